Source: an optimization exercise on an open RTL-to-GDS flow (aim: small area). Production flows keep margins and buffers that such runs may drop.
RTL that was checked went through simulation tests only; none was proved equivalent to the original.
The runs stand in the order in which they began. Some may have run side by side, so a run need not build on the results above it, and the first need not be the original design.
The series may have gaps, and a smaller design here may also do less where the tests do not look.
Function not checked in run 1: the RTL went through the layout flow alone.
The clock port is modelled as an ideal driver; clocking choices that lean on that would not hold on a real chip.
Power figures rest on the tool's default switching activity, not on a simulated workload.

### design.v
module tpms_window #(
    parameter [33:0] REF = 34'd0,
    parameter [33:0] TOL = 34'd0
) (
    input  wire [31:0] d,
    output wire        match
);
    wire [33:0] d_ext = {2'b00, d};
    wire [33:0] diff  = (d_ext >= REF) ? (d_ext - REF) : (REF - d_ext);
    assign match = (diff < TOL);
endmodule
module tpms_classifier #(
    parameter [31:0] SHORT_US     = 32'd123,
    parameter [31:0] LONG_US      = 32'd244,
    parameter [31:0] TOLERANCE_US = 32'd61
) (
    input  wire        level,
    input  wire [31:0] d,
    output reg  [2:0]  sym,
    output wire        is_start
);
    localparam [33:0] SHORT_REF = {2'b00, SHORT_US};
    localparam [33:0] LONG_REF  = {2'b00, LONG_US};
    localparam [33:0] START_REF = {1'b0, LONG_US, 1'b0};    
    localparam [33:0] TOL       = {2'b00, TOLERANCE_US};
    wire short_match, long_match, start_match;
    tpms_window #(.REF(SHORT_REF), .TOL(TOL)) u_short (.d(d), .match(short_match));
    tpms_window #(.REF(LONG_REF),  .TOL(TOL)) u_long  (.d(d), .match(long_match));
    tpms_window #(.REF(START_REF), .TOL(TOL)) u_start (.d(d), .match(start_match));
    always @(*) begin
        if (short_match)
            sym = {2'b00, level};
        else if (long_match)
            sym = {2'b01, level};
        else
            sym = 3'b100;
    end
    assign is_start = level & start_match;
endmodule
module tpms_line_decoder (
    input  wire       phase,
    input  wire       lvl,
    input  wire [2:0] sym,
    input  wire       init_lvl,
    output reg        next_phase,
    output reg        next_lvl,
    output reg        emit,
    output reg        bit_out,
    output reg        viol
);
    wire sym_reset = sym[2];
    wire sym_long  = sym[1];
    wire sym_level = sym[0];
    always @(*) begin
        next_phase = 1'b0;
        next_lvl   = init_lvl;
        emit       = 1'b0;
        bit_out    = 1'b0;
        viol       = 1'b0;
        if (sym_reset) begin
        end else if (!phase) begin
            if (sym_level != lvl) begin
                viol = 1'b1;
            end else if (!sym_long) begin
                next_phase = 1'b1;
                next_lvl   = lvl;
            end else begin
                next_phase = 1'b0;
                next_lvl   = ~lvl;
                emit       = 1'b1;
                bit_out    = ~lvl;
            end
        end else begin
            if (!sym_long && (sym_level == ~lvl)) begin
                next_phase = 1'b0;
                next_lvl   = lvl;
                emit       = 1'b1;
                bit_out    = lvl;
            end else begin
                viol = 1'b1;
            end
        end
    end
endmodule
module tpms_validator (
    input  wire [59:0] frame,
    output reg         valid,
    output wire [31:0] sensor_id,
    output wire [15:0] pressure,
    output wire [15:0] temperature,
    output wire [1:0]  battery,
    output wire [63:0] raw_bits,
    output wire [15:0] raw_count
);
    localparam [7:0]  CRC_POLY  = 8'h07;
    localparam [15:0] TEMP_BIAS = 16'd50;
    reg [7:0] crc;
    integer i;
    always @(*) begin
        crc = 8'h00;
        for (i = 51; i >= 0; i = i - 1) begin
            if (crc[7] ^ frame[i])
                crc = {crc[6:0], 1'b0} ^ CRC_POLY;
            else
                crc = {crc[6:0], 1'b0};
        end
        valid = (crc == frame[59:52]);
    end
    assign sensor_id   = {8'h00, frame[41:18]};
    assign pressure    = {7'h00, frame[17:9]};
    assign temperature = {8'h00, frame[7:0]} - TEMP_BIAS;
    assign battery     = 2'b10;                   
    assign raw_bits    = {4'h0, frame};
    assign raw_count   = 16'd60;
endmodule
module tpms_decoder (
    input  wire        clk,
    input  wire        rst,
    input  wire        cmd_valid,
    input  wire [34:0] cmd,
    output reg         out_valid,
    output reg  [31:0] rec_sensor_id,
    output reg  [15:0] rec_pressure,
    output reg  [15:0] rec_temperature,
    output reg  [1:0]  rec_battery,
    output reg  [63:0] rec_raw_bits,
    output reg  [15:0] rec_raw_count
);
    localparam [31:0] SHORT_US       = 32'd123;
    localparam [31:0] LONG_US        = 32'd244;
    localparam [31:0] TOLERANCE_US   = 32'd61;
    localparam [15:0] MIN_BITS       = 16'd60;
    localparam [15:0] PREAMBLE_LEN   = 16'd8;
    localparam        PREAMBLE_BIT   = 1'b0;
    localparam        INVERT_BITS    = 1'b0;
    localparam        MAN_INIT_LEVEL = 1'b0;
    localparam        ACC_WIDTH      = 64;
    localparam [1:0] OP_FEED  = 2'b00;
    localparam [1:0] OP_RESET = 2'b01;
    localparam [1:0] OP_ALLOC = 2'b10;
    localparam [1:0] OP_FREE  = 2'b11;
    localparam [1:0] FR_RESET    = 2'b00;
    localparam [1:0] FR_PREAMBLE = 2'b01;
    localparam [1:0] FR_PAYLOAD  = 2'b10;
    reg                 live;
    reg [1:0]           frame;
    reg                 man_phase;
    reg                 man_lvl;
    reg [15:0]          pre_count;
    reg [ACC_WIDTH-1:0] acc_value;
    reg [15:0]          acc_count;
    wire [1:0]  op          = cmd[34:33];
    wire        cmd_level   = cmd[32];
    wire [31:0] cmd_dur     = cmd[31:0];
    wire        operands_ok = (cmd[32:0] == 33'd0);
    wire [2:0] sym;
    wire       is_start;
    wire       ld_phase, ld_lvl, ld_emit, ld_bit, ld_viol;
    tpms_classifier #(
        .SHORT_US(SHORT_US), .LONG_US(LONG_US), .TOLERANCE_US(TOLERANCE_US)
    ) u_classifier (
        .level(cmd_level), .d(cmd_dur), .sym(sym), .is_start(is_start)
    );
    tpms_line_decoder u_line_decoder (
        .phase(man_phase), .lvl(man_lvl), .sym(sym), .init_lvl(MAN_INIT_LEVEL),
        .next_phase(ld_phase), .next_lvl(ld_lvl), .emit(ld_emit),
        .bit_out(ld_bit), .viol(ld_viol)
    );
    wire                 used_bit  = ld_bit ^ INVERT_BITS;
    wire [ACC_WIDTH-1:0] acc_next  = {acc_value[ACC_WIDTH-2:0], used_bit};
    wire [15:0]          count_next = acc_count + 16'd1;
    wire [15:0]          pre_next  = pre_count + 16'd1;
    wire        frame_ok;
    wire [31:0] v_sensor_id;
    wire [15:0] v_pressure, v_temperature, v_raw_count;
    wire [1:0]  v_battery;
    wire [63:0] v_raw_bits;
    tpms_validator u_validator (
        .frame(acc_next[59:0]), .valid(frame_ok),
        .sensor_id(v_sensor_id), .pressure(v_pressure),
        .temperature(v_temperature), .battery(v_battery),
        .raw_bits(v_raw_bits), .raw_count(v_raw_count)
    );
    reg                 n_live;
    reg [1:0]           n_frame;
    reg                 n_phase, n_lvl;
    reg [15:0]          n_pre_count;
    reg [ACC_WIDTH-1:0] n_acc_value;
    reg [15:0]          n_acc_count;
    reg                 n_emit;
    task automatic go_init;
        begin
            n_frame     = FR_RESET;
            n_phase     = 1'b0;
            n_lvl       = MAN_INIT_LEVEL;
            n_pre_count = 16'd0;
            n_acc_value = {ACC_WIDTH{1'b0}};
            n_acc_count = 16'd0;
        end
    endtask
    always @(*) begin
        n_live      = live;
        n_frame     = frame;
        n_phase     = man_phase;
        n_lvl       = man_lvl;
        n_pre_count = pre_count;
        n_acc_value = acc_value;
        n_acc_count = acc_count;
        n_emit      = 1'b0;
        if (cmd_valid) begin
            case (op)
                OP_FEED: begin
                    if (live) begin
                        if (frame == FR_RESET) begin
                            if (is_start) begin
                                go_init;
                                n_frame = FR_PREAMBLE;
                            end
                        end else if (sym[2] || ld_viol) begin
                            go_init;                          
                        end else begin
                            n_phase = ld_phase;
                            n_lvl   = ld_lvl;
                            if (ld_emit) begin
                                if (frame == FR_PREAMBLE) begin
                                    if (used_bit != PREAMBLE_BIT) begin
                                        go_init;              
                                    end else begin
                                        n_pre_count = pre_next;
                                        if (pre_next == PREAMBLE_LEN)
                                            n_frame = FR_PAYLOAD;
                                    end
                                end else begin
                                    if (acc_count == ACC_WIDTH) begin
                                        go_init;              
                                    end else if (count_next == MIN_BITS) begin
                                        n_emit = frame_ok;
                                        go_init;              
                                    end else begin
                                        n_acc_value = acc_next;
                                        n_acc_count = count_next;
                                    end
                                end
                            end
                        end
                    end
                end
                OP_RESET: begin
                    if (operands_ok && live)
                        go_init;
                end
                OP_ALLOC: begin
                    if (operands_ok) begin
                        go_init;
                        n_live = 1'b1;
                    end
                end
                OP_FREE: begin
                    if (operands_ok && live)
                        n_live = 1'b0;
                end
            endcase
        end
    end
    always @(posedge clk) begin
        if (rst) begin
            live            <= 1'b0;
            frame           <= FR_RESET;
            man_phase       <= 1'b0;
            man_lvl         <= MAN_INIT_LEVEL;
            pre_count       <= 16'd0;
            acc_value       <= {ACC_WIDTH{1'b0}};
            acc_count       <= 16'd0;
            out_valid       <= 1'b0;
            rec_sensor_id   <= 32'd0;
            rec_pressure    <= 16'd0;
            rec_temperature <= 16'd0;
            rec_battery     <= 2'd0;
            rec_raw_bits    <= 64'd0;
            rec_raw_count   <= 16'd0;
        end else begin
            live      <= n_live;
            frame     <= n_frame;
            man_phase <= n_phase;
            man_lvl   <= n_lvl;
            pre_count <= n_pre_count;
            acc_value <= n_acc_value;
            acc_count <= n_acc_count;
            out_valid <= n_emit;
            if (n_emit) begin
                rec_sensor_id   <= v_sensor_id;
                rec_pressure    <= v_pressure;
                rec_temperature <= v_temperature;
                rec_battery     <= v_battery;
                rec_raw_bits    <= v_raw_bits;
                rec_raw_count   <= v_raw_count;
            end else begin
                rec_sensor_id   <= 32'd0;
                rec_pressure    <= 16'd0;
                rec_temperature <= 16'd0;
                rec_battery     <= 2'd0;
                rec_raw_bits    <= 64'd0;
                rec_raw_count   <= 16'd0;
            end
        end
    end
endmodule
### run.sh
#!/bin/bash
# synth_recipe.tcl (not shown) runs the flow's synth.tcl, then flattens the netlist and writes it again
# the make line also repeats each setting of config.mk as NAME=value (left out here)
make -C /OpenROAD-flow-scripts/flow DESIGN_CONFIG=/design/flow/config.mk WORK_HOME=/design/flow/orfs CLKGATE_MAP_FILE= SYNTH_SCRIPT=/design/flow/synth_recipe.tcl finish
### config.mk
export PLATFORM = sky130hd
export DESIGN_NAME = tpms_decoder
export DESIGN_NICKNAME = tpms_decoder
export VERILOG_FILES = /design/flow/design.v
export SDC_FILE = /design/flow/constraint.sdc
export NUM_CORES = 4
export LEC_CHECK = 0
export CAP_MARGIN = 20
export CORE_MARGIN = 2
export CORE_UTILIZATION = 40
export SLEW_MARGIN = 20
### constraint.sdc
create_clock -name core_clock -period 8.0 [get_ports {clk}]
set_input_delay 1.6000 -clock core_clock [delete_from_list [all_inputs] [get_ports {clk}]]
set_output_delay 1.6000 -clock core_clock [all_outputs]
set_load 0.01 [all_outputs]
==> impl_results.md, run 1 <==
- Status: no timing/DRC/antenna violations
- Initial antenna violation count: 0
- Min-Delay Endpoint: man_lvl$_SDFFE_PP0P_
- Buffers and inverters on the worst path: 3
- Slew HR: 45.0%
- Clock skew: 0.0133 ns
- Crit path arrival time: 7.43 ns
- Flop2flop setup slack: 3.05 ns
- Slew Limit Fails: 0
- Area Overhead vs Synth: 18.4%
- Setup violators final: 0
- Share of cells above drive strength 1: 9.67%
- Hold Path Depth: 2
- Power Dens Cells: 128 nW/um2
- Pleak: 0.00509 uW
- Combinational share of power: 10.8%
- Clock share of power: 45.7%
- Antenna Cells: 0
- Worst Hold Class: reg2reg
- Int Power: 1320 uW
- Psw: 569 uW
- Yosys top cell by area: dfxtp_1
- Crit-path max FO: 69
- Post-route DRC: 0
- Starting Density: 40.7%
- HPWL Detailed: 28400 um
- Drt first pass iters: 6
- CTS root buf: clkbuf_16
- Dominant synthesized flop cell: dfxtp_1
- Sequential area share after synthesis: 26.5%
- Setup bufs post-CTS: 0
- Peak VDD IR: 0.139 mV
- Synth top area share: 26.5%
- Slowest stage cell on the critical path: or4_1
- Final Non-Filler Cells: 1999
- Core Rows: 64
- Synthesized cell area: 12400 um2
- RSZ-0062 raised after global routing: false
- Vias in the first global route: 11200
- Most repeated library cell on the critical path: or4_1
- Reg2reg start: acc_value[40]$_SDFFE_PP0P_
- Critical path class: in2reg
- Post-synthesis area per instance: 8.22 um2
- Hold slack: 0.484 ns
- Maximum clock frequency: 141 MHz
- Post-Syn Instances: 1514
- Detail Route Antenna Nets: 0
- Tmin final: 7.07 ns
- Die area: 32500 um2
- Final Hold Viols: 0
- Routed vias/inst: 5.99
- YS warnings: 4
- Die width: 180 um
- Logic depth of the worst setup path including buffers: 20
- Ordered cell list for the critical path: clkdlybuf4s50_1 -> or4_1 -> nor4_4 -> o311ai_1 -> o21ai_0 -> nand4_1 -> or4_1 -> nor3_1 -> a31oi_2 -> ha_1 -> inv_1 -> nor2_1 -> a21o_1 -> and2_1 -> a32oi_1 -> xnor3_1 -> mux2i_1 -> a2111oi_4 -> buf_12 -> nor4b_2
- CTS tree: built
- Max cap viols: 0
- Core box area: 30600 um2
- GP Congestion: 0.990
- TritonCTS buffer count: 17
- Async SR Flop Fraction: 0%
- First-pass GRT wire length: 63000 um
- Largest net degree at the start of global routing: 70
- CTS Hold Bufs: 0
- IO Pins: 185
- Reg2reg end: rec_temperature[14]$_SDFF_PP0_
- FF+latch count, synth: 165
- Gr ovfl total: 0
- Die height: 180 um
- Commonest cells in the netlist: dfxtp_1, a21oi_1, o21ai_0
- Clock Path Buffers: 2
- Tot GR Track Use: 23.6%
- PortBufs: 152
- Period utilization: 88.4%
- Largest cells by area after synthesis: dfxtp_1, buf_4, xnor3_1
- Dpl cells: 1967
- Hold Crit Start: man_lvl$_SDFFE_PP0P_
- Largest stage delay, worst path: 0.69 ns
- Final core utilization: 48.2%
- Routed wire per std cell: 19.7 um
- DRT Wirelength: 39400 um
- Post-CTS resize count: 0
- Most numerous cell in the Yosys netlist: dfxtp_1
- Netlist cell types: 97
- Htree depth: 4
- Cell family with most CP delay: simple AND/OR/NAND/NOR gates
- Slew @ Worst Pin: 0.815 ns
- Nets: 1650
- Startpoint Class: input port
- Vias: 12000
- Power Total: 1890 uW
- Clk latency of the worst-skew pair: 0.44 ns
- Switching share of power: 30.2%
- Crit end category: flop
- 1st-iter DRT viols: 1060
- CP Data Required Time: 8.35 ns
- Clock transition at path regs: 0.08 ns
- Sequential power share: 43.5%
- Post-Route Setup TNS: 0 ns
- Post-synth EDFFs: 0
- Clock sinks: 165
- R2R depth: 13
[registers in the layout, summed over array words and instances, names as in the netlist]
register         count
rec_raw_bits        28
man_phase            1
frame                2
rec_raw_count        1
acc_count           16
pre_count           16
acc_value           59
rec_sensor_id       23
rec_temperature      9
rec_pressure         8
man_lvl              1
live                 1
[logic make-up after synthesis]
group                      share of synthesized area (%)
and+or+nand+nor                                     25.1
AOI/OAI and AO/OA                                   20.6
buffers and inverters                               10.3
DFF                                                 26.5
xor gates and xnor gates                            13.9
adders and majority gates                           2.21
muxes                                               1.32
other                                             0.0301
[metrics by stage]
step,worst slack (ns),area (um2)
global placement,0.731,14100
detailed placement,0.490,14100
CTS,0.934,14700
global route,0.491,14700
floorplan,1.71,12600
finish,0.925,14700
[worst min-delay path: cells and delay by family, from the launching register on]
family,cells,cell delay (ns)
flip-flops,1,0.33
AND/OR/NAND/NOR,1,0.06
AO/OA/AOI/OAI,1,0.05
[layer usage]
metal | vias to the layer above | track usage, % | part of all wire (%)
met5 | - | 0 | 0
met4 | 0 | 7.65 | 2.6
met3 | 67 | 3.58 | 7.3
met2 | 562 | 37.4 | 45
met1 | 5707 | 32.9 | 45
li1 | 5644 | - | -
[how the worst max path moves through the flow]
stage / startpoint / to / slack (ns)
final: cmd[24] / rec_temperature[14]$_SDFF_PP0_ / 0.93
after global routing: cmd[2] / rec_temperature[14]$_SDFF_PP0_ / 0.49
after CTS: cmd[2] / rec_temperature[14]$_SDFF_PP0_ / 0.93
after detailed placement: cmd[2] / rec_temperature[14]$_SDFF_PP0_ / 0.49
after global placement: cmd[24] / rec_temperature[14]$_SDFF_PP0_ / 0.73
after floorplan: cmd[3] / rec_raw_bits[17]$_SDFF_PP0_ / 1.71
[power by group through the flow]
stage                     registers (uW)  clock network, uW  logic, uW
after floorplan                      841                  0        128
after global placement               841                  0        199
after detailed placement             841                  0        197
after CTS                            821                877        198
after global routing                 821                916        217
final                                821                863        203
[cell type report]
cell class                 count  area (um2)
fill                        2922       15900
inverter                      49         184
tap                          396         495
clock inverter                15         198
clock buffer                  17         425
multi-input combinational   1134        8020
timing repair buffer         223        2110
sequential                   165        3300
[layout by cell type, fill, tap and decap left out, drive strengths merged, types with 32 or more instances in the layout]
| cell type | synthesis | final |
|---|---|---|
| nor3 | 56 | 56 |
| nand2 | 57 | 57 |
| nand3 | 49 | 49 |
| conb | 1 | 32 |
| nor2 | 56 | 56 |
| buf | 112 | 72 |
| nor4 | 36 | 36 |
| a21oi | 117 | 117 |
| xor2 | 32 | 32 |
| nand4 | 92 | 92 |
| clkdlybuf4s50 | 0 | 151 |
| o21ai | 109 | 109 |
| inv | 48 | 55 |
| and2 | 73 | 73 |
| dfxtp | 165 | 165 |
| xnor2 | 71 | 71 |
==> inputs of run 2 (changes only) <==
==> design.v (replaced) <==
module tpms_decoder (
    input  wire        clk,
    input  wire        rst,
    input  wire        cmd_valid,
    input  wire [34:0] cmd,
    output wire        out_valid,
    output wire [31:0] rec_sensor_id,
    output wire [15:0] rec_pressure,
    output wire [15:0] rec_temperature,
    output wire [1:0]  rec_battery,
    output wire [63:0] rec_raw_bits,
    output wire [15:0] rec_raw_count
);
    reg        live;        
    reg        act;         
    reg        phase;       
    reg [6:0]  cnt;         
    reg [59:0] acc;         
    reg [7:0]  crc;
    reg        vld;
    wire [1:0]  op    = cmd[34:33];
    wire        level = cmd[32];
    wire [31:0] d     = cmd[31:0];
    wire        opnd0 = (cmd[32:0] == 33'd0);
    wire feed  = cmd_valid & (op == 2'b00);
    wire fe    = feed & live;
    wire alloc = cmd_valid & (op == 2'b10) & opnd0;
    wire rstc  = cmd_valid & (op == 2'b01) & opnd0 & live;
    wire freec = cmd_valid & (op == 2'b11) & opnd0 & live;
    wire dsm  = (d[31:10] == 22'd0);
    wire [9:0] dl = d[9:0];
    wire w_short = dsm & (dl >= 10'd63)  & (dl <= 10'd183);
    wire w_long  = dsm & (dl >= 10'd184) & (dl <= 10'd304);
    wire w_start = dsm & (dl >= 10'd428) & (dl <= 10'd548);
    wire b      = acc[0];
    wire e      = b ^ phase;                  
    wire ok     = (level == e) & (w_short | (w_long & ~phase));
    wire shift  = phase | ~w_short;           
    wire bitv   = ~level;
    wire pre    = (cnt[6:3] == 4'd0);
    wire last   = cnt[6] & cnt[1] & cnt[0];    
    wire kill   = ~ok | (shift & pre & ~level) | (shift & last);
    wire       fb       = (crc[7] ^ bitv) & (cnt[6] | cnt[5] | cnt[4]);
    wire [7:0] crc_step = {crc[6:0], 1'b0} ^ {5'b0, fb, fb, fb};
    wire       crc_ok   = (crc_step == acc[58:51]);
    always @(posedge clk) begin
        if (feed & shift) begin
            acc <= {acc[58:0], bitv};
            crc <= crc_step;
        end
        if (rst) begin
            live <= 1'b0;
            vld  <= 1'b0;
        end else begin
            if (alloc)
                live <= 1'b1;
            else if (freec)
                live <= 1'b0;
            vld <= fe & act & ok & shift & last & crc_ok;
        end
        if (alloc | rstc)
            act <= 1'b0;
        else if (fe)
            act <= act ? ~kill : (level & w_start);
        if (!act) begin
            phase <= 1'b0;
            cnt   <= 7'd0;
        end else if (fe) begin
            phase <= ~phase & w_short;
            if (shift)
                cnt <= cnt + 7'd1;
        end
    end
    wire [59:0] f = acc & {60{vld}};
    wire [15:0] t = {8'h00, f[7:0]} - 16'd50;
    assign out_valid       = vld;
    assign rec_sensor_id   = {8'h00, f[41:18]};
    assign rec_pressure    = {7'h00, f[17:9]};
    assign rec_temperature = t & {16{vld}};
    assign rec_battery     = {vld, 1'b0};
    assign rec_raw_bits    = {4'h0, f};
    assign rec_raw_count   = {10'd0, vld, vld, vld, vld, 2'b00};
endmodule
==> run 2 against run 1 <==
Compared with the run above: final cell count shrank 70%; power shrank 59%; worst setup slack gained 2.6 ns; die area shrank 66%; clock skew shrank 0.0044 ns; count of clock-buffer cells in the layout shrank 8; wire length shrank 80%; register-to-register slack gained 2.6 ns; global-route usage shrank 9.4 points; via count shrank 77%; non-clock buffer count shrank 70.
==> impl_results.md, run 2 <==
- Synth top area share: 49.8% (was 26.5%)
- Top Registers: acc x60, crc x8, cnt x7 (was acc_value x59, rec_raw_bits x28, rec_sensor_id x23)
- Switching share of power: 20.4% (was 30.2%)
- Worst Hold Class: reg2reg (unchanged)
- Crit end category: output pin (was flop)
- Final Hold Viols: 0 (unchanged)
- Yosys top cell by area: edfxtp_1 (was dfxtp_1)
- Die area: 11100 um2 (was 32500 um2)
- Power Total: 771 uW (was 1890 uW)
- Clock Path Buffers: 2 (unchanged)
- Psw: 157 uW (was 569 uW)
- Synthesized cell area: 4100 um2 (was 12400 um2)
- Sequential power share: 59.5% (was 43.5%)
- Setup violators final: 0 (unchanged)
- DRT Wirelength: 7800 um (was 39400 um)
- Slew HR: 34.4% (was 45.0%)
- Slew Limit Fails: 0 (unchanged)
- Max reg flops: 60 (was 59)
- Setup bufs post-CTS: 0 (unchanged)
- Dominant synthesized flop cell: edfxtp_1 (was dfxtp_1)
- Core Rows: 36 (was 64)
- RSZ-0062 raised after global routing: false (unchanged)
- Drt first pass iters: 4 (was 6)
- Flop2flop setup slack: 5.67 ns (was 3.05 ns)
- Int Power: 614 uW (was 1320 uW)
- Gr ovfl total: 0 (unchanged)
- Slowest stage cell on the critical path: clkdlybuf4s50_1 (was or4_1)
- Area Overhead vs Synth: 33.6% (was 18.4%)
- Largest net degree at the start of global routing: 75 (was 70)
- Tot GR Track Use: 14.2% (was 23.6%)
- Die height: 105 um (was 180 um)
- CTS tree: built (unchanged)
- Clock sinks: 79 (was 165)
- Dpl cells: 586 (was 1967)
- Top reg by flops: acc (was acc_value)
- Post-synth EDFFs: 68 (was 0)
- Hold Path Depth: 0 (was 2)
- Hold Crit Start: acc[40]$_DFFE_PP_ (was man_lvl$_SDFFE_PP0P_)
- HPWL Detailed: 5890 um (was 28400 um)
- Maximum clock frequency: 222 MHz (was 141 MHz)
- R2R depth: 4 (was 13)
- GP Congestion: 0.741 (was 0.990)
- Core box area: 9860 um2 (was 30600 um2)
- Commonest cells in the netlist: buf_4, edfxtp_1, and2_1 (was dfxtp_1, a21oi_1, o21ai_0)
- Peak VDD IR: 0.0710 mV (was 0.139 mV)
- Nets: 504 (was 1650)
- Sequential area share after synthesis: 55.2% (was 26.5%)
- First-pass GRT wire length: 12400 um (was 63000 um)
- Die width: 105 um (was 180 um)
- CTS Hold Bufs: 0 (unchanged)
- Clock transition at path regs: 0.07 ns (was 0.08 ns)
- Ordered cell list for the critical path: nand2_1 -> inv_1 -> o311a_1 -> nor4b_2 -> clkdlybuf4s50_1 (was clkdlybuf4s50_1 -> or4_1 -> nor4_4 -> o311ai_1 -> o21ai_0 -> nand4_1 -> or4_1 -> nor3_1 -> a31oi_2 -> ha_1 -> inv_1 -> nor2_1 -> a21o_1 -> and2_1 -> a32oi_1 -> xnor3_1 -> mux2i_1 -> a2111oi_4 -> buf_12 -> nor4b_2)
- Crit path arrival time: 2.91 ns (was 7.43 ns)
- Status: no timing/DRC/antenna violations (unchanged)
- Clock skew: 0.00887 ns (was 0.0133 ns)
- Antenna Cells: 0 (unchanged)
- Pre-CTS WS: 3.49 ns (was 0.490 ns)
- Starting Density: 41.5% (was 40.7%)
- Combinational share of power: 5.6% (was 10.8%)
- Most numerous cell in the Yosys netlist: buf_4 (was dfxtp_1)
- Clock share of power: 34.9% (was 45.7%)
- Pleak: 0.00188 uW (was 0.00509 uW)
- CTS root buf: clkbuf_8 (was clkbuf_16)
- Reg2reg start: phase$_SDFFE_PN0P_ (was acc_value[40]$_SDFFE_PP0P_)
- Reg2reg end: crc[3]$_DFFE_PP_ (was rec_temperature[14]$_SDFF_PP0_)
- Cell family with most CP delay: simple AND/OR/NAND/NOR gates (unchanged)
- Routed wire per std cell: 13.0 um (was 19.7 um)
- PortBufs: 152 (unchanged)
- Setup ws final: 3.49 ns (was 0.925 ns)
- Post-CTS resize count: 0 (unchanged)
- Post-route DRC: 0 (unchanged)
- Min-Delay Endpoint: acc[41]$_DFFE_PP_ (was man_lvl$_SDFFE_PP0P_)
- IO Pins: 185 (unchanged)
- Power Dens Cells: 141 nW/um2 (was 128 nW/um2)
- FF+latch count, synth: 79 (was 165)
- Largest cells by area after synthesis: edfxtp_1, buf_4, and2_1 (was dfxtp_1, buf_4, xnor3_1)
- Tmin final: 4.51 ns (was 7.07 ns)
- 1st-iter DRT viols: 98 (was 1060)
- CP Data Required Time: 6.40 ns (was 8.35 ns)
- Vias in the first global route: 2543 (was 11200)
- Slew @ Worst Pin: 0.983 ns (was 0.815 ns)
- Post-synthesis area per instance: 11.5 um2 (was 8.22 um2)
- Most frequent cells in the layout: clkdlybuf4s50_1, edfxtp_1, and2_1 (was dfxtp_1, clkdlybuf4s50_1, a21oi_1)
- Post-Route Setup TNS: 0 ns (unchanged)
- Startpoint Class: flop (was input port)
- Clk latency of the worst-skew pair: 0.35 ns (was 0.44 ns)
- Htree depth: 3 (was 4)
- Post-Syn Instances: 356 (was 1514)
- Critical path class: reg2out (was in2reg)
- Detail Route Antenna Nets: 0 (unchanged)
- Routed vias/inst: 4.66 (was 5.99)
- YS warnings: 1 (was 4)
- Max cap viols: 0 (unchanged)
- TritonCTS buffer count: 9 (was 17)
- Share of cells above drive strength 1: 3.64% (was 9.67%)
- Crit-path max FO: 74 (was 69)
- Vias: 2797 (was 12000)
- Largest stage delay, worst path: 0.67 ns (was 0.69 ns)
- Netlist cell types: 41 (was 97)
- Commonest non-fill, non-tap cell in the layout: clkdlybuf4s50_1 (was dfxtp_1)
- Period utilization: 56.4% (was 88.4%)
- Initial antenna violation count: 0 (unchanged)
- Buffers and inverters on the worst path: 2 (was 3)
- Final Non-Filler Cells: 600 (was 1999)
- Async SR Flop Fraction: 0% (unchanged)
-- run 2: cell count changes after synthesis, moves of 51 or more --
cell / before / now
xnor2_1: 68 / 6
dfxtp_1: 165 / 11
a21oi_1: 117 / 9
edfxtp_1: 0 / 68
nor3_1: 55 / 4
nand4_1: 92 / 6
clkbuf_1: 85 / 8
o21ai_0: 105 / 4
-- run 2: how the worst max path moves through the flow --
| stage | startpoint | end | slack, ns | depth (start not counted) |
|---|---|---|---|---|
| 2_1_floorplan | cmd[7] | acc[0]$_DFFE_PP_ | 2.29 | 5 |
| 3_3_place_gp | vld$_SDFF_PP0_ | rec_temperature[8] | 3.64 | 5 |
| 3_5_place_dp | vld$_SDFF_PP0_ | rec_temperature[13] | 3.49 | 5 |
| 4_1_cts | vld$_SDFF_PP0_ | rec_temperature[13] | 3.10 | 5 |
| 5_1_grt | vld$_SDFF_PP0_ | rec_temperature[13] | 3.21 | 5 |
| 6_report | vld$_SDFF_PP0_ | rec_temperature[13] | 3.49 | 5 |
-- run 2: final cells by class --
type / count / area (um2)
flip-flops and latches: 79 / 2260
clock buffers: 9 / 124
clock inverters: 5 / 51.3
well taps: 133 / 166
fillers: 846 / 4390
multi-input cells: 216 / 1320
inverters: 5 / 18.8
repair buffers: 153 / 1530
-- run 2: power groups by stage --
stage | Combinational (uW) | Clock [uW] | Sequential (uW)
6_report | 42.9 | 269 | 459
5_1_grt | 47.5 | 296 | 460
2_1_floorplan | 30.5 | 0 | 467
3_5_place_dp | 43.0 | 0 | 468
3_3_place_gp | 42.5 | 0 | 468
4_1_cts | 43.0 | 277 | 459
-- run 2: metal layers --
layer | GRT usage [%] | vias to the layer above | share of wire, %
met5 | 0 | - | 0
met4 | 6.00 | 0 | 1.9
met3 | 4.02 | 11 | 6.6
met2 | 22.6 | 135 | 48
met1 | 18.1 | 1291 | 44
li1 | - | 1360 | -
-- run 2: stage by stage --
stage          area (um2)  hold slack (ns)  util (%)
3_5_place_dp         5290            0.425      53.6
2_1_floorplan        4210            0.418         -
4_1_cts              5470            0.448      55.4
5_1_grt              5470            0.450      55.5
3_3_place_gp         5290            0.426      53.6
6_report             5470            0.447      55.5
-- run 2: logic make-up after synthesis --
kind of cell	Yosys count	share of synthesized area, %
AO/OA/AOI/OAI	36	5.83
XOR/XNOR	16	3.76
adder cells (fa/ha/maj)	2	0.611
buffers and inverters	92	15.8
flip-flops	79	55.2
other	1	0.0915
AND/OR/NAND/NOR	130	18.7
-- run 2: worst reg2reg max path: stages (launching register included) --
cell and delay, ns:
dfxtp_1 0.35, a2111o_1 0.40, nor4_4 0.63, nor2_4 0.23, buf_4 0.40
==> inputs of run 3 (changes only) <==
--- a/design.v
+++ b/design.v
@@ -15,7 +15,7 @@
     reg        act;         
     reg        phase;       
     reg [6:0]  cnt;         
-    reg [59:0] acc;         
+    reg [59:0] acc_n;       
     reg [7:0]  crc;
     reg        vld;
     wire [1:0]  op    = cmd[34:33];
@@ -23,16 +23,15 @@
     wire [31:0] d     = cmd[31:0];
     wire        opnd0 = (cmd[32:0] == 33'd0);
     wire feed  = cmd_valid & (op == 2'b00);
-    wire fe    = feed & live;
     wire alloc = cmd_valid & (op == 2'b10) & opnd0;
-    wire rstc  = cmd_valid & (op == 2'b01) & opnd0 & live;
-    wire freec = cmd_valid & (op == 2'b11) & opnd0 & live;
+    wire rstc  = cmd_valid & (op == 2'b01) & opnd0;
+    wire freec = cmd_valid & (op == 2'b11) & opnd0;
     wire dsm  = (d[31:10] == 22'd0);
     wire [9:0] dl = d[9:0];
     wire w_short = dsm & (dl >= 10'd63)  & (dl <= 10'd183);
     wire w_long  = dsm & (dl >= 10'd184) & (dl <= 10'd304);
     wire w_start = dsm & (dl >= 10'd428) & (dl <= 10'd548);
-    wire b      = acc[0];
+    wire b      = ~acc_n[0];
     wire e      = b ^ phase;                  
     wire ok     = (level == e) & (w_short | (w_long & ~phase));
     wire shift  = phase | ~w_short;           
@@ -40,12 +39,14 @@
     wire pre    = (cnt[6:3] == 4'd0);
     wire last   = cnt[6] & cnt[1] & cnt[0];    
     wire kill   = ~ok | (shift & pre & ~level) | (shift & last);
-    wire       fb       = (crc[7] ^ bitv) & (cnt[6] | cnt[5] | cnt[4]);
-    wire [7:0] crc_step = {crc[6:0], 1'b0} ^ {5'b0, fb, fb, fb};
-    wire       crc_ok   = (crc_step == acc[58:51]);
+    wire       in_c     = (cnt[6:3] == 4'd1);
+    wire       fb       = crc[7] & ~pre;
+    wire [7:0] crc_step = {crc[6:0], 1'b0} ^ {5'b0, fb, fb, fb} ^
+                          (in_c ? {bitv, 2'b00, bitv, bitv, 3'b000} : {7'b0, bitv});
+    wire       crc_ok   = (crc_step == 8'd0);
     always @(posedge clk) begin
         if (feed & shift) begin
-            acc <= {acc[58:0], bitv};
+            acc_n <= {acc_n[58:0], level};
             crc <= crc_step;
         end
         if (rst) begin
@@ -56,22 +57,22 @@
                 live <= 1'b1;
             else if (freec)
                 live <= 1'b0;
-            vld <= fe & act & ok & shift & last & crc_ok;
+            vld <= feed & live & act & ok & shift & last & crc_ok;
         end
         if (alloc | rstc)
             act <= 1'b0;
-        else if (fe)
+        else if (feed)
             act <= act ? ~kill : (level & w_start);
         if (!act) begin
             phase <= 1'b0;
             cnt   <= 7'd0;
-        end else if (fe) begin
+        end else if (feed) begin
             phase <= ~phase & w_short;
             if (shift)
                 cnt <= cnt + 7'd1;
         end
     end
-    wire [59:0] f = acc & {60{vld}};
+    wire [59:0] f = ~acc_n & {60{vld}};
     wire [15:0] t = {8'h00, f[7:0]} - 16'd50;
     assign out_valid       = vld;
     assign rec_sensor_id   = {8'h00, f[41:18]};
==> run 3 against run 2 <==
Compared with the run above: still clean; synthesized cell count is 2.0% higher; final cell count is 1.2% higher; via count is 1.6% higher; count of clock-buffer cells in the layout is 1 higher; final area is 1.2% lower; sequential share of layout area is 0.48 points higher; combinational power is 6.1% higher; area after synthesis is 1.8% lower; worst hold slack better by 0.0060 ns; clock power is 18% higher; fmax is 8.3% lower; clock skew is 0.0022 ns lower; critical path type unchanged.
==> impl_results.md, run 3 <==
- Status: no timing/DRC/antenna violations (unchanged)
- Filler Cells Inserted: 876 (was 846)
- Setup ws final: 3.08 ns (was 3.49 ns)
- Gr ovfl total: 0 (unchanged)
- Startpoint Class: flop (unchanged)
- Commonest non-fill, non-tap cell in the layout: clkdlybuf4s50_1 (unchanged)
- Crit end category: output pin (unchanged)
- YS warnings: 1 (unchanged)
- GP Congestion: 0.785 (was 0.741)
- R2R depth: 5 (was 4)
- Max cap viols: 0 (unchanged)
- Buffers and inverters on the worst path: 2 (unchanged)
- 1st-iter DRT viols: 111 (was 98)
- Post-CTS resize count: 0 (unchanged)
- Max reg flops: 60 (unchanged)
- CP Data Required Time: 6.40 ns (about the same)
- Routed wire per std cell: 13.4 um (was 13.0 um)
- Critical path class: reg2out (unchanged)
- RSZ-0062 raised after global routing: false (unchanged)
- CTS tree: built (unchanged)
- Vias: 2841 (was 2797)
- Setup bufs post-CTS: 0 (unchanged)
- Logic depth of the worst setup path including buffers: 5 (unchanged)
- Detail Route Antenna Nets: 0 (unchanged)
- Post-synthesis area per instance: 11.1 um2 (was 11.5 um2)
- Power Dens Cells: 152 nW/um2 (was 141 nW/um2)
- Cell family with most CP delay: buffers and inverters (was simple AND/OR/NAND/NOR gates)
- Period utilization: 61.5% (was 56.4%)
- Area Overhead vs Synth: 34.4% (was 33.6%)
- Most numerous cell in the Yosys netlist: buf_4 (unchanged)
- Clock transition at path regs: 0.08 ns (was 0.07 ns)
- Tmin final: 4.92 ns (was 4.51 ns)
- Clk latency of the worst-skew pair: 0.34 ns (was 0.35 ns)
- Post-Syn Instances: 363 (was 356)
- HPWL Detailed: 5960 um (was 5890 um)
- Setup violators final: 0 (unchanged)
- CTS Hold Bufs: 0 (unchanged)
- Drt first pass iters: 4 (unchanged)
- Slew HR: 33.3% (was 34.4%)
- Post-route DRC: 0 (unchanged)
- Nets: 509 (was 504)
- TritonCTS buffer count: 9 (unchanged)
- Hold slack: 0.453 ns (was 0.447 ns)
- Hold Path Depth: 0 (unchanged)
- Sequential area share after synthesis: 56.2% (was 55.2%)
- CTS root buf: clkbuf_8 (unchanged)
- Worst Hold Class: reg2reg (unchanged)
- Slowest stage cell on the critical path: inv_2 (was clkdlybuf4s50_1)
- Crit path arrival time: 3.32 ns (was 2.91 ns)
- Pre-CTS WS: 3.36 ns (was 3.49 ns)
- Synth top area share: 50.7% (was 49.8%)
- First-pass GRT wire length: 12800 um (was 12400 um)
- Peak VDD IR: 0.0743 mV (was 0.0710 mV)
- Post-Place Cell Area: 5190 um2 (was 5290 um2)
- Ordered cell list for the critical path: inv_2 -> nor2_1 -> o311ai_0 -> and4_1 -> clkdlybuf4s50_1 (was nand2_1 -> inv_1 -> o311a_1 -> nor4b_2 -> clkdlybuf4s50_1)
- Initial antenna violation count: 0 (unchanged)
- Design area: 5410 um2 (was 5470 um2)
- Netlist cell types: 49 (was 41)
- Yosys top cell by area: edfxtp_1 (unchanged)
- Die height: 104 um (was 105 um)
- Dominant synthesized flop cell: edfxtp_1 (unchanged)
- PortBufs: 152 (unchanged)
- Core box area: 9770 um2 (was 9860 um2)
- Largest net degree at the start of global routing: 65 (was 75)
- Maximum clock frequency: 203 MHz (was 222 MHz)
- Slew Limit Fails: 0 (unchanged)
- Async SR Flop Fraction: 0% (unchanged)
- Routed vias/inst: 4.68 (was 4.66)
- Synthesized cell area: 4020 um2 (was 4100 um2)
- Antenna Cells: 0 (unchanged)
- Final core utilization: 55.3% (was 55.5%)
- Vias in the first global route: 2666 (was 2543)
- Commonest cells in the netlist: buf_4, nor2_1, edfxtp_1 (was buf_4, edfxtp_1, and2_1)
- Top reg by flops: acc_n (was acc)
- Starting Density: 41.2% (was 41.5%)
- Most frequent cells in the layout: clkdlybuf4s50_1, nor2_1, edfxtp_1 (was clkdlybuf4s50_1, edfxtp_1, and2_1)
- Post-Route Setup TNS: 0 ns (unchanged)
- Clock sinks: 79 (unchanged)
- FF+latch count, synth: 79 (unchanged)
- Die width: 104 um (was 105 um)
- Slew @ Worst Pin: 1.00 ns (was 0.983 ns)
- Clock skew: 0.00669 ns (was 0.00887 ns)
- Final Hold Viols: 0 (unchanged)
- DRT Wirelength: 8120 um (was 7800 um)
- Largest cells by area after synthesis: edfxtp_1, buf_4, nor2_1 (was edfxtp_1, buf_4, and2_1)
- Clock Path Buffers: 2 (unchanged)
- Core Rows: 36 (unchanged)
- Top Registers: acc_n x60, crc x8, cnt x7 (was acc x60, crc x8, cnt x7)
- Pleak: 0.00183 uW (was 0.00188 uW)
- IO Pins: 185 (unchanged)
- Tot GR Track Use: 14.5% (was 14.2%)
- Share of cells above drive strength 1: 5.06% (was 3.64%)
- Die area: 10900 um2 (was 11100 um2)
- Post-synth EDFFs: 68 (unchanged)
- Largest stage delay, worst path: 0.76 ns (was 0.67 ns)
- Crit-path max FO: 64 (was 74)
- Htree depth: 3 (unchanged)
## run 3: final timing paths
check | startpoint | endpoint | slack (ns)
worst min register to register | acc_n[51]$_DFFE_PP_ | acc_n[52]$_DFFE_PP_ | 0.45
worst max register to register | phase$_SDFFE_PN0P_ | acc_n[16]$_DFFE_PP_ | 5.41
worst min-delay path | acc_n[51]$_DFFE_PP_ | acc_n[52]$_DFFE_PP_ | 0.45
worst max-delay path | vld$_SDFF_PP0_ | rec_temperature[10] | 3.08
## run 3: layout make-up
| class | count | area [um2] | area share [%] |
|---|---|---|---|
| clock inverter | 6 | 85.1 | 1.57 |
| inverter | 6 | 22.5 | 0.417 |
| timing repair buffer | 153 | 1530 | 28.3 |
| tap | 133 | 166 | 3.08 |
| multi-input combinational | 220 | 1210 | 22.4 |
| sequential | 79 | 2260 | 41.8 |
| clock buffer | 10 | 128 | 2.36 |
## run 3: stage by stage
step,total power [uW],cells
2_1_floorplan,500,394
3_3_place_gp,513,591
3_5_place_dp,514,591
4_1_cts,831,607
5_1_grt,855,607
6_report,823,607
## run 3: power breakdown
part | switching (uW) | total, uW | internal, uW
registers | 4.85 | 459 | 454
logic | 23.4 | 45.5 | 22.1
clock network | 143 | 318 | 175
total | 171 | 823 | 652
## run 3: per-layer routing
layer | vias up | track usage, % | share of wire [%]
met5 | - | 0 | 0
li1 | 1374 | - | -
met2 | 137 | 22.9 | 46
met4 | 0 | 4.34 | 1.1
met3 | 11 | 4.64 | 7.4
met1 | 1319 | 18.9 | 46
## run 3: cells by family (layout without fill, tap and decap cells)
group	Yosys count	in the layout	share of synthesized area, %
AND/OR/NAND/NOR	137	137	16.7
flip-flops	79	79	56.2
buffers and inverters	95	175	16.7
AO/OA/AOI/OAI	33	33	6.06
XOR/XNOR	13	13	2.83
multiplexers	3	3	0.777
adder cells (fa/ha/maj)	2	2	0.622
other	1	32	0.0932
==> inputs of run 4 (changes only) <==
==> flow/run.sh (new file) <==
#!/bin/bash
# The standard layout, with each port buffered by a sky130_fd_sc_hd__buf_1
# (buffer_ports otherwise picks clkdlybuf4s50_1, a larger delay buffer).
set -euo pipefail
export BUFFER_PORTS_ARGS="-buffer_cell sky130_fd_sc_hd__buf_1"
bash standard.sh > standard.log 2>&1
==> standard.sh (new file) <==
#!/bin/bash
# synth_recipe.tcl (not shown) runs the flow's synth.tcl, then flattens the netlist and writes it again
# the make line also repeats each setting of config.mk as NAME=value (left out here)
make -C /OpenROAD-flow-scripts/flow DESIGN_CONFIG=/design/flow/config.mk WORK_HOME=/design/flow/orfs CLKGATE_MAP_FILE= SYNTH_SCRIPT=/design/flow/synth_recipe.tcl "${@:-finish}"
removed: run.sh
==> run 4 against run 3 <==
Compared with the run above: still clean on timing, DRC and antenna; fmax rose by 8.6%; non-clock buffer count did not move; via count fell by 2.4%; die area did not move; flip-flop and latch count did not move; clock skew fell by 0.0013 ns; sequential power barely moved; utilization fell by 9.6 points; worst setup slack improved by 0.39 ns; global-route usage fell by 1.1 points; critical path type unchanged; largest power group unchanged; highest routed layer unchanged.
==> impl_results.md, run 4 <==
- Gr ovfl total: 0 (unchanged)
- Post-route DRC: 0 (unchanged)
- Post-Syn Instances: 363 (unchanged)
- Maximum clock frequency: 221 MHz (was 203 MHz)
- Critical path class: reg2out (unchanged)
- Core box area: 9770 um2 (unchanged)
- Initial antenna violation count: 0 (unchanged)
- Slew @ Worst Pin: 0.978 ns (was 1.00 ns)
- Async SR Flop Fraction: 0% (unchanged)
- Pre-CTS WS: 3.76 ns (was 3.36 ns)
- Dpl cells: 591 (unchanged)
- Vias: 2773 (was 2841)
- Period utilization: 56.6% (was 61.5%)
- Routed wire per std cell: 12.0 um (was 13.4 um)
- 1st-iter DRT viols: 150 (was 111)
- Max cap viols: 0 (unchanged)
- Clock Path Buffers: 2 (unchanged)
- Hold slack: 0.455 ns (was 0.453 ns)
- IO Pins: 185 (unchanged)
- Peak VDD IR: 0.124 mV (was 0.0743 mV)
- Status: no timing/DRC/antenna violations (unchanged)
- Power Dens Cells: 184 nW/um2 (was 152 nW/um2)
- Pleak: 0.00149 uW (was 0.00183 uW)
- PortBufs: 152 (unchanged)
- Post-CTS resize count: 0 (unchanged)
- Post-synthesis area per instance: 11.1 um2 (unchanged)
- Yosys top cell by area: edfxtp_1 (unchanged)
- Synthesized cell area: 4020 um2 (unchanged)
- Nets: 509 (unchanged)
- Sequential area share after synthesis: 56.2% (unchanged)
- Tot GR Track Use: 13.3% (was 14.5%)
- Detail Route Antenna Nets: 0 (unchanged)
- Crit path arrival time: 2.93 ns (was 3.32 ns)
- Largest net degree at the start of global routing: 65 (unchanged)
- Vias in the first global route: 2455 (was 2666)
- Netlist cell types: 49 (unchanged)
- Post-synth EDFFs: 68 (unchanged)
- Clock sinks: 79 (unchanged)
- Max reg flops: 60 (unchanged)
- Slew Limit Fails: 0 (unchanged)
- RSZ-0062 raised after global routing: false (unchanged)
- Clk latency of the worst-skew pair: 0.34 ns (about the same)
- TritonCTS buffer count: 9 (unchanged)
- Die height: 104 um (unchanged)
- GP Congestion: 0.844 (was 0.785)
- FF+latch count, synth: 79 (unchanged)
- Final Non-Filler Cells: 607 (unchanged)
- Crit end category: output pin (unchanged)
- Setup ws final: 3.47 ns (was 3.08 ns)
- Crit-path max FO: 64 (unchanged)
- Commonest cells in the netlist: buf_4, nor2_1, edfxtp_1 (unchanged)
- Most frequent cells in the layout: buf_1, nor2_1, edfxtp_1 (was clkdlybuf4s50_1, nor2_1, edfxtp_1)
- Power Total: 824 uW (was 823 uW)
- Flop2flop setup slack: 5.45 ns (was 5.41 ns)
- CP Data Required Time: 6.40 ns (about the same)
- Tmin final: 4.53 ns (was 4.92 ns)
- Clock skew: 0.00539 ns (was 0.00669 ns)
- First-pass GRT wire length: 11700 um (was 12800 um)
- Synth top area share: 50.7% (unchanged)
- Core Rows: 36 (unchanged)
- Startpoint Class: flop (unchanged)
- Slew HR: 34.8% (was 33.3%)
- Dominant synthesized flop cell: edfxtp_1 (unchanged)
- Worst Hold Class: reg2reg (unchanged)
- YS warnings: 1 (unchanged)
- Setup bufs post-CTS: 0 (unchanged)
- Drt first pass iters: 4 (unchanged)
- Largest cells by area after synthesis: edfxtp_1, buf_4, nor2_1 (unchanged)
- Commonest non-fill, non-tap cell in the layout: buf_1 (was clkdlybuf4s50_1)
- Antenna Cells: 0 (unchanged)
- CTS root buf: clkbuf_8 (unchanged)
- Routed vias/inst: 4.57 (was 4.68)
- Htree depth: 3 (unchanged)
- Final Hold Viols: 0 (unchanged)
- Top reg by flops: acc_n (unchanged)
- Area Overhead vs Synth: 11.1% (was 34.4%)
- Most numerous cell in the Yosys netlist: buf_4 (unchanged)
- Share of cells above drive strength 1: 5.49% (was 5.06%)
- DRT Wirelength: 7290 um (was 8120 um)
- CTS Hold Bufs: 0 (unchanged)
- Top Registers: acc_n x60, crc x8, cnt x7 (unchanged)
- Die area: 10900 um2 (unchanged)
- Clock transition at path regs: 0.09 ns (was 0.08 ns)
- Die width: 104 um (unchanged)
- Starting Density: 41.2% (unchanged)
- Post-Route Setup TNS: 0 ns (unchanged)
- Setup violators final: 0 (unchanged)
- HPWL Detailed: 5230 um (was 5960 um)
- CTS tree: built (unchanged)
-- run 4: critical path, stage by stage, from the launching register on --
cell and delay, ns:
dfxtp_1 0.44, inv_2 0.74, nor2_1 0.14, o311ai_0 0.67, and4_1 0.41, buf_1 0.18
-- run 4: path summary, 6_finish.rpt --
kind                                          start  depth (start not counted)                   to
worst max register to register   phase$_SDFFE_PN0P_                          6  cnt[0]$_SDFFE_PN0P_
worst max-delay path                 vld$_SDFF_PP0_                          5   rec_temperature[9]
worst min register to register  acc_n[57]$_DFFE_PP_                          0  acc_n[58]$_DFFE_PP_
worst min-delay path            acc_n[57]$_DFFE_PP_                          0  acc_n[58]$_DFFE_PP_
-- run 4: stage by stage --
| step | util (%) | instance area [um2] |
|---|---|---|
| after global routing | 45.7 | 4470 |
| after floorplan | - | 4140 |
| after detailed placement | 43.4 | 4240 |
| final | 45.7 | 4470 |
| after CTS | 45.7 | 4470 |
| after global placement | 43.4 | 4240 |
-- run 4: logic make-up after synthesis --
group | count (synthesis) | share of synthesized area, %
flops | 79 | 56.2
other cells | 1 | 0.0932
fa+ha+maj | 2 | 0.622
simple gates | 137 | 16.7
buf+inv | 95 | 16.7
compound gates | 33 | 6.06
xor+xnor | 13 | 2.83
mux | 3 | 0.777
-- run 4: report_power, final --
part           internal, uW  total (uW)  switching (uW)
combinational          10.3        33.8            23.5
sequential              454         459            4.81
clock                   180         331             151
-- run 4: area by class of cell --
class | instances | area (um2)
fillers | 935 | 5310
well taps | 133 | 166
clock inverters | 7 | 103
flip-flops and latches | 79 | 2260
inverters | 6 | 22.5
repair buffers | 153 | 578
clock buffers | 9 | 124
multi-input cells | 220 | 1210
-- run 4: metal layers --
layer | wire length, um | track usage [%] | vias to the layer above
met5 | 0 | 0 | -
met4 | 94 | 4.05 | 0
met1 | 3330 | 17.6 | 1243
met3 | 538 | 4.51 | 9
li1 | - | - | 1379
met2 | 3330 | 20.8 | 142
==> inputs of run 5 (changes only) <==
==> flow/run.sh (replaced) <==
#!/bin/bash
# The standard layout, with two changes:
# - each port is buffered by a sky130_fd_sc_hd__buf_1 (buffer_ports would
#   otherwise pick clkdlybuf4s50_1, a larger delay buffer);
# - clock tree synthesis without dummy loads, with clkbuf_8 buffers.
set -euo pipefail
export BUFFER_PORTS_ARGS="-buffer_cell sky130_fd_sc_hd__buf_1"
export CTS_ARGS="-sink_clustering_enable -repair_clock_nets -dont_use_dummy_load -buf_list sky130_fd_sc_hd__clkbuf_8"
bash standard.sh > standard.log 2>&1
==> run 5 against run 4 <==
Compared with the run above: critical endpoint unchanged; fmax up 0.40%; via count down 0.32%; combinational power about the same.
==> impl_results.md, run 5 <==
- YS warnings: 1 (unchanged)
- First-pass GRT wire length: 11600 um (was 11700 um)
- Routed wire per std cell: 12.1 um (was 12.0 um)
- Slew Limit Fails: 0 (unchanged)
- Crit-path max FO: 64 (unchanged)
- Post-Place Cell Area: 4240 um2 (unchanged)
- Vias: 2764 (was 2773)
- Sequential power share: 64.5% (was 55.7%)
- Netlist cell types: 49 (unchanged)
- Pre-CTS WS: 3.76 ns (unchanged)
- Largest net degree at the start of global routing: 65 (unchanged)
- Psw: 147 uW (was 179 uW)
- Die height: 104 um (unchanged)
- Combinational share of power: 4.8% (was 4.1%)
- Tot GR Track Use: 13.2% (was 13.3%)
- Power Dens Cells: 163 nW/um2 (was 184 nW/um2)
- Core box area: 9770 um2 (unchanged)
- Area Overhead vs Synth: 8.52% (was 11.1%)
- FF+latch count, synth: 79 (unchanged)
- Top Registers: acc_n x60, crc x8, cnt x7 (unchanged)
- 1st-iter DRT viols: 162 (was 150)
- Post-synth EDFFs: 68 (unchanged)
- RSZ-0062 raised after global routing: false (unchanged)
- Worst Hold Class: reg2reg (unchanged)
- TritonCTS buffer count: 9 (unchanged)
- Post-Syn Instances: 363 (unchanged)
- Hold Crit Start: acc_n[26]$_DFFE_PP_ (was acc_n[57]$_DFFE_PP_)
- Drt first pass iters: 4 (unchanged)
- Max cap viols: 0 (unchanged)
- Startpoint Class: flop (unchanged)
- Core Rows: 36 (unchanged)
- Dominant synthesized flop cell: edfxtp_1 (unchanged)
- Hold slack: 0.443 ns (was 0.455 ns)
- Top reg by flops: acc_n (unchanged)
- R2R depth: 6 (unchanged)
- Die width: 104 um (unchanged)
- Die area: 10900 um2 (unchanged)
- Clock share of power: 30.7% (was 40.2%)
- Async SR Flop Fraction: 0% (unchanged)
- Reg2reg start: phase$_SDFFE_PN0P_ (unchanged)
- Detail Route Antenna Nets: 0 (unchanged)
- Synth top area share: 50.7% (unchanged)
- IO Pins: 185 (unchanged)
- Antenna Cells: 0 (unchanged)
- Post-Route Setup TNS: 0 ns (unchanged)
- Crit end category: output pin (unchanged)
- Clk latency of the worst-skew pair: 0.34 ns (about the same)
- Slew HR: 35.1% (was 34.8%)
- Largest cells by area after synthesis: edfxtp_1, buf_4, nor2_1 (unchanged)
- Routed vias/inst: 4.61 (was 4.57)
- CTS root buf: clkbuf_8 (unchanged)
- PortBufs: 152 (unchanged)
- DRT Wirelength: 7280 um (was 7290 um)
- Setup violators final: 0 (unchanged)
- GP Congestion: 0.844 (unchanged)
- HPWL Detailed: 5230 um (unchanged)
- Initial antenna violation count: 0 (unchanged)
- Sequential area share after synthesis: 56.2% (unchanged)
- Post-synthesis area per instance: 11.1 um2 (unchanged)
- Htree depth: 3 (unchanged)
- Starting Density: 41.2% (unchanged)
- CP Data Required Time: 6.40 ns (about the same)
- Status: no timing/DRC/antenna violations (unchanged)
- CP startpoint: vld$_SDFF_PP0_ (unchanged)
- Commonest cells in the netlist: buf_4, nor2_1, edfxtp_1 (unchanged)
- Most frequent cells in the layout: buf_1, nor2_1, edfxtp_1 (unchanged)
- Post-CTS resize count: 0 (unchanged)
- Critical path class: reg2out (unchanged)
- Max reg flops: 60 (unchanged)
- Slew @ Worst Pin: 0.973 ns (was 0.978 ns)
- Vias in the first global route: 2441 (was 2455)
- Tmin final: 4.51 ns (was 4.53 ns)
- Clock sinks: 79 (unchanged)
- Switching share of power: 20.6% (was 21.8%)
- Synthesized cell area: 4020 um2 (unchanged)
- Nets: 509 (unchanged)
- Period utilization: 56.4% (was 56.6%)
- Int Power: 565 uW (was 644 uW)
- Maximum clock frequency: 222 MHz (was 221 MHz)
- Setup ws final: 3.49 ns (was 3.47 ns)
- Final Hold Viols: 0 (unchanged)
- Clock Path Buffers: 2 (unchanged)
- Filler Cells Inserted: 943 (was 935)
- Power Total: 712 uW (was 824 uW)
- CTS Hold Bufs: 0 (unchanged)
- Share of cells above drive strength 1: 4.07% (was 5.49%)
- Peak VDD IR: 0.0798 mV (was 0.124 mV)
- Most numerous cell in the Yosys netlist: buf_4 (unchanged)
- Yosys top cell by area: edfxtp_1 (unchanged)
- Design area: 4370 um2 (was 4470 um2)
- Setup bufs post-CTS: 0 (unchanged)
- Crit path arrival time: 2.91 ns (was 2.93 ns)
- Post-route DRC: 0 (unchanged)
- Hold Path Depth: 0 (unchanged)
- Commonest non-fill, non-tap cell in the layout: buf_1 (unchanged)
- Pleak: 0.00144 uW (was 0.00149 uW)
- Clock transition at path regs: 0.09 ns (about the same)
- Gr ovfl total: 0 (unchanged)
- Clock skew: 0.0257 ns (was 0.00539 ns)
- CTS tree: built (unchanged)
## run 5: final cells by class
cell class | instances | area (um2) | area share [%]
clock buffers | 9 | 124 | 2.84
well taps | 133 | 166 | 3.81
repair buffers | 153 | 578 | 13.2
multi-input cells | 220 | 1210 | 27.8
inverters | 6 | 22.5 | 0.516
flip-flops and latches | 79 | 2260 | 51.8
## run 5: cell families after synthesis
family	count (synthesis)	synth area share, %
other	1	0.0932
and+or+nand+nor	137	16.7
buffers and inverters	95	16.7
adders and majority gates	2	0.622
muxes	3	0.777
xor gates and xnor gates	13	2.83
DFF	79	56.2
AOI/OAI and AO/OA	33	6.06
## run 5: final timing paths
check	to	slack [ns]
worst max-delay path	rec_temperature[9]	3.49
worst min-delay path	acc_n[27]$_DFFE_PP_	0.44
worst max register to register	cnt[0]$_SDFFE_PN0P_	5.46
worst min register to register	acc_n[27]$_DFFE_PP_	0.44
## run 5: critical path, cell delays in order, from the launching register on
cell,delay (ns)
dfxtp_1,0.43
inv_2,0.75
nor2_1,0.14
o311ai_0,0.67
and4_1,0.41
buf_1,0.18
## run 5: routing by layer
| metal | up-vias | track usage (%) | share of wire, % |
|---|---|---|---|
| met5 | - | 0 | 0 |
| li1 | 1374 | - | - |
| met1 | 1232 | 17.5 | 47 |
| met2 | 145 | 20.6 | 45 |
| met3 | 13 | 3.95 | 6.5 |
| met4 | 0 | 4.63 | 1.6 |
## run 5: power by group through the flow
stage / clock network [uW] / registers [uW] / logic, uW
after CTS: 230 / 459 / 33.7
after floorplan: 0 / 468 / 32.3
after detailed placement: 0 / 468 / 33.8
final: 219 / 459 / 33.9
after global placement: 0 / 468 / 32.9
after global routing: 243 / 460 / 38.1
## run 5: per-stage QoR
step,instances,utilization (%)
finish,600,44.7
global route,600,44.7
CTS,600,44.7
detailed placement,591,43.4
global placement,591,43.4
floorplan,394,-
==> inputs of run 6 (changes only) <==
==> flow/run.sh (replaced) <==
#!/bin/bash
# The standard layout, with two changes:
# - each port is buffered by a sky130_fd_sc_hd__buf_1 (buffer_ports would
#   otherwise pick clkdlybuf4s50_1, a larger delay buffer);
# - clock tree synthesis without dummy loads, with large sink clusters.
set -euo pipefail
export BUFFER_PORTS_ARGS="-buffer_cell sky130_fd_sc_hd__buf_1"
export CTS_ARGS="-sink_clustering_enable -repair_clock_nets -dont_use_dummy_load -buf_list sky130_fd_sc_hd__clkbuf_16 -sink_clustering_size 100 -sink_clustering_max_diameter 500"
bash standard.sh > standard.log 2>&1
==> run 6 against run 5 <==
Compared with the run above: count of clock-buffer cells in the layout unchanged; combinational power about the same; still clean on timing, DRC and antenna; power increased by 15%; largest cell class unchanged; register-to-register slack about the same.
==> impl_results.md, run 6 <==
- Status: no timing/DRC/antenna violations (unchanged)
- Synthesized cell area: 4020 um2 (unchanged)
- IO Pins: 185 (unchanged)
- CTS tree: built (unchanged)
- Peak VDD IR: 0.117 mV (was 0.0798 mV)
- Crit end category: output pin (unchanged)
- Pre-CTS WS: 3.76 ns (unchanged)
- Slew Limit Fails: 0 (unchanged)
- Antenna Cells: 0 (unchanged)
- Initial antenna violation count: 0 (unchanged)
- Hold Path Depth: 0 (unchanged)
- Area Overhead vs Synth: 11.0% (was 8.52%)
- Flop2flop setup slack: 5.46 ns (about the same)
- Commonest non-fill, non-tap cell in the layout: buf_1 (unchanged)
- Synth top area share: 50.7% (unchanged)
- PortBufs: 152 (unchanged)
- Maximum clock frequency: 223 MHz (was 222 MHz)
- Nets: 509 (unchanged)
- Post-Route Setup TNS: 0 ns (unchanged)
- Routed vias/inst: 4.62 (was 4.61)
- Vias: 2773 (was 2764)
- RSZ-0062 raised after global routing: false (unchanged)
- TritonCTS buffer count: 9 (unchanged)
- DRT Wirelength: 7290 um (was 7280 um)
- Largest net degree at the start of global routing: 65 (unchanged)
- Reg2reg start: phase$_SDFFE_PN0P_ (unchanged)
- 1st-iter DRT viols: 171 (was 162)
- Startpoint Class: flop (unchanged)
- Tot GR Track Use: 13.2% (about the same)
- Drt first pass iters: 4 (unchanged)
- Largest cells by area after synthesis: edfxtp_1, buf_4, nor2_1 (unchanged)
- Die area: 10900 um2 (unchanged)
- Clock transition at path regs: 0.06 ns (was 0.09 ns)
- Setup violators final: 0 (unchanged)
- Most frequent cells in the layout: buf_1, nor2_1, edfxtp_1 (unchanged)
- Vias in the first global route: 2445 (was 2441)
- Yosys top cell by area: edfxtp_1 (unchanged)
- Dominant synthesized flop cell: edfxtp_1 (unchanged)
- Worst Hold Class: reg2reg (unchanged)
- Crit path arrival time: 2.89 ns (was 2.91 ns)
- Storage cell area: 2260 um2 (unchanged)
- Async SR Flop Fraction: 0% (unchanged)
- Htree depth: 3 (unchanged)
- Slew @ Worst Pin: 0.972 ns (was 0.973 ns)
- Min-Delay Endpoint: acc_n[27]$_DFFE_PP_ (unchanged)
- Reg2reg end: cnt[0]$_SDFFE_PN0P_ (unchanged)
- Routed wire per std cell: 12.1 um (about the same)
- Multi-input gate area: 1210 um2 (unchanged)
- Max reg flops: 60 (unchanged)
- Pleak: 0.00148 uW (was 0.00144 uW)
- Commonest cells in the netlist: buf_4, nor2_1, edfxtp_1 (unchanged)
- FF+latch count, synth: 79 (unchanged)
- Die width: 104 um (unchanged)
- Period utilization: 56.1% (was 56.4%)
- Setup bufs post-CTS: 0 (unchanged)
- Clock skew: 0.0175 ns (was 0.0257 ns)
- Most numerous cell in the Yosys netlist: buf_4 (unchanged)
- Post-route DRC: 0 (unchanged)
- Core Rows: 36 (unchanged)
- Die height: 104 um (unchanged)
- Post-Syn Instances: 363 (unchanged)
- Starting Density: 41.2% (unchanged)
- Clock sinks: 79 (unchanged)
- Detail Route Antenna Nets: 0 (unchanged)
- First-pass GRT wire length: 11600 um (about the same)
- Hold Crit Start: acc_n[26]$_DFFE_PP_ (unchanged)
- Share of cells above drive strength 1: 4.07% (unchanged)
- Max cap viols: 0 (unchanged)
- Crit-path max FO: 64 (unchanged)
- Post-synth EDFFs: 68 (unchanged)
- GR Util met1: 17.5% (about the same)
- GRT Max-Usage Layer: met2 (unchanged)
- Top Registers: acc_n x60, crc x8, cnt x7 (unchanged)
- Clock Path Buffers: 2 (unchanged)
- Post-synthesis area per instance: 11.1 um2 (unchanged)
- CP Data Required Time: 6.40 ns (about the same)
- CTS Hold Bufs: 0 (unchanged)
- Core box area: 9770 um2 (unchanged)
- Tmin final: 4.49 ns (was 4.51 ns)
- Gr ovfl total: 0 (unchanged)
- Final core utilization: 45.7% (was 44.7%)
- CTS root buf: clkbuf_16 (was clkbuf_8)
- Slew HR: 35.2% (was 35.1%)
- YS warnings: 1 (unchanged)
- Setup ws final: 3.51 ns (was 3.49 ns)
- M3 GR Usage: 4.14% (was 3.95%)
- R2R depth: 6 (unchanged)
- Sequential area share after synthesis: 56.2% (unchanged)
- Post-CTS resize count: 0 (unchanged)
- Final Hold Viols: 0 (unchanged)
- HPWL Detailed: 5230 um (unchanged)
- Netlist cell types: 49 (unchanged)
- Top reg by flops: acc_n (unchanged)
- GP Congestion: 0.844 (unchanged)
- M2 GR Usage: 20.7% (was 20.6%)
- Critical path class: reg2out (unchanged)
- Filler Cells Inserted: 931 (was 943)
- Clk latency of the worst-skew pair: 0.33 ns (was 0.34 ns)
- Power Dens Cells: 184 nW/um2 (was 163 nW/um2)
[run 6: how the worst max path moves through the flow]
stage | startpoint | to | depth (start not counted)
6_report | vld$_SDFF_PP0_ | rec_temperature[9] | 5
5_1_grt | vld$_SDFF_PP0_ | rec_temperature[13] | 5
4_1_cts | vld$_SDFF_PP0_ | rec_temperature[14] | 5
3_5_place_dp | vld$_SDFF_PP0_ | rec_temperature[14] | 5
3_3_place_gp | vld$_SDFF_PP0_ | rec_temperature[13] | 5
2_1_floorplan | cmd[2] | acc_n[0]$_DFFE_PP_ | 5
[run 6: cell families after synthesis]
logic type / Yosys count / share of synthesized area, %
other: 1 / 0.0932
AO/OA/AOI/OAI: 33 / 6.06
AND/OR/NAND/NOR: 137 / 16.7
XOR/XNOR: 13 / 2.83
adder cells (fa/ha/maj): 2 / 0.622
multiplexers: 3 / 0.777
buffers and inverters: 95 / 16.7
flip-flops: 79 / 56.2
[run 6: critical path, stage by stage, from the launching register on]
cell	delay, ns
dfxtp_1	0.42
inv_2	0.74
nor2_1	0.14
o311ai_0	0.67
and4_1	0.41
buf_1	0.18
[run 6: routing by layer]
| layer | wire, um | part of all wire (%) | vias to the layer above |
|---|---|---|---|
| li1 | - | - | 1373 |
| met1 | 3360 | 46 | 1238 |
| met2 | 3310 | 45 | 148 |
| met3 | 508 | 7.0 | 14 |
| met4 | 106 | 1.5 | 0 |
| met5 | 0 | 0 | - |
[run 6: final cells by class]
cell class	count	area share (%)
tap	133	3.72
timing repair buffer	153	12.9
multi-input combinational	220	27.2
inverter	6	0.504
clock buffer	9	5.04
sequential	79	50.6
[run 6: per-stage QoR]
step                      cell area (um2)  hold WS, ns  instances  total power, uW
after CTS                            4470        0.443        600              831
after global routing                 4470        0.456        600              853
after global placement               4240        0.434        591              501
after detailed placement             4240        0.434        591              502
final                                4470        0.447        600              822
after floorplan                      4140        0.427        394              500
[run 6: report_power, final]
part | switching [uW] | total (uW) | leakage [uW] | internal, uW
registers | 4.83 | 460 | 0.000713 | 455
logic | 23.5 | 33.8 | 0.000660 | 10.3
clock network | 131 | 328 | 0.000111 | 197
==> inputs of run 7 (changes only) <==
--- a/design.v
+++ b/design.v
@@ -17,7 +17,6 @@
     reg [6:0]  cnt;         
     reg [59:0] acc_n;       
     reg [7:0]  crc;
-    reg        vld;
     wire [1:0]  op    = cmd[34:33];
     wire        level = cmd[32];
     wire [31:0] d     = cmd[31:0];
@@ -27,10 +26,11 @@
     wire rstc  = cmd_valid & (op == 2'b01) & opnd0;
     wire freec = cmd_valid & (op == 2'b11) & opnd0;
     wire dsm  = (d[31:10] == 22'd0);
-    wire [9:0] dl = d[9:0];
-    wire w_short = dsm & (dl >= 10'd63)  & (dl <= 10'd183);
-    wire w_long  = dsm & (dl >= 10'd184) & (dl <= 10'd304);
-    wire w_start = dsm & (dl >= 10'd428) & (dl <= 10'd548);
+    wire [3:0] h  = d[9:6];
+    wire [5:0] lo = d[5:0];
+    wire w_short = dsm & (((h == 4'd0) & (&lo)) | (h == 4'd1) | ((h == 4'd2) & (lo <= 6'd55)));
+    wire w_long  = dsm & (((h == 4'd2) & (lo > 6'd55)) | (h == 4'd3) | ((h == 4'd4) & (lo <= 6'd48)));
+    wire w_start = dsm & (((h == 4'd6) & (lo >= 6'd44)) | (h == 4'd7) | ((h == 4'd8) & (lo <= 6'd36)));
     wire b      = ~acc_n[0];
     wire e      = b ^ phase;                  
     wire ok     = (level == e) & (w_short | (w_long & ~phase));
@@ -43,23 +43,18 @@
     wire       fb       = crc[7] & ~pre;
     wire [7:0] crc_step = {crc[6:0], 1'b0} ^ {5'b0, fb, fb, fb} ^
                           (in_c ? {bitv, 2'b00, bitv, bitv, 3'b000} : {7'b0, bitv});
-    wire       crc_ok   = (crc_step == 8'd0);
     always @(posedge clk) begin
         if (feed & shift) begin
             acc_n <= {acc_n[58:0], level};
             crc <= crc_step;
         end
-        if (rst) begin
+        if (rst)
             live <= 1'b0;
-            vld  <= 1'b0;
-        end else begin
-            if (alloc)
-                live <= 1'b1;
-            else if (freec)
-                live <= 1'b0;
-            vld <= feed & live & act & ok & shift & last & crc_ok;
-        end
-        if (alloc | rstc)
+        else if (alloc)
+            live <= 1'b1;
+        else if (freec)
+            live <= 1'b0;
+        if (rst | alloc | rstc)
             act <= 1'b0;
         else if (feed)
             act <= act ? ~kill : (level & w_start);
@@ -68,12 +63,21 @@
             cnt   <= 7'd0;
         end else if (feed) begin
             phase <= ~phase & w_short;
-            if (shift)
+            if (shift & ok)
                 cnt <= cnt + 7'd1;
         end
     end
-    wire [59:0] f = ~acc_n & {60{vld}};
-    wire [15:0] t = {8'h00, f[7:0]} - 16'd50;
+    wire        vld = live & cnt[6] & cnt[2] & (crc == 8'd0);    
+    wire [59:0] f   = ~acc_n & {60{vld}};
+    wire [7:0] g  = ~acc_n[7:0];
+    wire       c3 = g[2] | g[1];
+    wire       c4 = g[3] | c3;
+    wire       c5 = g[4] & c4;
+    wire       c6 = g[5] & c5;
+    wire       c7 = g[6] | c6;
+    wire       c8 = g[7] | c7;
+    wire [15:0] t = {{8{~c8}}, ~(g[7] ^ c7), ~(g[6] ^ c6), g[5] ^ c5, g[4] ^ c4,
+                     ~(g[3] ^ c3), ~(g[2] ^ g[1]), ~g[1], g[0]};
     assign out_valid       = vld;
     assign rec_sensor_id   = {8'h00, f[41:18]};
     assign rec_pressure    = {7'h00, f[17:9]};
==> flow/run.sh (replaced) <==
#!/bin/bash
# The standard layout, with these changes:
# - each port is buffered by a sky130_fd_sc_hd__buf_1 (buffer_ports would
#   otherwise pick clkdlybuf4s50_1, a larger delay buffer);
# - clock tree synthesis without dummy loads;
# - the constant outputs share the synthesis's single tie cell instead of
#   getting one tie cell each.
set -euo pipefail
export BUFFER_PORTS_ARGS="-buffer_cell sky130_fd_sc_hd__buf_1"
export CTS_ARGS="-sink_clustering_enable -repair_clock_nets -dont_use_dummy_load -buf_list sky130_fd_sc_hd__clkbuf_8"
export SKIP_REPAIR_TIE_FANOUT=1
bash standard.sh > standard.log 2>&1
==> run 7 against run 6 <==
Compared with the run above: combinational power down 2%; critical path depth up 5; worst setup slack better by 0.63 ns; still clean; sequential share of layout area up 3.2 points; worst hold slack worse by 0.0096 ns; critical endpoint is now rec_temperature[7]; fmax up 16%; register-to-register slack better by 0.38 ns; power down 14%; utilization down 2.5 points; synthesized cell count down 3.6%; via count down 6.3%; global-route usage about the same.
==> impl_results.md, run 7 <==
- YS warnings: 1 (unchanged)
- Antenna Cells: 0 (unchanged)
- Post-Syn Instances: 350 (was 363)
- Reg2reg start: acc_n[0]$_DFFE_PP_ (was phase$_SDFFE_PN0P_)
- Peak VDD IR: 0.0645 mV (was 0.117 mV)
- Clk latency of the worst-skew pair: 0.34 ns (was 0.33 ns)
- Core box area: 9640 um2 (was 9770 um2)
- Initial antenna violation count: 0 (unchanged)
- GRT Max-Usage Layer: met2 (unchanged)
- RSZ-0062 raised after global routing: false (unchanged)
- FF+latch count, synth: 78 (was 79)
- PortBufs: 152 (unchanged)
- Post-synthesis area per instance: 11.2 um2 (was 11.1 um2)
- Critical path class: reg2out (unchanged)
- Setup bufs post-CTS: 0 (unchanged)
- IO Pins: 185 (unchanged)
- Starting Density: 40.6% (was 41.2%)
- Worst Hold Class: reg2reg (unchanged)
- Slew HR: 42.8% (was 35.2%)
- Post-synth EDFFs: 68 (unchanged)
- GP Congestion: 0.848 (was 0.844)
- Clock sinks: 78 (was 79)
- R2R depth: 6 (unchanged)
- Final core utilization: 43.2% (was 45.7%)
- Die area: 10600 um2 (was 10900 um2)
- Vias: 2598 (was 2773)
- Top Registers: acc_n x60, crc x8, cnt x7 (unchanged)
- Most frequent cells in the layout: buf_1, nor2_1, edfxtp_1 (unchanged)
- First-pass GRT wire length: 10800 um (was 11600 um)
- Final Hold Viols: 0 (unchanged)
- Sequential area share after synthesis: 57.3% (was 56.2%)
- Netlist cell types: 47 (was 49)
- Post-CTS resize count: 0 (unchanged)
- Design area: 4170 um2 (was 4470 um2)
- Core Rows: 36 (unchanged)
- CP Data Required Time: 6.40 ns (about the same)
- Post-Route Setup TNS: 0 ns (unchanged)
- Crit end category: output pin (unchanged)
- Hold Crit Start: acc_n[24]$_DFFE_PP_ (was acc_n[26]$_DFFE_PP_)
- Die height: 103 um (was 104 um)
- Final Non-Filler Cells: 558 (was 600)
- Hold Path Depth: 0 (unchanged)
- Dominant synthesized flop cell: edfxtp_1 (unchanged)
- Setup ws final: 4.14 ns (was 3.51 ns)
- TritonCTS buffer count: 9 (unchanged)
- M2 GR Usage: 21.3% (was 20.7%)
- Reg2reg end: cnt[5]$_SDFFE_PN0P_ (was cnt[0]$_SDFFE_PN0P_)
- Flop2flop setup slack: 5.84 ns (was 5.46 ns)
- Share of cells above drive strength 1: 4.71% (was 4.07%)
- DRT Wirelength: 7280 um (was 7290 um)
- Crit path arrival time: 2.26 ns (was 2.89 ns)
- Setup violators final: 0 (unchanged)
- Htree depth: 3 (unchanged)
- Maximum clock frequency: 259 MHz (was 223 MHz)
- Clock transition at path regs: 0.07 ns (was 0.06 ns)
- Dpl cells: 549 (was 591)
- Largest cells by area after synthesis: edfxtp_1, buf_4, nor2_1 (unchanged)
- CTS root buf: clkbuf_8 (was clkbuf_16)
- Vias in the first global route: 2285 (was 2445)
- Synth top area share: 52.2% (was 50.7%)
- Clock skew: 0.0233 ns (was 0.0175 ns)
- Pleak: 0.00140 uW (was 0.00148 uW)
- Routed vias/inst: 4.66 (was 4.62)
- Filler Cells Inserted: 935 (was 931)
- Most numerous cell in the Yosys netlist: buf_4 (unchanged)
- Commonest cells in the netlist: buf_4, nor2_1, edfxtp_1 (unchanged)
- Routed wire per std cell: 13.0 um (was 12.1 um)
- Area Overhead vs Synth: 6.59% (was 11.0%)
- Post-route DRC: 0 (unchanged)
- Async SR Flop Fraction: 0% (unchanged)
- Period utilization: 48.2% (was 56.1%)
- Largest net degree at the start of global routing: 69 (was 65)
- M3 GR Usage: 4.61% (was 4.14%)
- Commonest non-fill, non-tap cell in the layout: buf_1 (unchanged)
- CTS Hold Bufs: 0 (unchanged)
- Status: no timing/DRC/antenna violations (unchanged)
- Min-Delay Endpoint: acc_n[25]$_DFFE_PP_ (was acc_n[27]$_DFFE_PP_)
- Startpoint Class: flop (unchanged)
- Slew @ Worst Pin: 0.858 ns (was 0.972 ns)
- Max reg flops: 60 (unchanged)
- Drt first pass iters: 4 (unchanged)
- Tot GR Track Use: 13.3% (was 13.2%)
- GR Util met1: 17.5% (about the same)
- Power Dens Cells: 170 nW/um2 (was 184 nW/um2)
- Synthesized cell area: 3910 um2 (was 4020 um2)
- Clock Path Buffers: 2 (unchanged)
- CTS tree: built (unchanged)
- Slew Limit Fails: 0 (unchanged)
- Detail Route Antenna Nets: 0 (unchanged)
- Die width: 103 um (was 104 um)
- HPWL Detailed: 5180 um (was 5230 um)
- Post-Place Cell Area: 4040 um2 (was 4240 um2)
- Crit-path max FO: 4 (was 64)
- Yosys top cell by area: edfxtp_1 (unchanged)
- Top reg by flops: acc_n (unchanged)
- Nets: 472 (was 509)
- Tmin final: 3.86 ns (was 4.49 ns)
- 1st-iter DRT viols: 121 (was 171)
- Pre-CTS WS: 4.28 ns (was 3.76 ns)
- Gr ovfl total: 0 (unchanged)
- Max cap viols: 0 (unchanged)
## run 7: layout make-up
class / count / area (um2) / share of cell area (%)
well taps: 133 / 166 / 3.99
inverters: 7 / 26.3 / 0.630
repair buffers: 154 / 586 / 14.0
flip-flops and latches: 78 / 2240 / 53.8
multi-input cells: 177 / 1020 / 24.6
clock buffers: 9 / 124 / 2.97
## run 7: worst max-delay path by stage
| stage | from | endpoint |
|---|---|---|
| after detailed placement | cmd[11] | acc_n[42]$_DFFE_PP_ |
| after global placement | cmd[11] | acc_n[44]$_DFFE_PP_ |
| after CTS | acc_n[1]$_DFFE_PP_ | rec_temperature[7] |
| after global routing | acc_n[1]$_DFFE_PP_ | rec_temperature[7] |
| after floorplan | cmd[7] | acc_n[0]$_DFFE_PP_ |
| final | acc_n[1]$_DFFE_PP_ | rec_temperature[7] |
## run 7: worst max-delay path, stage by stage, from the launching register on
cell	delay (ns)
edfxtp_1	0.43
ha_1	0.22
ha_1	0.17
inv_1	0.05
ha_1	0.13
ha_1	0.13
inv_1	0.04
ha_1	0.17
ha_1	0.26
nor2_1	0.15
buf_1	0.17
## run 7: routing by layer
layer  share of wire (%)  vias to the layer above
li1                    -                     1275
met1                  47                     1214
met2                  46                      102
met3                 5.9                        7
met4                0.89                        0
met5                   0                        -
## run 7: through the flow
| step | total power, uW | hold WS (ns) |
|---|---|---|
| after floorplan | 494 | 0.427 |
| after global placement | 496 | 0.434 |
| after detailed placement | 497 | 0.437 |
| after CTS | 717 | 0.445 |
| after global routing | 737 | 0.452 |
| final | 709 | 0.437 |
## run 7: cell families after synthesis
family,share of synthesized area [%]
adder cells (fa/ha/maj),2.24
AO/OA/AOI/OAI,5.54
multiplexers,0.512
buffers and inverters,16.8
AND/OR/NAND/NOR,15.5
XOR/XNOR,2.02
flip-flops,57.3
other,0.0959
## run 7: report_power, final
part | switching [uW] | internal [uW]
Clock | 120 | 101
Sequential | 4.69 | 450
Combinational | 23.3 | 9.83
Total | 148 | 560
==> inputs of run 8 (changes only) <==
--- a/config.mk
+++ b/config.mk
@@ -5,7 +5,7 @@
 export SDC_FILE = /design/flow/constraint.sdc
 export NUM_CORES = 4
 export LEC_CHECK = 0
-export CAP_MARGIN = 20
+export CAP_MARGIN = 0
 export CORE_MARGIN = 2
 export CORE_UTILIZATION = 40
-export SLEW_MARGIN = 20
+export SLEW_MARGIN = 0
==> run 8 against run 7 <==
Compared with the run above: die area did not move; power did not move; critical endpoint unchanged; register-to-register slack barely moved; critical path type unchanged; largest cell class unchanged.
==> impl_results.md, run 8 <==
- Tot GR Track Use: 13.3% (unchanged)
- IO Pins: 185 (unchanged)
- CP startpoint: acc_n[1]$_DFFE_PP_ (unchanged)
- CTS root buf: clkbuf_8 (unchanged)
- Die height: 103 um (unchanged)
- Largest cells by area after synthesis: edfxtp_1, buf_4, nor2_1 (unchanged)
- Dpl cells: 549 (unchanged)
- Clock Path Buffers: 2 (unchanged)
- Slew HR: 42.8% (unchanged)
- Routed vias/inst: 4.66 (unchanged)
- Most numerous cell in the Yosys netlist: buf_4 (unchanged)
- Max reg flops: 60 (unchanged)
- CP Data Required Time: 6.40 ns (about the same)
- HPWL Detailed: 5180 um (unchanged)
- R2R depth: 6 (unchanged)
- Synthesized cell area: 3910 um2 (unchanged)
- First-pass GRT wire length: 10800 um (unchanged)
- Crit path arrival time: 2.26 ns (about the same)
- DRT Wirelength: 7280 um (unchanged)
- Reg2reg end: cnt[5]$_SDFFE_PN0P_ (unchanged)
- Pleak: 0.00140 uW (unchanged)
- Post-synthesis area per instance: 11.2 um2 (unchanged)
- Commonest cells in the netlist: buf_4, nor2_1, edfxtp_1 (unchanged)
- Most frequent cells in the layout: buf_1, nor2_1, edfxtp_1 (unchanged)
- Dominant synthesized flop cell: edfxtp_1 (unchanged)
- Die area: 10600 um2 (unchanged)
- CTS Hold Bufs: 0 (unchanged)
- Peak VDD IR: 0.0645 mV (unchanged)
- Final Non-Filler Cells: 558 (unchanged)
- Share of cells above drive strength 1: 4.71% (unchanged)
- Starting Density: 40.6% (unchanged)
- Startpoint Class: flop (unchanged)
- Status: no timing/DRC/antenna violations (unchanged)
- Initial antenna violation count: 0 (unchanged)
- Setup violators final: 0 (unchanged)
- Vias: 2598 (unchanged)
- Flop2flop setup slack: 5.84 ns (about the same)
- Gr ovfl total: 0 (unchanged)
- Post-CTS resize count: 0 (unchanged)
- GP Congestion: 0.848 (unchanged)
- Commonest non-fill, non-tap cell in the layout: buf_1 (unchanged)
- Clock skew: 0.0233 ns (unchanged)
- Sequential area share after synthesis: 57.3% (unchanged)
- YS warnings: 1 (unchanged)
- Post-Syn Instances: 350 (unchanged)
- Slew Limit Fails: 0 (unchanged)
- Detail Route Antenna Nets: 0 (unchanged)
- Die width: 103 um (unchanged)
- Antenna Cells: 0 (unchanged)
- Slew @ Worst Pin: 0.858 ns (unchanged)
- Core box area: 9640 um2 (unchanged)
- RSZ-0062 raised after global routing: false (unchanged)
- Vias in the first global route: 2285 (unchanged)
- Area Overhead vs Synth: 6.59% (unchanged)
- Filler Cells Inserted: 935 (unchanged)
- CTS tree: built (unchanged)
- Async SR Flop Fraction: 0% (unchanged)
- Tmin final: 3.86 ns (unchanged)
- Clock sinks: 78 (unchanged)
- Top reg by flops: acc_n (unchanged)
- Yosys top cell by area: edfxtp_1 (unchanged)
- Post-Route Setup TNS: 0 ns (unchanged)
- TritonCTS buffer count: 9 (unchanged)
- Critical path class: reg2out (unchanged)
- Power Dens Cells: 170 nW/um2 (unchanged)
- Core Rows: 36 (unchanged)
- Worst Hold Class: reg2reg (unchanged)
- Reg2reg start: acc_n[0]$_DFFE_PP_ (unchanged)
- Maximum clock frequency: 259 MHz (unchanged)
- Post-synth EDFFs: 68 (unchanged)
- Largest net degree at the start of global routing: 69 (unchanged)
- Synth top area share: 52.2% (unchanged)
- Setup bufs post-CTS: 0 (unchanged)
- Post-route DRC: 0 (unchanged)
- PortBufs: 152 (unchanged)
- Netlist cell types: 47 (unchanged)
- Final Hold Viols: 0 (unchanged)
- Top Registers: acc_n x60, crc x8, cnt x7 (unchanged)
- FF+latch count, synth: 78 (unchanged)
- Clock transition at path regs: 0.07 ns (about the same)
- Max cap viols: 0 (unchanged)
- Period utilization: 48.2% (unchanged)
- Crit end category: output pin (unchanged)
- Clk latency of the worst-skew pair: 0.34 ns (about the same)
- Crit-path max FO: 4 (unchanged)
- Critical Path End: rec_temperature[7] (unchanged)
- Htree depth: 3 (unchanged)
- Nets: 472 (unchanged)
- Routed wire per std cell: 13.0 um (unchanged)
- Drt first pass iters: 4 (unchanged)
- 1st-iter DRT viols: 121 (unchanged)
==> run 8: cell counts after synthesis <==
No cell type changed its count.
==> run 8: critical path: stages, from the launching register on <==
cell      delay, ns
edfxtp_1       0.43
ha_1           0.22
ha_1           0.17
inv_1          0.05
ha_1           0.13
ha_1           0.13
inv_1          0.04
ha_1           0.17
ha_1           0.26
nor2_1         0.15
buf_1          0.17
==> run 8: cell type report <==
type | instances | area, um2 | area share (%)
inverters | 7 | 26.3 | 0.630
multi-input cells | 177 | 1020 | 24.6
clock buffers | 9 | 124 | 2.97
flip-flops and latches | 78 | 2240 | 53.8
well taps | 133 | 166 | 3.99
repair buffers | 154 | 586 | 14.0
==> run 8: through the flow <==
| stage | power (uW) | setup slack (ns) | hold WS [ns] | area (um2) | util [%] |
|---|---|---|---|---|---|
| finish | 709 | 4.14 | 0.437 | 4170 | 43.2 |
| detailed placement | 497 | 4.28 | 0.437 | 4040 | 42.0 |
| global placement | 496 | 4.37 | 0.434 | 4040 | 42.0 |
| floorplan | 494 | 2.59 | 0.427 | 3910 | - |
| CTS | 717 | 4.10 | 0.445 | 4170 | 43.2 |
| global route | 737 | 3.97 | 0.452 | 4170 | 43.2 |
==> run 8: metal layers <==
| layer | vias up | global-route usage (%) | part of all wire [%] |
|---|---|---|---|
| met5 | - | 0 | 0 |
| met1 | 1214 | 17.5 | 47 |
| li1 | 1275 | - | - |
| met4 | 0 | 3.04 | 0.89 |
| met3 | 7 | 4.61 | 5.9 |
| met2 | 102 | 21.3 | 46 |
==> run 8: how the worst min path moves through the flow <==
| stage | start | endpoint | slack [ns] | depth (start not counted) |
|---|---|---|---|---|
| after floorplan | acc_n[9]$_DFFE_PP_ | acc_n[10]$_DFFE_PP_ | 0.43 | 0 |
| after global placement | acc_n[13]$_DFFE_PP_ | acc_n[14]$_DFFE_PP_ | 0.43 | 0 |
| after detailed placement | acc_n[24]$_DFFE_PP_ | acc_n[25]$_DFFE_PP_ | 0.44 | 0 |
| after CTS | acc_n[24]$_DFFE_PP_ | acc_n[25]$_DFFE_PP_ | 0.44 | 0 |
| after global routing | acc_n[24]$_DFFE_PP_ | acc_n[25]$_DFFE_PP_ | 0.45 | 0 |
| final | acc_n[24]$_DFFE_PP_ | acc_n[25]$_DFFE_PP_ | 0.44 | 0 |
==> run 8: cell families (layout without fill, tap and decap cells) <==
family / Yosys count / after routing / synth area share, %
AO/OA/AOI/OAI: 27 / 27 / 5.54
XOR/XNOR: 9 / 9 / 2.02
multiplexers: 2 / 2 / 0.512
adder cells (fa/ha/maj): 7 / 7 / 2.24
AND/OR/NAND/NOR: 131 / 131 / 15.5
other: 1 / 1 / 0.0959
flip-flops: 78 / 78 / 57.3
buffers and inverters: 95 / 170 / 16.8
==> run 8: where the power goes <==
part           internal (uW)  switching (uW)
sequential               450            4.69
clock                    101             120
combinational           9.83            23.3
total                    560             148
==> inputs of run 9 (changes only) <==
--- a/config.mk
+++ b/config.mk
@@ -7,5 +7,5 @@
 export LEC_CHECK = 0
 export CAP_MARGIN = 0
 export CORE_MARGIN = 2
-export CORE_UTILIZATION = 40
+export CORE_UTILIZATION = 65
 export SLEW_MARGIN = 0
==> run 9 against run 8 <==
Compared with the run above: non-clock buffer count stayed put; sequential share of layout area increased by 0.95 points; area after synthesis unchanged; clock skew decreased by 0.0049 ns; wire length is 0.69% higher; clock power about the same; final cell count decreased by 10%; worst setup slack got worse by 0.13 ns; combinational power barely moved.
==> impl_results.md, run 9 <==
- Yosys top cell by area: edfxtp_1 (unchanged)
- Most frequent cells in the layout: buf_1, nor2_1, edfxtp_1 (unchanged)
- RSZ-0062 raised after global routing: false (unchanged)
- CTS tree: built (unchanged)
- Max reg flops: 60 (unchanged)
- Dominant synthesized flop cell: edfxtp_1 (unchanged)
- Die area: 6650 um2 (was 10600 um2)
- Status: no timing/DRC/antenna violations (unchanged)
- Clock transition at path regs: 0.06 ns (was 0.07 ns)
- Post-CTS resize count: 0 (unchanged)
- Largest stage delay, worst path: 0.42 ns (was 0.43 ns)
- Sequential area share after synthesis: 57.3% (unchanged)
- Setup bufs post-CTS: 0 (unchanged)
- CP Data Required Time: 6.40 ns (about the same)
- Startpoint Class: flop (unchanged)
- Maximum clock frequency: 250 MHz (was 259 MHz)
- Slowest stage cell on the critical path: nand3_2 (was edfxtp_1)
- YS warnings: 1 (unchanged)
- R2R depth: 6 (unchanged)
- Critical path class: reg2out (unchanged)
- HPWL Detailed: 5390 um (was 5180 um)
- Reg2reg end: cnt[5]$_SDFFE_PN0P_ (unchanged)
- Drt first pass iters: 4 (unchanged)
- Largest cells by area after synthesis: edfxtp_1, buf_4, nor2_1 (unchanged)
- Cell family with most CP delay: simple AND/OR/NAND/NOR gates (was adder cells)
- Core box area: 5850 um2 (was 9640 um2)
- GP Congestion: 0.843 (was 0.848)
- Post-Route Setup TNS: 0 ns (unchanged)
- Clock Path Buffers: 2 (unchanged)
- Most numerous cell in the Yosys netlist: buf_4 (unchanged)
- Clk latency of the worst-skew pair: 0.34 ns (about the same)
- Detail Route Antenna Nets: 0 (unchanged)
- Post-synthesis area per instance: 11.2 um2 (unchanged)
- Top reg by flops: acc_n (unchanged)
- First-pass GRT wire length: 10400 um (was 10800 um)
- Starting Density: 66.8% (was 40.6%)
- Slew Limit Fails: 0 (unchanged)
- Share of cells above drive strength 1: 4.71% (unchanged)
- Power Total: 708 uW (was 709 uW)
- Reg2reg start: acc_n[0]$_DFFE_PP_ (unchanged)
- Tot GR Track Use: 21.5% (was 13.3%)
- Die height: 81.6 um (was 103 um)
- Crit path arrival time: 2.39 ns (was 2.26 ns)
- Nets: 472 (unchanged)
- Pre-CTS WS: 4.32 ns (was 4.28 ns)
- Period utilization: 49.9% (was 48.2%)
- Tmin final: 3.99 ns (was 3.86 ns)
- Post-Syn Instances: 350 (unchanged)
- Max cap viols: 0 (unchanged)
- TritonCTS buffer count: 9 (unchanged)
- IO Pins: 185 (unchanged)
- Die width: 81.6 um (was 103 um)
- Slew @ Worst Pin: 0.805 ns (was 0.858 ns)
- 1st-iter DRT viols: 155 (was 121)
- Hold Path Depth: 0 (unchanged)
- Setup ws final: 4.01 ns (was 4.14 ns)
- Flop2flop setup slack: 5.79 ns (was 5.84 ns)
- Gr ovfl total: 0 (unchanged)
- Final core utilization: 70.0% (was 43.2%)
- PortBufs: 152 (unchanged)
- Area Overhead vs Synth: 4.74% (was 6.59%)
- Antenna Cells: 0 (unchanged)
- Crit-path max FO: 22 (was 4)
- Commonest non-fill, non-tap cell in the layout: buf_1 (unchanged)
- Worst Hold Class: reg2reg (unchanged)
- Core Rows: 28 (was 36)
- Hold slack: 0.447 ns (was 0.437 ns)
- Crit end category: output pin (unchanged)
- Filler Cells Inserted: 455 (was 935)
- Synth top area share: 52.2% (unchanged)
- Vias: 2590 (was 2598)
- Buffers and inverters on the worst path: 2 (was 3)
- Min-Delay Endpoint: acc_n[28]$_DFFE_PP_ (was acc_n[25]$_DFFE_PP_)
- CTS Hold Bufs: 0 (unchanged)
- Pleak: 0.00140 uW (unchanged)
- Setup violators final: 0 (unchanged)
- Final Hold Viols: 0 (unchanged)
- Initial antenna violation count: 0 (unchanged)
- Netlist cell types: 47 (unchanged)
- Htree depth: 3 (unchanged)
- Synthesized cell area: 3910 um2 (unchanged)
- Slew HR: 46.3% (was 42.8%)
- Routed wire per std cell: 14.7 um (was 13.0 um)
- Clock skew: 0.0184 ns (was 0.0233 ns)
- Hold Crit Start: acc_n[27]$_DFFE_PP_ (was acc_n[24]$_DFFE_PP_)
- Vias in the first global route: 2192 (was 2285)
- Top Registers: acc_n x60, crc x8, cnt x7 (unchanged)
- CTS root buf: clkbuf_8 (unchanged)
- Power Dens Cells: 173 nW/um2 (was 170 nW/um2)
- DRT Wirelength: 7330 um (was 7280 um)
- Post-route DRC: 0 (unchanged)
- Clock sinks: 78 (unchanged)
- FF+latch count, synth: 78 (unchanged)
- CP startpoint: crc[3]$_DFFE_PP_ (was acc_n[1]$_DFFE_PP_)
- Routed vias/inst: 5.18 (was 4.66)
- Post-synth EDFFs: 68 (unchanged)
- Commonest cells in the netlist: buf_4, nor2_1, edfxtp_1 (unchanged)
- Async SR Flop Fraction: 0% (unchanged)
- Largest net degree at the start of global routing: 69 (unchanged)
- Peak VDD IR: 0.104 mV (was 0.0645 mV)
- Ordered cell list for the critical path: nor4_1 -> nand3_2 -> inv_1 -> and2_1 -> buf_1 (was ha_1 -> ha_1 -> inv_1 -> ha_1 -> ha_1 -> inv_1 -> ha_1 -> ha_1 -> nor2_1 -> buf_1)
run 9: cell counts after synthesis:
Identical to the previous run, type by type.
run 9: worst reg2reg max path, stage by stage (launching register included):
cell and delay [ns]:
edfxtp_1 0.44, xnor2_1 0.42, nand3_1 0.15, a21oi_1 0.30
o21ai_2 0.20, or4_1 0.51, a21boi_1 0.14
run 9: layer usage:
metal / share of wire, % / vias up / track usage [%]
met5: 0 / - / 0
met2: 48 / 116 / 35.7
met4: 1.7 / 0 / 8.31
li1: - / 1279 / -
met3: 6.7 / 11 / 5.71
met1: 44 / 1184 / 27.0
run 9: how the worst max path moves through the flow:
stage	endpoint	slack, ns	depth (start not counted)
2_1_floorplan	acc_n[0]$_DFFE_PP_	2.59	5
3_3_place_gp	cnt[5]$_SDFFE_PN0P_	4.34	7
3_5_place_dp	cnt[5]$_SDFFE_PN0P_	4.32	7
4_1_cts	rec_temperature[13]	3.95	5
5_1_grt	rec_temperature[13]	3.79	5
6_report	rec_temperature[13]	4.01	5
run 9: cell families (layout without fill, tap and decap cells):
| logic type | count (synthesis) | after routing | share of synthesized area [%] |
|---|---|---|---|
| and+or+nand+nor | 131 | 131 | 15.5 |
| buffers and inverters | 95 | 170 | 16.8 |
| DFF | 78 | 78 | 57.3 |
| AOI/OAI and AO/OA | 27 | 27 | 5.54 |
| xor gates and xnor gates | 9 | 9 | 2.02 |
| adders and majority gates | 7 | 7 | 2.24 |
| muxes | 2 | 2 | 0.512 |
| other | 1 | 1 | 0.0959 |
run 9: metrics by stage:
stage	instances	cell area, um2
6_report	500	4100
3_5_place_dp	491	3970
3_3_place_gp	491	3970
4_1_cts	500	4100
2_1_floorplan	350	3910
5_1_grt	500	4100
run 9: final cells by class:
type | count | area (um2) | area share, %
multi-input combinational | 177 | 1020 | 25.0
timing repair buffer | 154 | 586 | 14.3
clock buffer | 9 | 124 | 3.02
inverter | 7 | 26.3 | 0.642
tap | 75 | 93.8 | 2.29
sequential | 78 | 2240 | 54.8
run 9: power by group:
| part | leakage, uW | switching, uW | internal (uW) |
|---|---|---|---|
| registers | 0.000705 | 4.92 | 450 |
| clock network | 0.0000647 | 119 | 101 |
| logic | 0.000631 | 23.7 | 9.78 |
| total | 0.00140 | 148 | 560 |
==> inputs of run 10 (changes only) <==
==> flow/run.sh (replaced) <==
#!/bin/bash
# The standard layout, with these changes:
# - synthesis maps the logic for area: the same ORFS synthesis script, run
#   with a copy of ORFS's scripts folder whose abc_speed.script is replaced by
#   flow/abc_area.script (registers are mapped before abc, so they are the
#   standard synthesis's);
# - each port is buffered by a sky130_fd_sc_hd__buf_1 (buffer_ports would
#   otherwise pick clkdlybuf4s50_1, a larger delay buffer);
# - the clock reaches the registers through four clkbuf_8, one per group of
#   nearby registers, inserted before clock tree synthesis (flow/pre_cts.tcl);
# - the constant outputs share the synthesis's single tie cell instead of
#   getting one tie cell each.
set -euo pipefail
here=$PWD
rm -rf "$here/synth_scripts"
cp -r "$FLOW_HOME/scripts" "$here/synth_scripts"
cp "$here/flow/abc_area.script" "$here/synth_scripts/abc_speed.script"
export BUFFER_PORTS_ARGS="-buffer_cell sky130_fd_sc_hd__buf_1"
export PRE_CTS_TCL="$here/flow/pre_cts.tcl"
export CTS_ARGS="-clk_nets clk -dont_use_dummy_load -buf_list sky130_fd_sc_hd__clkbuf_8"
export SKIP_REPAIR_TIE_FANOUT=1
bash standard.sh SCRIPTS_DIR="$here/synth_scripts" synth > standard_synth.log 2>&1
bash standard.sh > standard.log 2>&1
==> flow/abc_area.script (new file) <==
strash
dc2
dch
map -a
topo
stime -c
dnsize -c
==> flow/pre_cts.tcl (new file) <==
# Clock distribution: the registers are split into four groups of nearly
# equal size (halves by x, then each half by y), and each group is driven by
# one clock buffer placed at the group's centroid. The clock port then feeds
# only these four buffers. The clock tree synthesis that follows is limited
# to the port net, so it adds nothing.
set clkbuf sky130_fd_sc_hd__clkbuf_8
set block [ord::get_db_block]
set dbu [$block getDbUnitsPerMicron]

set sinks {}
foreach pin [get_pins -of_objects [get_nets clk]] {
  set inst [sta::sta_to_db_inst [$pin instance]]
  set loc [$inst getLocation]
  lappend sinks [list [lindex $loc 0] [lindex $loc 1] $pin]
}

proc halves {items idx} {
  set s [lsort -integer -index $idx $items]
  set h [expr {[llength $s] / 2}]
  return [list [lrange $s 0 [expr {$h - 1}]] [lrange $s $h end]]
}

set groups {}
foreach half [halves $sinks 0] {
  foreach q [halves $half 1] {
    lappend groups $q
  }
}

set k 0
foreach g $groups {
  set sx 0
  set sy 0
  set pins {}
  foreach s $g {
    set sx [expr {$sx + [lindex $s 0]}]
    set sy [expr {$sy + [lindex $s 1]}]
    lappend pins [lindex $s 2]
  }
  set n [llength $g]
  set x [expr {double($sx) / $n / $dbu}]
  set y [expr {double($sy) / $n / $dbu}]
  puts "pre_cts: clock buffer $k drives $n registers, at $x $y"
  insert_buffer -buffer_cell $clkbuf -net clk -load_pins $pins -location [list $x $y] \
    -buffer_name clkbuf_q$k -net_name clk_q$k
  incr k
}
--- a/config.mk
+++ b/config.mk
@@ -5,7 +5,7 @@
 export SDC_FILE = /design/flow/constraint.sdc
 export NUM_CORES = 4
 export LEC_CHECK = 0
-export CAP_MARGIN = 0
+export CAP_MARGIN = 20
 export CORE_MARGIN = 2
-export CORE_UTILIZATION = 65
-export SLEW_MARGIN = 0
+export CORE_UTILIZATION = 40
+export SLEW_MARGIN = 20
==> run 10 against run 9 <==
Compared with the run above: global-route usage decreased by 8.5 points; critical endpoint is now rec_temperature[11]; largest power group unchanged; still clean on timing, DRC and antenna; clock power decreased by 35%; largest cell class unchanged; critical path type unchanged; area after synthesis decreased by 3.4%; sequential share of layout area increased by 1.7 points; fmax decreased by 13%; sequential power about the same; via count decreased by 2.5%.
==> impl_results.md, run 10 <==
- Status: no timing/DRC/antenna violations (unchanged)
- Clock transition at path regs: 0.12 ns (was 0.06 ns)
- Die area: 10200 um2 (was 6650 um2)
- Crit-path max FO: 68 (was 22)
- Largest net degree at the start of global routing: 71 (was 69)
- Reg2reg start: phase$_SDFFE_PN0P_ (was acc_n[0]$_DFFE_PP_)
- Min-Delay Endpoint: acc_n[47]$_DFFE_PP_ (was acc_n[28]$_DFFE_PP_)
- Post-CTS resize count: 0 (unchanged)
- Largest cells by area after synthesis: edfxtp_1, buf_4, nor2_1 (unchanged)
- Top Registers: acc_n x60, crc x8, cnt x7 (unchanged)
- Antenna Cells: 0 (unchanged)
- Post-Syn Instances: 351 (was 350)
- Power Total: 627 uW (was 708 uW)
- Fraction of the mapped netlist area in simple logic gates: 13.9% (was 15.5%)
- YS warnings: 1 (unchanged)
- Filler Cells Inserted: 894 (was 455)
- Most numerous cell in the Yosys netlist: nor2_1 (was buf_4)
- Crit path arrival time: 2.98 ns (was 2.39 ns)
- Post-Route Setup TNS: 0 ns (unchanged)
- Mux contribution to synthesized area: 0% (was 0.512%)
- Tot GR Track Use: 13.0% (was 21.5%)
- RSZ-0062 raised after global routing: false (unchanged)
- Final Non-Filler Cells: 541 (was 500)
- Clk latency of the worst-skew pair: 0.17 ns (was 0.34 ns)
- DRT Wirelength: 7040 um (was 7330 um)
- Yosys top cell by area: edfxtp_1 (unchanged)
- Routed vias/inst: 4.67 (was 5.18)
- Initial antenna violation count: 0 (unchanged)
- Critical path class: reg2out (unchanged)
- Design area: 3970 um2 (was 4100 um2)
- Core box area: 9200 um2 (was 5850 um2)
- 1st-iter DRT viols: 80 (was 155)
- Setup bufs post-CTS: 0 (unchanged)
- Reg2reg end: cnt[6]$_SDFFE_PN0P_ (was cnt[5]$_SDFFE_PN0P_)
- GP Congestion: 0.894 (was 0.843)
- Max reg flops: 60 (unchanged)
- Flop2flop setup slack: 5.75 ns (was 5.79 ns)
- Period utilization: 57.3% (was 49.9%)
- Post-synthesis area per instance: 10.8 um2 (was 11.2 um2)
- CTS Hold Bufs: 0 (unchanged)
- Die height: 101 um (was 81.6 um)
- Max cap viols: 0 (unchanged)
- Storage cell area: 2240 um2 (unchanged)
- Vias in the first global route: 2335 (was 2192)
- Hold Path Depth: 0 (unchanged)
- Share of cells above drive strength 1: 1.86% (was 4.71%)
- Hold slack: 0.463 ns (was 0.447 ns)
- Starting Density: 41.1% (was 66.8%)
- Detail Route Antenna Nets: 0 (unchanged)
- Async SR Flop Fraction: 0% (unchanged)
- First-pass GRT wire length: 11000 um (was 10400 um)
- CP Data Required Time: 6.40 ns (about the same)
- Final Hold Viols: 0 (unchanged)
- Setup violators final: 0 (unchanged)
- Slew Limit Fails: 0 (unchanged)
- Commonest cells in the netlist: nor2_1, buf_4, edfxtp_1 (was buf_4, nor2_1, edfxtp_1)
- Fraction of the mapped netlist area in adder cells: 2.32% (was 2.24%)
- Clock skew: 0.0141 ns (was 0.0184 ns)
- Worst Hold Class: reg2reg (unchanged)
- FF+latch count, synth: 78 (unchanged)
- Post-synth EDFFs: 68 (unchanged)
- HPWL Detailed: 5140 um (was 5390 um)
- Maximum clock frequency: 218 MHz (was 250 MHz)
- Dpl cells: 537 (was 491)
- Slew @ Worst Pin: 0.867 ns (was 0.805 ns)
- Pleak: 0.00128 uW (was 0.00140 uW)
- Hold Crit Start: acc_n[46]$_DFFE_PP_ (was acc_n[27]$_DFFE_PP_)
- Power Dens Cells: 158 nW/um2 (was 173 nW/um2)
- Peak VDD IR: 0.0651 mV (was 0.104 mV)
- Dominant synthesized flop cell: edfxtp_1 (unchanged)
- Core Rows: 35 (was 28)
- Synth top area share: 54.1% (was 52.2%)
- Routed wire per std cell: 13.0 um (was 14.7 um)
- Tmin final: 4.58 ns (was 3.99 ns)
- Crit end category: output pin (unchanged)
- Vias: 2524 (was 2590)
- Nets: 477 (was 472)
- Largest family of logic cells by synthesized area: buffers and inverters (unchanged)
- Post-Place Cell Area: 3920 um2 (was 3970 um2)
- CP startpoint: crc[2]$_DFFE_PP_ (was crc[3]$_DFFE_PP_)
- R2R depth: 10 (was 6)
- Commonest non-fill, non-tap cell in the layout: buf_1 (unchanged)
- Area Overhead vs Synth: 5.17% (was 4.74%)
- XOR/XNOR Fraction of Synth Area: 1.86% (was 2.02%)
- Most frequent cells in the layout: buf_1, nor2_1, edfxtp_1 (unchanged)
- Sequential area share after synthesis: 59.4% (was 57.3%)
- Synthesized cell area: 3780 um2 (was 3910 um2)
- Compound-Gate Fraction of Synth Area: 4.11% (was 5.54%)
- Gr ovfl total: 0 (unchanged)
- Top reg by flops: acc_n (unchanged)
- Slew HR: 42.2% (was 46.3%)
- Netlist cell types: 27 (was 47)
- PortBufs: 152 (unchanged)
- Die width: 101 um (was 81.6 um)
- Post-route DRC: 0 (unchanged)
- Startpoint Class: flop (unchanged)
- Multi-input gate area: 847 um2 (was 1020 um2)
- Drt first pass iters: 4 (unchanged)
- IO Pins: 185 (unchanged)
## run 10: cell types whose count changed in the layout (fill, tap and decap cells not counted), sizes merged, moves of 6 or more
cell | previous run | this run
inv | 7 | 0
nor2 | 74 | 84
a21oi | 3 | 9
clkinv | 0 | 29
## run 10: how the worst max path moves through the flow
| stage | to | slack, ns | cells past startpoint |
|---|---|---|---|
| 2_1_floorplan | cnt[6]$_SDFFE_PN0P_ | 1.84 | 13 |
| 3_3_place_gp | cnt[6]$_SDFFE_PN0P_ | 3.75 | 13 |
| 3_5_place_dp | cnt[6]$_SDFFE_PN0P_ | 3.67 | 13 |
| 4_1_cts | cnt[6]$_SDFFE_PN0P_ | 3.66 | 13 |
| 5_1_grt | rec_temperature[15] | 2.90 | 6 |
| 6_report | rec_temperature[11] | 3.42 | 6 |
## run 10: power by group
group / internal (uW) / total, uW / leakage (uW) / switching, uW
Combinational: 8.51 / 30.8 / 0.000543 / 22.3
Clock: 46.8 / 142 / 0.0000288 / 95.3
Sequential: 449 / 454 / 0.000705 / 4.51
Total: 504 / 627 / 0.00128 / 122
## run 10: critical path, cell delays in order (launching register included)
cell	delay, ns
edfxtp_1	0.43
nor4_1	0.31
nand3_1	0.10
nor2_1	0.35
clkinv_2	0.76
nor2_1	0.60
buf_1	0.20
## run 10: routing by layer
metal  routed length, um  GRT usage (%)  vias up
li1                    -              -     1268
met1                3210           18.3     1118
met2                3190           22.5      131
met3                 558           1.59        7
met4                  91           1.56        0
met5                   0              0        -
## run 10: layout make-up, without the clock buffers
cell class	instances	area share [%]
repair buffers	153	14.6
inverters	29	2.77
multi-input cells	166	21.3
well taps	111	3.50
flip-flops and latches	78	56.5
## run 10: cell families after synthesis
kind of cell | count (synthesis)
AO/OA/AOI/OAI | 26
flip-flops | 78
XOR/XNOR | 8
adder cells (fa/ha/maj) | 7
other | 1
buffers and inverters | 107
AND/OR/NAND/NOR | 124
## run 10: through the flow
| stage | utilization (%) | setup WS, ns |
|---|---|---|
| after global routing | 43.2 | 2.90 |
| after detailed placement | 42.6 | 3.67 |
| after floorplan | - | 1.84 |
| after global placement | 42.6 | 3.75 |
| after CTS | 43.2 | 3.66 |
| final | 43.2 | 3.42 |
==> inputs of run 11 (changes only) <==
--- a/flow/run.sh
+++ b/flow/run.sh
@@ -6,7 +6,7 @@
 #   standard synthesis's);
 # - each port is buffered by a sky130_fd_sc_hd__buf_1 (buffer_ports would
 #   otherwise pick clkdlybuf4s50_1, a larger delay buffer);
-# - the clock reaches the registers through four clkbuf_8, one per group of
+# - the clock reaches the registers through four clkbuf_16, one per group of
 #   nearby registers, inserted before clock tree synthesis (flow/pre_cts.tcl);
 # - the constant outputs share the synthesis's single tie cell instead of
 #   getting one tie cell each.
@@ -17,7 +17,7 @@
 cp "$here/flow/abc_area.script" "$here/synth_scripts/abc_speed.script"
 export BUFFER_PORTS_ARGS="-buffer_cell sky130_fd_sc_hd__buf_1"
 export PRE_CTS_TCL="$here/flow/pre_cts.tcl"
-export CTS_ARGS="-clk_nets clk -dont_use_dummy_load -buf_list sky130_fd_sc_hd__clkbuf_8"
+export CTS_ARGS="-clk_nets clk -dont_use_dummy_load -buf_list sky130_fd_sc_hd__clkbuf_16"
 export SKIP_REPAIR_TIE_FANOUT=1
 bash standard.sh SCRIPTS_DIR="$here/synth_scripts" synth > standard_synth.log 2>&1
 bash standard.sh > standard.log 2>&1
--- a/flow/pre_cts.tcl
+++ b/flow/pre_cts.tcl
@@ -1,9 +1,9 @@
 # Clock distribution: the registers are split into four groups of nearly
 # equal size (halves by x, then each half by y), and each group is driven by
-# one clock buffer placed at the group's centroid. The clock port then feeds
+# one clkbuf_16 placed at the group's centroid. The clock port then feeds
 # only these four buffers. The clock tree synthesis that follows is limited
 # to the port net, so it adds nothing.
-set clkbuf sky130_fd_sc_hd__clkbuf_8
+set clkbuf sky130_fd_sc_hd__clkbuf_16
 set block [ord::get_db_block]
 set dbu [$block getDbUnitsPerMicron]
 
==> run 11 against run 10 <==
Compared with the run above: final area increased by 1.1%; critical endpoint unchanged; still clean; clock power increased by 31%; final cell count unchanged; largest power group unchanged.
==> impl_results.md, run 11 <==
- Tot GR Track Use: 13.0% (about the same)
- Setup violators final: 0 (unchanged)
- Routed wire per std cell: 13.0 um (about the same)
- Post-synthesis area per instance: 10.8 um2 (unchanged)
- IO Pins: 185 (unchanged)
- Most frequent cells in the layout: buf_1, nor2_1, edfxtp_1 (unchanged)
- M1 WL: 3220 um (was 3210 um)
- Share of cells above drive strength 1: 1.86% (unchanged)
- Clock share of power: 27.7% (was 22.7%)
- Post-Syn Instances: 351 (unchanged)
- Power Dens Cells: 167 nW/um2 (was 158 nW/um2)
- Core box area: 9200 um2 (unchanged)
- Startpoint Class: flop (unchanged)
- Setup bufs post-CTS: 0 (unchanged)
- Async SR Flop Fraction: 0% (unchanged)
- Max cap viols: 0 (unchanged)
- Slew HR: 42.0% (was 42.2%)
- DRT Wirelength: 7030 um (was 7040 um)
- Sequential power share: 67.7% (was 72.4%)
- YS warnings: 1 (unchanged)
- Routed vias/inst: 4.68 (was 4.67)
- Multi-input gate area: 847 um2 (unchanged)
- Largest cells by area after synthesis: edfxtp_1, buf_4, nor2_1 (unchanged)
- 1st-iter DRT viols: 109 (was 80)
- Post-Route Setup TNS: 0 ns (unchanged)
- Filler Cells Inserted: 889 (was 894)
- Die height: 101 um (unchanged)
- Clock skew: 0.00903 ns (was 0.0141 ns)
- CTS Hold Bufs: 0 (unchanged)
- Core Rows: 35 (unchanged)
- Initial antenna violation count: 0 (unchanged)
- Crit path arrival time: 2.95 ns (was 2.98 ns)
- Flop2flop setup slack: 5.76 ns (was 5.75 ns)
- Int Power: 548 uW (was 504 uW)
- Clk latency of the worst-skew pair: 0.15 ns (was 0.17 ns)
- GP Congestion: 0.894 (unchanged)
- Antenna Cells: 0 (unchanged)
- Status: no timing/DRC/antenna violations (unchanged)
- Die area: 10200 um2 (unchanged)
- Die width: 101 um (unchanged)
- Combinational share of power: 4.6% (was 4.9%)
- Top Registers: acc_n x60, crc x8, cnt x7 (unchanged)
- Uppermost layer routed: met4 (unchanged)
- Pleak: 0.00130 uW (was 0.00128 uW)
- Crit-path max FO: 68 (unchanged)
- FF+latch count, synth: 78 (unchanged)
- Netlist cell types: 27 (unchanged)
- Post-CTS resize count: 0 (unchanged)
- Top reg by flops: acc_n (unchanged)
- HPWL Detailed: 5140 um (unchanged)
- Crit end category: output pin (unchanged)
- Gr ovfl total: 0 (unchanged)
- Peak VDD IR: 0.0821 mV (was 0.0651 mV)
- CP Data Required Time: 6.40 ns (about the same)
- Final Non-Filler Cells: 541 (unchanged)
- PortBufs: 152 (unchanged)
- Drt first pass iters: 4 (unchanged)
- Storage cell area: 2240 um2 (unchanged)
- Worst Hold Class: reg2reg (unchanged)
- Slew @ Worst Pin: 0.870 ns (was 0.867 ns)
- Maximum clock frequency: 220 MHz (was 218 MHz)
- Largest net degree at the start of global routing: 71 (unchanged)
- Sequential area share after synthesis: 59.4% (unchanged)
- DR WL met3: 555 um (was 558 um)
- Vias in the first global route: 2331 (was 2335)
- Metal2 WL: 3160 um (was 3190 um)
- Starting Density: 41.1% (unchanged)
- Critical path class: reg2out (unchanged)
- Switching share of power: 18.2% (was 19.5%)
- Psw: 122 uW (about the same)
- Dominant synthesized flop cell: edfxtp_1 (unchanged)
- Slew Limit Fails: 0 (unchanged)
- Area Overhead vs Synth: 6.36% (was 5.17%)
- Max reg flops: 60 (unchanged)
- RSZ-0062 raised after global routing: false (unchanged)
- Final Hold Viols: 0 (unchanged)
- Clock transition at path regs: 0.08 ns (was 0.12 ns)
- Post-synth EDFFs: 68 (unchanged)
- First-pass GRT wire length: 11000 um (about the same)
- Period utilization: 56.9% (was 57.3%)
- Commonest non-fill, non-tap cell in the layout: buf_1 (unchanged)
- Tmin final: 4.55 ns (was 4.58 ns)
- Detail Route Antenna Nets: 0 (unchanged)
- Synth top area share: 54.1% (unchanged)
- Dpl cells: 537 (unchanged)
- Yosys top cell by area: edfxtp_1 (unchanged)
- Commonest cells in the netlist: nor2_1, buf_4, edfxtp_1 (unchanged)
- Most numerous cell in the Yosys netlist: nor2_1 (unchanged)
- Nets: 477 (unchanged)
- Synthesized cell area: 3780 um2 (unchanged)
- Post-route DRC: 0 (unchanged)
- Vias: 2532 (was 2524)
==> run 11: cell counts after synthesis <==
Identical to the previous run, type by type.
==> run 11: worst paths after layout <==
path | depth (start not counted) | start | endpoint
max | 6 | crc[2]$_DFFE_PP_ | rec_temperature[11]
min | 0 | acc_n[46]$_DFFE_PP_ | acc_n[47]$_DFFE_PP_
max reg2reg | 10 | phase$_SDFFE_PN0P_ | cnt[6]$_SDFFE_PN0P_
min reg2reg | 0 | acc_n[46]$_DFFE_PP_ | acc_n[47]$_DFFE_PP_
==> run 11: final cells by class, without the clock buffers <==
class | instances | share of cell area (%)
sequential | 78 | 55.8
multi-input combinational | 166 | 21.1
timing repair buffer | 153 | 14.4
tap | 111 | 3.46
inverter | 29 | 2.74
==> run 11: layer usage <==
metal / track usage, % / vias to the layer above
met2: 22.3 / 131
met1: 18.4 / 1124
met4: 1.56 / 0
li1: - / 1270
met3: 1.59 / 7
met5: 0 / -
==> run 11: power by group through the flow <==
stage	clock network [uW]	registers, uW	logic (uW)
after global placement	0	463	30.0
after floorplan	0	462	30.1
final	186	454	30.8
after detailed placement	0	463	30.8
after CTS	147	463	30.8
after global routing	206	455	34.8
==> run 11: cells by family (layout without fill, tap and decap cells) <==
kind of cell             count (synthesis)  after routing  synth area share (%)
AND/OR/NAND/NOR                        124            124                  13.9
buffers and inverters                  107            186                  18.4
flip-flops                              78             78                  59.4
AO/OA/AOI/OAI                           26             26                  4.11
XOR/XNOR                                 8              8                  1.86
adder cells (fa/ha/maj)                  7              7                  2.32
other                                    1              1                0.0993
==> run 11: critical path: stages (launching register included) <==
cell and delay, ns:
edfxtp_1 0.41, nor4_1 0.32, nand3_1 0.10, nor2_1 0.35, clkinv_2 0.77, nor2_1 0.60, buf_1 0.20
==> run 11: through the flow <==
step	hold WS [ns]	utilization [%]	total power (uW)	cell area, um2	worst slack (ns)
floorplan	0.427	-	492	3780	1.84
global placement	0.432	42.6	493	3920	3.75
detailed placement	0.433	42.6	494	3920	3.67
CTS	0.434	43.7	641	4020	3.66
global route	0.467	43.7	696	4020	2.95
finish	0.454	43.7	670	4020	3.45
==> inputs of run 12 (changes only) <==
==> flow/run.sh (replaced) <==
#!/bin/bash
# The standard layout, with these changes:
# - synthesis maps the logic for area: the same ORFS synthesis script, run
#   with a copy of ORFS's scripts folder whose abc_speed.script is replaced by
#   flow/abc_area.script, and with adders left to abc (ADDER_MAP_FILE empty).
#   Registers are mapped before abc, so they are the standard synthesis's;
# - each port is buffered by a sky130_fd_sc_hd__buf_1 (buffer_ports would
#   otherwise pick clkdlybuf4s50_1, a larger delay buffer);
# - the clock reaches the registers through a few clock buffers, one per
#   group of nearby registers, inserted before clock tree synthesis
#   (flow/pre_cts.tcl, settings in flow/clock.cfg);
# - the constant outputs share the synthesis's single tie cell instead of
#   getting one tie cell each.
set -euo pipefail
here=$PWD
rm -rf "$here/synth_scripts"
cp -r "$FLOW_HOME/scripts" "$here/synth_scripts"
cp "$here/flow/abc_area.script" "$here/synth_scripts/abc_speed.script"
export BUFFER_PORTS_ARGS="-buffer_cell sky130_fd_sc_hd__buf_1"
export PRE_CTS_TCL="$here/flow/pre_cts.tcl"
export CTS_ARGS="-clk_nets clk -dont_use_dummy_load -buf_list sky130_fd_sc_hd__clkbuf_8"
export SKIP_REPAIR_TIE_FANOUT=1
bash standard.sh SCRIPTS_DIR="$here/synth_scripts" ADDER_MAP_FILE= synth > standard_synth.log 2>&1
bash standard.sh > standard.log 2>&1
==> flow/abc_area.script (replaced) <==
strash
dc2
dch
map -a
strash
dc2
dch
map -a
strash
dc2
dch
map -a
topo
stime -c
dnsize -c
==> flow/clock.cfg (new file) <==
set ngroups 6
set leafbuf sky130_fd_sc_hd__clkbuf_8
set rootbuf sky130_fd_sc_hd__clkbuf_4
==> flow/pre_cts.tcl (replaced) <==
# Clock distribution, in place of clock tree synthesis: the registers are
# split into $ngroups groups of nearly equal size by recursive bisection
# along the wider side of each group's bounding box, and each group is driven
# by one $leafbuf placed at the group's centroid. With $rootbuf set, one
# $rootbuf at the centroid of all registers drives the group buffers;
# otherwise the clock port drives them directly. The clock tree synthesis
# that follows is limited to the port net, so it adds nothing.
source [file join [file dirname [info script]] clock.cfg]
set block [ord::get_db_block]
set dbu [$block getDbUnitsPerMicron]

proc centroid {items} {
  set sx 0
  set sy 0
  foreach s $items {
    set sx [expr {$sx + [lindex $s 0]}]
    set sy [expr {$sy + [lindex $s 1]}]
  }
  set n [llength $items]
  return [list [expr {double($sx) / $n}] [expr {double($sy) / $n}]]
}

proc split_groups {items n} {
  if {$n <= 1} {
    return [list $items]
  }
  set xs [lsort -integer [lmap s $items {lindex $s 0}]]
  set ys [lsort -integer [lmap s $items {lindex $s 1}]]
  set idx [expr {([lindex $xs end] - [lindex $xs 0]) >= ([lindex $ys end] - [lindex $ys 0]) ? 0 : 1}]
  set s [lsort -integer -index $idx $items]
  set na [expr {$n / 2}]
  set cut [expr {([llength $s] * $na) / $n}]
  return [concat [split_groups [lrange $s 0 [expr {$cut - 1}]] $na] \
            [split_groups [lrange $s $cut end] [expr {$n - $na}]]]
}

set sinks {}
foreach pin [get_pins -of_objects [get_nets clk]] {
  set inst [sta::sta_to_db_inst [$pin instance]]
  set loc [$inst getLocation]
  lappend sinks [list [lindex $loc 0] [lindex $loc 1] $pin]
}

set src clk
if {$rootbuf ne ""} {
  set c [centroid $sinks]
  set x [expr {[lindex $c 0] / $dbu}]
  set y [expr {[lindex $c 1] / $dbu}]
  puts "pre_cts: root clock buffer drives [llength $sinks] registers' groups, at $x $y"
  insert_buffer -buffer_cell $rootbuf -net clk -location [list $x $y] \
    -buffer_name clkbuf_root -net_name clk_root
  set src clk_root
}

set k 0
foreach g [split_groups $sinks $ngroups] {
  set c [centroid $g]
  set x [expr {[lindex $c 0] / $dbu}]
  set y [expr {[lindex $c 1] / $dbu}]
  set pins [lmap s $g {lindex $s 2}]
  puts "pre_cts: clock buffer $k drives [llength $g] registers, at $x $y"
  insert_buffer -buffer_cell $leafbuf -net $src -load_pins $pins -location [list $x $y] \
    -buffer_name clkbuf_g$k -net_name clk_g$k
  incr k
}
==> run 12 against run 11 <==
Compared with the run above: still clean; sequential power about the same; register-to-register slack better by 0.35 ns; worst setup slack better by 0.40 ns; critical endpoint is now rec_sensor_id[23].
==> impl_results.md, run 12 <==
- Top Registers: acc_n x60, crc x8, cnt x7 (unchanged)
- Synth top area share: 55.0% (was 54.1%)
- Peak VDD IR: 0.0775 mV (was 0.0821 mV)
- Multi-input gate area: 805 um2 (was 847 um2)
- Filler Cells Inserted: 901 (was 889)
- Commonest non-fill, non-tap cell in the layout: buf_1 (unchanged)
- Post-synth EDFFs: 68 (unchanged)
- Sequential area share after synthesis: 60.4% (was 59.4%)
- Post-synthesis area per instance: 10.5 um2 (was 10.8 um2)
- Compound-Gate Fraction of Synth Area: 4.62% (was 4.11%)
- Clock transition at path regs: 0.08 ns (about the same)
- Worst Hold Class: reg2reg (unchanged)
- Fraction of the mapped netlist area in adder cells: 0% (was 2.32%)
- 1st-iter DRT viols: 40 (was 109)
- PortBufs: 152 (unchanged)
- Die area: 10100 um2 (was 10200 um2)
- Antenna Cells: 0 (unchanged)
- Post-route DRC: 0 (unchanged)
- Top reg by flops: acc_n (unchanged)
- Maximum clock frequency: 241 MHz (was 220 MHz)
- Storage cell area: 2240 um2 (unchanged)
- Slew @ Worst Pin: 0.870 ns (about the same)
- Max cap viols: 0 (unchanged)
- HPWL Detailed: 5190 um (was 5140 um)
- CTS Hold Bufs: 0 (unchanged)
- Setup bufs post-CTS: 0 (unchanged)
- Vias: 2558 (was 2532)
- Routed wire per std cell: 13.1 um (was 13.0 um)
- Design area: 3960 um2 (was 4020 um2)
- Die width: 100 um (was 101 um)
- Fraction of the mapped netlist area in simple logic gates: 14.9% (was 13.9%)
- Commonest cells in the netlist: nor2_1, buf_4, edfxtp_1 (unchanged)
- Drt first pass iters: 4 (unchanged)
- Dpl cells: 538 (was 537)
- Setup ws final: 3.85 ns (was 3.45 ns)
- Tot GR Track Use: 13.1% (was 13.0%)
- Post-Place Cell Area: 3850 um2 (was 3920 um2)
- Power Dens Cells: 170 nW/um2 (was 167 nW/um2)
- Initial antenna violation count: 0 (unchanged)
- Crit end category: output pin (unchanged)
- Most numerous cell in the Yosys netlist: nor2_1 (unchanged)
- Async SR Flop Fraction: 0% (unchanged)
- FF+latch count, synth: 78 (unchanged)
- Slew Limit Fails: 0 (unchanged)
- Most frequent cells in the layout: buf_1, nor2_1, edfxtp_1 (unchanged)
- Hold Path Depth: 0 (unchanged)
- Clock skew: 0.00847 ns (was 0.00903 ns)
- CP Data Required Time: 6.40 ns (about the same)
- Slew HR: 42.0% (about the same)
- Largest cells by area after synthesis: edfxtp_1, buf_4, nor2_1 (unchanged)
- Starting Density: 40.7% (was 41.1%)
- Mux contribution to synthesized area: 0% (unchanged)
- Nets: 475 (was 477)
- Period utilization: 51.9% (was 56.9%)
- Routed vias/inst: 4.68 (about the same)
- GP Congestion: 0.837 (was 0.894)
- Synthesized cell area: 3710 um2 (was 3780 um2)
- Startpoint Class: flop (unchanged)
- Pleak: 0.00128 uW (was 0.00130 uW)
- R2R depth: 14 (was 10)
- Critical path class: reg2out (unchanged)
- Largest net degree at the start of global routing: 70 (was 71)
- Max reg flops: 60 (unchanged)
- Core Rows: 35 (unchanged)
- DRT Wirelength: 7160 um (was 7030 um)
- Final Non-Filler Cells: 546 (was 541)
- Tmin final: 4.15 ns (was 4.55 ns)
- Detail Route Antenna Nets: 0 (unchanged)
- Clk latency of the worst-skew pair: 0.40 ns (was 0.15 ns)
- Setup violators final: 0 (unchanged)
- Post-CTS resize count: 0 (unchanged)
- Pre-CTS WS: 3.98 ns (was 3.67 ns)
- XOR/XNOR Fraction of Synth Area: 1.89% (was 1.86%)
- Final core utilization: 43.5% (was 43.7%)
- Dominant synthesized flop cell: edfxtp_1 (unchanged)
- IO Pins: 185 (unchanged)
- YS warnings: 1 (unchanged)
- Gr ovfl total: 0 (unchanged)
- Netlist cell types: 24 (was 27)
- First-pass GRT wire length: 11000 um (about the same)
- Yosys top cell by area: edfxtp_1 (unchanged)
- Die height: 100 um (was 101 um)
- Area Overhead vs Synth: 6.71% (was 6.36%)
- Status: no timing/DRC/antenna violations (unchanged)
- RSZ-0062 raised after global routing: false (unchanged)
- Share of cells above drive strength 1: 2.99% (was 1.86%)
- Post-Syn Instances: 352 (was 351)
- Post-Route Setup TNS: 0 ns (unchanged)
- Core box area: 9110 um2 (was 9200 um2)
- Crit path arrival time: 2.55 ns (was 2.95 ns)
- Largest family of logic cells by synthesized area: buffers and inverters (unchanged)
- Crit-path max FO: 50 (was 68)
- Vias in the first global route: 2289 (was 2331)
- Final Hold Viols: 0 (unchanged)
-- run 12: layer usage --
metal	vias to the layer above	global-route usage [%]	wire length, um	share of wire (%)
li1	1273	-	-	-
met1	1131	17.3	3160	44
met5	-	0	0	0
met4	0	3.90	237	3.3
met3	17	1.60	534	7.5
met2	137	22.7	3240	45
-- run 12: logic make-up after synthesis --
kind of cell | Yosys count
AO/OA/AOI/OAI | 30
XOR/XNOR | 8
buffers and inverters | 101
flip-flops | 78
other | 1
AND/OR/NAND/NOR | 134
-- run 12: worst max-delay path, cell delays in order (launching register included) --
cell and delay, ns:
edfxtp_1 0.41, nor4_1 0.31, nand4_1 0.14, nor2_1 0.42, inv_2 0.26, buf_12 0.25
nor2_1 0.14, buf_1 0.20
-- run 12: path summary, 6_finish.rpt --
kind | from | end | slack, ns
worst max-delay path | crc[0]$_DFFE_PP_ | rec_sensor_id[23] | 3.85
worst min-delay path | acc_n[19]$_DFFE_PP_ | acc_n[20]$_DFFE_PP_ | 0.45
worst max register to register | acc_n[0]$_DFFE_PP_ | cnt[6]$_SDFFE_PN0P_ | 6.11
worst min register to register | acc_n[19]$_DFFE_PP_ | acc_n[20]$_DFFE_PP_ | 0.45
-- run 12: cell type report, without the clock buffers --
| class | count | area share (%) |
|---|---|---|
| inverter | 23 | 2.18 |
| multi-input combinational | 173 | 20.3 |
| sequential | 78 | 56.6 |
| tap | 111 | 3.51 |
| timing repair buffer | 154 | 15.1 |
-- run 12: stage by stage --
| step | power, uW | hold slack, ns |
|---|---|---|
| floorplan | 491 | 0.427 |
| finish | 672 | 0.455 |
| global route | 699 | 0.466 |
| CTS | 636 | 0.437 |
| detailed placement | 493 | 0.437 |
| global placement | 492 | 0.433 |
-- run 12: power breakdown --
part	total, uW	switching [uW]	internal, uW	leakage, uW
Clock	188	115	72.8	0.0000477
Combinational	30.2	22.1	8.05	0.000524
Sequential	454	4.54	449	0.000705
==> inputs of run 13 (changes only) <==
==> flow/clock.cfg (replaced) <==
set ngroups 5
set leafbuf sky130_fd_sc_hd__clkbuf_8
set rootbuf sky130_fd_sc_hd__clkbuf_4
==> run 13 against run 12 <==
Compared with the run above: final area is 0.35% lower; clock power down 6%; clock skew shrank 0.0022 ns; register-to-register slack about the same; final cell count is 0.18% lower; fmax decreased by 0.14%.
==> impl_results.md, run 13 <==
- Final Non-Filler Cells: 545 (was 546)
- Largest net degree at the start of global routing: 70 (unchanged)
- Synthesized cell area: 3710 um2 (unchanged)
- Largest family of logic cells by synthesized area: buffers and inverters (unchanged)
- FF+latch count, synth: 78 (unchanged)
- Largest stage delay, worst path: 0.43 ns (was 0.42 ns)
- Share of cells above drive strength 1: 2.76% (was 2.99%)
- Die area: 10100 um2 (unchanged)
- Max cap viols: 0 (unchanged)
- Commonest cells in the netlist: nor2_1, buf_4, edfxtp_1 (unchanged)
- Final core utilization: 43.3% (was 43.5%)
- Filler Cells Inserted: 900 (was 901)
- IO Pins: 185 (unchanged)
- Status: no timing/DRC/antenna violations (unchanged)
- Ordered cell list for the critical path: nor4_1 -> nand4_1 -> nor2_1 -> inv_2 -> buf_12 -> nor2_1 -> buf_1 (unchanged)
- Slowest stage cell on the critical path: edfxtp_1 (was nor2_1)
- Dominant synthesized flop cell: edfxtp_1 (unchanged)
- Pleak: 0.00127 uW (was 0.00128 uW)
- Post-Route Setup TNS: 0 ns (unchanged)
- Tot GR Track Use: 13.1% (about the same)
- Fraction of the mapped netlist area in simple logic gates: 14.9% (unchanged)
- Gr ovfl total: 0 (unchanged)
- Routed vias/inst: 4.68 (about the same)
- CP Data Required Time: 6.40 ns (about the same)
- HPWL Detailed: 5190 um (unchanged)
- Slew @ Worst Pin: 0.881 ns (was 0.870 ns)
- Die height: 100 um (unchanged)
- Routed wire per std cell: 13.2 um (was 13.1 um)
- Hold slack: 0.459 ns (was 0.455 ns)
- Netlist cell types: 24 (unchanged)
- Post-route DRC: 0 (unchanged)
- Crit path arrival time: 2.56 ns (was 2.55 ns)
- Tmin final: 4.16 ns (was 4.15 ns)
- Crit-path max FO: 50 (unchanged)
- Worst Hold Class: reg2reg (unchanged)
- CTS Hold Bufs: 0 (unchanged)
- Dpl cells: 538 (unchanged)
- Slew HR: 41.3% (was 42.0%)
- Detail Route Antenna Nets: 0 (unchanged)
- RSZ-0062 raised after global routing: false (unchanged)
- YS warnings: 1 (unchanged)
- First-pass GRT wire length: 10900 um (was 11000 um)
- Clk latency of the worst-skew pair: 0.39 ns (was 0.40 ns)
- PortBufs: 152 (unchanged)
- Final Hold Viols: 0 (unchanged)
- Period utilization: 52.0% (was 51.9%)
- Clock transition at path regs: 0.10 ns (was 0.08 ns)
- Starting Density: 40.7% (unchanged)
- Crit end category: output pin (unchanged)
- Setup violators final: 0 (unchanged)
- Core Rows: 35 (unchanged)
- Compound-Gate Fraction of Synth Area: 4.62% (unchanged)
- Most repeated library cell on the critical path: nor2_1 (unchanged)
- Setup bufs post-CTS: 0 (unchanged)
- Antenna Cells: 0 (unchanged)
- Clock skew: 0.00631 ns (was 0.00847 ns)
- Synth top area share: 55.0% (unchanged)
- Startpoint Class: flop (unchanged)
- Post-CTS resize count: 0 (unchanged)
- Most frequent cells in the layout: buf_1, nor2_1, edfxtp_1 (unchanged)
- Maximum clock frequency: 240 MHz (was 241 MHz)
- Fraction of the mapped netlist area in adder cells: 0% (unchanged)
- Vias in the first global route: 2273 (was 2289)
- Largest cells by area after synthesis: edfxtp_1, buf_4, nor2_1 (unchanged)
- Post-Syn Instances: 352 (unchanged)
- Drt first pass iters: 4 (unchanged)
- Most numerous cell in the Yosys netlist: nor2_1 (unchanged)
- Top reg by flops: acc_n (unchanged)
- Slew Limit Fails: 0 (unchanged)
- Pre-CTS WS: 3.98 ns (unchanged)
- 1st-iter DRT viols: 62 (was 40)
- Die width: 100 um (unchanged)
- Sequential area share after synthesis: 60.4% (unchanged)
- Peak VDD IR: 0.0722 mV (was 0.0775 mV)
- Async SR Flop Fraction: 0% (unchanged)
- Commonest non-fill, non-tap cell in the layout: buf_1 (unchanged)
- Post-synth EDFFs: 68 (unchanged)
- Initial antenna violation count: 0 (unchanged)
- Yosys top cell by area: edfxtp_1 (unchanged)
- Max reg flops: 60 (unchanged)
- Post-synthesis area per instance: 10.5 um2 (unchanged)
- Critical path class: reg2out (unchanged)
- GP Congestion: 0.837 (unchanged)
- Setup ws final: 3.84 ns (was 3.85 ns)
- Nets: 474 (was 475)
- Top Registers: acc_n x60, crc x8, cnt x7 (unchanged)
- Mux contribution to synthesized area: 0% (unchanged)
- XOR/XNOR Fraction of Synth Area: 1.89% (unchanged)
- Vias: 2553 (was 2558)
- Area Overhead vs Synth: 6.34% (was 6.71%)
- DRT Wirelength: 7170 um (was 7160 um)
- Power Dens Cells: 167 nW/um2 (was 170 nW/um2)
- Core box area: 9110 um2 (unchanged)
[run 13: cell types whose count changed in the layout (fill, tap and decap cells not counted), sizes merged]
cell / change
clkbuf: -1
[run 13: layer usage]
metal / vias up / wire length [um] / GRT usage [%]
met5: - / 0 / 0
met4: 0 / 231 / 3.90
met3: 15 / 529 / 1.53
met2: 135 / 3220 / 22.4
met1: 1137 / 3190 / 17.5
li1: 1266 / - / -
[run 13: critical path, delay by kind of cell, from the launching register on]
kind,cells,cell delay [ns]
buffers and inverters,3,0.71
flip-flops,1,0.43
AND/OR/NAND/NOR,4,1.00
[run 13: cell families (layout without fill, tap and decap cells)]
group | after synthesis | in the layout
AOI/OAI and AO/OA | 30 | 30
xor gates and xnor gates | 8 | 8
buffers and inverters | 101 | 183
DFF | 78 | 78
other | 1 | 1
and+or+nand+nor | 134 | 134
[run 13: path summary, 6_finish.rpt]
| path | startpoint | endpoint | depth (start not counted) | slack, ns |
|---|---|---|---|---|
| max | crc[0]$_DFFE_PP_ | rec_sensor_id[23] | 7 | 3.84 |
| min | acc_n[19]$_DFFE_PP_ | acc_n[20]$_DFFE_PP_ | 0 | 0.46 |
| max reg2reg | acc_n[0]$_DFFE_PP_ | cnt[6]$_SDFFE_PN0P_ | 14 | 6.10 |
| min reg2reg | acc_n[19]$_DFFE_PP_ | acc_n[20]$_DFFE_PP_ | 0 | 0.46 |
[run 13: layout make-up, without the clock buffers]
cell class | count | area [um2] | share of cell area, %
inverters | 23 | 86.3 | 2.19
flip-flops and latches | 78 | 2240 | 56.8
well taps | 111 | 139 | 3.52
repair buffers | 154 | 598 | 15.2
multi-input cells | 173 | 805 | 20.4
[run 13: report_power, final]
| group | leakage [uW] | internal [uW] | switching, uW |
|---|---|---|---|
| logic | 0.000524 | 8.06 | 22.1 |
| clock network | 0.0000406 | 62.2 | 114 |
| registers | 0.000705 | 449 | 4.55 |
| total | 0.00127 | 519 | 141 |
[run 13: stage by stage]
stage | instance area, um2 | total power, uW
6_report | 3950 | 660
3_5_place_dp | 3850 | 493
2_1_floorplan | 3710 | 491
4_1_cts | 3930 | 623
3_3_place_gp | 3850 | 492
5_1_grt | 3950 | 687
==> inputs of run 14 (changes only) <==
==> run.sh (new file) <==
#!/bin/bash
# synth_recipe.tcl (not shown) runs the flow's synth.tcl, then flattens the netlist and writes it again
# the make line also repeats each setting of config.mk as NAME=value (left out here)
make -C /OpenROAD-flow-scripts/flow DESIGN_CONFIG=/design/flow/config.mk WORK_HOME=/design/flow/orfs CLKGATE_MAP_FILE= SYNTH_SCRIPT=/design/flow/synth_recipe.tcl finish
removed: flow/run.sh
removed: flow/abc_area.script
removed: flow/clock.cfg
removed: flow/pre_cts.tcl
removed: standard.sh
==> run 14 against run 13 <==
Compared with the run above: power grew 23%; synthesized cell count down 0.57%; register-to-register slack worse by 0.27 ns; fmax fell by 3.2%; critical endpoint is now rec_temperature[14]; largest cell class unchanged.
==> impl_results.md, run 14 <==
- Synthesized cell area: 3910 um2 (was 3710 um2)
- CP Data Required Time: 6.40 ns (about the same)
- Filler Cells Inserted: 893 (was 900)
- Startpoint Class: flop (unchanged)
- Most numerous cell in the Yosys netlist: buf_4 (was nor2_1)
- Flop2flop setup slack: 5.83 ns (was 6.10 ns)
- Die area: 10600 um2 (was 10100 um2)
- Async SR Flop Fraction: 0% (unchanged)
- Crit-path max FO: 65 (was 50)
- Clock transition at path regs: 0.08 ns (was 0.10 ns)
- Tot GR Track Use: 14.6% (was 13.1%)
- DRT Wirelength: 7840 um (was 7170 um)
- CTS Hold Bufs: 0 (unchanged)
- Post-route DRC: 0 (unchanged)
- Pre-CTS WS: 3.94 ns (was 3.98 ns)
- Largest cells by area after synthesis: edfxtp_1, buf_4, nor2_1 (unchanged)
- Ordered cell list for the critical path: nor4_1 -> nand3_2 -> buf_4 -> inv_1 -> and2_1 -> clkdlybuf4s50_1 (was nor4_1 -> nand4_1 -> nor2_1 -> inv_2 -> buf_12 -> nor2_1 -> buf_1)
- Critical path class: reg2out (unchanged)
- Clock skew: 0.00630 ns (was 0.00631 ns)
- Drt first pass iters: 4 (unchanged)
- Core box area: 9640 um2 (was 9110 um2)
- Area Overhead vs Synth: 36.2% (was 6.34%)
- Die height: 103 um (was 100 um)
- Netlist cell types: 47 (was 24)
- Period utilization: 53.7% (was 52.0%)
- Nets: 503 (was 474)
- Synth top area share: 52.2% (was 55.0%)
- Top reg by flops: acc_n (unchanged)
- Pleak: 0.00190 uW (was 0.00127 uW)
- Vias in the first global route: 2509 (was 2273)
- Slowest stage cell on the critical path: clkdlybuf4s50_1 (was edfxtp_1)
- Crit end category: output pin (unchanged)
- Post-synth EDFFs: 68 (unchanged)
- Max reg flops: 60 (unchanged)
- GP Congestion: 0.779 (was 0.837)
- TritonCTS buffer count: 9
- RSZ-0062 raised after global routing: false (unchanged)
- Critical Path End: rec_temperature[14] (was rec_sensor_id[23])
- Max cap viols: 0 (unchanged)
- Maximum clock frequency: 233 MHz (was 240 MHz)
- Crit path arrival time: 2.70 ns (was 2.56 ns)
- Clock sinks: 78
- Largest net degree at the start of global routing: 69 (was 70)
- Antenna Cells: 0 (unchanged)
- CP startpoint: crc[3]$_DFFE_PP_ (was crc[0]$_DFFE_PP_)
- Reg2reg start: acc_n[0]$_DFFE_PP_ (unchanged)
- Detail Route Antenna Nets: 0 (unchanged)
- Die width: 103 um (was 100 um)
- Vias: 2720 (was 2553)
- Slew @ Worst Pin: 0.839 ns (was 0.881 ns)
- Post-Route Setup TNS: 0 ns (unchanged)
- Top Registers: acc_n x60, crc x8, cnt x7 (unchanged)
- Final Hold Viols: 0 (unchanged)
- R2R depth: 6 (was 14)
- Share of cells above drive strength 1: 5.40% (was 2.76%)
- Core Rows: 36 (was 35)
- Slew Limit Fails: 0 (unchanged)
- Peak VDD IR: 0.0998 mV (was 0.0722 mV)
- Gr ovfl total: 0 (unchanged)
- Commonest cells in the netlist: buf_4, nor2_1, edfxtp_1 (was nor2_1, buf_4, edfxtp_1)
- Starting Density: 40.6% (was 40.7%)
- Commonest non-fill, non-tap cell in the layout: clkdlybuf4s50_1 (was buf_1)
- Status: no timing/DRC/antenna violations (unchanged)
- Yosys top cell by area: edfxtp_1 (unchanged)
- Reg2reg end: cnt[5]$_SDFFE_PN0P_ (was cnt[6]$_SDFFE_PN0P_)
- Clk latency of the worst-skew pair: 0.33 ns (was 0.39 ns)
- 1st-iter DRT viols: 93 (was 62)
- Largest stage delay, worst path: 0.58 ns (was 0.43 ns)
- Sequential area share after synthesis: 57.3% (was 60.4%)
- Clock Path Buffers: 2
- IO Pins: 185 (unchanged)
- Power Dens Cells: 152 nW/um2 (was 167 nW/um2)
- Worst Hold Class: reg2reg (unchanged)
- Initial antenna violation count: 0 (unchanged)
- CTS tree: built
- Htree depth: 3
- HPWL Detailed: 5910 um (was 5190 um)
- Post-Syn Instances: 350 (was 352)
- Post-CTS resize count: 0 (unchanged)
- Post-synthesis area per instance: 11.2 um2 (was 10.5 um2)
- Setup violators final: 0 (unchanged)
- Tmin final: 4.30 ns (was 4.16 ns)
- YS warnings: 1 (unchanged)
- Slew HR: 44.1% (was 41.3%)
- First-pass GRT wire length: 11800 um (was 10900 um)
- Routed wire per std cell: 13.2 um (about the same)
- Dominant synthesized flop cell: edfxtp_1 (unchanged)
- Most frequent cells in the layout: clkdlybuf4s50_1, nor2_1, edfxtp_1 (was buf_1, nor2_1, edfxtp_1)
- PortBufs: 152 (unchanged)
- Setup ws final: 3.70 ns (was 3.84 ns)
- CTS root buf: clkbuf_8
- FF+latch count, synth: 78 (unchanged)
- Routed vias/inst: 4.56 (was 4.68)
- Setup bufs post-CTS: 0 (unchanged)
run 14: cell types whose count changed after synthesis, sizes merged, moves of 4 or more:
cell and delta:
clkinv -23, clkbuf +6, buf +4, o21ai -7, a21oi -8, nor2 -19, ha +7, nand2 -6
and2 +6, nand3 +6, inv +7
run 14: how the worst min path moves through the flow:
stage                     endpoint  slack, ns                 from  depth (start not counted)
2_1_floorplan  acc_n[10]$_DFFE_PP_       0.43   acc_n[9]$_DFFE_PP_                          0
3_3_place_gp   acc_n[17]$_DFFE_PP_       0.43  acc_n[16]$_DFFE_PP_                          0
3_5_place_dp   acc_n[17]$_DFFE_PP_       0.44  acc_n[16]$_DFFE_PP_                          0
4_1_cts        acc_n[18]$_DFFE_PP_       0.45  acc_n[17]$_DFFE_PP_                          0
5_1_grt        acc_n[26]$_DFFE_PP_       0.46  acc_n[25]$_DFFE_PP_                          0
6_report       acc_n[15]$_DFFE_PP_       0.45  acc_n[14]$_DFFE_PP_                          0
run 14: critical path, delay by kind of cell, from the launching register on:
kind          cells  cell delay [ns]
flops             1             0.42
simple gates      3             0.74
buf+inv           3             1.20
run 14: through the flow:
stage	power, uW	hold WS, ns	instances	instance area, um2	utilization [%]
4_1_cts	820	0.451	596	5320	55.2
2_1_floorplan	494	0.427	381	4030	-
3_5_place_dp	508	0.435	580	5110	53.0
5_1_grt	843	0.462	596	5320	55.2
3_3_place_gp	507	0.433	580	5110	53.0
6_report	810	0.451	596	5320	55.2
run 14: final cells by class:
type                            count  area [um2]  share of cell area (%)
Multi-Input combinational cell    208        1140                    21.4
Tap cell                          133         166                    3.13
Timing Repair Buffer              154        1540                    28.9
Inverter                            7        26.3                   0.494
Sequential cell                    78        2240                    42.1
Clock inverter                      6        85.1                    1.60
Clock buffer                       10         128                    2.40
run 14: cells by family (layout without fill, tap and decap cells):
family	count (synthesis)	count (layout)	synth area share [%]
AND/OR/NAND/NOR	131	131	15.5
buffers and inverters	95	177	16.8
flip-flops	78	78	57.3
AO/OA/AOI/OAI	27	27	5.54
XOR/XNOR	9	9	2.02
adder cells (fa/ha/maj)	7	7	2.24
multiplexers	2	2	0.512
other	1	32	0.0959
run 14: power breakdown:
| group | total, uW | internal (uW) | switching (uW) | leakage [uW] |
|---|---|---|---|---|
| Combinational | 45.2 | 21.6 | 23.6 | 0.00109 |
| Clock | 311 | 175 | 136 | 0.000104 |
| Sequential | 454 | 449 | 4.60 | 0.000705 |
| Total | 810 | 646 | 164 | 0.00190 |
run 14: routing by layer:
layer	part of all wire [%]	routed length, um	global-route usage (%)	vias to the layer above
met2	50	3920	24.9	107
li1	-	-	-	1319
met1	43	3380	19.2	1287
met5	0	0	0	-
met4	0.78	61	4.55	0
met3	6.2	487	2.44	7

## separate check: timing with driven ports
How much do the figures lean on ideal ports? The routed layouts below were timed once more, with nothing changed but the port constraints.
Step 1 (the two cells are an assumption about what drives the block):
set clk [get_ports {clk}]
set_driving_cell -lib_cell sky130_fd_sc_hd__clkbuf_16 $clk
set_driving_cell -lib_cell sky130_fd_sc_hd__buf_2 [delete_from_list [all_inputs] $clk]
Step 2 also shifts input and output timing later by t, the mid clock arrival at the registers, as if the neighbouring blocks saw the same clock.
Slacks: no drivers / after step 1 / after step 2; pairs: no drivers / after step 1.
| run | shift t [ns] | slack for setup (ns) | worst setup path at the end | cell pins on the clock port's net |
|---|---|---|---|---|
| run 1 | 0.482 | 0.925 / 0.953 / 0.470 | input to register | 1 |
| run 2 | 0.375 | 3.488 / 3.453 / 3.590 | input to register | 1 |
| run 3 | 0.371 | 3.080 / 3.050 / 3.422 | register to output | 1 |
| run 4 | 0.369 | 3.470 / 3.440 / 3.809 | register to output | 1 |
| run 5 | 0.358 | 3.488 / 3.458 / 3.816 | register to output | 1 |
| run 6 | 0.353 | 3.514 / 3.480 / 3.832 | register to output | 1 |
| run 7 | 0.362 | 4.143 / 4.114 / 4.219 | input to register | 1 |
| run 8 | 0.362 | 4.143 / 4.114 / 4.219 | input to register | 1 |
| run 9 | 0.357 | 4.008 / 3.979 / 4.284 | input to register | 1 |
| run 10 | 0.230 | 3.417 / 3.353 / 3.583 | register to output | 4 |
| run 11 | 0.224 | 3.445 / 3.365 / 3.589 | register to output | 4 |
| run 12 | 0.425 | 3.846 / 3.819 / 4.244 | register to output | 1 |
| run 13 | 0.416 | 3.840 / 3.813 / 4.229 | register to output | 1 |
| run 14 | 0.353 | 3.703 / 3.675 / 3.928 | input to register | 1 |
After both steps every run listed still meets setup and hold. The setup slack of run 1, which loses most, moves by +0.028 ns with the drivers and by -0.455 ns with both steps.
